Source: an optimization exercise on an open RTL-to-GDS flow (aim: small area, a short achievable clock period and few clock cycles). Production flows keep margins and buffers that such runs may drop. RTL that was checked went through simulation tests only; none was proved equivalent to the original. Order is by start time. A run may have started before the one above it ended, and the first run may already hold edits. The series may have gaps, and a smaller design here may also do less where the tests do not look. Only the layout flow was run in runs 5 and 6; the RTL was not checked for function there. Power and IR drop assume default switching activity.

**design/flow/design.v**
```verilog
module tile_addr_gen (
    input  wire        clk,
    input  wire        rst,
    input  wire        start,
    input  wire [15:0] img_w,
    input  wire [15:0] img_h,
    input  wire [15:0] tile_w,
    input  wire [15:0] tile_h,
    input  wire [15:0] meta_w,
    input  wire [15:0] meta_h,
    input  wire        do_seq,
    input  wire [31:0] pix_len,
    output reg         addr_valid,
    output reg  [31:0] addr,
    input  wire        addr_ready,
    output wire        busy,
    output reg         done,
    output reg  [3:0]  err,
    output reg  [15:0] err_info
);
    localparam ERR_NONE   = 4'd0;
    localparam ERR_EXTENT = 4'd1;
    localparam ERR_PIXELS = 4'd2;
    localparam S_IDLE   = 3'd0;
    localparam S_CHECK1 = 3'd1;
    localparam S_CHECK2 = 3'd2;
    localparam S_RUN    = 3'd3;
    localparam S_DONE   = 3'd4;
    reg [2:0]  state;
    reg [15:0] W, H, tw, th, mw, mh;
    reg [31:0] plen;
    reg [15:0] ntx, nty, nmx, nmy;
    reg [15:0] x, y, i, j, mx, my;
    reg        gen;
    assign busy = (state != S_IDLE);
    wire [31:0] tile_area = tw * th;
    wire [31:0] img_area  = W * H;
    wire        e_pix0    = plen < tile_area;
    wire        e_pix1    = plen < img_area;
    wire        e_ext0    = (tw == 16'd0) || (th == 16'd0) ||
                            ((tw != 16'd0) && (W % tw != 16'd0)) ||
                            ((th != 16'd0) && (H % th != 16'd0));
    wire [15:0] ntx_c     = (tw != 16'd0) ? W / tw : 16'd0;
    wire [15:0] nty_c     = (th != 16'd0) ? H / th : 16'd0;
    wire        e_ext1    = (mw == 16'd0) || (mh == 16'd0) ||
                            ((mw != 16'd0) && (ntx % mw != 16'd0)) ||
                            ((mh != 16'd0) && (nty % mh != 16'd0));
    wire [15:0] nmx_c     = (mw != 16'd0) ? ntx / mw : 16'd0;
    wire [15:0] nmy_c     = (mh != 16'd0) ? nty / mh : 16'd0;
    wire [31:0] tile_row = my * mh + j;             
    wire [31:0] tile_col = mx * mw + i;             
    wire [31:0] src_row  = tile_row * th + y;
    wire [31:0] src_col  = tile_col * tw + x;
    wire [31:0] src_idx  = src_row * W + src_col;
    wire last_x  = (x  == tw  - 16'd1);
    wire last_y  = (y  == th  - 16'd1);
    wire last_i  = (i  == mw  - 16'd1);
    wire last_j  = (j  == mh  - 16'd1);
    wire last_mx = (mx == nmx - 16'd1);
    wire last_my = (my == nmy - 16'd1);
    wire load = gen && (!addr_valid || addr_ready);
    always @(posedge clk) begin
        if (rst) begin
            state      <= S_IDLE;
            done       <= 1'b0;
            err        <= ERR_NONE;
            err_info   <= 16'd0;
            addr_valid <= 1'b0;
            addr       <= 32'd0;
            gen        <= 1'b0;
        end else begin
            done <= 1'b0;
            case (state)
            S_IDLE: begin
                if (start) begin
                    W     <= img_w;
                    H     <= img_h;
                    tw    <= tile_w;
                    th    <= tile_h;
                    mw    <= do_seq ? meta_w : 16'd1;
                    mh    <= do_seq ? meta_h : 16'd1;
                    plen  <= pix_len;
                    state <= S_CHECK1;
                end
            end
            S_CHECK1: begin
                if (e_pix0) begin
                    err      <= ERR_PIXELS;
                    err_info <= 16'd0;
                    state    <= S_DONE;
                end else if (e_pix1) begin
                    err      <= ERR_PIXELS;
                    err_info <= 16'd1;
                    state    <= S_DONE;
                end else if (e_ext0) begin
                    err      <= ERR_EXTENT;
                    err_info <= 16'd0;
                    state    <= S_DONE;
                end else begin
                    ntx   <= ntx_c;
                    nty   <= nty_c;
                    state <= S_CHECK2;
                end
            end
            S_CHECK2: begin
                if (e_ext1) begin
                    err      <= ERR_EXTENT;
                    err_info <= 16'd1;
                    state    <= S_DONE;
                end else begin
                    nmx   <= nmx_c;
                    nmy   <= nmy_c;
                    x     <= 16'd0;
                    y     <= 16'd0;
                    i     <= 16'd0;
                    j     <= 16'd0;
                    mx    <= 16'd0;
                    my    <= 16'd0;
                    gen   <= (nmx_c != 16'd0) && (nmy_c != 16'd0);
                    err      <= ERR_NONE;
                    err_info <= 16'd0;
                    state <= S_RUN;
                end
            end
            S_RUN: begin
                if (load) begin
                    addr_valid <= 1'b1;
                    addr       <= src_idx;
                    if (!last_x) x <= x + 16'd1;
                    else begin
                        x <= 16'd0;
                        if (!last_y) y <= y + 16'd1;
                        else begin
                            y <= 16'd0;
                            if (!last_i) i <= i + 16'd1;
                            else begin
                                i <= 16'd0;
                                if (!last_j) j <= j + 16'd1;
                                else begin
                                    j <= 16'd0;
                                    if (!last_mx) mx <= mx + 16'd1;
                                    else begin
                                        mx <= 16'd0;
                                        if (!last_my) my <= my + 16'd1;
                                        else gen <= 1'b0;
                                    end
                                end
                            end
                        end
                    end
                end else if (addr_ready) begin
                    addr_valid <= 1'b0;
                end
                if (!gen && (!addr_valid || addr_ready)) begin
                    addr_valid <= 1'b0;
                    state      <= S_DONE;
                end
            end
            S_DONE: begin
                done  <= 1'b1;
                state <= S_IDLE;
            end
            default: state <= S_IDLE;
            endcase
        end
    end
endmodule
```
**design/flow/run.sh**
```bash
#!/bin/bash
# synth_recipe.tcl (not shown) runs the flow's synth.tcl, then flattens the netlist and writes it again
# the make line also repeats each setting of config.mk as NAME=value (left out here)
make -C /OpenROAD-flow-scripts/flow DESIGN_CONFIG=/design/flow/config.mk WORK_HOME=/design/flow/orfs CLKGATE_MAP_FILE= SYNTH_SCRIPT=/design/flow/synth_recipe.tcl finish
```
**design/flow/config.mk**
```make
export PLATFORM = sky130hd
export DESIGN_NAME = tile_addr_gen
export DESIGN_NICKNAME = tile_addr_gen
export VERILOG_FILES = /design/flow/design.v
export SDC_FILE = /design/flow/constraint.sdc
export NUM_CORES = 4
export LEC_CHECK = 0
export CAP_MARGIN = 20
export CORE_MARGIN = 2
export CORE_UTILIZATION = 40
export SLEW_MARGIN = 20
```
**design/flow/constraint.sdc**
```tcl
create_clock -name core_clock -period 34.0 [get_ports {clk}]
set_input_delay 6.8000 -clock core_clock [delete_from_list [all_inputs] [get_ports {clk}]]
set_output_delay 6.8000 -clock core_clock [all_outputs]
set_load 0.01 [all_outputs]
```
==> impl_metrics.json, run 1 <==
{
  "synth-main-ff-cell": "edfxtp_1",
  "r2r-end": "nmy[13]",
  "drt-met1-wl_um": 157000,
  "h-tree-depth": 2,
  "synth_top_area_cell": "fa_1",
  "floorplan.io_pins": 188,
  "synthTopCellsByArea": "fa_1, ha_1, inv_1, edfxtp_1, nand2_1",
  "synth_cell_types": 110,
  "worstMarginPinSlew_ps": 1190,
  "drt-total-wl_um": 365000,
  "rrSetupSlack_ps": 1660,
  "drtIter0Drc": 7207,
  "drv_cap": 0,
  "holdPathStages": 2,
  "timing.final.crit_share": 0.951,
  "grt_max_degree": 65,
  "synth.avg_cell_area_um2": 8.46,
  "ys_seq_area_frac": 0.0839,
  "place_inst": 17200,
  "r2r-start": "mh[12]",
  "worstHoldStart": "addr[23]",
  "startpoint_type": "flip-flop",
  "wl_met2_um": 163000,
  "first_pass_iters": 6,
  "reg2reg_depth": 160,
  "yosysTopAreaCellShare": 0.321,
  "hold_buffers": 0,
  "slowest_stage": "o31ai_1",
  "dp_hpwl_um": 286000,
  "num_rows": 194,
  "worst_skew_pair.late_latency_ps": 720,
  "die_w_um": 535,
  "critical_path_class": "flip-flop to flip-flop",
  "critPathCaptureType": "flip-flop",
  "dieHeight_um": 535,
  "stdcell_count": 17300,
  "grt_usage": 0.257,
  "setup_viol": 0,
  "slowest_delay_ps": 550,
  "crit_arrival_ps": 32630,
  "synth_most_common_cell": "inv_1",
  "numCtsBuffers": 46,
  "drc": 0,
  "start_util": 0.403,
  "min_to": "addr[23]",
  "syn_area_um2": 113000,
  "max_freq_mhz": 30.9,
  "yosys_warnings": 1,
  "synth-seq-cells": 329,
  "crit_top_cell": "o21a_1",
  "final_hold_viol_count": 0,
  "required_ps": 34290,
  "hold_path_class": "flip-flop to flip-flop",
  "port_buffers": 170,
  "routed-wl-met3_um": 33100,
  "vias_per_cell": 5.39,
  "postRouteAntennaNets": 0,
  "drive_gt1_frac": 0.0777,
  "antenna_found_initial": 21,
  "tritoncts": "built",
  "slew_violations": 0,
  "cts_max_path_buffers": 3,
  "grt_pass1_wl_um": 568000,
  "synthArstFlopShare": 0,
  "fp.dieArea_um2": 286000,
  "grt_pass1_vias": 94100,
  "cts_num_sinks": 329,
  "gr-total-overflow": 0,
  "coreArea_um2": 280000,
  "path_clk_slew_ps": 60,
  "status": "no timing/DRC/antenna violations",
  "finalWeightedCongestion": 0.944,
  "cts-root-buf": "clkbuf_16",
  "wl_per_cell_um": 21.1,
  "via_count": 93300,
  "synth_commonest_cells": "inv_1, fa_1, nand2_1, ha_1, nor2_1",
  "synth_edf_count": 288,
  "max-slew-margin-rel": 0.195,
  "cp_max_fo": 16,
  "syn_inst": 13300,
  "highest_layer": "met5",
  "syn_to_final_growth_pct": 9.82,
  "nets": 16700,
  "skew_ps": 68.7,
  "period_minus_slack_ps": 32340
}
==> layout by cell type, fill, tap and decap left out, types with 44 or more instances in the layout <==
master	Yosys	final
a31oi_1	73	64
nand3_1	171	170
o21a_1	324	319
nor3_1	403	399
o21ai_0	333	260
a21boi_0	67	44
o21ai_1	17	51
a211oi_1	62	52
a21oi_1	335	314
nand2b_1	99	99
a21o_1	131	131
ha_1	1250	1250
clkbuf_16	0	48
nand4_1	75	75
nor4_1	51	47
buf_4	18	547
edfxtp_1	288	288
xnor2_1	386	379
inv_1	2369	2369
o31ai_1	54	47
nor2b_1	57	55
nor2_1	875	860
nand2_1	1600	1599
or3_1	101	101
fa_1	1810	1810
xor2_1	154	151
and3_1	68	67
clkdlybuf4s50_1	0	169
mux2i_1	67	45
and2_1	846	843
mux2_2	93	93
==> routing by layer <==
metal,up-vias,track usage
li1,43100,-
met3,518,0.0537
met1,46300,0.354
met5,-,0
met4,10,0.0693
met2,3378,0.409
==> worst max-delay path, delay by kind of cell (launching register included) <==
family | cells | cell delay (ps)
flip-flops | 1 | 430
buffers and inverters | 8 | 1120
multiplexers | 8 | 2140
AO/OA/AOI/OAI | 111 | 20270
AND/OR/NAND/NOR | 18 | 3530
adder cells (fa/ha/maj) | 15 | 4350
==> registers in the layout (all words and copies together), names as in the netlist, 2 cells and up <==
| name | cells |
|---|---|
| addr | 32 |
| plen | 32 |
| H | 16 |
| W | 16 |
| i | 16 |
| j | 16 |
| mh | 16 |
| mw | 16 |
| mx | 16 |
| my | 16 |
| nmx | 16 |
| nmy | 16 |
| ntx | 16 |
| nty | 16 |
| th | 16 |
| tw | 16 |
| x | 16 |
| y | 16 |
| state | 3 |
| err | 2 |
==> worst max path at each step <==
stage / end / start / slack [ps] / cells after the start
after floorplan: ntx[0] / th[13] / 0.8 / 161
after global placement: mx[7] / mh[12] / -610 / 161
after detailed placement: mx[0] / mh[12] / -1150 / 160
after CTS: ntx[7] / th[15] / 10 / 159
after global routing: i[7] / mh[12] / -260 / 164
final: nmy[13] / mh[12] / 1660 / 160
==> through the flow <==
stage	worst slack [ps]	instance area [um^2]	utilization	TNS [ps]	hold WS [ps]
5_1_grt	-256	124000	0.443	-33120	470
3_5_place_dp	-1150	121000	0.432	-138140	446
2_1_floorplan	0.760	113000	-	0	476
4_1_cts	9.57	123000	0.438	0	452
6_report	1660	124000	0.443	0	447
3_3_place_gp	-611	121000	0.432	-54550	440
==> repair_timing <==
| action | 4_1_cts | 5_1_grt |
|---|---|---|
| gates cloned | 1 | 2 |
| pin swaps | 6 | 69 |
| setup buffers | 7 | 48 |
| resized for setup | 29 | 273 |
| setup endpoints to repair | 167 | 171 |
==> logic make-up (layout without fill, tap and decap cells) <==
| logic type | Yosys count | in the layout | share of synthesized area |
|---|---|---|---|
| buf+inv | 2977 | 3195 | 0.0999 |
| fa+ha+maj | 3060 | 3060 | 0.460 |
| simple gates | 4505 | 4507 | 0.191 |
| flops | 329 | 329 | 0.0839 |
| compound gates | 1740 | 1741 | 0.104 |
| mux | 175 | 175 | 0.0172 |
| other cells | 1 | 21 | 0.0000332 |
| xor+xnor | 549 | 549 | 0.0437 |
==> layout make-up <==
type | instances | area, um^2
clock inverters | 28 | 293
fillers | 27700 | 156000
clock buffers | 55 | 1240
multi-input cells | 10000 | 93300
repair buffers | 732 | 6020
well taps | 3724 | 4660
flip-flops and latches | 329 | 9470
inverters | 2380 | 8930
diodes | 4 | 10.0
Testbench counts, summed over its fixed seeds: cycles 184,088.
Power of run 1 is left out: the tool's default activity adds up to more than one toggle a clock period on the data nets, which glitch-free logic cannot reach.
==> run 2: changes to the inputs <==
==> design/flow/design.v (replaced) <==
module tile_addr_gen (
    input  wire        clk,
    input  wire        rst,
    input  wire        start,
    input  wire [15:0] img_w,
    input  wire [15:0] img_h,
    input  wire [15:0] tile_w,
    input  wire [15:0] tile_h,
    input  wire [15:0] meta_w,
    input  wire [15:0] meta_h,
    input  wire        do_seq,
    input  wire [31:0] pix_len,
    output reg         addr_valid,
    output reg  [31:0] addr,
    input  wire        addr_ready,
    output wire        busy,
    output reg         done,
    output reg  [3:0]  err,
    output reg  [15:0] err_info
);
    localparam S_IDLE  = 2'd0;
    localparam S_SETUP = 2'd1;
    localparam S_RUN   = 2'd2;
    localparam OP_PIX0 = 3'd0;   
    localparam OP_PIX1 = 3'd1;   
    localparam OP_DW   = 3'd2;   
    localparam OP_DMW  = 3'd3;   
    localparam OP_DH   = 3'd4;   
    localparam OP_DMH  = 3'd5;   
    localparam OP_E4   = 3'd6;   
    localparam OP_E2   = 3'd7;   
    reg [1:0]  state;
    reg [2:0]  op;
    reg [3:0]  step;
    reg [15:0] tw, th, mw, mh;
    reg        seq;
    reg [15:0] E2;       
    reg [15:0] E4;       
    reg [31:0] TO;       
    reg [31:0] MO;       
    reg [15:0] x, y, i, j, mx, my, nmx;    
    reg        yfirst, jfirst;
    reg        aneg, abig;                 
    reg        e0, rx, ry, rmx, rmy;
    assign busy = (state != S_IDLE);
    wire [15:0] acc = MO[31:16];
    wire [15:0] ex  = MO[15:0];
    wire [15:0] ey  = mx;
    wire        dv  = (op != OP_PIX0) && (op != OP_PIX1) && (op != OP_E4) && (op != OP_E2);
    reg  [15:0] eop;
    always @(*) begin
        case (op)
            OP_PIX0: eop = tw;
            OP_PIX1: eop = E4;
            OP_DW:   eop = tw;
            OP_DMW:  eop = mw;
            OP_DH:   eop = th;
            OP_DMH:  eop = mh;
            OP_E4:   eop = mw;
            default: eop = tw;
        endcase
    end
    wire [16:0] sh   = {acc, ex[15]};
    wire [15:0] sub  = (dv || ey[15]) ? eop : 16'd0;
    wire [17:0] t    = {1'b0, sh} - {2'b0, sub};
    wire        tneg = t[17];
    wire        frozen = aneg | abig;
    wire [15:0] acc_n = dv ? (tneg ? sh[15:0] : t[15:0])
                           : ((frozen || tneg || t[16]) ? acc : t[15:0]);
    wire [15:0] ex_n  = {ex[14:0], dv & ~tneg};
    wire        aneg_n = aneg | (~frozen & ~dv & tneg);
    wire        abig_n = abig | (~frozen & ~dv & ~tneg & t[16]);
    wire        last_step = (step == 4'd15);
    wire wx  = (x  == 16'd1);
    wire wy  = wx & (y  == 16'd1);
    wire wi  = wy & (i  == 16'd1);
    wire wj  = wi & (j  == 16'd1);
    wire wmx = wj & (mx == 16'd1);
    wire wmy = wmx & (my == 16'd1);
    wire cap = wx & yfirst & (i == 16'd1) & jfirst;
    reg [31:0] ga;
    reg [15:0] gb;
    reg        gc;
    always @(*) begin
        if (!wx)       begin ga = addr; gb = 16'd0; gc = 1'b1; end
        else if (!wy)  begin ga = addr; gb = E2;    gc = 1'b1; end
        else if (!wi)  begin ga = TO;   gb = tw;    gc = 1'b0; end
        else if (!wj)  begin ga = addr; gb = E4;    gc = 1'b1; end
        else if (!wmx) begin ga = cap ? addr : MO; gb = 16'd0; gc = 1'b1; end
        else           begin ga = addr; gb = 16'd0; gc = 1'b1; end
    end
    wire [31:0] gsum = ga + {16'd0, gb} + {31'd0, gc};
    wire adv  = !addr_valid || addr_ready;
    wire gstep = (state == S_RUN) && adv;
    wire zero_w = (E2 == 16'd0);
    wire zero_h = (E4 == 16'd0);
    always @(posedge clk) begin
        if (rst) begin
            state      <= S_IDLE;
            done       <= 1'b0;
            addr_valid <= 1'b0;
            err        <= 4'd0;
            err_info   <= 16'd0;
        end else begin
            done <= 1'b0;
            case (state)
            S_IDLE: begin
                tw   <= tile_w;
                th   <= tile_h;
                mw   <= do_seq ? meta_w : 16'd1;
                mh   <= do_seq ? meta_h : 16'd1;
                seq  <= do_seq;
                E2   <= img_w;
                E4   <= img_h;
                TO   <= pix_len;
                MO   <= pix_len;
                mx   <= tile_h;
                aneg <= 1'b0;
                abig <= 1'b0;
                op   <= OP_PIX0;
                step <= 4'd0;
                if (start) state <= S_SETUP;
            end
            S_SETUP: begin
                step <= step + 4'd1;
                MO   <= {acc_n, ex_n};
                mx   <= {ey[14:0], 1'b0};
                aneg <= aneg_n;
                abig <= abig_n;
                if (last_step) begin
                    case (op)
                    OP_PIX0: begin
                        e0   <= aneg_n;
                        MO   <= TO;
                        mx   <= E2;
                        aneg <= 1'b0;
                        abig <= 1'b0;
                        op   <= OP_PIX1;
                    end
                    OP_PIX1: begin
                        MO <= {16'd0, E2};
                        op <= OP_DW;
                        if (e0 || aneg_n) begin
                            done     <= 1'b1;
                            err      <= 4'd2;
                            err_info <= {15'd0, ~e0};
                            state    <= S_IDLE;
                        end else if (tw == 16'd0 || th == 16'd0) begin
                            done     <= 1'b1;
                            err      <= 4'd1;
                            err_info <= 16'd0;
                            state    <= S_IDLE;
                        end
                    end
                    OP_DW: begin
                        rx <= (acc_n != 16'd0);
                        MO <= {16'd0, ex_n};
                        if (seq) op <= OP_DMW;
                        else begin
                            nmx <= ex_n;
                            MO  <= {16'd0, E4};
                            op  <= OP_DH;
                        end
                    end
                    OP_DMW: begin
                        rmx <= (acc_n != 16'd0);
                        nmx <= ex_n;
                        MO  <= {16'd0, E4};
                        op  <= OP_DH;
                    end
                    OP_DH, OP_DMH: begin
                        MO <= {16'd0, ex_n};
                        if (op == OP_DH) ry <= (acc_n != 16'd0);
                        if (seq && op == OP_DH) op <= OP_DMH;
                        else begin
                            my <= ex_n;
                            MO <= {16'd0, E2};
                            mx <= tw;
                            aneg <= 1'b0;
                            abig <= 1'b0;
                            op <= OP_E4;
                            if (rx || (op == OP_DH ? (acc_n != 16'd0) : ry)) begin
                                done     <= 1'b1;
                                err      <= 4'd1;
                                err_info <= 16'd0;
                                state    <= S_IDLE;
                            end else if (seq && (mw == 16'd0 || mh == 16'd0 || rmx ||
                                                 (acc_n != 16'd0))) begin
                                done     <= 1'b1;
                                err      <= 4'd1;
                                err_info <= 16'd1;
                                state    <= S_IDLE;
                            end else if (zero_w || zero_h) begin
                                done     <= 1'b1;
                                err      <= 4'd0;
                                state    <= S_IDLE;
                            end
                        end
                    end
                    OP_E4: begin
                        E4 <= acc_n;
                        MO <= {16'd0, E2};
                        mx <= 16'd1;
                        aneg <= 1'b0;
                        abig <= 1'b0;
                        op <= OP_E2;
                    end
                    default: begin   
                        E2     <= acc_n;
                        addr   <= 32'd0;
                        addr_valid <= 1'b1;
                        TO     <= 32'd0;
                        x      <= tw;
                        y      <= th;
                        i      <= mw;
                        j      <= mh;
                        mx     <= nmx;
                        yfirst <= 1'b1;
                        jfirst <= 1'b1;
                        err    <= 4'd0;
                        state  <= S_RUN;
                    end
                    endcase
                end
            end
            default: begin   
                if (cap) MO <= addr;
                if (gstep) begin
                    if (wmy) begin
                        addr_valid <= 1'b0;
                        done       <= 1'b1;
                        state      <= S_IDLE;
                    end else begin
                        addr <= gsum;
                        x <= wx ? tw : x - 16'd1;
                        if (wx) y <= wy ? th : y - 16'd1;
                        if (wy) i <= wi ? mw : i - 16'd1;
                        if (wi) j <= wj ? mh : j - 16'd1;
                        if (wj) mx <= wmx ? nmx : mx - 16'd1;
                        if (wmx) my <= my - 16'd1;
                        if (wy) TO <= gsum;
                        if (wy) yfirst <= 1'b1; else if (wx) yfirst <= 1'b0;
                        if (wj) jfirst <= 1'b1; else if (wi) jfirst <= 1'b0;
                    end
                end
            end
            endcase
        end
    end
endmodule
==> run 2 against run 1 <==
Still clean; synthesized area shrank 81%; clock skew down 27 ps; fmax grew to 3.6 times the previous value; global-route usage is 2.5 points higher; register-to-register slack gained 25000 ps; clock-buffer cell count decreased by 12; design area decreased by 80%.
==> impl_metrics.json, run 2 <==
{
  "post-place-ws_ps": 24560,
  "synth_top_area_cell": "edfxtp_1",
  "startpoint_type": "input pin",
  "gr-total-overflow": 0,
  "path_depth": 7,
  "diodes": 0,
  "fp.dieArea_um2": 54100,
  "skew_ps": 41.6,
  "synth-seq-cells": 327,
  "setup_viol": 0,
  "crit_arrival_ps": 9070,
  "num_rows": 83,
  "yosysTopAreaCellShare": 0.460,
  "drtIter0Drc": 2494,
  "ys_seq_area_frac": 0.466,
  "layout_common_cells": "edfxtp_1, nand2_1, nor2_1, clkdlybuf4s50_1, a21oi_1",
  "cts_setup_buffers": 0,
  "final_cell_area_um2": 24600,
  "crit_top_cell": "nand2b_1",
  "syn_area_um2": 20900,
  "drt-total-wl_um": 77400,
  "numCtsBuffers": 39,
  "dieHeight_um": 233,
  "drv_cap": 0,
  "final_common_cell": "edfxtp_1",
  "cts-root-buf": "clkbuf_16",
  "synth_most_common_cell": "edfxtp_1",
  "rsz0062_at_grt": "false",
  "first_pass_iters": 7,
  "ff_latch_area_um2": 9750,
  "hold_buffers": 0,
  "syn_inst": 2124,
  "dpl_cell_area_um2": 23200,
  "port_buffers": 170,
  "synth_commonest_cells": "edfxtp_1, nand2_1, nor2_1, a21oi_1, o21ai_0",
  "synth_edf_count": 320,
  "synth-main-ff-cell": "edfxtp_1",
  "syn_to_final_growth_pct": 17.7,
  "holdPathStages": 0,
  "reg2reg_depth": 17,
  "busiest_layer": "met2",
  "reg_top3": "MO x32, TO x32, addr x32",
  "synthArstFlopShare": 0,
  "antenna_found_initial": 0,
  "via_count": 18700,
  "worst_skew_pair.late_latency_ps": 580,
  "dp_hpwl_um": 55700,
  "grtUsageMet2": 0.416,
  "critical_path_buf_inv_count": 3,
  "slowest_stage": "buf_4",
  "postRouteAntennaNets": 0,
  "finalWorstSetupSlack_ps": 25130,
  "cts_resized": 0,
  "yosys_warnings": 1,
  "synth_cell_types": 89,
  "grt_usage": 0.283,
  "timing.final.crit_share": 0.261,
  "drc": 0,
  "period_minus_slack_ps": 8870,
  "wl_per_cell_um": 26.2,
  "use_met1": 0.405,
  "multi_input_area_um2": 10500,
  "coreArea_um2": 51500,
  "critPathCaptureType": "flip-flop",
  "grt_max_degree": 75,
  "slowest_delay_ps": 530,
  "worstMarginPinSlew_ps": 1060,
  "h-tree-depth": 2,
  "place_inst": 2883,
  "required_ps": 34200,
  "grt_pass1_vias": 17600,
  "nets": 2424,
  "die_w_um": 233,
  "hold_path_class": "flip-flop to flip-flop",
  "vias_per_cell": 6.33,
  "drive_gt1_frac": 0.0907,
  "ir_drop_mv": 0.0348,
  "path_clk_slew_ps": 60,
  "status": "no timing/DRC/antenna violations",
  "tritoncts": "built",
  "grt_pass1_wl_um": 114000,
  "max-slew-margin-rel": 0.289,
  "synth.avg_cell_area_um2": 9.84,
  "finalSetupTns_ps": 0,
  "max_freq_mhz": 113,
  "leakagePower_nw": 8.46,
  "use_met3": 0.0553,
  "final_hold_viol_count": 0,
  "start_util": 0.406,
  "floorplan.io_pins": 188,
  "cts_num_sinks": 327,
  "fillers": 4862,
  "p_per_area_nw_per_um2": 56.5,
  "slew_violations": 0,
  "cp_max_fo": 32,
  "stdcell_count": 2951,
  "critical_path_class": "input pin to flip-flop",
  "path_cells": "clkdlybuf4s50_1 > nand2b_1 > and3_1 > a21oi_1 > nand2b_1 > inv_2 > buf_4",
  "finalWeightedCongestion": 0.972,
  "synthTopCellsByArea": "edfxtp_1, nand2_1, nor2_1, xnor2_1, a21oi_1",
  "critPathTopFamily": "buffers and inverters",
  "cts_max_path_buffers": 3
}
## run 2: cells by family after synthesis
group	share of synthesized area
AOI/OAI and AO/OA	0.199
xor gates and xnor gates	0.0499
adders and majority gates	0.0292
buffers and inverters	0.0379
DFF	0.466
muxes	0.0284
other	0.000179
and+or+nand+nor	0.189
## run 2: metrics by stage
step	hold slack (ps)	total power (W)	utilization
floorplan	470	0.000779	-
global placement	568	0.000921	0.451
detailed placement	576	0.000926	0.451
CTS	584	0.00138	0.478
global route	600	0.00144	0.478
finish	572	0.00139	0.478
## run 2: cell type report
class,count,area share
Inverter,31,0.00473
Multi-Input combinational cell,1634,0.427
Timing Repair Buffer,211,0.0820
Clock inverter,25,0.0145
Clock buffer,43,0.0411
Sequential cell,327,0.396
Tap cell,680,0.0346
## run 2: final timing paths
check	start	endpoint	slack [ps]
worst max-delay path	addr_ready	addr[4]	25130
worst min-delay path	MO[2]	nmx[3]	570
worst max register to register	op[2]	err[0]	26370
worst min register to register	MO[2]	nmx[3]	570
## run 2: routing by layer
metal | vias to the layer above | share of wire
li1 | 8288 | -
met2 | 1214 | 0.43
met1 | 8974 | 0.42
met3 | 190 | 0.11
met5 | - | 0
met4 | 0 | 0.042
## run 2: report_power, final
part	switching, W	internal, W
Sequential	0.0000614	0.000500
Combinational	0.000234	0.000140
Clock	0.000178	0.000277
Total	0.000473	0.000916
Testbench counts for the RTL of run 2, summed over its fixed seeds: cycles 193,496.
==> run 3: changes to the inputs <==
==> design/flow/design.v (replaced) <==
module tile_addr_gen (
    input  wire        clk,
    input  wire        rst,
    input  wire        start,
    input  wire [15:0] img_w,
    input  wire [15:0] img_h,
    input  wire [15:0] tile_w,
    input  wire [15:0] tile_h,
    input  wire [15:0] meta_w,
    input  wire [15:0] meta_h,
    input  wire        do_seq,
    input  wire [31:0] pix_len,
    output reg         addr_valid,
    output reg  [31:0] addr,
    input  wire        addr_ready,
    output wire        busy,
    output reg         done,
    output reg  [3:0]  err,
    output reg  [15:0] err_info
);
    localparam S_IDLE  = 2'd0;
    localparam S_SETUP = 2'd1;
    localparam S_RUN   = 2'd2;
    localparam OP_PIX1 = 3'd0;   
    localparam OP_DW   = 3'd1;   
    localparam OP_DMW  = 3'd2;   
    localparam OP_DH   = 3'd3;   
    localparam OP_DMH  = 3'd4;   
    localparam OP_PIX0 = 3'd5;   
    localparam OP_E4   = 3'd6;   
    localparam OP_E2   = 3'd7;   
    reg [1:0]  state;
    reg [2:0]  op;
    reg [3:0]  step;
    reg [15:0] tw, th, mw, mh;
    reg        seq;
    reg [15:0] E2;       
    reg [15:0] E4;       
    reg [31:0] T1;       
    reg [31:0] MO;       
    reg [15:0] x, y, i, j, mx, my, nmx;    
    reg        yfirst, jfirst;
    reg        aneg, abig;                 
    reg        e1, rx, ry, rmx, rmy;
    assign busy = (state != S_IDLE);
    genvar k;
    wire [15:0] acc = MO[31:16];
    wire [15:0] ex  = MO[15:0];
    wire [15:0] ey  = mx;
    wire        mc  = (op == OP_PIX1) || (op == OP_PIX0) || (op == OP_E4) || (op == OP_E2);
    reg  [15:0] eop;
    always @(*) begin
        case (op)
            OP_PIX1: eop = E4;
            OP_DMW:  eop = mw;
            OP_DH:   eop = th;
            OP_DMH:  eop = mh;
            OP_E4:   eop = mw;
            default: eop = tw;
        endcase
    end
    wire [16:0] sh   = {acc, ex[15]};
    wire [15:0] sub  = (!mc || ey[15]) ? eop : 16'd0;
    wire [17:0] t;
    wire [17:0] tb;    
    assign tb[0] = 1'b0;
    generate for (k = 0; k < 17; k = k + 1) begin : g_sub
        wire sb = (k < 16) ? sub[k] : 1'b0;
        assign t[k]    = sh[k] ^ sb ^ tb[k];
        assign tb[k+1] = (~sh[k] & sb) | (tb[k] & ~(sh[k] ^ sb));
    end endgenerate
    assign t[17] = tb[17];
    wire        tneg = t[17];
    wire        frozen = aneg | abig;
    wire [15:0] acc_n = !mc ? (tneg ? sh[15:0] : t[15:0])
                            : ((frozen || tneg || t[16]) ? acc : t[15:0]);
    wire [15:0] ex_n  = {ex[14:0], ~mc & ~tneg};
    wire        aneg_n = aneg | (~frozen & mc & tneg);
    wire        abig_n = abig | (~frozen & mc & ~tneg & t[16]);
    wire        last_step = (step == 4'd15);
    wire        rem_n = (acc_n != 16'd0);
    wire x1 = (x  == 16'd1);
    wire y1 = (y  == 16'd1);
    wire i1 = (i  == 16'd1);
    wire j1 = (j  == 16'd1);
    wire m1 = (mx == 16'd1);
    wire n1 = (my == 16'd1);
    wire wx  = x1;
    wire wy  = wx & y1;
    wire wi  = wy & i1;
    wire wj  = wi & j1;
    wire wmx = wj & m1;
    wire wmy = wmx & n1;
    wire capt = wx & yfirst;
    wire capm = capt & i1 & jfirst;
    reg [31:0] ga;
    reg [15:0] gb;
    always @(*) begin
        ga = addr; gb = 16'd0;
        if (wx) begin
            if (!wy)       gb = E2;
            else if (!wi)  ga = capt ? addr : T1;
            else if (!wj)  gb = E4;
            else if (!wmx) ga = capm ? addr : MO;
        end
    end
    wire [31:0] gsum;
    wire [32:0] gc;
    assign gc[0] = 1'b1;
    generate for (k = 0; k < 32; k = k + 1) begin : g_add
        if (k < 16) begin : lo
            assign gsum[k]  = ga[k] ^ gb[k] ^ gc[k];
            assign gc[k+1]  = (ga[k] & gb[k]) | (gc[k] & (ga[k] ^ gb[k]));
        end else begin : hi
            assign gsum[k]  = ga[k] ^ gc[k];
            assign gc[k+1]  = ga[k] & gc[k];
        end
    end endgenerate
    reg [15:0] dsel;
    always @(*) begin
        if (!wx)       dsel = x;
        else if (!wy)  dsel = y;
        else if (!wi)  dsel = i;
        else if (!wj)  dsel = j;
        else if (!wmx) dsel = mx;
        else           dsel = my;
    end
    wire [15:0] dsub;
    wire [16:0] db;
    assign db[0] = 1'b1;
    generate for (k = 0; k < 16; k = k + 1) begin : g_dec
        assign dsub[k]  = dsel[k] ^ db[k];
        assign db[k+1]  = db[k] & ~dsel[k];
    end endgenerate
    wire gstep = state[1] & addr_ready;
    wire zero_w = (E2 == 16'd0);
    wire zero_h = (E4 == 16'd0);
    always @(posedge clk) begin
        if (rst) begin
            state      <= S_IDLE;
            done       <= 1'b0;
            addr_valid <= 1'b0;
            err        <= 4'd0;
            err_info   <= 16'd0;
        end else begin
            done <= 1'b0;
            case (state)
            S_IDLE: begin
                tw   <= tile_w;
                th   <= tile_h;
                mw   <= do_seq ? meta_w : 16'd1;
                mh   <= do_seq ? meta_h : 16'd1;
                seq  <= do_seq;
                E2   <= img_w;
                E4   <= img_h;
                T1   <= pix_len;
                MO   <= pix_len;
                mx   <= img_w;
                aneg <= 1'b0;
                abig <= 1'b0;
                op   <= OP_PIX1;
                step <= 4'd0;
                if (start) state <= S_SETUP;
            end
            S_SETUP: begin
                step <= step + 4'd1;
                MO   <= {acc_n, ex_n};
                mx   <= {ey[14:0], 1'b0};
                aneg <= aneg_n;
                abig <= abig_n;
                if (last_step) begin
                    case (op)
                    OP_PIX1: begin
                        e1 <= aneg_n;
                        if (aneg_n) begin
                            MO   <= T1;
                            mx   <= th;
                            aneg <= 1'b0;
                            abig <= 1'b0;
                            op   <= OP_PIX0;
                        end else begin
                            MO <= {16'd0, E2};
                            op <= OP_DW;
                        end
                    end
                    OP_DW: begin
                        rx <= rem_n;
                        MO <= {16'd0, ex_n};
                        if (seq) op <= OP_DMW;
                        else begin
                            nmx <= ex_n;
                            MO  <= {16'd0, E4};
                            op  <= OP_DH;
                        end
                    end
                    OP_DMW: begin
                        rmx <= rem_n;
                        nmx <= ex_n;
                        MO  <= {16'd0, E4};
                        op  <= OP_DH;
                    end
                    OP_DH, OP_DMH: begin
                        MO <= {16'd0, ex_n};
                        if (op == OP_DH) ry <= rem_n;
                        if (seq && op == OP_DH) op <= OP_DMH;
                        else begin
                            my   <= ex_n;
                            aneg <= 1'b0;
                            abig <= 1'b0;
                            if (rx || (op == OP_DH ? rem_n : ry) || tw == 16'd0 || th == 16'd0 ||
                                (seq && (mw == 16'd0 || mh == 16'd0 || rmx || rem_n)) ||
                                zero_w || zero_h) begin
                                if (op == OP_DMH) rmy <= rem_n; else rmy <= 1'b0;
                                if (op == OP_DH) ry <= rem_n;
                                MO <= T1;
                                mx <= th;
                                op <= OP_PIX0;
                            end else begin
                                MO <= {16'd0, E2};
                                mx <= tw;
                                op <= OP_E4;
                            end
                        end
                    end
                    OP_PIX0: begin
                        done  <= 1'b1;
                        state <= S_IDLE;
                        if (aneg_n || e1) begin
                            err      <= 4'd2;
                            err_info <= {15'd0, ~aneg_n};
                        end else if (rx || ry || tw == 16'd0 || th == 16'd0) begin
                            err      <= 4'd1;
                            err_info <= 16'd0;
                        end else if (seq && (mw == 16'd0 || mh == 16'd0 || rmx || rmy)) begin
                            err      <= 4'd1;
                            err_info <= 16'd1;
                        end else begin
                            err      <= 4'd0;
                        end
                    end
                    OP_E4: begin
                        E4   <= acc_n;
                        MO   <= {16'd0, E2};
                        mx   <= 16'd1;
                        aneg <= 1'b0;
                        abig <= 1'b0;
                        op   <= OP_E2;
                    end
                    default: begin   
                        E2     <= acc_n;
                        addr   <= 32'd0;
                        addr_valid <= 1'b1;
                        x      <= tw;
                        y      <= th;
                        i      <= mw;
                        j      <= mh;
                        mx     <= nmx;
                        yfirst <= 1'b1;
                        jfirst <= 1'b1;
                        err    <= 4'd0;
                        state  <= S_RUN;
                    end
                    endcase
                end
            end
            default: begin   
                if (capt) T1 <= addr;
                if (capm) MO <= addr;
                if (gstep) begin
                    if (wmy) begin
                        addr_valid <= 1'b0;
                        done       <= 1'b1;
                        state      <= S_IDLE;
                    end else begin
                        addr <= gsum;
                        x <= wx ? tw : dsub;
                        if (wx) y  <= wy  ? th  : dsub;
                        if (wy) i  <= wi  ? mw  : dsub;
                        if (wi) j  <= wj  ? mh  : dsub;
                        if (wj) mx <= wmx ? nmx : dsub;
                        if (wmx) my <= dsub;
                        if (wy) yfirst <= 1'b1; else if (wx) yfirst <= 1'b0;
                        if (wj) jfirst <= 1'b1; else if (wi) jfirst <= 1'b0;
                    end
                end
            end
            endcase
        end
    end
endmodule
==> run 3 against run 2 <==
Synthesized cell count down 9.7%; clock skew up 3.2 ps; combinational power down 47%; fmax down 33%; global-route usage up 5.1 points; critical path depth up 36; via count down 3.0%; worst setup slack worse by 4400 ps; clock power down 12%; sequential share of layout area up 2.6 points; power down 20%; critical path type is now flip-flop to flip-flop; critical endpoint is now addr[31]; largest cell class is now registers.
==> impl_metrics.json, run 3 <==
{
  "timing.final.crit_share": 0.390,
  "use_met3": 0.0797,
  "busiest_layer": "met2",
  "ir_drop_mv": 0.0311,
  "rsz0062_at_grt": "false",
  "max-slew-margin-rel": 0.197,
  "synthArstFlopShare": 0,
  "final_common_cell": "edfxtp_1",
  "grt_max_degree": 66,
  "reg_top3": "MO x32, T1 x32, addr x32",
  "nets": 2240,
  "floorplan.io_pins": 188,
  "power.share.switching": 0.303,
  "h-tree-depth": 2,
  "gr-total-overflow": 0,
  "path_clk_slew_ps": 60,
  "internal_power_w": 0.000775,
  "tritoncts": "built",
  "reg2reg_depth": 43,
  "cts_max_path_buffers": 3,
  "finalWeightedCongestion": 0.970,
  "hold_buffers": 0,
  "worstHoldStart": "addr_valid",
  "leakagePower_nw": 8.52,
  "pwr-share-comb": 0.179,
  "ff_latch_area_um2": 9780,
  "diodes": 0,
  "cts_setup_buffers": 0,
  "synth_most_common_cell": "edfxtp_1",
  "max_freq_mhz": 75.4,
  "cts_num_sinks": 328,
  "cts_resized": 0,
  "period_minus_slack_ps": 13260,
  "dieHeight_um": 226,
  "synth-main-ff-cell": "edfxtp_1",
  "port_buffers": 170,
  "drtIter0Drc": 3128,
  "p_per_area_nw_per_um2": 48.1,
  "syn_inst": 1917,
  "crit_arrival_ps": 13560,
  "layout_common_cells": "edfxtp_1, nand2_1, a21oi_1, nor2_1, clkdlybuf4s50_1",
  "yosys_warnings": 1,
  "worst_skew_pair.late_latency_ps": 590,
  "r2r-start": "x[13]",
  "rrSetupSlack_ps": 20740,
  "grtUsageMet2": 0.499,
  "cts-root-buf": "clkbuf_16",
  "fillers": 4501,
  "setup_viol": 0,
  "final_hold_viol_count": 0,
  "num_rows": 81,
  "utilization": 0.476,
  "drive_gt1_frac": 0.0778,
  "use_met1": 0.454,
  "drc": 0,
  "finalSetupTns_ps": 0,
  "synth_edf_count": 321,
  "required_ps": 34300,
  "drv_cap": 0,
  "multi_input_area_um2": 9180,
  "drt-total-wl_um": 85500,
  "r2r-end": "addr[31]",
  "synth-seq-cells": 328,
  "antenna_found_initial": 3,
  "critPathCaptureType": "flip-flop",
  "grt_pass1_wl_um": 122000,
  "syn_area_um2": 19600,
  "grt_pass1_vias": 17200,
  "wl_per_cell_um": 31.8,
  "via_count": 18100,
  "postRouteAntennaNets": 0,
  "start_util": 0.403,
  "crit_top_cell": "ha_1",
  "status": "no timing/DRC/antenna violations",
  "first_pass_iters": 7,
  "synth_cell_types": 71,
  "synth.avg_cell_area_um2": 10.2,
  "p_seq_frac": 0.461,
  "synthTopCellsByArea": "edfxtp_1, a21oi_1, nand2_1, a222oi_1, nor2_1",
  "dp_hpwl_um": 61100,
  "die_w_um": 226,
  "grt_usage": 0.334,
  "syn_to_final_growth_pct": 18.0,
  "fp.dieArea_um2": 50900,
  "numCtsBuffers": 39,
  "power.switching_w": 0.000338,
  "slowest_delay_ps": 500,
  "yosysTopAreaCellShare": 0.491,
  "slew_violations": 0,
  "place_inst": 2624,
  "hold_path_class": "flip-flop to flip-flop",
  "holdPathStages": 2,
  "power.share.clock": 0.361,
  "critical_path_class": "flip-flop to flip-flop",
  "cp_max_fo": 29,
  "stdcell_count": 2692,
  "synth_top_area_cell": "edfxtp_1",
  "startpoint_type": "flip-flop",
  "worstMarginPinSlew_ps": 1190,
  "skew_ps": 44.8,
  "coreArea_um2": 48600,
  "min_to": "addr_valid",
  "ys_seq_area_frac": 0.498,
  "vias_per_cell": 6.73,
  "slowest_stage": "fa_1",
  "synth_commonest_cells": "edfxtp_1, nand2_1, a21oi_1, nor2_1, o21ai_0"
}
run 3: cell types whose count changed after synthesis, sizes merged, moves of 26 or more:
cell	change
nand3	-35
a222oi	+27
a21o	-31
o211ai	-29
mux2i	+49
fa	+27
xnor2	-85
xor2	-31
a221o	+30
a22oi	-32
a21oi	+53
nor3	-26
run 3: power by group through the flow:
stage	combinational, W	sequential [W]	clock, W
final	0.000199	0.000513	0.000401
after floorplan	0.000124	0.000497	0
after global routing	0.000214	0.000513	0.000417
after CTS	0.000193	0.000510	0.000404
after global placement	0.000189	0.000519	0
after detailed placement	0.000192	0.000518	0
run 3: worst max-delay path by stage:
stage,startpoint,to,slack (ps),cells after the start
2_1_floorplan,rst,mh[0],21810,3
5_1_grt,x[5],addr[31],20030,43
3_5_place_dp,x[13],addr[31],20850,43
6_report,x[13],addr[31],20740,43
4_1_cts,x[13],addr[31],20820,43
3_3_place_gp,x[13],addr[31],21080,43
run 3: cell type report:
cell class / count / area share
Clock buffer: 53 / 0.0475
Clock inverter: 14 / 0.00281
Inverter: 51 / 0.00832
Multi-Input combinational cell: 1406 / 0.396
Sequential cell: 328 / 0.422
Tap cell: 622 / 0.0336
Timing Repair Buffer: 218 / 0.0893
run 3: worst max-delay path: cells and delay by family (launching register included):
kind            cells  cell delay (ps)
compound gates      1              130
xor+xnor            1              130
fa+ha+maj          31             9610
buf+inv             3              690
flops               1              400
simple gates        7             2050
run 3: logic make-up after synthesis:
group,after synthesis,share of synthesized area
fa+ha+maj,63,0.0516
simple gates,624,0.147
compound gates,597,0.205
xor+xnor,3,0.00134
mux,102,0.0547
buf+inv,199,0.0421
flops,328,0.498
other cells,1,0.000191
run 3: stage by stage:
step | setup WS, ps | area, um^2 | hold slack (ps) | total power (W)
2_1_floorplan | 21810 | 19700 | 476 | 0.000621
3_3_place_gp | 21080 | 22000 | 451 | 0.000708
3_5_place_dp | 20850 | 22000 | 451 | 0.000711
4_1_cts | 20820 | 23100 | 463 | 0.00111
5_1_grt | 20030 | 23200 | 489 | 0.00114
6_report | 20740 | 23200 | 458 | 0.00111
run 3: per-layer routing:
metal	vias up	wire length, um
met5	-	0
met4	0	4660
met3	263	10300
met2	1343	37000
met1	8916	33500
li1	7588	-
Testbench counts for the RTL of run 3, summed over its fixed seeds: cycles 192,216.
==> run 4: changes to the inputs <==
==> design/flow/flow/run.sh (new file) <==
#!/bin/bash
# Layout flow: the standard ORFS flow, with the port buffers made from
# sky130_fd_sc_hd__buf_4 instead of the default buffer cell.
set -euo pipefail
bash standard.sh BUFFER_PORTS_ARGS="-buffer_cell sky130_fd_sc_hd__buf_4" finish > standard_flow.log 2>&1
==> design/flow/standard.sh (new file) <==
#!/bin/bash
# synth_recipe.tcl (not shown) runs the flow's synth.tcl, then flattens the netlist and writes it again
# the make line also repeats each setting of config.mk as NAME=value (left out here)
make -C /OpenROAD-flow-scripts/flow DESIGN_CONFIG=/design/flow/config.mk WORK_HOME=/design/flow/orfs CLKGATE_MAP_FILE= SYNTH_SCRIPT=/design/flow/synth_recipe.tcl "${@:-finish}"
removed: design/flow/run.sh
==> run 4 against run 3 <==
First-iteration DRC count down 4.1%; largest cell class unchanged; routed wire length is 2.1% lower; clock power up 2%; via count decreased by 2.4%; clock-buffer cell count down 10; highest routed layer unchanged.
==> impl_metrics.json, run 4 <==
{
  "synth_cell_types": 71,
  "grt_pass1_wl_um": 120000,
  "drt-total-wl_um": 83700,
  "crit_arrival_ps": 13440,
  "synth_comb_area_leader": "compound AO/OA/AOI/OAI gates",
  "diodes": 0,
  "cts-root-buf": "clkbuf_16",
  "synth_edf_count": 321,
  "coreArea_um2": 48600,
  "drc": 0,
  "drive_gt1_frac": 0.160,
  "rsz0062_at_grt": "false",
  "yosysTopAreaCellShare": 0.491,
  "synth.avg_cell_area_um2": 10.2,
  "synthXorXnorAreaFrac": 0.00134,
  "fp.dieArea_um2": 50900,
  "ff_latch_area_um2": 9780,
  "cts_resized": 0,
  "cts_num_sinks": 328,
  "drtIter0Drc": 3001,
  "finalWeightedCongestion": 1.02,
  "required_ps": 34290,
  "power.share.switching": 0.303,
  "finalSetupTns_ps": 0,
  "slowest_stage": "fa_1",
  "ir_drop_mv": 0.0418,
  "floorplan.io_pins": 188,
  "nets": 2235,
  "antenna_found_initial": 0,
  "dieHeight_um": 226,
  "worst_skew_pair.late_latency_ps": 570,
  "num_rows": 81,
  "crit_top_cell": "ha_1",
  "grt_max_degree": 74,
  "fillers": 4568,
  "synth_top_area_cell": "edfxtp_1",
  "yosys_warnings": 1,
  "synth-seq-cells": 328,
  "internal_power_w": 0.000777,
  "multi_input_area_um2": 9170,
  "slew_violations": 0,
  "start_util": 0.403,
  "synth_most_common_cell": "edfxtp_1",
  "dp_hpwl_um": 60300,
  "max-slew-margin-rel": 0.100,
  "synth-simple-area-share": 0.147,
  "first_pass_iters": 10,
  "p_seq_frac": 0.460,
  "via_count": 17700,
  "syn_inst": 1917,
  "path_clk_slew_ps": 60,
  "power.share.clock": 0.367,
  "critPathCaptureType": "flip-flop",
  "dpl_cell_area_um2": 21500,
  "utilization": 0.467,
  "die_w_um": 226,
  "final_hold_viol_count": 0,
  "cts_max_path_buffers": 3,
  "postRouteAntennaNets": 0,
  "period_minus_slack_ps": 13150,
  "timing.final.crit_share": 0.387,
  "power.switching_w": 0.000338,
  "leakagePower_nw": 8.66,
  "layout_common_cells": "edfxtp_1, nand2_1, buf_4, a21oi_1, nor2_1",
  "pwr-share-comb": 0.174,
  "ys_seq_area_frac": 0.498,
  "numCtsBuffers": 38,
  "tritoncts": "built",
  "synth_mux_area_frac": 0.0547,
  "hold_path_class": "flip-flop to flip-flop",
  "grt_pass1_vias": 16900,
  "hold_buffers": 0,
  "p_per_area_nw_per_um2": 49.1,
  "wl_per_cell_um": 31.2,
  "h-tree-depth": 2,
  "worstMarginPinSlew_ps": 1340,
  "synth-compound-area-share": 0.205,
  "slowest_delay_ps": 500,
  "synth-adder-area-share": 0.0516,
  "vias_per_cell": 6.58,
  "critical_path_class": "flip-flop to flip-flop",
  "status": "no timing/DRC/antenna violations",
  "grt_usage": 0.328,
  "reg_top3": "MO x32, T1 x32, addr x32",
  "max_freq_mhz": 76.1,
  "final_cell_area_um2": 22700,
  "gr-total-overflow": 0,
  "cp_max_fo": 29,
  "setup_viol": 0,
  "synth-main-ff-cell": "edfxtp_1",
  "synthTopCellsByArea": "edfxtp_1, a21oi_1, nand2_1, a222oi_1, nor2_1",
  "synth_commonest_cells": "edfxtp_1, nand2_1, a21oi_1, nor2_1, o21ai_0",
  "drv_cap": 0,
  "skew_ps": 26.3,
  "syn_to_final_growth_pct": 15.7,
  "port_buffers": 170,
  "startpoint_type": "flip-flop",
  "final_common_cell": "edfxtp_1",
  "cts_setup_buffers": 0,
  "synthArstFlopShare": 0,
  "syn_area_um2": 19600
}
## run 4: cell counts after synthesis
Identical to the previous run, type by type.
## run 4: through the flow
| stage | power [W] | setup slack, ps | std cells | hold slack, ps |
|---|---|---|---|---|
| floorplan | 0.000621 | 21810 | 1933 | 476 |
| global placement | 0.000703 | 21070 | 2621 | 449 |
| detailed placement | 0.000706 | 20890 | 2621 | 457 |
| CTS | 0.00111 | 20850 | 2687 | 467 |
| global route | 0.00115 | 20300 | 2687 | 489 |
| finish | 0.00111 | 20850 | 2687 | 462 |
## run 4: cell type report
class	instances	share of cell area
Sequential cell	328	0.431
Multi-Input combinational cell	1406	0.404
Timing Repair Buffer	214	0.0707
Clock buffer	43	0.0436
Tap cell	622	0.0343
Inverter	51	0.00848
Clock inverter	23	0.00832
## run 4: layer usage
layer,vias up,share of wire,global-route usage
met2,1262,0.43,0.485
li1,7590,-,-
met1,8610,0.40,0.455
met5,-,0,0
met4,0,0.049,0.151
met3,212,0.12,0.0769
## run 4: logic make-up after synthesis
| family | count (synthesis) |
|---|---|
| flip-flops | 328 |
| other | 1 |
| AO/OA/AOI/OAI | 597 |
| AND/OR/NAND/NOR | 624 |
| multiplexers | 102 |
| XOR/XNOR | 3 |
| adder cells (fa/ha/maj) | 63 |
| buffers and inverters | 199 |
## run 4: power groups by stage
stage               clock (W)  combinational, W  sequential (W)
floorplan                   0          0.000124        0.000497
global placement            0          0.000185        0.000519
detailed placement          0          0.000188        0.000518
CTS                  0.000410          0.000188        0.000510
global route         0.000423          0.000209        0.000513
finish               0.000409          0.000193        0.000513
## run 4: critical path, delay by kind of cell, from the launching register on
| kind | cells | cell delay [ps] |
|---|---|---|
| flip-flops | 1 | 400 |
| adder cells (fa/ha/maj) | 31 | 9580 |
| XOR/XNOR | 1 | 140 |
| buffers and inverters | 3 | 670 |
| AO/OA/AOI/OAI | 1 | 150 |
| AND/OR/NAND/NOR | 7 | 1900 |
## run 4: final timing paths
check             cells past startpoint  endpoint  startpoint  slack (ps)
setup / recovery                     43  addr[31]       i[13]       20850
setup reg to reg                     43  addr[31]       i[13]       20850
hold reg to reg                       2    err[1]      err[1]         460
hold / removal                        2    err[1]      err[1]         460
==> run 5: changes to the inputs <==
--- a/design/flow/design.v
+++ b/design/flow/design.v
@@ -39,6 +39,7 @@
     reg [31:0] T1;       
     reg [31:0] MO;       
     reg [15:0] x, y, i, j, mx, my, nmx;    
+    reg        fx, fy, fi, fj, fm, fn;     
     reg        yfirst, jfirst;
     reg        aneg, abig;                 
     reg        e1, rx, ry, rmx, rmy;
@@ -59,17 +60,30 @@
             default: eop = tw;
         endcase
     end
+    wire        last_step = (step == 4'd15);
     wire [16:0] sh   = {acc, ex[15]};
-    wire [15:0] sub  = (!mc || ey[15]) ? eop : 16'd0;
-    wire [17:0] t;
-    wire [17:0] tb;    
-    assign tb[0] = 1'b0;
+    wire [15:0] sub  = (!mc || (op == OP_E2 ? last_step : ey[15])) ? eop : 16'd0;
+    wire [16:0] t_lo;          
+    wire [17:0] bw0, bw1;      
+    wire [16:0] d0, d1;
     generate for (k = 0; k < 17; k = k + 1) begin : g_sub
         wire sb = (k < 16) ? sub[k] : 1'b0;
-        assign t[k]    = sh[k] ^ sb ^ tb[k];
-        assign tb[k+1] = (~sh[k] & sb) | (tb[k] & ~(sh[k] ^ sb));
+        wire bin0 = (k == 0 || k == 6 || k == 12) ? 1'b0 : bw0[k];
+        wire bin1 = (k == 0 || k == 6 || k == 12) ? 1'b1 : bw1[k];
+        assign d0[k]    = sh[k] ^ sb ^ bin0;
+        assign bw0[k+1] = (~sh[k] & sb) | (bin0 & ~(sh[k] ^ sb));
+        assign d1[k]    = sh[k] ^ sb ^ bin1;
+        assign bw1[k+1] = (~sh[k] & sb) | (bin1 & ~(sh[k] ^ sb));
     end endgenerate
-    assign t[17] = tb[17];
+    assign bw0[0] = 1'b0;
+    assign bw1[0] = 1'b1;
+    wire b6  = bw0[6];
+    wire b12 = b6 ? bw1[12] : bw0[12];
+    wire b17 = b12 ? bw1[17] : bw0[17];
+    assign t_lo[5:0]   = d0[5:0];
+    assign t_lo[11:6]  = b6  ? d1[11:6]  : d0[11:6];
+    assign t_lo[16:12] = b12 ? d1[16:12] : d0[16:12];
+    wire [17:0] t    = {b17, t_lo};
     wire        tneg = t[17];
     wire        frozen = aneg | abig;
     wire [15:0] acc_n = !mc ? (tneg ? sh[15:0] : t[15:0])
@@ -77,22 +91,17 @@
     wire [15:0] ex_n  = {ex[14:0], ~mc & ~tneg};
     wire        aneg_n = aneg | (~frozen & mc & tneg);
     wire        abig_n = abig | (~frozen & mc & ~tneg & t[16]);
-    wire        last_step = (step == 4'd15);
     wire        rem_n = (acc_n != 16'd0);
-    wire x1 = (x  == 16'd1);
-    wire y1 = (y  == 16'd1);
-    wire i1 = (i  == 16'd1);
-    wire j1 = (j  == 16'd1);
-    wire m1 = (mx == 16'd1);
-    wire n1 = (my == 16'd1);
-    wire wx  = x1;
-    wire wy  = wx & y1;
-    wire wi  = wy & i1;
-    wire wj  = wi & j1;
-    wire wmx = wj & m1;
-    wire wmy = wmx & n1;
+    wire        skip8 = (step == 4'd0) &&
+                        (mc ? ((ey[15:8] == 8'd0) || (op == OP_E2)) : (ex[15:8] == 8'd0));
+    wire wx  = fx;
+    wire wy  = wx & fy;
+    wire wi  = wy & fi;
+    wire wj  = wi & fj;
+    wire wmx = wj & fm;
+    wire wmy = wmx & fn;
     wire capt = wx & yfirst;
-    wire capm = capt & i1 & jfirst;
+    wire capm = capt & fi & jfirst;
     reg [31:0] ga;
     reg [15:0] gb;
     always @(*) begin
@@ -104,18 +113,33 @@
             else if (!wmx) ga = capm ? addr : MO;
         end
     end
-    wire [31:0] gsum;
-    wire [32:0] gc;
-    assign gc[0] = 1'b1;
-    generate for (k = 0; k < 32; k = k + 1) begin : g_add
-        if (k < 16) begin : lo
-            assign gsum[k]  = ga[k] ^ gb[k] ^ gc[k];
-            assign gc[k+1]  = (ga[k] & gb[k]) | (gc[k] & (ga[k] ^ gb[k]));
-        end else begin : hi
-            assign gsum[k]  = ga[k] ^ gc[k];
-            assign gc[k+1]  = ga[k] & gc[k];
-        end
+    wire [15:0] s_lo;
+    wire [8:0]  ca;             
+    wire [16:8] cb0, cb1;       
+    wire [15:8] sb0, sb1;
+    assign ca[0] = 1'b1;
+    generate for (k = 0; k < 8; k = k + 1) begin : g_alo
+        assign s_lo[k]  = ga[k] ^ gb[k] ^ ca[k];
+        assign ca[k+1]  = (ga[k] & gb[k]) | (ca[k] & (ga[k] ^ gb[k]));
     end endgenerate
+    assign cb0[8] = 1'b0;
+    assign cb1[8] = 1'b1;
+    generate for (k = 8; k < 16; k = k + 1) begin : g_ahi
+        assign sb0[k]   = ga[k] ^ gb[k] ^ cb0[k];
+        assign cb0[k+1] = (ga[k] & gb[k]) | (cb0[k] & (ga[k] ^ gb[k]));
+        assign sb1[k]   = ga[k] ^ gb[k] ^ cb1[k];
+        assign cb1[k+1] = (ga[k] & gb[k]) | (cb1[k] & (ga[k] ^ gb[k]));
+    end endgenerate
+    assign s_lo[15:8] = ca[8] ? sb1 : sb0;
+    wire c16 = ca[8] ? cb1[16] : cb0[16];
+    wire [16:0] pa;             
+    assign pa[0] = 1'b1;
+    wire [15:0] s_hi;
+    generate for (k = 0; k < 16; k = k + 1) begin : g_inc
+        assign s_hi[k]  = ga[16+k] ^ (c16 & pa[k]);
+        assign pa[k+1]  = pa[k] & ga[16+k];
+    end endgenerate
+    wire [31:0] gsum = {s_hi, s_lo};
     reg [15:0] dsel;
     always @(*) begin
         if (!wx)       dsel = x;
@@ -132,6 +156,12 @@
         assign dsub[k]  = dsel[k] ^ db[k];
         assign db[k+1]  = db[k] & ~dsel[k];
     end endgenerate
+    wire dsub1 = (dsub == 16'd1);
+    wire tw1 = (tw == 16'd1);
+    wire th1 = (th == 16'd1);
+    wire mw1 = (mw == 16'd1);
+    wire mh1 = (mh == 16'd1);
+    wire nmx1 = (nmx == 16'd1);
     wire gstep = state[1] & addr_ready;
     wire zero_w = (E2 == 16'd0);
     wire zero_h = (E4 == 16'd0);
@@ -163,11 +193,18 @@
                 if (start) state <= S_SETUP;
             end
             S_SETUP: begin
-                step <= step + 4'd1;
-                MO   <= {acc_n, ex_n};
-                mx   <= {ey[14:0], 1'b0};
-                aneg <= aneg_n;
-                abig <= abig_n;
+                if (skip8) begin
+                    step <= 4'd8;
+                    MO   <= {acc[7:0], ex[15:0], 8'd0};
+                    mx   <= {ey[7:0], 8'd0};
+                    abig <= (acc[15:8] != 8'd0);
+                end else begin
+                    step <= step + 4'd1;
+                    MO   <= {acc_n, ex_n};
+                    mx   <= {ey[14:0], 1'b0};
+                    aneg <= aneg_n;
+                    abig <= abig_n;
+                end
                 if (last_step) begin
                     case (op)
                     OP_PIX1: begin
@@ -205,6 +242,7 @@
                         if (seq && op == OP_DH) op <= OP_DMH;
                         else begin
                             my   <= ex_n;
+                            fn   <= (ex_n == 16'd1);
                             aneg <= 1'b0;
                             abig <= 1'b0;
                             if (rx || (op == OP_DH ? rem_n : ry) || tw == 16'd0 || th == 16'd0 ||
@@ -241,7 +279,6 @@
                     OP_E4: begin
                         E4   <= acc_n;
                         MO   <= {16'd0, E2};
-                        mx   <= 16'd1;
                         aneg <= 1'b0;
                         abig <= 1'b0;
                         op   <= OP_E2;
@@ -255,6 +292,11 @@
                         i      <= mw;
                         j      <= mh;
                         mx     <= nmx;
+                        fx     <= tw1;
+                        fy     <= th1;
+                        fi     <= mw1;
+                        fj     <= mh1;
+                        fm     <= nmx1;
                         yfirst <= 1'b1;
                         jfirst <= 1'b1;
                         err    <= 4'd0;
@@ -273,12 +315,13 @@
                         state      <= S_IDLE;
                     end else begin
                         addr <= gsum;
-                        x <= wx ? tw : dsub;
-                        if (wx) y  <= wy  ? th  : dsub;
-                        if (wy) i  <= wi  ? mw  : dsub;
-                        if (wi) j  <= wj  ? mh  : dsub;
-                        if (wj) mx <= wmx ? nmx : dsub;
-                        if (wmx) my <= dsub;
+                        x  <= wx ? tw : dsub;
+                        fx <= wx ? tw1 : dsub1;
+                        if (wx) begin y <= wy ? th  : dsub; fy <= wy ? th1  : dsub1; end
+                        if (wy) begin i <= wi ? mw  : dsub; fi <= wi ? mw1  : dsub1; end
+                        if (wi) begin j <= wj ? mh  : dsub; fj <= wj ? mh1  : dsub1; end
+                        if (wj) begin mx <= wmx ? nmx : dsub; fm <= wmx ? nmx1 : dsub1; end
+                        if (wmx) begin my <= dsub; fn <= dsub1; end
                         if (wy) yfirst <= 1'b1; else if (wx) yfirst <= 1'b0;
                         if (wj) jfirst <= 1'b1; else if (wi) jfirst <= 1'b0;
                     end
==> design/flow/flow/run.sh (replaced) <==
#!/bin/bash
# Layout flow: the standard ORFS flow (standard.sh), with the port
# buffers made from small fast cells: sky130_fd_sc_hd__buf_1 on the inputs
# (inserted by the standard buffer_ports call) and sky130_fd_sc_hd__buf_2 on
# the outputs (inserted by flow/outbuf.tcl at the start of the resize step).
# The whole make output goes to standard_flow.log; ORFS keeps each step's log
# under orfs/logs.
set -euo pipefail
here=$(pwd)
bash standard.sh \
  BUFFER_PORTS_ARGS="-inputs -buffer_cell sky130_fd_sc_hd__buf_1" \
  PRE_RESIZE_TCL="$here/flow/outbuf.tcl" \
  finish > standard_flow.log 2>&1
==> design/flow/flow/outbuf.tcl (new file) <==
buffer_ports -outputs -buffer_cell sky130_fd_sc_hd__buf_2
==> run 5 against run 4 <==
Clock skew is 1.4 ps lower; highest routed layer is now met5; final cell count up 7.5%; sequential cell count is 6 higher; non-clock buffer count rose by 12; hold slack better by 18 ps; routed wire length grew 2.3%; design area grew 3.0%; combinational power rose by 22%; via count grew 8.3%.
==> impl_metrics.json, run 5 <==
{
  "status": "no timing/DRC/antenna violations",
  "wl_per_cell_um": 29.6,
  "synth-main-ff-cell": "edfxtp_1",
  "layout_common_cells": "edfxtp_1, nand2_1, nor2_1, a21oi_1, buf_1",
  "final_hold_viol_count": 0,
  "r2r-end": "MO[8]",
  "max-slew-margin-rel": 0.259,
  "synth_cell_types": 77,
  "crit_arrival_ps": 11610,
  "port_buffers": 132,
  "grt_max_degree": 86,
  "finalSetupTns_ps": 0,
  "rrSetupSlack_ps": 22660,
  "max_freq_mhz": 88.2,
  "cts_max_path_buffers": 3,
  "slowest_delay_ps": 690,
  "die_w_um": 232,
  "worst_skew_pair.late_latency_ps": 580,
  "post-place-ws_ps": 22670,
  "fp.dieArea_um2": 53700,
  "yosys_warnings": 1,
  "synth_commonest_cells": "edfxtp_1, nand2_1, nor2_1, a21oi_1",
  "drtIter0Drc": 2767,
  "first_pass_iters": 12,
  "cp_max_fo": 27,
  "drv_cap": 0,
  "num_rows": 83,
  "coreArea_um2": 51300,
  "drive_gt1_frac": 0.0933,
  "critical_path_buf_inv_count": 7,
  "antenna_found_initial": 3,
  "grt_usage": 0.314,
  "start_util": 0.405,
  "ys_seq_area_frac": 0.480,
  "ff_latch_area_um2": 9960,
  "finalWorstSetupSlack_ps": 22660,
  "path_clk_slew_ps": 60,
  "worstMarginPinSlew_ps": 1110,
  "ir_drop_mv": 0.0351,
  "worstHoldStart": "err[1]",
  "reg2reg_depth": 36,
  "drt-total-wl_um": 85600,
  "p_per_area_nw_per_um2": 51.5,
  "hold_buffers": 0,
  "drc": 0,
  "skew_ps": 24.8,
  "holdPathStages": 2,
  "final_common_cell": "edfxtp_1",
  "finalWeightedCongestion": 0.970,
  "critPathCaptureType": "flip-flop",
  "power_w": 0.00121,
  "floorplan.io_pins": 188,
  "startpoint_type": "flip-flop",
  "dp_hpwl_um": 61500,
  "timing.hold.ws_ps": 480,
  "reg_top3": "MO x32, T1 x32, addr x32",
  "dieHeight_um": 232,
  "syn_inst": 2076,
  "crit_top_cell": "fa_1",
  "postRouteAntennaNets": 0,
  "syn_to_final_growth_pct": 12.7,
  "grt_pass1_vias": 18000,
  "slew_violations": 0,
  "fillers": 4903,
  "synth.avg_cell_area_um2": 10.0,
  "rsz0062_at_grt": "false",
  "cts_resized": 0,
  "synthTopCellsByArea": "edfxtp_1, mux2i_1, nand2_1, a21oi_1, nor2_1",
  "via_count": 19100,
  "synth_edf_count": 327,
  "grt_pass1_wl_um": 124000,
  "gr-total-overflow": 0,
  "tritoncts": "built",
  "synthArstFlopShare": 0,
  "cts_num_sinks": 334,
  "cts-root-buf": "clkbuf_16",
  "multi_input_area_um2": 10000,
  "yosysTopAreaCellShare": 0.473,
  "synth_top_area_cell": "edfxtp_1",
  "period_minus_slack_ps": 11340,
  "leakagePower_nw": 8.70,
  "required_ps": 34270,
  "timing.final.crit_share": 0.334,
  "h-tree-depth": 2,
  "r2r-start": "op[2]",
  "critical_path_class": "flip-flop to flip-flop",
  "utilization": 0.456,
  "synth_most_common_cell": "edfxtp_1",
  "critPathTopFamily": "adder cells",
  "setup_viol": 0,
  "min_to": "err[1]",
  "hold_path_class": "flip-flop to flip-flop",
  "nets": 2371,
  "numCtsBuffers": 38,
  "cts_setup_buffers": 0,
  "synth-seq-cells": 334,
  "vias_per_cell": 6.63,
  "slowest_stage": "nor4_1",
  "syn_area_um2": 20800
}
-- run 5: changes by cell type in the layout (fill, tap and decap cells not counted), sizes merged, moves of 29 or more --
cell and delta:
a21o +34, nand2 +40, a222oi -29, mux2i +37
a21oi -31
-- run 5: how the worst max path moves through the flow --
stage               start      to  slack, ps  cells past startpoint
finish              op[2]   MO[8]      22660                     36
floorplan             rst   mh[0]      21820                      3
CTS                 op[2]  MO[28]      22610                     35
global placement    op[2]  MO[29]      22990                     35
global route        op[2]  MO[23]      21790                     36
detailed placement  op[2]  MO[30]      22670                     35
-- run 5: cell type report --
type                       count  area share
sequential                   334       0.426
clock inverter                15     0.00856
antenna                        1    0.000107
inverter                      53     0.00851
timing repair buffer         226      0.0473
clock buffer                  53      0.0458
tap                          680      0.0364
multi-input combinational   1527       0.428
-- run 5: through the flow --
stage          instance area, um^2  instances
5_1_grt                      23400       2888
2_1_floorplan                20800       2092
4_1_cts                      23400       2888
6_report                     23400       2889
3_3_place_gp                 21900       2782
3_5_place_dp                 22100       2820
-- run 5: tightest hold or removal path, cell delays in order, from the launching register on --
cell and delay (ps):
dfxtp_1 310, o21ai_0 60, a21oi_1 60
-- run 5: where the power goes --
part | total, W | internal [W] | switching [W]
sequential | 0.000532 | 0.000484 | 0.0000477
combinational | 0.000236 | 0.0000810 | 0.000155
clock | 0.000437 | 0.000258 | 0.000179
total | 0.00121 | 0.000823 | 0.000382
-- run 5: routing by layer --
metal | wire length [um] | share of wire | track usage | vias to the layer above
met1 | 32600 | 0.38 | 0.421 | 9358
met3 | 9420 | 0.11 | 0.0575 | 274
met5 | 27 | 0.00032 | 0 | -
li1 | - | - | - | 8118
met4 | 5140 | 0.060 | 0.162 | 4
met2 | 38400 | 0.45 | 0.485 | 1394
-- run 5: kinds of logic after synthesis --
logic type	after synthesis	share of synthesized area
compound gates	641	0.213
xor+xnor	16	0.00675
fa+ha+maj	58	0.0447
buf+inv	231	0.0460
flops	334	0.480
mux	129	0.0635
other cells	1	0.000181
simple gates	666	0.146
==> run 6: changes to the inputs <==
--- a/design/flow/design.v
+++ b/design/flow/design.v
@@ -18,9 +18,9 @@
     output reg  [3:0]  err,
     output reg  [15:0] err_info
 );
-    localparam S_IDLE  = 2'd0;
-    localparam S_SETUP = 2'd1;
-    localparam S_RUN   = 2'd2;
+    localparam S_IDLE  = 2'b00;
+    localparam S_SETUP = 2'b01;    
+    localparam S_RUN   = 2'b11;    
     localparam OP_PIX1 = 3'd0;   
     localparam OP_DW   = 3'd1;   
     localparam OP_DMW  = 3'd2;   
@@ -43,7 +43,7 @@
     reg        yfirst, jfirst;
     reg        aneg, abig;                 
     reg        e1, rx, ry, rmx, rmy;
-    assign busy = (state != S_IDLE);
+    assign busy = state[0];
     genvar k;
     wire [15:0] acc = MO[31:16];
     wire [15:0] ex  = MO[15:0];
@@ -63,27 +63,7 @@
     wire        last_step = (step == 4'd15);
     wire [16:0] sh   = {acc, ex[15]};
     wire [15:0] sub  = (!mc || (op == OP_E2 ? last_step : ey[15])) ? eop : 16'd0;
-    wire [16:0] t_lo;          
-    wire [17:0] bw0, bw1;      
-    wire [16:0] d0, d1;
-    generate for (k = 0; k < 17; k = k + 1) begin : g_sub
-        wire sb = (k < 16) ? sub[k] : 1'b0;
-        wire bin0 = (k == 0 || k == 6 || k == 12) ? 1'b0 : bw0[k];
-        wire bin1 = (k == 0 || k == 6 || k == 12) ? 1'b1 : bw1[k];
-        assign d0[k]    = sh[k] ^ sb ^ bin0;
-        assign bw0[k+1] = (~sh[k] & sb) | (bin0 & ~(sh[k] ^ sb));
-        assign d1[k]    = sh[k] ^ sb ^ bin1;
-        assign bw1[k+1] = (~sh[k] & sb) | (bin1 & ~(sh[k] ^ sb));
-    end endgenerate
-    assign bw0[0] = 1'b0;
-    assign bw1[0] = 1'b1;
-    wire b6  = bw0[6];
-    wire b12 = b6 ? bw1[12] : bw0[12];
-    wire b17 = b12 ? bw1[17] : bw0[17];
-    assign t_lo[5:0]   = d0[5:0];
-    assign t_lo[11:6]  = b6  ? d1[11:6]  : d0[11:6];
-    assign t_lo[16:12] = b12 ? d1[16:12] : d0[16:12];
-    wire [17:0] t    = {b17, t_lo};
+    wire [17:0] t    = {1'b0, sh} - {2'b0, sub};
     wire        tneg = t[17];
     wire        frozen = aneg | abig;
     wire [15:0] acc_n = !mc ? (tneg ? sh[15:0] : t[15:0])
@@ -113,25 +93,9 @@
             else if (!wmx) ga = capm ? addr : MO;
         end
     end
-    wire [15:0] s_lo;
-    wire [8:0]  ca;             
-    wire [16:8] cb0, cb1;       
-    wire [15:8] sb0, sb1;
-    assign ca[0] = 1'b1;
-    generate for (k = 0; k < 8; k = k + 1) begin : g_alo
-        assign s_lo[k]  = ga[k] ^ gb[k] ^ ca[k];
-        assign ca[k+1]  = (ga[k] & gb[k]) | (ca[k] & (ga[k] ^ gb[k]));
-    end endgenerate
-    assign cb0[8] = 1'b0;
-    assign cb1[8] = 1'b1;
-    generate for (k = 8; k < 16; k = k + 1) begin : g_ahi
-        assign sb0[k]   = ga[k] ^ gb[k] ^ cb0[k];
-        assign cb0[k+1] = (ga[k] & gb[k]) | (cb0[k] & (ga[k] ^ gb[k]));
-        assign sb1[k]   = ga[k] ^ gb[k] ^ cb1[k];
-        assign cb1[k+1] = (ga[k] & gb[k]) | (cb1[k] & (ga[k] ^ gb[k]));
-    end endgenerate
-    assign s_lo[15:8] = ca[8] ? sb1 : sb0;
-    wire c16 = ca[8] ? cb1[16] : cb0[16];
+    wire [16:0] glo = {1'b0, ga[15:0]} + {1'b0, gb} + 17'd1;
+    wire [15:0] s_lo = glo[15:0];
+    wire        c16 = glo[16];
     wire [16:0] pa;             
     assign pa[0] = 1'b1;
     wire [15:0] s_hi;
@@ -166,13 +130,7 @@
     wire zero_w = (E2 == 16'd0);
     wire zero_h = (E4 == 16'd0);
     always @(posedge clk) begin
-        if (rst) begin
-            state      <= S_IDLE;
-            done       <= 1'b0;
-            addr_valid <= 1'b0;
-            err        <= 4'd0;
-            err_info   <= 16'd0;
-        end else begin
+        begin
             done <= 1'b0;
             case (state)
             S_IDLE: begin
@@ -329,5 +287,10 @@
             end
             endcase
         end
+        if (rst) begin
+            state      <= S_IDLE;
+            done       <= 1'b0;
+            addr_valid <= 1'b0;
+        end
     end
 endmodule
==> run 6 against run 5 <==
First-iteration DRC count grew 18%; design area increased by 2.0%; non-clock buffer count fell by 13; sequential share of layout area is 2.1 points lower; clock power down 4.8%; hold slack improved by 73 ps; critical path type is now flip-flop to output port.
==> impl_metrics.json, run 6 <==
{
  "vias_per_cell": 6.41,
  "r2r-start": "op[2]",
  "floorplan.io_pins": 188,
  "synth.avg_cell_area_um2": 9.51,
  "final_hold_viol_count": 0,
  "path_clk_slew_ps": 70,
  "crit_arrival_ps": 1370,
  "r2r-end": "MO[1]",
  "wl_per_cell_um": 27.5,
  "synth_most_common_cell": "edfxtp_1",
  "tritoncts": "built",
  "nets": 2528,
  "numCtsBuffers": 40,
  "synth-main-ff-cell": "edfxtp_1",
  "drv_cap": 0,
  "layout_common_cells": "edfxtp_1, nand2_1, nor2_1, o21ai_0, a21oi_1",
  "synth-simple-area-share": 0.160,
  "leakagePower_nw": 9.10,
  "synth_comb_area_leader": "compound AO/OA/AOI/OAI gates",
  "finalWeightedCongestion": 0.972,
  "finalSetupTns_ps": 0,
  "max_freq_mhz": 122,
  "reg_top3": "MO x32, T1 x32, addr x32",
  "timing.critical_path.to": "busy",
  "cts_resized": 0,
  "dpl_cell_area_um2": 22600,
  "num_rows": 84,
  "dieHeight_um": 235,
  "crit_start": "state[0]",
  "synth_cell_types": 88,
  "startpoint_type": "flip-flop",
  "grt_pass1_wl_um": 123000,
  "worst_skew_pair.late_latency_ps": 580,
  "grt_pass1_vias": 18200,
  "synth_mux_area_frac": 0.0739,
  "synthArstFlopShare": 0,
  "cp_max_fo": 16,
  "coreArea_um2": 52800,
  "gr-total-overflow": 0,
  "grt_max_degree": 82,
  "yosys_warnings": 1,
  "grt_usage": 0.296,
  "drive_gt1_frac": 0.0805,
  "synth_commonest_cells": "edfxtp_1, nand2_1, nor2_1, o21ai_0, a21oi_1",
  "port_buffers": 132,
  "syn_inst": 2251,
  "cts-root-buf": "clkbuf_16",
  "syn_area_um2": 21400,
  "cts_num_sinks": 334,
  "timing.final.crit_share": 0.240,
  "final_common_cell": "edfxtp_1",
  "worstMarginPinSlew_ps": 1230,
  "p_per_area_nw_per_um2": 67.0,
  "syn_to_final_growth_pct": 11.5,
  "synth-adder-area-share": 0.0311,
  "synth_edf_count": 298,
  "ys_seq_area_frac": 0.452,
  "die_w_um": 235,
  "synth-seq-cells": 334,
  "rsz0062_at_grt": "false",
  "ir_drop_mv": 0.0353,
  "drt-total-wl_um": 84300,
  "first_pass_iters": 7,
  "required_ps": 27200,
  "status": "no timing/DRC/antenna violations",
  "critical_path_class": "flip-flop to output port",
  "hold_buffers": 0,
  "setup_viol": 0,
  "reg2reg_depth": 23,
  "rrSetupSlack_ps": 25870,
  "period_minus_slack_ps": 8170,
  "utilization": 0.452,
  "drtIter0Drc": 3258,
  "skew_ps": 25.3,
  "slew_violations": 0,
  "fp.dieArea_um2": 55400,
  "synthTopCellsByArea": "edfxtp_1, mux2i_1, o21ai_0, a21oi_1, nand2_1",
  "antenna_found_initial": 1,
  "drc": 0,
  "synth_top_area_cell": "edfxtp_1",
  "postRouteAntennaNets": 0,
  "final_cell_area_um2": 23900,
  "synthXorXnorAreaFrac": 0.0119,
  "hold_path_class": "flip-flop to flip-flop",
  "h-tree-depth": 2,
  "synth-compound-area-share": 0.221,
  "cts_setup_buffers": 0,
  "dp_hpwl_um": 61400,
  "critPathCaptureType": "output port",
  "start_util": 0.406,
  "yosysTopAreaCellShare": 0.418,
  "cts_max_path_buffers": 3,
  "via_count": 19600,
  "max-slew-margin-rel": 0.178
}
-- run 6: worst min-delay path by stage --
| stage | from | to | cells after the start |
|---|---|---|---|
| floorplan | MO[10] | nmx[11] | 0 |
| detailed placement | T1[31] | MO[31] | 2 |
| finish | T1[31] | MO[31] | 2 |
| global route | addr_valid | addr_valid | 2 |
| CTS | addr_valid | addr_valid | 2 |
| global placement | T1[31] | MO[31] | 2 |
-- run 6: cell type report --
class / count / area (um^2)
multi-input cells: 1679 / 10800
clock inverters: 17 / 119
clock buffers: 55 / 1110
fillers: 5056 / 28900
flip-flops and latches: 334 / 9670
diodes: 1 / 2.50
repair buffers: 213 / 1010
well taps: 688 / 861
inverters: 75 / 284
-- run 6: through the flow --
step	hold slack [ps]	setup WS, ps	power (W)	instances
2_1_floorplan	403	25580	0.000976	2267
3_3_place_gp	519	25360	0.00115	2951
3_5_place_dp	544	25330	0.00116	2989
4_1_cts	557	25850	0.00158	3061
5_1_grt	574	25580	0.00166	3062
6_report	553	25830	0.00160	3062
-- run 6: power breakdown --
part	leakage, nW	switching, W	internal [W]	total [W]
clock network	0.607	0.000180	0.000236	0.000416
registers	3.22	0.0000869	0.000501	0.000587
logic	5.27	0.000395	0.000199	0.000594
total	9.10	0.000663	0.000935	0.00160
-- run 6: routing by layer --
metal | part of all wire | GRT usage | vias to the layer above
li1 | - | - | 8677
met1 | 0.40 | 0.404 | 9411
met2 | 0.43 | 0.447 | 1314
met3 | 0.11 | 0.0522 | 238
met4 | 0.063 | 0.159 | 0
met5 | 0 | 0 | -
-- run 6: worst max-delay path: stages, from the launching register on --
cell and delay, ps:
dfxtp_1 320, buf_4 270, buf_2 190
-- run 6: logic make-up (layout without fill, tap and decap cells) --
group	Yosys count	in the layout
other	1	18
and+or+nand+nor	723	723
adders and majority gates	52	52
DFF	334	334
AOI/OAI and AO/OA	701	701
buffers and inverters	254	360
xor gates and xnor gates	29	29
muxes	157	157
==> run 7: changes to the inputs <==
--- a/design/flow/design.v
+++ b/design/flow/design.v
@@ -21,12 +21,12 @@
     localparam S_IDLE  = 2'b00;
     localparam S_SETUP = 2'b01;    
     localparam S_RUN   = 2'b11;    
-    localparam OP_PIX1 = 3'd0;   
-    localparam OP_DW   = 3'd1;   
-    localparam OP_DMW  = 3'd2;   
-    localparam OP_DH   = 3'd3;   
-    localparam OP_DMH  = 3'd4;   
-    localparam OP_PIX0 = 3'd5;   
+    localparam OP_PIX0 = 3'd0;   
+    localparam OP_PIX1 = 3'd1;   
+    localparam OP_DW   = 3'd2;   
+    localparam OP_DMW  = 3'd3;   
+    localparam OP_DH   = 3'd4;   
+    localparam OP_DMH  = 3'd5;   
     localparam OP_E4   = 3'd6;   
     localparam OP_E2   = 3'd7;   
     reg [1:0]  state;
@@ -42,13 +42,13 @@
     reg        fx, fy, fi, fj, fm, fn;     
     reg        yfirst, jfirst;
     reg        aneg, abig;                 
-    reg        e1, rx, ry, rmx, rmy;
+    reg        e0, rx, ry, rmx;
     assign busy = state[0];
     genvar k;
     wire [15:0] acc = MO[31:16];
     wire [15:0] ex  = MO[15:0];
     wire [15:0] ey  = mx;
-    wire        mc  = (op == OP_PIX1) || (op == OP_PIX0) || (op == OP_E4) || (op == OP_E2);
+    wire        mc  = (op == OP_PIX0) || (op == OP_PIX1) || (op == OP_E4) || (op == OP_E2);
     reg  [15:0] eop;
     always @(*) begin
         case (op)
@@ -68,7 +68,7 @@
     wire        frozen = aneg | abig;
     wire [15:0] acc_n = !mc ? (tneg ? sh[15:0] : t[15:0])
                             : ((frozen || tneg || t[16]) ? acc : t[15:0]);
-    wire [15:0] ex_n  = {ex[14:0], ~mc & ~tneg};
+    wire [15:0] ex_n  = {ex[14:0], mc ? ex[15] : ~tneg};
     wire        aneg_n = aneg | (~frozen & mc & tneg);
     wire        abig_n = abig | (~frozen & mc & ~tneg & t[16]);
     wire        rem_n = (acc_n != 16'd0);
@@ -141,19 +141,19 @@
                 seq  <= do_seq;
                 E2   <= img_w;
                 E4   <= img_h;
-                T1   <= pix_len;
                 MO   <= pix_len;
-                mx   <= img_w;
+                j    <= pix_len[31:16];
+                mx   <= tile_h;
                 aneg <= 1'b0;
                 abig <= 1'b0;
-                op   <= OP_PIX1;
+                op   <= OP_PIX0;
                 step <= 4'd0;
                 if (start) state <= S_SETUP;
             end
             S_SETUP: begin
                 if (skip8) begin
                     step <= 4'd8;
-                    MO   <= {acc[7:0], ex[15:0], 8'd0};
+                    MO   <= {acc[7:0], ex[15:8], ex[7:0], ex[15:8]};
                     mx   <= {ey[7:0], 8'd0};
                     abig <= (acc[15:8] != 8'd0);
                 end else begin
@@ -165,17 +165,22 @@
                 end
                 if (last_step) begin
                     case (op)
+                    OP_PIX0: begin
+                        e0   <= aneg_n;
+                        MO   <= {j, ex_n};
+                        mx   <= E2;
+                        aneg <= 1'b0;
+                        abig <= 1'b0;
+                        op   <= OP_PIX1;
+                    end
                     OP_PIX1: begin
-                        e1 <= aneg_n;
-                        if (aneg_n) begin
-                            MO   <= T1;
-                            mx   <= th;
-                            aneg <= 1'b0;
-                            abig <= 1'b0;
-                            op   <= OP_PIX0;
-                        end else begin
-                            MO <= {16'd0, E2};
-                            op <= OP_DW;
+                        MO <= {16'd0, E2};
+                        op <= OP_DW;
+                        if (e0 || aneg_n) begin
+                            done     <= 1'b1;
+                            err      <= 4'd2;
+                            err_info <= {15'd0, ~e0};
+                            state    <= S_IDLE;
                         end
                     end
                     OP_DW: begin
@@ -201,42 +206,31 @@
                         else begin
                             my   <= ex_n;
                             fn   <= (ex_n == 16'd1);
+                            MO   <= {16'd0, E2};
+                            mx   <= tw;
                             aneg <= 1'b0;
                             abig <= 1'b0;
-                            if (rx || (op == OP_DH ? rem_n : ry) || tw == 16'd0 || th == 16'd0 ||
-                                (seq && (mw == 16'd0 || mh == 16'd0 || rmx || rem_n)) ||
-                                zero_w || zero_h) begin
-                                if (op == OP_DMH) rmy <= rem_n; else rmy <= 1'b0;
-                                if (op == OP_DH) ry <= rem_n;
-                                MO <= T1;
-                                mx <= th;
-                                op <= OP_PIX0;
-                            end else begin
-                                MO <= {16'd0, E2};
-                                mx <= tw;
-                                op <= OP_E4;
+                            op   <= OP_E4;
+                            if (rx || (op == OP_DH ? rem_n : ry) || tw == 16'd0 || th == 16'd0) begin
+                                done     <= 1'b1;
+                                err      <= 4'd1;
+                                err_info <= 16'd0;
+                                state    <= S_IDLE;
+                            end else if (seq && (mw == 16'd0 || mh == 16'd0 || rmx || rem_n)) begin
+                                done     <= 1'b1;
+                                err      <= 4'd1;
+                                err_info <= 16'd1;
+                                state    <= S_IDLE;
+                            end else if (zero_w || zero_h) begin
+                                done     <= 1'b1;
+                                err      <= 4'd0;
+                                state    <= S_IDLE;
                             end
                         end
                     end
-                    OP_PIX0: begin
-                        done  <= 1'b1;
-                        state <= S_IDLE;
-                        if (aneg_n || e1) begin
-                            err      <= 4'd2;
-                            err_info <= {15'd0, ~aneg_n};
-                        end else if (rx || ry || tw == 16'd0 || th == 16'd0) begin
-                            err      <= 4'd1;
-                            err_info <= 16'd0;
-                        end else if (seq && (mw == 16'd0 || mh == 16'd0 || rmx || rmy)) begin
-                            err      <= 4'd1;
-                            err_info <= 16'd1;
-                        end else begin
-                            err      <= 4'd0;
-                        end
-                    end
                     OP_E4: begin
                         E4   <= acc_n;
-                        MO   <= {16'd0, E2};
+                        MO   <= {16'd0, ex_n};
                         aneg <= 1'b0;
                         abig <= 1'b0;
                         op   <= OP_E2;
==> run 7 against run 6 <==
Hold slack got worse by 59 ps; register-to-register slack better by 280 ps; routed wire length up 2.8%; design area down 2.8%; critical path depth up 4; synthesized cell count is 6.8% lower; die area is 3.5% lower; clock power shrank 1%; utilization is 0.061 points higher; sequential cell count decreased by 1; first-iteration DRC count fell by 14%; final cell count decreased by 4.5%; critical endpoint is now addr[10].
==> impl_metrics.json, run 7 <==
{
  "vias_per_cell": 6.47,
  "synth_top_area_cell": "edfxtp_1",
  "slowest_delay_ps": 640,
  "final_hold_viol_count": 0,
  "finalSetupTns_ps": 0,
  "skew_ps": 34.7,
  "cp_max_fo": 49,
  "synthArstFlopShare": 0,
  "numCtsBuffers": 40,
  "syn_inst": 2098,
  "grt_pass1_vias": 17700,
  "post-place-ws_ps": 25320,
  "leakagePower_nw": 8.46,
  "hold_path_class": "flip-flop to flip-flop",
  "path_cells": "buf_1 > nand2_1 > a21oi_1 > o21bai_1 > inv_2 > buf_4",
  "coreArea_um2": 51200,
  "drtIter0Drc": 2816,
  "worstHoldStart": "addr_valid",
  "tritoncts": "built",
  "port_buffers": 132,
  "path_clk_slew_ps": 60,
  "max_freq_mhz": 123,
  "cts_setup_buffers": 0,
  "drive_gt1_frac": 0.104,
  "worst_skew_pair.late_latency_ps": 580,
  "via_count": 18900,
  "synth.avg_cell_area_um2": 9.84,
  "grt_pass1_wl_um": 123000,
  "timing.final.crit_share": 0.240,
  "reg_top3": "MO x32, T1 x32, addr x32",
  "place_inst": 2851,
  "ys_seq_area_frac": 0.467,
  "power_w": 0.00200,
  "critical_path_buf_inv_count": 3,
  "drv_cap": 0,
  "busiest_layer": "met2",
  "ir_drop_mv": 0.0446,
  "grt_usage": 0.318,
  "startpoint_type": "input pin",
  "synth_cell_types": 87,
  "p_per_area_nw_per_um2": 86.3,
  "max-slew-margin-rel": 0.267,
  "cts_num_sinks": 333,
  "num_rows": 83,
  "die_w_um": 231,
  "wl_per_cell_um": 29.6,
  "fp.dieArea_um2": 53500,
  "critPathTopFamily": "buffers and inverters",
  "yosys_warnings": 1,
  "critPathCaptureType": "flip-flop",
  "synth_commonest_cells": "edfxtp_1, nor2_1, nand2_1, o21ai_0, a21oi_1",
  "cts-root-buf": "clkbuf_16",
  "dieHeight_um": 231,
  "start_util": 0.403,
  "drc": 0,
  "layout_common_cells": "edfxtp_1, nor2_1, nand2_1, o21ai_0, a21oi_1",
  "cts_max_path_buffers": 3,
  "dp_hpwl_um": 62900,
  "stdcell_count": 2923,
  "setup_viol": 0,
  "finalWeightedCongestion": 0.974,
  "syn_to_final_growth_pct": 12.3,
  "rsz0062_at_grt": "false",
  "synth-main-ff-cell": "edfxtp_1",
  "critical_path_class": "input pin to flip-flop",
  "synth-seq-cells": 333,
  "first_pass_iters": 11,
  "final_common_cell": "edfxtp_1",
  "hold_buffers": 0,
  "h-tree-depth": 2,
  "antenna_found_initial": 0,
  "synthTopCellsByArea": "edfxtp_1, mux2i_1, o21ai_0, nor2_1, dfxtp_1",
  "gr-total-overflow": 0,
  "slowest_stage": "buf_4",
  "finalWorstSetupSlack_ps": 25850,
  "grt_max_degree": 83,
  "status": "no timing/DRC/antenna violations",
  "cts_resized": 0,
  "syn_area_um2": 20600,
  "synth_edf_count": 297,
  "use_met3": 0.0827,
  "period_minus_slack_ps": 8150,
  "synth_most_common_cell": "edfxtp_1",
  "grtUsageMet2": 0.484,
  "r2r-start": "op[2]",
  "floorplan.io_pins": 188,
  "required_ps": 34190,
  "crit_arrival_ps": 8330,
  "crit_start": "addr_ready",
  "use_met1": 0.425,
  "nets": 2401,
  "postRouteAntennaNets": 0,
  "drt-total-wl_um": 86600,
  "yosysTopAreaCellShare": 0.432,
  "slew_violations": 0,
  "worstMarginPinSlew_ps": 1100
}
-- run 7: final timing paths --
path	end	slack (ps)	cells after the start
setup / recovery	addr[10]	25850	6
hold / removal	addr_valid	490	2
hold reg to reg	addr_valid	490	2
setup reg to reg	err[0]	26150	18
-- run 7: metrics by stage --
stage	util	hold WS (ps)	cell area, um^2
CTS	0.453	500	23200
floorplan	-	501	20700
global placement	0.425	535	21800
global route	0.453	535	23200
finish	0.453	495	23200
detailed placement	0.429	487	22000
-- run 7: layout make-up --
type | count | area, um^2
Antenna cell | 1 | 2.50
Clock buffer | 53 | 1090
Clock inverter | 18 | 115
Fill cell | 4951 | 28000
Inverter | 45 | 169
Multi-Input combinational cell | 1572 | 10200
Sequential cell | 333 | 9640
Tap cell | 680 | 851
Timing Repair Buffer | 221 | 1070
-- run 7: layer usage --
metal	vias up	share of wire	routed length [um]
li1	8256	-	-
met1	9161	0.40	34300
met2	1268	0.44	37900
met3	215	0.12	10400
met4	0	0.047	4110
met5	-	0	0
-- run 7: where the power goes --
part	leakage (nW)	switching (W)	internal [W]
clock network	0.599	0.000179	0.000233
registers	3.21	0.000149	0.000540
logic	4.65	0.000575	0.000324
total	8.46	0.000903	0.00110
-- run 7: kinds of logic (layout without fill, tap and decap cells) --
| group | after synthesis | after routing | synth area share |
|---|---|---|---|
| compound gates | 684 | 684 | 0.224 |
| xor+xnor | 26 | 26 | 0.0110 |
| fa+ha+maj | 55 | 55 | 0.0341 |
| buf+inv | 209 | 337 | 0.0422 |
| flops | 333 | 333 | 0.467 |
| mux | 148 | 148 | 0.0750 |
| other cells | 1 | 18 | 0.000182 |
| simple gates | 642 | 642 | 0.147 |
-- run 7: worst reg2reg max path: cells and delay by family (launching register included) --
| family | cells | cell delay, ps |
|---|---|---|
| AOI/OAI and AO/OA | 6 | 2130 |
| adders and majority gates | 2 | 920 |
| buffers and inverters | 3 | 1340 |
| DFF | 1 | 560 |
| muxes | 2 | 670 |
| and+or+nand+nor | 5 | 1960 |
Testbench counts for the RTL of run 7, summed over its fixed seeds: cycles 189,240.
==> run 8: changes to the inputs <==
==> design/flow/flow/run.sh (replaced) <==
#!/bin/bash
# Layout flow: the standard ORFS flow (standard.sh), with
#  - the port buffers made from small fast cells: sky130_fd_sc_hd__buf_1 on
#    the inputs (the standard buffer_ports call) and sky130_fd_sc_hd__buf_2 on
#    the outputs (flow/outbuf.tcl at the start of the resize step);
#  - repair_timing asked to leave a setup margin, so that it works on the
#    paths that set the achieved period although the 34 ns clock is met.
# The whole make output goes to standard_flow.log; ORFS keeps each step's log
# under orfs/logs.
set -euo pipefail
here=$(pwd)
bash standard.sh \
  BUFFER_PORTS_ARGS="-inputs -buffer_cell sky130_fd_sc_hd__buf_1" \
  PRE_RESIZE_TCL="$here/flow/outbuf.tcl" \
  SETUP_SLACK_MARGIN=26.5 \
  finish > standard_flow.log 2>&1
==> run 8 against run 7 <==
Still clean; first-iteration DRC count increased by 8.5%; sequential share of layout area decreased by 1.6 points; non-clock buffer count increased by 43; via count increased by 1.5%; sequential cell count unchanged; synthesized area unchanged; clock-buffer cell count unchanged; critical endpoint is now addr[0].
==> impl_metrics.json, run 8 <==
{
  "status": "no timing/DRC/antenna violations",
  "min_to": "addr_valid",
  "cts_num_sinks": 333,
  "yosys_warnings": 1,
  "cts_max_path_buffers": 3,
  "slowest_delay_ps": 460,
  "hold_path_class": "flip-flop to flip-flop",
  "synth_cell_types": 87,
  "slowest_stage": "edfxtp_1",
  "finalSetupTns_ps": 0,
  "synth.avg_cell_area_um2": 9.84,
  "grt_pass1_wl_um": 126000,
  "via_count": 19200,
  "worstMarginPinSlew_ps": 1130,
  "dieHeight_um": 231,
  "critPathCaptureType": "output port",
  "reg2reg_depth": 21,
  "first_pass_iters": 10,
  "rsz0062_at_grt": "true",
  "timing.final.crit_share": 0.236,
  "grt_max_degree": 87,
  "setup_viol": 0,
  "ff_latch_area_um2": 9650,
  "numCtsBuffers": 41,
  "vias_per_cell": 6.46,
  "diodes": 0,
  "worstHoldStart": "addr_valid",
  "max-slew-margin-rel": 0.245,
  "rrSetupSlack_ps": 26820,
  "final_hold_viol_count": 0,
  "synthArstFlopShare": 0,
  "nets": 2446,
  "path_cells": "buf_2",
  "skew_ps": 34.4,
  "syn_area_um2": 20600,
  "cp_max_fo": 2,
  "antenna_found_initial": 1,
  "synth-main-ff-cell": "edfxtp_1",
  "synth-seq-cells": 333,
  "synth_edf_count": 297,
  "tritoncts": "built",
  "fillers": 4809,
  "drv_cap": 0,
  "start_util": 0.403,
  "cts-root-buf": "clkbuf_16",
  "dp_hpwl_um": 63200,
  "coreArea_um2": 51200,
  "num_rows": 83,
  "syn_inst": 2098,
  "grt_usage": 0.326,
  "h-tree-depth": 2,
  "path_clk_slew_ps": 60,
  "ir_drop_mv": 0.0452,
  "startpoint_type": "flip-flop",
  "crit_arrival_ps": 1240,
  "r2r-start": "op[1]",
  "max_freq_mhz": 124,
  "finalWeightedCongestion": 0.930,
  "critical_path_class": "flip-flop to output port",
  "floorplan.io_pins": 188,
  "ys_seq_area_frac": 0.467,
  "p_per_area_nw_per_um2": 86.4,
  "grt_pass1_vias": 17900,
  "fp.dieArea_um2": 53500,
  "die_w_um": 231,
  "wl_per_cell_um": 30.0,
  "slew_violations": 0,
  "postRouteAntennaNets": 0,
  "critPathTopFamily": "flip-flops",
  "drtIter0Drc": 3054,
  "holdPathStages": 2,
  "synth_top_area_cell": "edfxtp_1",
  "critical_path_buf_inv_count": 1,
  "drive_gt1_frac": 0.134,
  "multi_input_area_um2": 10400,
  "layout_common_cells": "edfxtp_1, nor2_1, nand2_1, o21ai_0, a21oi_1",
  "synthTopCellsByArea": "edfxtp_1, mux2i_1, o21ai_0, nor2_1, dfxtp_1",
  "drc": 0,
  "synth_commonest_cells": "edfxtp_1, nor2_1, nand2_1, o21ai_0, a21oi_1",
  "r2r-end": "err[0]",
  "yosysTopAreaCellShare": 0.432,
  "final_common_cell": "edfxtp_1",
  "worst_skew_pair.late_latency_ps": 600,
  "final_cell_area_um2": 24100,
  "gr-total-overflow": 0,
  "power_w": 0.00209,
  "hold_buffers": 0,
  "drt-total-wl_um": 89100,
  "syn_to_final_growth_pct": 16.9,
  "synth_most_common_cell": "edfxtp_1",
  "dpl_cell_area_um2": 22000,
  "required_ps": 27200,
  "utilization": 0.471,
  "port_buffers": 132,
  "leakagePower_nw": 8.86,
  "reg_top3": "MO x32, T1 x32, addr x32",
  "period_minus_slack_ps": 8040
}
[run 8: changes by cell type in the layout (fill, tap and decap cells not counted), moves of 4 or more]
cell / before / now
clkinvlp_4: 0 / 6
a21oi_1: 143 / 139
bufinv_16: 1 / 8
nand2_1: 186 / 182
buf_4: 51 / 80
clkbuf_16: 41 / 45
buf_6: 0 / 6
clkinv_2: 9 / 4
clkinv_1: 9 / 5
buf_12: 0 / 8
a21oi_4: 1 / 5
[run 8: stage by stage]
step	setup slack (ps)	hold slack [ps]	instances
after floorplan	25740	501	2114
after global placement	24960	534	2803
after detailed placement	24940	486	2841
after CTS	25960	502	2952
after global routing	25940	539	2969
final	25960	501	2969
[run 8: final cells by class]
| type | count | area share |
|---|---|---|
| sequential | 333 | 0.400 |
| multi-input combinational | 1572 | 0.431 |
| clock inverter | 21 | 0.0133 |
| inverter | 45 | 0.00747 |
| tap | 680 | 0.0353 |
| timing repair buffer | 264 | 0.0664 |
| timing repair inverter | 1 | 0.000207 |
| clock buffer | 53 | 0.0470 |
[run 8: kinds of logic after synthesis]
logic type / after synthesis / synth area share
AO/OA/AOI/OAI: 684 / 0.224
AND/OR/NAND/NOR: 642 / 0.147
flip-flops: 333 / 0.467
buffers and inverters: 209 / 0.0422
multiplexers: 148 / 0.0750
adder cells (fa/ha/maj): 55 / 0.0341
XOR/XNOR: 26 / 0.0110
other: 1 / 0.000182
[run 8: report_power, final]
part / internal (W) / total [W] / switching (W) / leakage [nW]
logic: 0.000337 / 0.000915 / 0.000578 / 4.94
clock network: 0.000297 / 0.000486 / 0.000190 / 0.701
registers: 0.000540 / 0.000684 / 0.000144 / 3.21
total: 0.00117 / 0.00209 / 0.000912 / 8.86
[run 8: metal layers]
layer / part of all wire / track usage / up-vias / wire, um
li1: - / - / 8336 / -
met4: 0.041 / 0.128 / 2 / 3690
met2: 0.45 / 0.500 / 1253 / 39700
met1: 0.40 / 0.449 / 9392 / 35400
met3: 0.12 / 0.0714 / 194 / 10300
met5: 0.00052 / 0 / - / 46
[run 8: how the worst max path moves through the flow]
stage                     cells past startpoint        from  slack [ps]  endpoint
after floorplan                               4  addr_ready       25740   addr[0]
after global placement                        6  addr_ready       24960   addr[7]
after detailed placement                      6  addr_ready       24940  addr[10]
after CTS                                     1     addr[0]       25960   addr[0]
after global routing                          1     addr[0]       25940   addr[0]
final                                         1     addr[0]       25960   addr[0]
[run 8: timing repair]
item                                    4_1_cts  5_1_grt
pin swaps                                     1        0
setup buffers                                34       15
endpoints found under the setup margin      182       93
gates cloned                                  3        2
gates resized for setup                      16        7
endpoints found under the hold margin         0        0
==> run 9: changes to the inputs <==
--- a/design/flow/design.v
+++ b/design/flow/design.v
@@ -43,7 +43,8 @@
     reg        yfirst, jfirst;
     reg        aneg, abig;                 
     reg        e0, rx, ry, rmx;
-    assign busy = state[0];
+    reg busy_o;
+    assign busy = busy_o;
     genvar k;
     wire [15:0] acc = MO[31:16];
     wire [15:0] ex  = MO[15:0];
@@ -142,13 +143,16 @@
                 E2   <= img_w;
                 E4   <= img_h;
                 MO   <= pix_len;
-                j    <= pix_len[31:16];
+                nmx  <= pix_len[31:16];
                 mx   <= tile_h;
                 aneg <= 1'b0;
                 abig <= 1'b0;
                 op   <= OP_PIX0;
                 step <= 4'd0;
-                if (start) state <= S_SETUP;
+                if (start) begin
+                    state  <= S_SETUP;
+                    busy_o <= 1'b1;
+                end
             end
             S_SETUP: begin
                 if (skip8) begin
@@ -167,7 +171,7 @@
                     case (op)
                     OP_PIX0: begin
                         e0   <= aneg_n;
-                        MO   <= {j, ex_n};
+                        MO   <= {nmx, ex_n};
                         mx   <= E2;
                         aneg <= 1'b0;
                         abig <= 1'b0;
@@ -181,6 +185,7 @@
                             err      <= 4'd2;
                             err_info <= {15'd0, ~e0};
                             state    <= S_IDLE;
+                            busy_o   <= 1'b0;
                         end
                     end
                     OP_DW: begin
@@ -216,15 +221,18 @@
                                 err      <= 4'd1;
                                 err_info <= 16'd0;
                                 state    <= S_IDLE;
+                            busy_o   <= 1'b0;
                             end else if (seq && (mw == 16'd0 || mh == 16'd0 || rmx || rem_n)) begin
                                 done     <= 1'b1;
                                 err      <= 4'd1;
                                 err_info <= 16'd1;
                                 state    <= S_IDLE;
+                            busy_o   <= 1'b0;
                             end else if (zero_w || zero_h) begin
                                 done     <= 1'b1;
                                 err      <= 4'd0;
                                 state    <= S_IDLE;
+                            busy_o   <= 1'b0;
                             end
                         end
                     end
@@ -237,20 +245,9 @@
                     end
                     default: begin   
                         E2     <= acc_n;
-                        addr   <= 32'd0;
                         addr_valid <= 1'b1;
-                        x      <= tw;
-                        y      <= th;
-                        i      <= mw;
-                        j      <= mh;
                         mx     <= nmx;
-                        fx     <= tw1;
-                        fy     <= th1;
-                        fi     <= mw1;
-                        fj     <= mh1;
                         fm     <= nmx1;
-                        yfirst <= 1'b1;
-                        jfirst <= 1'b1;
                         err    <= 4'd0;
                         state  <= S_RUN;
                     end
@@ -265,24 +262,37 @@
                         addr_valid <= 1'b0;
                         done       <= 1'b1;
                         state      <= S_IDLE;
+            busy_o     <= 1'b0;
                     end else begin
-                        addr <= gsum;
-                        x  <= wx ? tw : dsub;
-                        fx <= wx ? tw1 : dsub1;
-                        if (wx) begin y <= wy ? th  : dsub; fy <= wy ? th1  : dsub1; end
-                        if (wy) begin i <= wi ? mw  : dsub; fi <= wi ? mw1  : dsub1; end
-                        if (wi) begin j <= wj ? mh  : dsub; fj <= wj ? mh1  : dsub1; end
                         if (wj) begin mx <= wmx ? nmx : dsub; fm <= wmx ? nmx1 : dsub1; end
                         if (wmx) begin my <= dsub; fn <= dsub1; end
-                        if (wy) yfirst <= 1'b1; else if (wx) yfirst <= 1'b0;
-                        if (wj) jfirst <= 1'b1; else if (wi) jfirst <= 1'b0;
                     end
                 end
             end
             endcase
         end
+        if (!state[1] || addr_ready) begin
+            addr <= state[1] ? gsum : 32'd0;
+            x    <= (!state[1] || wx) ? tw  : dsub;
+            fx   <= (!state[1] || wx) ? tw1 : dsub1;
+        end
+        if (!state[1] || (addr_ready && wx)) begin
+            y      <= (!state[1] || wy) ? th  : dsub;
+            fy     <= (!state[1] || wy) ? th1 : dsub1;
+            yfirst <= !state[1] || wy;
+        end
+        if (!state[1] || (addr_ready && wy)) begin
+            i  <= (!state[1] || wi) ? mw  : dsub;
+            fi <= (!state[1] || wi) ? mw1 : dsub1;
+        end
+        if (!state[1] || (addr_ready && wi)) begin
+            j      <= (!state[1] || wj) ? mh  : dsub;
+            fj     <= (!state[1] || wj) ? mh1 : dsub1;
+            jfirst <= !state[1] || wj;
+        end
         if (rst) begin
             state      <= S_IDLE;
+            busy_o     <= 1'b0;
             done       <= 1'b0;
             addr_valid <= 1'b0;
         end
==> design/flow/flow/run.sh (replaced) <==
#!/bin/bash
# Layout flow: the standard ORFS flow (standard.sh), with
#  - the port buffers made from small fast cells: sky130_fd_sc_hd__buf_1 on
#    the inputs (the standard buffer_ports call) and sky130_fd_sc_hd__buf_2 on
#    the outputs (flow/outbuf.tcl at the start of the resize step);
#  - a denser core (65% utilisation) for shorter wires;
#  - clock tree sinks clustered up to 20 to a buffer (20 clock buffers, not 37).
# The whole make output goes to standard_flow.log; ORFS keeps each step's log
# under orfs/logs.
set -euo pipefail
here=$(pwd)
bash standard.sh \
  BUFFER_PORTS_ARGS="-inputs -buffer_cell sky130_fd_sc_hd__buf_1" \
  PRE_RESIZE_TCL="$here/flow/outbuf.tcl" \
  CORE_UTILIZATION=65 CTS_CLUSTER_SIZE=20 CTS_CLUSTER_DIAMETER=100 \
  finish > standard_flow.log 2>&1
==> run 9 against run 8 <==
Power down 30%; clock-buffer cell count down 18; first-iteration DRC count up 22%; still clean on timing, DRC and antenna; critical path depth did not move; register-to-register slack got worse by 800 ps; critical path type unchanged; sequential power down 14%; clock skew is 14 ps lower.
==> impl_metrics.json, run 9 <==
{
  "drv_cap": 0,
  "final_hold_viol_count": 0,
  "ir_drop_mv": 0.0782,
  "critical_path_buf_inv_count": 1,
  "p_per_area_nw_per_um2": 65.9,
  "antenna_found_initial": 2,
  "post-place-ws_ps": 25720,
  "worst_skew_pair.late_latency_ps": 550,
  "postRouteAntennaNets": 0,
  "final_cell_area_um2": 22100,
  "holdPathStages": 2,
  "finalSetupTns_ps": 0,
  "synth_top_area_cell": "edfxtp_1",
  "worstMarginPinSlew_ps": 1160,
  "max_freq_mhz": 125,
  "leakagePower_nw": 8.32,
  "synth_most_common_cell": "edfxtp_1",
  "finalWeightedCongestion": 1.04,
  "cts_resized": 0,
  "h-tree-depth": 1,
  "skew_ps": 20.0,
  "syn_area_um2": 20600,
  "drive_gt1_frac": 0.0842,
  "yosysTopAreaCellShare": 0.433,
  "path_cells": "buf_2",
  "cp_max_fo": 4,
  "synth_commonest_cells": "edfxtp_1, nand2_1, nor2_1, o21ai_0, a21oi_1",
  "tritoncts": "built",
  "via_count": 19200,
  "grt_pass1_vias": 17400,
  "grt_pass1_wl_um": 110000,
  "hold_buffers": 0,
  "reg_top3": "MO x32, T1 x32, addr x32",
  "port_buffers": 132,
  "required_ps": 27200,
  "max-slew-margin-rel": 0.226,
  "synth-main-ff-cell": "edfxtp_1",
  "layout_common_cells": "edfxtp_1, nand2_1, nor2_1, o21ai_0, buf_1",
  "utilization": 0.704,
  "coreArea_um2": 31400,
  "dpl_cell_area_um2": 21500,
  "floorplan.io_pins": 188,
  "wl_per_cell_um": 28.8,
  "gr-total-overflow": 0,
  "drc": 0,
  "cts_num_sinks": 334,
  "cts_max_path_buffers": 3,
  "num_rows": 65,
  "finalWorstSetupSlack_ps": 25980,
  "critical_path_class": "flip-flop to output port",
  "status": "no timing/DRC/antenna violations",
  "syn_to_final_growth_pct": 7.41,
  "setup_viol": 0,
  "slowest_delay_ps": 490,
  "grt_max_degree": 85,
  "dieHeight_um": 182,
  "nets": 2382,
  "reg2reg_depth": 21,
  "cts_setup_buffers": 0,
  "syn_inst": 2107,
  "path_depth": 1,
  "final_common_cell": "edfxtp_1",
  "grt_usage": 0.446,
  "die_w_um": 182,
  "dp_hpwl_um": 54800,
  "numCtsBuffers": 20,
  "critPathCaptureType": "output port",
  "synth_edf_count": 297,
  "crit_arrival_ps": 1220,
  "vias_per_cell": 7.35,
  "synth_cell_types": 86,
  "critPathTopFamily": "flip-flops",
  "cts-root-buf": "clkbuf_16",
  "synth-seq-cells": 334,
  "period_minus_slack_ps": 8020,
  "slowest_stage": "edfxtp_1",
  "synthTopCellsByArea": "edfxtp_1, nand2_1, mux2i_1, o21ai_0, dfxtp_1",
  "hold_path_class": "flip-flop to flip-flop",
  "slew_violations": 0,
  "timing.hold.ws_ps": 534,
  "drtIter0Drc": 3719,
  "rsz0062_at_grt": "false",
  "timing.final.crit_share": 0.236,
  "yosys_warnings": 1,
  "path_clk_slew_ps": 90,
  "startpoint_type": "flip-flop",
  "drt-total-wl_um": 75300,
  "ys_seq_area_frac": 0.469,
  "first_pass_iters": 14,
  "synthArstFlopShare": 0,
  "fp.dieArea_um2": 33100,
  "synth.avg_cell_area_um2": 9.77,
  "start_util": 0.656
}
## run 9: cell type report
cell class                      count  area (um^2)
Clock inverter                      1         6.26
Sequential cell                   334         9660
Antenna cell                        3         7.51
Clock buffer                       35          578
Fill cell                        2420         9280
Tap cell                          402          503
Multi-Input combinational cell   1581        10200
Inverter                           48          180
Timing Repair Buffer              209          992
## run 9: worst paths after layout
path                            startpoint           to  slack (ps)
worst min-delay path                busy_o       busy_o         530
worst max register to register       op[2]  err_info[0]       26020
worst min register to register      busy_o       busy_o         530
worst max-delay path              addr[31]     addr[31]       25980
## run 9: metrics by stage
stage	cells	power [W]
floorplan	2123	0.000963
global placement	2535	0.00116
detailed placement	2574	0.00117
CTS	2610	0.00142
global route	2610	0.00150
finish	2613	0.00146
## run 9: report_power, final
group | leakage, nW | switching [W] | internal, W
Sequential | 3.41 | 0.0000917 | 0.000495
Combinational | 4.64 | 0.000394 | 0.000221
Clock | 0.280 | 0.000140 | 0.000117
Total | 8.32 | 0.000625 | 0.000832
## run 9: kinds of logic (layout without fill, tap and decap cells)
family                     count (synthesis)  in the layout  share of synthesized area
and+or+nand+nor                          713            713                      0.162
xor gates and xnor gates                  28             28                     0.0119
muxes                                    133            133                     0.0676
adders and majority gates                 55             55                     0.0342
AOI/OAI and AO/OA                        635            635                      0.214
DFF                                      334            334                      0.469
other                                      1             20                   0.000182
buffers and inverters                    208            293                     0.0416
## run 9: routing by layer
layer / part of all wire / GRT usage / vias up
li1: - / - / 8183
met1: 0.36 / 0.607 / 8982
met2: 0.42 / 0.661 / 1706
met3: 0.15 / 0.129 / 325
met4: 0.065 / 0.209 / 2
met5: 0.00065 / 0 / -
## run 9: worst min-delay path, delay by kind of cell, from the launching register on
| kind | cells | cell delay (ps) |
|---|---|---|
| DFF | 1 | 360 |
| and+or+nand+nor | 1 | 80 |
| AOI/OAI and AO/OA | 1 | 60 |
Testbench counts for the RTL of run 9, summed over its fixed seeds: cycles 189,240.
==> run 10: changes to the inputs <==
==> design/flow/flow/run.sh (replaced) <==
#!/bin/bash
# Layout flow: the standard ORFS flow (standard.sh), with
#  - the port buffers made from small fast cells: sky130_fd_sc_hd__buf_1 on
#    the inputs (the standard buffer_ports call) and sky130_fd_sc_hd__buf_2 on
#    the outputs (flow/outbuf.tcl at the start of the resize step);
#  - a denser core (50% utilisation) for shorter wires;
#  - clock tree sinks clustered up to 20 to a buffer (20 clock buffers, not 37).
# The whole make output goes to standard_flow.log; ORFS keeps each step's log
# under orfs/logs.
set -euo pipefail
here=$(pwd)
bash standard.sh \
  BUFFER_PORTS_ARGS="-inputs -buffer_cell sky130_fd_sc_hd__buf_1" \
  PRE_RESIZE_TCL="$here/flow/outbuf.tcl" \
  CORE_UTILIZATION=50 CTS_CLUSTER_SIZE=20 CTS_CLUSTER_DIAMETER=100 \
  finish > standard_flow.log 2>&1
==> run 10 against run 9 <==
Utilization down 16 points; critical path depth is the same; power is 1.3% higher; fmax is 0.56% lower; combinational power hardly changed; synthesized area unchanged; design area increased by 1.0%; highest routed layer unchanged; die area grew 29%; clock skew is 25 ps higher; worst setup slack lost 45 ps.
==> impl_metrics.json, run 10 <==
{
  "worstHoldStart": "busy_o",
  "yosys_warnings": 1,
  "ys_seq_area_frac": 0.469,
  "hold_path_class": "flip-flop to flip-flop",
  "grt_pass1_vias": 17200,
  "syn_inst": 2107,
  "place_inst": 2707,
  "grt_max_degree": 89,
  "r2r-start": "op[1]",
  "rrSetupSlack_ps": 26590,
  "synth_comb_area_leader": "compound AO/OA/AOI/OAI gates",
  "grt_usage": 0.380,
  "crit_arrival_ps": 1270,
  "p_per_area_nw_per_um2": 66.1,
  "critical_path_class": "flip-flop to output port",
  "skew_ps": 45.3,
  "fp.dieArea_um2": 42800,
  "drt-total-wl_um": 82300,
  "max_freq_mhz": 124,
  "post-place-ws_ps": 25530,
  "path_depth": 1,
  "dpl_cell_area_um2": 21700,
  "synth_most_common_cell": "edfxtp_1",
  "vias_per_cell": 6.75,
  "max-slew-margin-rel": 0.250,
  "final_hold_viol_count": 0,
  "utilization": 0.548,
  "cts_resized": 0,
  "drc": 0,
  "syn_to_final_growth_pct": 8.53,
  "die_w_um": 207,
  "yosysTopAreaCellShare": 0.433,
  "synth_mux_area_frac": 0.0676,
  "port_buffers": 132,
  "layout_common_cells": "edfxtp_1, nand2_1, nor2_1, o21ai_0, buf_1",
  "use_met3": 0.0732,
  "status": "no timing/DRC/antenna violations",
  "grt_pass1_wl_um": 117000,
  "nets": 2388,
  "synthArstFlopShare": 0,
  "first_pass_iters": 10,
  "r2r-end": "err_info[0]",
  "holdPathStages": 2,
  "synthTopCellsByArea": "edfxtp_1, nand2_1, mux2i_1, o21ai_0, dfxtp_1",
  "busiest_layer": "met2",
  "stdcell_count": 2746,
  "synth-main-ff-cell": "edfxtp_1",
  "synth.avg_cell_area_um2": 9.77,
  "synth-adder-area-share": 0.0342,
  "synth_top_area_cell": "edfxtp_1",
  "reg2reg_depth": 20,
  "dp_hpwl_um": 60600,
  "slowest_stage": "edfxtp_1",
  "critical_path_buf_inv_count": 1,
  "fillers": 3690,
  "final_common_cell": "edfxtp_1",
  "startpoint_type": "flip-flop",
  "finalSetupTns_ps": 0,
  "syn_area_um2": 20600,
  "grtUsageMet2": 0.556,
  "finalWorstSetupSlack_ps": 25930,
  "min_to": "busy_o",
  "drive_gt1_frac": 0.0867,
  "h-tree-depth": 1,
  "coreArea_um2": 40700,
  "synth-seq-cells": 334,
  "cts_num_sinks": 334,
  "wl_per_cell_um": 30.0,
  "antenna_found_initial": 1,
  "gr-total-overflow": 0,
  "synth-simple-area-share": 0.162,
  "synthXorXnorAreaFrac": 0.0119,
  "drtIter0Drc": 3066,
  "synth_cell_types": 86,
  "ir_drop_mv": 0.0851,
  "hold_buffers": 0,
  "synth_edf_count": 297,
  "critPathTopFamily": "flip-flops",
  "postRouteAntennaNets": 0,
  "required_ps": 27200,
  "finalWeightedCongestion": 0.971,
  "diodes": 0,
  "num_rows": 74,
  "use_met1": 0.553,
  "slew_violations": 0,
  "floorplan.io_pins": 188,
  "start_util": 0.505,
  "dieHeight_um": 207,
  "critPathCaptureType": "output port",
  "worst_skew_pair.late_latency_ps": 570,
  "worstMarginPinSlew_ps": 1120,
  "numCtsBuffers": 21,
  "synth_commonest_cells": "edfxtp_1, nand2_1, nor2_1, o21ai_0, a21oi_1",
  "period_minus_slack_ps": 8070,
  "slowest_delay_ps": 500,
  "rsz0062_at_grt": "false",
  "cts_max_path_buffers": 3,
  "via_count": 18500,
  "synth-compound-area-share": 0.214,
  "final_cell_area_um2": 22300,
  "path_cells": "buf_2",
  "tritoncts": "built",
  "cts-root-buf": "clkbuf_16",
  "leakagePower_nw": 8.36,
  "setup_viol": 0,
  "path_clk_slew_ps": 100,
  "cp_max_fo": 4,
  "reg_top3": "MO x32, T1 x32, addr x32",
  "timing.final.crit_share": 0.237,
  "cts_setup_buffers": 0,
  "drv_cap": 0
}
## run 10: cell counts after synthesis
Identical to the previous run, type by type.
## run 10: cell type report
cell class | count | area [um^2] | share of cell area
Multi-Input combinational cell | 1581 | 10200 | 0.456
Inverter | 48 | 180 | 0.00806
Timing Repair Buffer | 214 | 1020 | 0.0459
Clock buffer | 34 | 574 | 0.0257
Clock inverter | 3 | 55.1 | 0.00246
Tap cell | 532 | 666 | 0.0298
Sequential cell | 334 | 9660 | 0.432
## run 10: how the worst max path moves through the flow
stage / end / from
after global routing: addr[15] / addr[15]
after global placement: addr[28] / addr_ready
after floorplan: mx[0] / addr_ready
after CTS: addr[31] / addr[31]
final: addr[0] / addr[0]
after detailed placement: addr[25] / addr_ready
## run 10: cell families (layout without fill, tap and decap cells)
group / after synthesis / after routing
simple gates: 713 / 713
mux: 133 / 133
buf+inv: 208 / 299
fa+ha+maj: 55 / 55
other cells: 1 / 17
xor+xnor: 28 / 28
compound gates: 635 / 635
flops: 334 / 334
## run 10: metrics by stage
| step | total power (W) | hold WS, ps |
|---|---|---|
| global route | 0.00153 | 535 |
| CTS | 0.00145 | 527 |
| finish | 0.00148 | 542 |
| detailed placement | 0.00118 | 513 |
| global placement | 0.00118 | 551 |
| floorplan | 0.000963 | 473 |
## run 10: where the power goes
group	switching [W]	internal (W)
logic	0.000393	0.000224
registers	0.0000900	0.000495
clock network	0.000149	0.000126
total	0.000632	0.000844
## run 10: routing by layer
metal	vias up	share of wire
met3	181	0.11
met4	2	0.044
met2	1235	0.43
met1	8919	0.41
li1	8193	-
met5	-	0.00016
==> run 11: changes to the inputs <==
==> design/flow/flow/run.sh (replaced) <==
#!/bin/bash
# Layout flow: the standard ORFS flow (standard.sh), with the port
# buffers made from small fast cells: sky130_fd_sc_hd__buf_1 on the inputs
# (inserted by the standard buffer_ports call) and sky130_fd_sc_hd__buf_2 on
# the outputs (inserted by flow/outbuf.tcl at the start of the resize step).
# The whole make output goes to standard_flow.log; ORFS keeps each step's log
# under orfs/logs.
set -euo pipefail
here=$(pwd)
bash standard.sh \
  BUFFER_PORTS_ARGS="-inputs -buffer_cell sky130_fd_sc_hd__buf_1" \
  PRE_RESIZE_TCL="$here/flow/outbuf.tcl" \
  finish > standard_flow.log 2>&1
==> run 11 against run 10 <==
Sequential cell count unchanged; clock skew is 19 ps lower; power up 12%; final cell count is 6.6% higher; largest power group unchanged.
==> impl_metrics.json, run 11 <==
{
  "cts_setup_buffers": 0,
  "synth_top_area_cell": "edfxtp_1",
  "cp_max_fo": 28,
  "start_util": 0.403,
  "path_clk_slew_ps": 60,
  "timing.final.crit_share": 0.243,
  "nets": 2402,
  "fp.dieArea_um2": 53300,
  "layout_common_cells": "edfxtp_1, nand2_1, nor2_1, o21ai_0, buf_1",
  "max_freq_mhz": 121,
  "synth_edf_count": 297,
  "finalSetupTns_ps": 0,
  "timing.hold.ws_ps": 482,
  "wl_per_cell_um": 28.6,
  "setup_viol": 0,
  "cts_num_sinks": 334,
  "startpoint_type": "flip-flop",
  "die_w_um": 231,
  "max-slew-margin-rel": 0.242,
  "cts_max_path_buffers": 3,
  "postRouteAntennaNets": 0,
  "finalWeightedCongestion": 1.01,
  "synth_most_common_cell": "edfxtp_1",
  "skew_ps": 26.3,
  "numCtsBuffers": 41,
  "ys_seq_area_frac": 0.469,
  "via_count": 18900,
  "critPathCaptureType": "flip-flop",
  "dieHeight_um": 231,
  "syn_area_um2": 20600,
  "dp_hpwl_um": 61400,
  "h-tree-depth": 2,
  "synth-main-ff-cell": "edfxtp_1",
  "synth.avg_cell_area_um2": 9.77,
  "worstMarginPinSlew_ps": 1130,
  "synthTopCellsByArea": "edfxtp_1, nand2_1, mux2i_1, o21ai_0, dfxtp_1",
  "syn_inst": 2107,
  "cts-root-buf": "clkbuf_16",
  "grt_max_degree": 86,
  "syn_to_final_growth_pct": 12.7,
  "yosysTopAreaCellShare": 0.433,
  "p_per_area_nw_per_um2": 71.1,
  "hold_path_class": "flip-flop to flip-flop",
  "final_cell_area_um2": 23200,
  "grt_pass1_wl_um": 120000,
  "first_pass_iters": 11,
  "status": "no timing/DRC/antenna violations",
  "reg_top3": "MO x32, T1 x32, addr x32",
  "crit_arrival_ps": 8670,
  "cts_resized": 0,
  "rsz0062_at_grt": "false",
  "required_ps": 34410,
  "leakagePower_nw": 8.69,
  "dpl_cell_area_um2": 21800,
  "coreArea_um2": 51100,
  "port_buffers": 132,
  "diodes": 0,
  "gr-total-overflow": 0,
  "synth_commonest_cells": "edfxtp_1, nand2_1, nor2_1, o21ai_0, a21oi_1",
  "critical_path_class": "flip-flop to flip-flop",
  "yosys_warnings": 1,
  "final_hold_viol_count": 0,
  "ir_drop_mv": 0.0346,
  "tritoncts": "built",
  "synthArstFlopShare": 0,
  "vias_per_cell": 6.46,
  "num_rows": 83,
  "drive_gt1_frac": 0.102,
  "hold_buffers": 0,
  "floorplan.io_pins": 188,
  "antenna_found_initial": 3,
  "final_common_cell": "edfxtp_1",
  "worst_skew_pair.late_latency_ps": 590,
  "grt_usage": 0.306,
  "fillers": 4923,
  "drt-total-wl_um": 83700,
  "drc": 0,
  "grt_pass1_vias": 17400,
  "slew_violations": 0,
  "drtIter0Drc": 3367,
  "period_minus_slack_ps": 8260,
  "synth_cell_types": 86,
  "synth-seq-cells": 334,
  "drv_cap": 0
}
[run 11: cell types whose count changed in the layout (fill, tap and decap cells not counted), sizes merged]
cell,previous run,this run
clkbuf,35,60
clkinv,5,14
buf,213,207
inv,45,48
bufinv,1,2
clkinvlp,0,1
[run 11: cell type report]
class,count,area (um^2),area share
Clock buffer,59,1170,0.0506
Clock inverter,17,176,0.00760
Inverter,48,180,0.00776
Multi-Input combinational cell,1581,10200,0.439
Sequential cell,334,9660,0.416
Tap cell,680,851,0.0367
Timing Repair Buffer,208,972,0.0419
[run 11: logic make-up (layout without fill, tap and decap cells)]
family | Yosys count | count (layout) | synth area share
XOR/XNOR | 28 | 28 | 0.0119
flip-flops | 334 | 334 | 0.469
multiplexers | 133 | 133 | 0.0676
AO/OA/AOI/OAI | 635 | 635 | 0.214
buffers and inverters | 208 | 332 | 0.0416
adder cells (fa/ha/maj) | 55 | 55 | 0.0342
AND/OR/NAND/NOR | 713 | 713 | 0.162
other | 1 | 17 | 0.000182
[run 11: path summary, 6_finish.rpt]
kind,from,to,slack [ps],cells past startpoint
min reg2reg,busy_o,busy_o,480,2
min,busy_o,busy_o,480,2
max,op[2],done,25740,19
max reg2reg,op[2],done,25740,19
[run 11: per-stage QoR]
stage	util	total power [W]	cells	setup WS (ps)
6_report	0.454	0.00165	2927	25740
5_1_grt	0.454	0.00171	2927	25490
4_1_cts	0.454	0.00162	2926	25910
3_5_place_dp	0.427	0.00118	2850	25590
3_3_place_gp	0.424	0.00117	2812	25590
2_1_floorplan	-	0.000963	2123	25580
[run 11: per-layer routing]
layer | share of wire | global-route usage | routed length (um)
met5 | 0.00039 | 0 | 33
met4 | 0.043 | 0.116 | 3590
met3 | 0.11 | 0.0665 | 9570
met2 | 0.44 | 0.466 | 36600
met1 | 0.40 | 0.427 | 33900
[run 11: worst max-delay path: stages (launching register included)]
cell and delay (ps):
edfxtp_1 590, clkinv_1 700, ha_1 570, inv_1 360, o211ai_1 470, buf_4 320, o211ai_1 110, ha_1 340
a2111oi_0 560, o21ai_1 260, nand4b_1 250, a31oi_1 220, nor3_2 810, mux2_1 380, o21ai_1 270, nand4_1 200
or3_4 440, o31a_1 420, o311ai_1 600, a31oi_1 200
[run 11: power breakdown]
| group | leakage (nW) | switching [W] | total (W) | internal, W |
|---|---|---|---|---|
| sequential | 3.41 | 0.0000893 | 0.000585 | 0.000496 |
| combinational | 4.63 | 0.000399 | 0.000619 | 0.000220 |
| clock | 0.661 | 0.000187 | 0.000446 | 0.000258 |
| total | 8.69 | 0.000676 | 0.00165 | 0.000975 |
==> run 12: changes to the inputs <==
--- a/design/flow/design.v
+++ b/design/flow/design.v
@@ -43,6 +43,7 @@
     reg        yfirst, jfirst;
     reg        aneg, abig;                 
     reg        e0, rx, ry, rmx;
+    reg        dec;      
     reg busy_o;
     assign busy = busy_o;
     genvar k;
@@ -73,6 +74,7 @@
     wire        aneg_n = aneg | (~frozen & mc & tneg);
     wire        abig_n = abig | (~frozen & mc & ~tneg & t[16]);
     wire        rem_n = (acc_n != 16'd0);
+    wire        rem_r = (acc != 16'd0);
     wire        skip8 = (step == 4'd0) &&
                         (mc ? ((ey[15:8] == 8'd0) || (op == OP_E2)) : (ex[15:8] == 8'd0));
     wire wx  = fx;
@@ -149,12 +151,50 @@
                 abig <= 1'b0;
                 op   <= OP_PIX0;
                 step <= 4'd0;
+                dec  <= 1'b0;
                 if (start) begin
                     state  <= S_SETUP;
                     busy_o <= 1'b1;
                 end
             end
-            S_SETUP: begin
+            S_SETUP: if (dec) begin
+                dec <= 1'b0;
+                if (op == OP_PIX1) begin
+                    MO <= {16'd0, E2};
+                    op <= OP_DW;
+                    if (e0 || aneg) begin
+                        done     <= 1'b1;
+                        err      <= 4'd2;
+                        err_info <= {15'd0, ~e0};
+                        state    <= S_IDLE;
+                        busy_o   <= 1'b0;
+                    end
+                end else begin
+                    MO   <= {16'd0, E2};
+                    mx   <= tw;
+                    aneg <= 1'b0;
+                    abig <= 1'b0;
+                    op   <= OP_E4;
+                    if (rx || (seq ? ry : rem_r) || tw == 16'd0 || th == 16'd0) begin
+                        done     <= 1'b1;
+                        err      <= 4'd1;
+                        err_info <= 16'd0;
+                        state    <= S_IDLE;
+                        busy_o   <= 1'b0;
+                    end else if (seq && (mw == 16'd0 || mh == 16'd0 || rmx || rem_r)) begin
+                        done     <= 1'b1;
+                        err      <= 4'd1;
+                        err_info <= 16'd1;
+                        state    <= S_IDLE;
+                        busy_o   <= 1'b0;
+                    end else if (zero_w || zero_h) begin
+                        done     <= 1'b1;
+                        err      <= 4'd0;
+                        state    <= S_IDLE;
+                        busy_o   <= 1'b0;
+                    end
+                end
+            end else begin
                 if (skip8) begin
                     step <= 4'd8;
                     MO   <= {acc[7:0], ex[15:8], ex[7:0], ex[15:8]};
@@ -178,15 +218,7 @@
                         op   <= OP_PIX1;
                     end
                     OP_PIX1: begin
-                        MO <= {16'd0, E2};
-                        op <= OP_DW;
-                        if (e0 || aneg_n) begin
-                            done     <= 1'b1;
-                            err      <= 4'd2;
-                            err_info <= {15'd0, ~e0};
-                            state    <= S_IDLE;
-                            busy_o   <= 1'b0;
-                        end
+                        dec <= 1'b1;
                     end
                     OP_DW: begin
                         rx <= rem_n;
@@ -205,35 +237,14 @@
                         op  <= OP_DH;
                     end
                     OP_DH, OP_DMH: begin
-                        MO <= {16'd0, ex_n};
                         if (op == OP_DH) ry <= rem_n;
-                        if (seq && op == OP_DH) op <= OP_DMH;
-                        else begin
-                            my   <= ex_n;
-                            fn   <= (ex_n == 16'd1);
-                            MO   <= {16'd0, E2};
-                            mx   <= tw;
-                            aneg <= 1'b0;
-                            abig <= 1'b0;
-                            op   <= OP_E4;
-                            if (rx || (op == OP_DH ? rem_n : ry) || tw == 16'd0 || th == 16'd0) begin
-                                done     <= 1'b1;
-                                err      <= 4'd1;
-                                err_info <= 16'd0;
-                                state    <= S_IDLE;
-                            busy_o   <= 1'b0;
-                            end else if (seq && (mw == 16'd0 || mh == 16'd0 || rmx || rem_n)) begin
-                                done     <= 1'b1;
-                                err      <= 4'd1;
-                                err_info <= 16'd1;
-                                state    <= S_IDLE;
-                            busy_o   <= 1'b0;
-                            end else if (zero_w || zero_h) begin
-                                done     <= 1'b1;
-                                err      <= 4'd0;
-                                state    <= S_IDLE;
-                            busy_o   <= 1'b0;
-                            end
+                        if (seq && op == OP_DH) begin
+                            MO <= {16'd0, ex_n};
+                            op <= OP_DMH;
+                        end else begin
+                            my  <= ex_n;
+                            fn  <= (ex_n == 16'd1);
+                            dec <= 1'b1;
                         end
                     end
                     OP_E4: begin
==> design/flow/flow/run.sh (replaced) <==
#!/bin/bash
# Layout flow: the standard ORFS flow (standard.sh), with
#  - the port buffers made from small fast cells: sky130_fd_sc_hd__buf_1 on
#    the inputs (the standard buffer_ports call) and sky130_fd_sc_hd__buf_2 on
#    the outputs (flow/outbuf.tcl at the start of the resize step);
#  - a denser core (50% utilisation) for shorter wires;
#  - clock tree sinks clustered up to 20 to a buffer (20 clock buffers, not 37).
# The whole make output goes to standard_flow.log; ORFS keeps each step's log
# under orfs/logs.
set -euo pipefail
here=$(pwd)
bash standard.sh \
  BUFFER_PORTS_ARGS="-inputs -buffer_cell sky130_fd_sc_hd__buf_1" \
  PRE_RESIZE_TCL="$here/flow/outbuf.tcl" \
  CORE_UTILIZATION=50 CTS_CLUSTER_SIZE=20 CTS_CLUSTER_DIAMETER=100 \
  finish > standard_flow.log 2>&1
==> run 12 against run 11 <==
Sequential share of layout area grew 1.8 points; power shrank 15%; design area shrank 3.8%; fmax decreased by 2.7%; via count increased by 1.9%; clock-buffer cell count fell by 24; critical path depth is 16 lower; clock power fell by about 40%.
==> impl_metrics.json, run 12 <==
{
  "cts_setup_buffers": 0,
  "die_w_um": 207,
  "syn_to_final_growth_pct": 7.87,
  "timing.hold.ws_ps": 507,
  "crit_arrival_ps": 8510,
  "grt_max_degree": 81,
  "syn_inst": 2190,
  "synth-compound-area-share": 0.208,
  "slew_violations": 0,
  "leakagePower_nw": 8.48,
  "drive_gt1_frac": 0.0732,
  "dieHeight_um": 207,
  "final_common_cell": "nand2_1",
  "floorplan.io_pins": 188,
  "final_hold_viol_count": 0,
  "cts_resized": 0,
  "antenna_found_initial": 0,
  "final_cell_area_um2": 22300,
  "startpoint_type": "input pin",
  "start_util": 0.507,
  "synth.avg_cell_area_um2": 9.45,
  "synth_edf_count": 298,
  "tritoncts": "built",
  "synth-simple-area-share": 0.172,
  "wl_per_cell_um": 30.2,
  "required_ps": 34020,
  "gr-total-overflow": 0,
  "cts_max_path_buffers": 3,
  "reg_top3": "MO x32, T1 x32, addr x32",
  "grt_usage": 0.381,
  "cts_num_sinks": 335,
  "max-slew-margin-rel": 0.292,
  "layout_common_cells": "nand2_1, edfxtp_1, nor2_1, o21ai_0, buf_1",
  "status": "no timing/DRC/antenna violations",
  "max_freq_mhz": 118,
  "setup_viol": 0,
  "dpl_cell_area_um2": 21700,
  "drv_cap": 0,
  "p_per_area_nw_per_um2": 62.8,
  "hold_buffers": 0,
  "synthXorXnorAreaFrac": 0.0106,
  "ir_drop_mv": 0.0666,
  "synthArstFlopShare": 0,
  "cts-root-buf": "clkbuf_16",
  "yosysTopAreaCellShare": 0.432,
  "finalWeightedCongestion": 0.976,
  "finalSetupTns_ps": 0,
  "synthTopCellsByArea": "edfxtp_1, nand2_1, mux2i_1, o21ai_0, dfxtp_1",
  "grt_pass1_vias": 17600,
  "worstMarginPinSlew_ps": 1050,
  "synth-adder-area-share": 0.0334,
  "dp_hpwl_um": 63300,
  "synth-seq-cells": 335,
  "synth_most_common_cell": "nand2_1",
  "h-tree-depth": 1,
  "drt-total-wl_um": 85000,
  "rsz0062_at_grt": "false",
  "worst_skew_pair.late_latency_ps": 560,
  "synth_mux_area_frac": 0.0639,
  "critPathCaptureType": "flip-flop",
  "port_buffers": 132,
  "vias_per_cell": 6.85,
  "utilization": 0.547,
  "path_clk_slew_ps": 80,
  "synth_comb_area_leader": "compound AO/OA/AOI/OAI gates",
  "fp.dieArea_um2": 43100,
  "period_minus_slack_ps": 8490,
  "grt_pass1_wl_um": 121000,
  "slowest_stage": "clkinv_2",
  "synth_top_area_cell": "edfxtp_1",
  "timing.final.crit_share": 0.250,
  "postRouteAntennaNets": 0,
  "num_rows": 74,
  "numCtsBuffers": 21,
  "drtIter0Drc": 3453,
  "via_count": 19300,
  "yosys_warnings": 1,
  "skew_ps": 36.2,
  "critical_path_class": "input pin to flip-flop",
  "path_cells": "buf_1 > nor2_1 > clkinv_2",
  "ys_seq_area_frac": 0.468,
  "post-place-ws_ps": 25370,
  "hold_path_class": "flip-flop to flip-flop",
  "synth_commonest_cells": "nand2_1, edfxtp_1, nor2_1, o21ai_0, a21oi_1",
  "slowest_delay_ps": 910,
  "syn_area_um2": 20700,
  "drc": 0,
  "finalWorstSetupSlack_ps": 25510,
  "synth-main-ff-cell": "edfxtp_1",
  "diodes": 0,
  "nets": 2455,
  "synth_cell_types": 84,
  "fillers": 3769,
  "cp_max_fo": 49,
  "first_pass_iters": 8,
  "coreArea_um2": 40800
}
## run 12: cell types whose count changed in the layout (fill, tap and decap cells not counted), sizes merged, moves of 15 or more
cell	delta
nand2	+106
a22oi	+43
o211ai	-35
a211oi	-32
a222oi	-31
clkbuf	-25
a31oi	+18
nand3	+18
mux2	-15
## run 12: cell families after synthesis
kind of cell               Yosys count
other                                1
adders and majority gates           54
DFF                                335
and+or+nand+nor                    791
buffers and inverters              219
AOI/OAI and AO/OA                  637
xor gates and xnor gates            25
muxes                              128
## run 12: power by group
group / switching (W) / leakage, nW / internal [W]
logic: 0.000338 / 4.75 / 0.000181
clock network: 0.000147 / 0.290 / 0.000119
registers: 0.000109 / 3.44 / 0.000508
## run 12: area by class of cell
cell class              instances  area, um^2  share of cell area
well taps                     532         666              0.0298
repair buffers                209         986              0.0441
inverters                      49         185             0.00829
multi-input cells            1652       10200               0.457
clock inverters                 2        28.8             0.00129
clock buffers                  35         578              0.0259
flip-flops and latches        335        9690               0.434
## run 12: critical path, delay by kind of cell
family	cells	cell delay, ps
buffers and inverters	2	1090
and+or+nand+nor	1	580
## run 12: per-stage QoR
step	total power, W	std cells
3_5_place_dp	0.00111	2776
4_1_cts	0.00138	2813
3_3_place_gp	0.00111	2738
6_report	0.00140	2814
2_1_floorplan	0.000905	2206
5_1_grt	0.00145	2814
## run 12: final timing paths
check | start | endpoint | slack, ps | depth (start not counted)
worst min-delay path | busy_o | busy_o | 510 | 2
worst min register to register | busy_o | busy_o | 510 | 2
worst max register to register | op[2] | rx | 26640 | 18
worst max-delay path | addr_ready | addr[17] | 25510 | 3
## run 12: routing by layer
metal,wire (um),global-route usage,vias up
li1,-,-,8322
met1,35100,0.577,9335
met2,35000,0.537,1448
met3,11700,0.0891,166
met4,3270,0.116,0
met5,0,0,-
Testbench counts for the RTL of run 12, summed over its fixed seeds: cycles 189,400.
==> run 13: changes to the inputs <==
==> design/flow/flow/run.sh (replaced) <==
#!/bin/bash
# Layout flow: the standard ORFS flow (standard.sh), with
#  - the port buffers made from small fast cells: sky130_fd_sc_hd__buf_1 on
#    the inputs (the standard buffer_ports call) and sky130_fd_sc_hd__buf_4 on
#    the outputs (flow/outbuf.tcl at the start of the resize step);
#  - a denser core (50% utilisation) for shorter wires;
#  - clock tree sinks clustered up to 20 to a buffer (20 clock buffers, not 37);
#  - repair_design aiming 50% below the library's max slew, so that high-fanout
#    enable nets (addr_ready's) get a proper buffer tree.
# The whole make output goes to standard_flow.log; ORFS keeps each step's log
# under orfs/logs.
set -euo pipefail
here=$(pwd)
bash standard.sh \
  BUFFER_PORTS_ARGS="-inputs -buffer_cell sky130_fd_sc_hd__buf_1" \
  PRE_RESIZE_TCL="$here/flow/outbuf.tcl" \
  CORE_UTILIZATION=50 CTS_CLUSTER_SIZE=20 CTS_CLUSTER_DIAMETER=100 \
  SLEW_MARGIN=50 \
  finish > standard_flow.log 2>&1
==> design/flow/flow/outbuf.tcl (replaced) <==
buffer_ports -outputs -buffer_cell sky130_fd_sc_hd__buf_4
==> run 13 against run 12 <==
Combinational power up 2%; sequential cell count is the same; via count rose by 0.52%; critical path depth decreased by 2; clock-buffer cell count unchanged; first-iteration DRC count fell by 2.3%; hold slack gained 0.99 ps; fmax increased by 4.4%; register-to-register slack improved by 430 ps; power is 0.87% higher.
==> impl_metrics.json, run 13 <==
{
  "status": "no timing/DRC/antenna violations",
  "tritoncts": "built",
  "skew_ps": 36.7,
  "reg2reg_depth": 25,
  "max_freq_mhz": 123,
  "antenna_found_initial": 0,
  "via_count": 19400,
  "critPathCaptureType": "output port",
  "ys_seq_area_frac": 0.468,
  "fp.dieArea_um2": 43100,
  "syn_area_um2": 20700,
  "pwr-share-comb": 0.374,
  "power.share.switching": 0.424,
  "synth-main-ff-cell": "edfxtp_1",
  "cts_resized": 0,
  "crit_arrival_ps": 1330,
  "cts_setup_buffers": 0,
  "worstMarginPinSlew_ps": 723,
  "yosysTopAreaCellShare": 0.432,
  "critPathTopFamily": "flip-flops",
  "dp_hpwl_um": 63500,
  "rrSetupSlack_ps": 27070,
  "hold_buffers": 0,
  "nets": 2464,
  "floorplan.io_pins": 188,
  "die_w_um": 207,
  "grt_max_degree": 81,
  "worst_skew_pair.late_latency_ps": 570,
  "stdcell_count": 2823,
  "place_inst": 2784,
  "syn_inst": 2190,
  "postRouteAntennaNets": 0,
  "internal_power_w": 0.000815,
  "startpoint_type": "flip-flop",
  "synth_most_common_cell": "nand2_1",
  "rsz0062_at_grt": "false",
  "required_ps": 27200,
  "synth_top_area_cell": "edfxtp_1",
  "r2r-start": "fy",
  "setup_viol": 0,
  "period_minus_slack_ps": 8130,
  "cts_num_sinks": 335,
  "slew_violations": 0,
  "critical_path_buf_inv_count": 1,
  "crit_start": "addr[20]",
  "first_pass_iters": 6,
  "slowest_stage": "edfxtp_1",
  "timing.final.crit_share": 0.239,
  "drv_cap": 0,
  "drt-total-wl_um": 85300,
  "grt_pass1_vias": 17600,
  "cp_max_fo": 4,
  "r2r-end": "fi",
  "vias_per_cell": 6.86,
  "final_common_cell": "nand2_1",
  "finalSetupTns_ps": 0,
  "hold_path_class": "flip-flop to flip-flop",
  "drtIter0Drc": 3372,
  "drive_gt1_frac": 0.0842,
  "syn_to_final_growth_pct": 9.28,
  "ir_drop_mv": 0.0737,
  "power.share.clock": 0.190,
  "dieHeight_um": 207,
  "max-slew-margin-rel": 0.518,
  "layout_common_cells": "nand2_1, edfxtp_1, nor2_1, o21ai_0, buf_1",
  "power.switching_w": 0.000601,
  "synthTopCellsByArea": "edfxtp_1, nand2_1, mux2i_1, o21ai_0, dfxtp_1",
  "yosys_warnings": 1,
  "grt_pass1_wl_um": 121000,
  "coreArea_um2": 40800,
  "numCtsBuffers": 21,
  "cts-root-buf": "clkbuf_16",
  "synth_edf_count": 298,
  "path_clk_slew_ps": 90,
  "slowest_delay_ps": 550,
  "critical_path_class": "flip-flop to output port",
  "p_per_area_nw_per_um2": 62.6,
  "drc": 0,
  "synth_commonest_cells": "nand2_1, edfxtp_1, nor2_1, o21ai_0, a21oi_1",
  "synth_cell_types": 84,
  "num_rows": 74,
  "synthArstFlopShare": 0,
  "reg_top3": "MO x32, T1 x32, addr x32",
  "finalWeightedCongestion": 0.976,
  "final_hold_viol_count": 0,
  "start_util": 0.507,
  "h-tree-depth": 1,
  "port_buffers": 132,
  "gr-total-overflow": 0,
  "synth.avg_cell_area_um2": 9.45,
  "leakagePower_nw": 8.54,
  "p_seq_frac": 0.436,
  "grt_usage": 0.383,
  "timing.critical_path.to": "addr[20]",
  "wl_per_cell_um": 30.2,
  "path_depth": 1,
  "cts_max_path_buffers": 3,
  "path_cells": "buf_4",
  "diodes": 0,
  "synth-seq-cells": 335
}
## run 13: layout make-up
type,instances,area [um^2]
tap,532,666
clock inverter,2,28.8
fill,3787,18200
timing repair buffer,218,1170
multi-input combinational,1652,10300
sequential,335,9690
clock buffer,35,578
inverter,49,191
## run 13: per-layer routing
metal | wire, um | global-route usage | share of wire | vias up
met5 | 0 | 0 | 0 | -
met4 | 3390 | 0.123 | 0.040 | 0
met3 | 11200 | 0.0920 | 0.13 | 169
met2 | 34900 | 0.534 | 0.41 | 1452
met1 | 35800 | 0.582 | 0.42 | 9394
li1 | - | - | - | 8357
## run 13: kinds of logic (layout without fill, tap and decap cells)
family,count (synthesis),count (layout),synth area share
AND/OR/NAND/NOR,791,791,0.172
AO/OA/AOI/OAI,637,637,0.208
flip-flops,335,335,0.468
buffers and inverters,219,304,0.0444
multiplexers,128,128,0.0639
adder cells (fa/ha/maj),54,54,0.0334
XOR/XNOR,25,25,0.0106
other,1,17,0.000181
## run 13: per-stage QoR
stage          hold slack, ps  cell area (um^2)   util  total power, W  setup WS [ps]
6_report                  508             22600  0.554         0.00142          25870
5_1_grt                   562             22600  0.554         0.00146          25870
4_1_cts                   498             22600  0.553         0.00138          25890
3_5_place_dp              477             22000  0.538         0.00112          25720
3_3_place_gp              526             21500  0.527         0.00111          25370
2_1_floorplan             492             20800      -        0.000905          25760
## run 13: how the worst min path moves through the flow
stage	startpoint	to	slack, ps	depth (start not counted)
after global routing	busy_o	busy_o	560	2
after floorplan	addr_valid	addr_valid	490	2
after CTS	busy_o	busy_o	500	2
final	busy_o	busy_o	510	2
after detailed placement	busy_o	busy_o	480	2
after global placement	busy_o	busy_o	530	2
## run 13: power by group through the flow
stage	combinational (W)	clock, W	sequential [W]
2_1_floorplan	0.000357	0	0.000548
4_1_cts	0.000510	0.000268	0.000606
6_report	0.000529	0.000269	0.000618
3_5_place_dp	0.000507	0	0.000616
5_1_grt	0.000566	0.000279	0.000615
3_3_place_gp	0.000492	0	0.000616

## static timing again, ports no longer ideal
How much do the figures lean on ideal ports? The routed layouts below were timed once more, with nothing changed but the port constraints.
Step 1 (the two cells are an assumption about what drives the block):
set clk [get_ports {clk}]
set_driving_cell -lib_cell sky130_fd_sc_hd__clkbuf_16 $clk
set_driving_cell -lib_cell sky130_fd_sc_hd__buf_2 [delete_from_list [all_inputs] $clk]
Step 2 moves the port delays by t, midway between the first and last clock arrival at a register: inputs arrive t later, outputs are due t later. That takes back most of the time a late clock gives input paths.
a / b / c = ideal / step 1 / step 2; a / b = the first two.
| run | shift t [ns] | setup WS [ns] | hold slack, ns | worst setup path at the end | worst register clock-pin slew, ns |
|---|---|---|---|---|---|
| run 1 | 0.780 | 1.660 / 1.660 / 1.660 | 0.447 / 0.447 / 0.447 | register to register | 0.07 / 0.07 |
| run 2 | 0.621 | 25.132 / 25.164 / 24.542 | 0.572 / 0.572 / 0.572 | input to register | 0.07 / 0.07 |
| run 3 | 0.623 | 20.744 / 20.744 / 20.744 | 0.458 / 0.458 / 0.458 | register to register | 0.07 / 0.07 |
| run 4 | 0.615 | 20.851 / 20.851 / 20.851 | 0.462 / 0.462 / 0.462 | register to register | 0.07 / 0.07 |
| run 5 | 0.626 | 22.659 / 22.659 / 22.659 | 0.480 / 0.480 / 0.480 | register to register | 0.07 / 0.07 |
| run 6 | 0.627 | 25.827 / 25.764 / 25.236 | 0.553 / 0.553 / 0.553 | input to register | 0.07 / 0.07 |
| run 7 | 0.627 | 25.854 / 25.848 / 25.272 | 0.495 / 0.495 / 0.495 | input to register | 0.07 / 0.07 |
| run 8 | 0.646 | 25.964 / 25.899 / 25.757 | 0.501 / 0.501 / 0.501 | input to register | 0.07 / 0.07 |
| run 9 | 0.597 | 25.980 / 25.925 / 25.634 | 0.534 / 0.534 / 0.534 | input to register | 0.09 / 0.09 |
| run 10 | 0.611 | 25.935 / 25.873 / 25.472 | 0.542 / 0.542 / 0.542 | input to register | 0.10 / 0.10 |
| run 11 | 0.637 | 25.740 / 25.740 / 25.563 | 0.482 / 0.482 / 0.482 | input to register | 0.06 / 0.06 |
| run 12 | 0.603 | 25.507 / 25.538 / 24.935 | 0.507 / 0.507 / 0.507 | input to register | 0.10 / 0.10 |
| run 13 | 0.611 | 25.866 / 25.810 / 25.627 | 0.508 / 0.508 / 0.508 | input to register | 0.11 / 0.11 |
After both steps setup and hold are still met in every run listed. For run 6, which loses most, drivers alone change the setup slack by -0.063 ns; drivers and shift together by -0.591 ns.
